Background: an optimization exercise with open tools, aiming at small area, a short achievable clock period and few clock cycles per item. Do not read the settings as production practice. The RTL was checked by simulation tests, not by an equivalence proof against the original design. Order is by start time. A run may have started before the one above it ended, and the first run may already hold edits. The series may have gaps, and a smaller design here may also do less where the tests do not look.

===== design/flow/run.sh =====
#!/bin/bash
# synth_recipe.tcl (not shown) runs the flow's synth.tcl, then flattens the netlist and writes it again
# the make line also repeats each setting of config.mk as NAME=value (left out here)
make -C /OpenROAD-flow-scripts/flow DESIGN_CONFIG=/design/flow/config.mk WORK_HOME=/design/flow/orfs CLKGATE_MAP_FILE= SYNTH_SCRIPT=/design/flow/synth_recipe.tcl finish

===== design/flow/constraint.sdc =====
create_clock -name core_clock -period 15.0 [get_ports {clk}]
set_input_delay 3.0000 -clock core_clock [delete_from_list [all_inputs] [get_ports {clk}]]
set_output_delay 3.0000 -clock core_clock [all_outputs]
set_load 0.01 [all_outputs]

===== design/flow/design.v =====
module fxled_csc (
    input  wire        clk,
    input  wire        rst,         
    input  wire        in_valid,
    output wire        in_ready,
    input  wire        op,          
    input  wire [31:0] x0,          
    input  wire [31:0] x1,          
    input  wire [31:0] x2,          
    output reg         out_valid,
    output reg  [31:0] y0,          
    output reg  [31:0] y1,          
    output reg  [31:0] y2           
);
    localparam [27:0] ONE = 28'd134217728;    
    localparam [3:0] S_IDLE   = 4'd0,
                     S_DLOAD  = 4'd1,    
                     S_DRUN   = 4'd2,    
                     S_DSTORE = 4'd3,    
                     S_HV     = 4'd4,    
                     S_HSF    = 4'd5,    
                     S_HSF2   = 4'd6,    
                     S_HP     = 4'd7,    
                     S_HQ     = 4'd8,    
                     S_HT     = 4'd9,    
                     S_HOUT   = 4'd10,   
                     S_DONE   = 4'd11;
    localparam [2:0] P_V = 3'd0, P_S = 3'd1, P_RC = 3'd2, P_GC = 3'd3,
                     P_BC = 3'd4, P_H = 3'd5;
    reg [3:0] state;
    reg [2:0] phase;
    assign in_ready = (state == S_IDLE);
    reg [31:0] a0, a1, a2;
    wire [15:0] r = a0[15:0];
    wire [15:0] g = a1[15:0];
    wire [15:0] b = a2[15:0];
    wire [15:0] mx_rg = (r >= g) ? r : g;
    wire [15:0] mx    = (mx_rg >= b) ? mx_rg : b;
    wire [15:0] mn_rg = (r <= g) ? r : g;
    wire [15:0] mn    = (mn_rg <= b) ? mn_rg : b;
    wire [15:0] d     = mx - mn;
    reg  [27:0] q_v, q_s, q_rc, q_gc, q_bc;
    reg  [31:0] hr_off;
    always @(*) begin
        if (r == mx)
            hr_off = 32'd6 * ONE + {4'd0, q_bc} - {4'd0, q_gc};
        else if (g == mx)
            hr_off = 32'd8 * ONE + {4'd0, q_rc} - {4'd0, q_bc};
        else
            hr_off = 32'd10 * ONE + {4'd0, q_gc} - {4'd0, q_rc};
    end
    reg [44:0] div_n;
    reg [17:0] div_d;
    always @(*) begin
        case (phase)
            P_V:  begin div_n = {mx, 28'd0} + 45'd65535;             div_d = 18'd131070;  end
            P_S:  begin div_n = {d, 28'd0} + {29'd0, mx};                   div_d = {1'b0, mx, 1'b0}; end
            P_RC: begin div_n = {mx - r, 28'd0} + {29'd0, d};               div_d = {1'b0, d, 1'b0};  end
            P_GC: begin div_n = {mx - g, 28'd0} + {29'd0, d};               div_d = {1'b0, d, 1'b0};  end
            P_BC: begin div_n = {mx - b, 28'd0} + {29'd0, d};               div_d = {1'b0, d, 1'b0};  end
            default: begin div_n = {12'd0, hr_off, 1'b0} + 45'd6;    div_d = 18'd12;      end
        endcase
    end
    reg [17:0] drem;
    reg [27:0] dnum;
    reg [27:0] dq;
    reg [4:0]  dcnt;
    wire [18:0] dtrial = {drem, dnum[27]};
    wire        dge    = (dtrial >= {1'b0, div_d});
    wire signed [31:0] hs = a0;
    wire signed [31:0] ss = a1;
    wire signed [31:0] vs = a2;
    localparam signed [33:0] ONE_S = 34'sd134217728;
    reg  signed [33:0] mul_a, mul_b;
    wire signed [67:0] mul_p = mul_a * mul_b;
    wire signed [40:0] mul_r = (mul_p + 68'sd67108864) >>> 27;
    function [15:0] clamp16;
        input signed [40:0] x;
        begin
            if (x < 0)
                clamp16 = 16'd0;
            else if (x > 41'sd65535)
                clamp16 = 16'hFFFF;
            else
                clamp16 = x[15:0];
        end
    endfunction
    wire signed [34:0] h6 = hs * 35'sd6;
    wire signed [7:0]  hi = h6[34:27];             
    wire        [26:0] hf = h6[26:0];              
    wire        [7:0]  hi_pos = hi + 8'd96;        
    wire        [2:0]  hsx = hi_pos % 8'd6;
    reg [15:0] V, P, Q, T;
    reg [26:0] f;
    reg [2:0]  sx;
    reg signed [32:0] sf, sf2;
    always @(*) begin
        mul_a = 34'sd0;
        mul_b = 34'sd0;
        case (state)
            S_HV:   begin mul_a = vs;                 mul_b = 34'sd65535; end
            S_HSF:  begin mul_a = ss;                 mul_b = {7'd0, f}; end
            S_HSF2: begin mul_a = ss;                 mul_b = ONE_S - $signed({7'd0, f}); end
            S_HP:   begin mul_a = {18'd0, V};         mul_b = ONE_S - ss; end
            S_HQ:   begin mul_a = {18'd0, V};         mul_b = ONE_S - sf; end
            S_HT:   begin mul_a = {18'd0, V};         mul_b = ONE_S - sf2; end
            default: ;
        endcase
    end
    always @(posedge clk) begin
        if (rst) begin
            state     <= S_IDLE;
            out_valid <= 1'b0;
        end else begin
            out_valid <= 1'b0;
            case (state)
                S_IDLE: begin
                    if (in_valid) begin
                        a0 <= x0;
                        a1 <= x1;
                        a2 <= x2;
                        if (op)
                            state <= S_HV;
                        else begin
                            phase <= P_V;
                            state <= S_DLOAD;
                        end
                    end
                end
                S_DLOAD: begin
                    drem  <= {1'b0, div_n[44:28]};
                    dnum  <= div_n[27:0];
                    dq    <= 28'd0;
                    dcnt  <= 5'd0;
                    state <= S_DRUN;
                end
                S_DRUN: begin
                    drem <= dge ? (dtrial[17:0] - div_d) : dtrial[17:0];
                    dnum <= {dnum[26:0], 1'b0};
                    dq   <= {dq[26:0], dge};
                    dcnt <= dcnt + 5'd1;
                    if (dcnt == 5'd27)
                        state <= S_DSTORE;
                end
                S_DSTORE: begin
                    state <= S_DLOAD;
                    case (phase)
                        P_V: begin
                            q_v <= dq;
                            if (d == 16'd0) begin
                                y0 <= 32'd0;
                                y1 <= 32'd0;
                                y2 <= {4'd0, dq};
                                out_valid <= 1'b1;
                                state <= S_DONE;
                            end else
                                phase <= P_S;
                        end
                        P_S:  begin q_s  <= dq; phase <= P_RC; end
                        P_RC: begin q_rc <= dq; phase <= P_GC; end
                        P_GC: begin q_gc <= dq; phase <= P_BC; end
                        P_BC: begin q_bc <= dq; phase <= P_H;  end
                        default: begin
                            y0 <= (dq >= ONE) ? {4'd0, dq - ONE} : {4'd0, dq};
                            y1 <= {4'd0, q_s};
                            y2 <= {4'd0, q_v};
                            out_valid <= 1'b1;
                            state <= S_DONE;
                        end
                    endcase
                end
                S_HV: begin
                    V  <= clamp16(mul_r);
                    f  <= hf;
                    sx <= hsx;
                    if (ss == 32'sd0) begin
                        y0 <= {16'd0, clamp16(mul_r)};
                        y1 <= {16'd0, clamp16(mul_r)};
                        y2 <= {16'd0, clamp16(mul_r)};
                        out_valid <= 1'b1;
                        state <= S_DONE;
                    end else
                        state <= S_HSF;
                end
                S_HSF:  begin sf  <= mul_r[32:0]; state <= S_HSF2; end
                S_HSF2: begin sf2 <= mul_r[32:0]; state <= S_HP;   end
                S_HP:   begin P <= clamp16(mul_r); state <= S_HQ;  end
                S_HQ:   begin Q <= clamp16(mul_r); state <= S_HT;  end
                S_HT:   begin T <= clamp16(mul_r); state <= S_HOUT; end
                S_HOUT: begin
                    case (sx)
                        3'd0: begin y0 <= {16'd0, V}; y1 <= {16'd0, T}; y2 <= {16'd0, P}; end
                        3'd1: begin y0 <= {16'd0, Q}; y1 <= {16'd0, V}; y2 <= {16'd0, P}; end
                        3'd2: begin y0 <= {16'd0, P}; y1 <= {16'd0, V}; y2 <= {16'd0, T}; end
                        3'd3: begin y0 <= {16'd0, P}; y1 <= {16'd0, Q}; y2 <= {16'd0, V}; end
                        3'd4: begin y0 <= {16'd0, T}; y1 <= {16'd0, P}; y2 <= {16'd0, V}; end
                        default: begin y0 <= {16'd0, V}; y1 <= {16'd0, P}; y2 <= {16'd0, Q}; end
                    endcase
                    out_valid <= 1'b1;
                    state <= S_DONE;
                end
                default: state <= S_IDLE;    
            endcase
        end
    end
endmodule

===== design/flow/config.mk =====
export PLATFORM = sky130hd
export DESIGN_NAME = fxled_csc
export DESIGN_NICKNAME = fxled_csc
export VERILOG_FILES = /design/flow/design.v
export SDC_FILE = /design/flow/constraint.sdc
export NUM_CORES = 4
export LEC_CHECK = 0
export CAP_MARGIN = 20
export CORE_MARGIN = 2
export CORE_UTILIZATION = 30
export SLEW_MARGIN = 20

==> results of run 1 <==
## through the flow
stage	hold slack [ns]	setup slack, ns	cell area (µm²)	cells
2_1_floorplan	0.484	1.88	78400	8393
3_3_place_gp	0.503	0.868	84700	11800
3_5_place_dp	0.508	0.616	84700	11800
4_1_cts	0.511	0.536	87100	11900
5_1_grt	0.538	0.0132	87200	11900
6_report	0.511	0.791	87200	11900
## logic make-up after synthesis
family          Yosys count  synth area share
buf+inv                1860            0.0905
xor+xnor                291            0.0328
flops                   566             0.217
compound gates         1440             0.123
simple gates           2343             0.136
mux                     121            0.0164
other cells               2         0.0000963
fa+ha+maj              1674             0.384
## placed cells by master, fill, tap and decap left out, types with 165 or more instances in the layout
cell type | netlist | layout
clkdlybuf4s50_1 | 0 | 185
a21o_1 | 179 | 178
ha_1 | 472 | 472
xnor2_1 | 184 | 179
edfxtp_1 | 561 | 561
buf_4 | 12 | 165
fa_1 | 1202 | 1202
nor2_1 | 577 | 560
nand2_1 | 1027 | 1027
a21oi_1 | 381 | 371
and2_1 | 165 | 165
o21ai_0 | 255 | 254
inv_1 | 1479 | 1479
## flip-flops by register name, summed over array words and instances, names as in the netlist, 18 cells and up
name	flops
sf2	33
q_bc	28
q_s	28
f	26
sf	33
y0	28
q_gc	28
a2	32
a1	32
a0	32
q_rc	28
y2	28
drem	18
y1	28
dnum	28
q_v	28
dq	28
## worst min-delay path by stage
stage / startpoint / end / slack [ns]
floorplan: dnum[0]$_SDFFCE_PP0P_ / dnum[1]$_DFFE_PP_ / 0.48
global placement: q_s[25]$_DFFE_PP_ / y1[25]$_DFFE_PP_ / 0.50
detailed placement: q_s[26]$_DFFE_PP_ / y1[26]$_DFFE_PP_ / 0.51
CTS: dnum[1]$_DFFE_PP_ / dnum[2]$_DFFE_PP_ / 0.51
global route: q_s[20]$_DFFE_PP_ / y1[20]$_DFFE_PP_ / 0.54
finish: dnum[1]$_DFFE_PP_ / dnum[2]$_DFFE_PP_ / 0.51
## routing by layer
layer | routed length, µm | track usage
met2 | 123000 | 0.329
met1 | 113000 | 0.270
met4 | 14600 | 0.0931
met3 | 23000 | 0.0369
met5 | 22 | 0
## cell type report
type,count,area share
sequential,566,0.194
clock buffer,87,0.0208
tap,3402,0.0488
antenna,9,0.000258
timing repair buffer,355,0.0365
multi-input combinational,5967,0.629
inverter,1483,0.0638
clock inverter,40,0.00616
==> results.txt, run 1 <==
* Aggregate global routing overflow at 0
* Starting Density at 0.301
* Rows at 187
* Top Family by Delay on Critical Path: simple AND/OR/NAND/NOR gates
* Synth Flop Type: edfxtp_1
* Wirelength, routed at 274 mm
* Worst R2R Start: state[3]$_SDFFE_PP0P_
* Synth area leader: fa_1
* Area grow syn2layout at 11.8%
* RSZ-0062 raised after global routing: false
* Setup bufs post-CTS at 0
* Ports at 198
* Critical path peak fanout at 44
* Drt initial violations at 5884
* Crit Path Class: reg2reg
* Synthesized area per cell at 9.40 µm²
* Slew HR at 0.165
* Nets at 10200
* Final Max Slew Viols at 0
* Unique masters post-synth at 101
* Synthesis Warnings at 1
* Synth top area cells: fa_1, edfxtp_1, ha_1
* Antenna viol nets, final at 0
* Async S/R FF share, synth at 0
* Drt drc at 0
* Post-synth top area share at 0.308
* CP max stage delay at 0.82 ns
* Most frequent cell on the critical path: fa_1
* EDFF count, synth at 561
* Fraction of layout cells with a size suffix above 1 at 0.0524
* CP Capture Type: register
* Fmax at 70.4 MHz
* CTS root buffer: clkbuf_16
* Worst-case reg-to-reg path depth at 40
* Reg clk slew, reported paths at 0.07 ns
* Largest net degree at the start of global routing at 80
* Worst path arrival time at 14.55 ns
* Initial antenna violation count at 19
* Width of the chip at 514 µm
* Clk sinks at 566
* CP bufs+invs at 8
* Reg2Reg Setup Slack at 0.79 ns
* Global-route wire length before repair at 409 mm
* Post_cts resized at 0
* CP endpoint: P[15]$_DFFE_PP_
* GRT Resource Usage Total at 0.205
* Hold depth at 1
* Routed wire per std cell at 23.0 µm
* CTS Buffer Depth at 3
* Worst hold path type: reg2reg
* IO Port Bufs at 185
* Final setup violating endpoints at 0
* Clk Latency, worst-skew pair at 0.70 ns
* Clk_skew at 0.0605 ns
* Post-DP HPWL at 220 mm
* Critical-path top delay cell: o221ai_2
* CP startpoint kind: register
* Core Footprint at 259000 µm²
* Storage cell area at 16900 µm²
* Placer Congestion at 0.970
* Final Cycle Share at 0.947
* Pre-antenna DRT Iters at 8
* Slew @ Worst Pin at 1.25 ns
* Multi-input gate area at 54900 µm²
* CTS Buf Count at 70
* Worst reg2reg endpoint: P[15]$_DFFE_PP_
* # H-tree levels at 3
* Final Util at 0.337
* Outcome: finished clean
* Required @ worst endpoint at 15.34 ns
* Crit path launch: state[3]$_SDFFE_PP0P_
* Die H at 514 µm
* Fill count at 26200
* Vias at 62300
* Setup_tns at 0 ns
* Post-synthesis cell count at 8297
* Most frequent cell after synthesis: inv_1
* WP depth at 40
* DR vias/cell at 5.23
* Max cap viols at 0
* Register area share after synthesis at 0.217
* Die area at 264000 µm²
* Top cell types by occurrence after synthesis: inv_1, fa_1, nand2_1
* CTS Hold Buffers Added at 0
* Vias in the first global route at 64400
* Crit path time final at 14.21 ns
* Mapped Area at 78000 µm²
* Final Hold Viols at 0
* Register bit total from synthesis at 566
* CTS tree: built
Testbench counts, summed over its fixed seeds: cycles 420,949, items 8,000.
Power of run 1 is not shown: the default activity estimate is doubtful for this run.
## Run 2: large edit since run 1, in outline
design/flow/design.v: 206 -> 3893 lines; modules unchanged: 0
  fxled_csc: edited, 206 -> 705 lines, not shown
  fx_m1: new, 1419 lines, shown in part
  fx_m2: new, 872 lines, not shown
  fx_m3: new, 897 lines, not shown
==> module fx_m1 as of run 2, first 39 of 1419 lines <==
module fx_m1(input [31:0] a, input [27:0] b,
    output [59:0] s, output [59:0] c);
    wire n0 = a[1];
    wire n1 = a[0] ^ 1'b0;
    wire n2 = (a[1] & ~a[0] & ~1'b0) | (~a[1] & a[0] & 1'b0);
    wire n3 = ((n1 & b[0])) ^ n0;
    wire n4 = ((n1 & b[1]) | (n2 & b[0])) ^ n0;
    wire n5 = ((n1 & b[2]) | (n2 & b[1])) ^ n0;
    wire n6 = ((n1 & b[3]) | (n2 & b[2])) ^ n0;
    wire n7 = ((n1 & b[4]) | (n2 & b[3])) ^ n0;
    wire n8 = ((n1 & b[5]) | (n2 & b[4])) ^ n0;
    wire n9 = ((n1 & b[6]) | (n2 & b[5])) ^ n0;
    wire n10 = ((n1 & b[7]) | (n2 & b[6])) ^ n0;
    wire n11 = ((n1 & b[8]) | (n2 & b[7])) ^ n0;
    wire n12 = ((n1 & b[9]) | (n2 & b[8])) ^ n0;
    wire n13 = ((n1 & b[10]) | (n2 & b[9])) ^ n0;
    wire n14 = ((n1 & b[11]) | (n2 & b[10])) ^ n0;
    wire n15 = ((n1 & b[12]) | (n2 & b[11])) ^ n0;
    wire n16 = ((n1 & b[13]) | (n2 & b[12])) ^ n0;
    wire n17 = ((n1 & b[14]) | (n2 & b[13])) ^ n0;
    wire n18 = ((n1 & b[15]) | (n2 & b[14])) ^ n0;
    wire n19 = ((n1 & b[16]) | (n2 & b[15])) ^ n0;
    wire n20 = ((n1 & b[17]) | (n2 & b[16])) ^ n0;
    wire n21 = ((n1 & b[18]) | (n2 & b[17])) ^ n0;
    wire n22 = ((n1 & b[19]) | (n2 & b[18])) ^ n0;
    wire n23 = ((n1 & b[20]) | (n2 & b[19])) ^ n0;
    wire n24 = ((n1 & b[21]) | (n2 & b[20])) ^ n0;
    wire n25 = ((n1 & b[22]) | (n2 & b[21])) ^ n0;
    wire n26 = ((n1 & b[23]) | (n2 & b[22])) ^ n0;
    wire n27 = ((n1 & b[24]) | (n2 & b[23])) ^ n0;
    wire n28 = ((n1 & b[25]) | (n2 & b[24])) ^ n0;
    wire n29 = ((n1 & b[26]) | (n2 & b[25])) ^ n0;
    wire n30 = ((n1 & b[27]) | (n2 & b[26])) ^ n0;
    wire n31 = ((n2 & b[27])) ^ n0;
    wire n32 = (1'b0) ^ n0;
    wire n33 = ~n32;
    wire n34 = a[3];
    wire n35 = a[2] ^ a[1];
    wire n36 = (a[3] & ~a[2] & ~a[1]) | (~a[3] & a[2] & a[1]);
--- a/design/flow/config.mk
+++ b/design/flow/config.mk
@@ -7,5 +7,6 @@
 export LEC_CHECK = 0
+export ABC_AREA = 1
 export CAP_MARGIN = 20
 export CORE_MARGIN = 2
-export CORE_UTILIZATION = 30
+export CORE_UTILIZATION = 50
 export SLEW_MARGIN = 20
==> run 2 against run 1 <==
- wire length grew 43%
- clock skew is 0.017 ns higher
- critical path depth shrank 13
- first-iteration DRC count is 54% higher
- critical endpoint is now dr_1[11]$_DFF_P_
- via count rose by 71%
- highest routed layer unchanged
- register-to-register slack gained 7.9 ns
- maximum frequency increased by 130%
- still clean
- flip-flop and latch count is 1504 higher
==> results.txt, run 2 <==
* Setup_tns at 0 ns (unchanged)
* Non-filler cells, final at 19800 (+66%)
* Pre-antenna DRT Iters at 10 (+2)
* DR vias/cell at 5.38 (+2.9%)
* Crit path time final at 6.27 ns (-7.94 ns)
* Required @ worst endpoint at 15.72 ns (+0.38 ns)
* Area grow syn2layout at 9.65%
* Most frequent cell on the critical path: nand2_1
* Post-synth top area share at 0.297 (-0.0110)
* Top reg by flops: hp
* Fmax at 159 MHz (+130%)
* Slew @ Worst Pin at 1.14 ns (-0.114 ns)
* Drt initial violations at 9056 (+54%)
* Clk sinks at 2070 (+270%)
* Final Cycle Share at 0.418 (-0.529)
* Critical-path top delay cell: a21oi_2
* Max cap viols at 0 (unchanged)
* Final Max Slew Viols at 0 (unchanged)
* Crit Path Class: reg2reg
* Placed cell count at 19400 (+65%)
* Post_cts resized at 0 (unchanged)
* Antenna viol nets, final at 0 (unchanged)
* Routed wire per std cell at 19.7 µm (-14%)
* Synth area leader: dfxtp_1
* EDFF count, synth at 97 (-83%)
* Vias in the first global route at 105000 (+63%)
* Commonest non-fill, non-tap cells in the layout: nand2_1, inv_1, dfxtp_1
* Most frequent cell after synthesis: nand2_1
* CP startpoint kind: register
* Rows at 189 (+1.1%)
* Top cell types by occurrence after synthesis: nand2_1, inv_1, dfxtp_1
* Worst path arrival time at 6.99 ns (-7.56 ns)
* CTS tree: built
* Final Hold Viols at 0 (unchanged)
* Synth top area cells: dfxtp_1, fa_1, ha_1
* Slew HR at 0.241 (+0.0758)
* GRT Resource Usage Total at 0.284 (+0.0784)
* Final Util at 0.550 (+0.214)
* Post-DP HPWL at 298 mm (+35%)
* Die area at 270000 µm² (+2.1%)
* Register bit total from synthesis at 2070 (+270%)
* Initial antenna violation count at 12 (-7)
* Wirelength, routed at 391 mm (+43%)
* Fraction of layout cells with a size suffix above 1 at 0.0512 (-0.00114)
* CTS Hold Buffers Added at 0 (unchanged)
* Max reg flops at 624
* Starting Density at 0.502 (+0.201)
* Synthesis Warnings at 2 (+1)
* Vias at 107000 (+71%)
* Post-synthesis cell count at 16100 (+95%)
* Async S/R FF share, synth at 0 (unchanged)
* RSZ-0062 raised after global routing: false
* Clk_skew at 0.0771 ns (+0.0166 ns)
* CTS root buffer: clkbuf_16
* Setup bufs post-CTS at 0 (unchanged)
* CTS Buffer Depth at 4 (+1)
* # H-tree levels at 4 (+1)
* Clk Latency, worst-skew pair at 0.90 ns (+0.20 ns)
* Register area share after synthesis at 0.319 (+0.102)
* Ports at 198 (unchanged)
* Most common cell after layout, fill and taps aside: nand2_1
* CTS Buf Count at 215 (+210%)
* Worst hold path type: reg2reg
* Biggest regs: hp (624), qs3 (50), qc3 (48)
* Synthesized area per cell at 8.23 µm² (-13%)
* Outcome: finished clean
* Unique masters post-synth at 83 (-18%)
* Mapped Area at 133000 µm² (+70%)
* IO Port Bufs at 184 (-0.54%)
* CP bufs+invs at 4 (-4)
* Critical path peak fanout at 40 (-9.1%)
* Reg clk slew, reported paths at 0.06 ns (about the same)
* Drt drc at 0 (unchanged)
* Nets at 17900 (+76%)
* Aggregate global routing overflow at 0 (unchanged)
* Die H at 519 µm (+1.0%)
* CP max stage delay at 0.54 ns (-0.28 ns)
* Synth Flop Type: dfxtp_1
* Top Family by Delay on Critical Path: compound AO/OA/AOI/OAI gates
* Core Footprint at 265000 µm² (+2.2%)
* Width of the chip at 519 µm (+1.0%)
* Largest net degree at the start of global routing at 75 (-6.3%)
* Global-route wire length before repair at 604 mm (+48%)
* Final setup violating endpoints at 0 (unchanged)
* CP Capture Type: register
* Placer Congestion at 0.954 (-1.6%)
[run 2: cell families (layout without fill, tap and decap cells)]
| group | count (synthesis) | count (layout) | synth area share |
|---|---|---|---|
| AO/OA/AOI/OAI | 2629 | 2629 | 0.115 |
| flip-flops | 2070 | 2070 | 0.319 |
| AND/OR/NAND/NOR | 5223 | 5223 | 0.168 |
| adder cells (fa/ha/maj) | 1768 | 1768 | 0.215 |
| buffers and inverters | 2994 | 3104 | 0.0876 |
| other | 1 | 21 | 0.0000282 |
| multiplexers | 4 | 4 | 0.000330 |
| XOR/XNOR | 1450 | 1450 | 0.0959 |
[run 2: path summary, 6_finish.rpt]
check | startpoint | end | slack, ns | cells after the start
setup / recovery | xv2$_DFF_P_ | dr_1[11]$_DFF_P_ | 8.73 | 27
hold / removal | dq_2[0]$_DFF_P_ | dq_3[2]$_DFF_P_ | 0.26 | 0
setup reg to reg | xv2$_DFF_P_ | dr_1[11]$_DFF_P_ | 8.73 | 27
hold reg to reg | dq_2[0]$_DFF_P_ | dq_3[2]$_DFF_P_ | 0.26 | 0
[run 2: routing by layer]
metal  GRT usage  vias up  share of wire
li1            -    52000              -
met1       0.379    49900           0.43
met2       0.464     4003           0.45
met3      0.0472      776          0.075
met4       0.100        2          0.039
met5           0        -       0.000023
[run 2: final cells by class]
type	count	area, µm²
diodes	7	17.5
well taps	3533	4420
clock buffers	273	6000
flip-flops and latches	2070	42400
inverters	2352	8830
multi-input cells	11100	78900
clock inverters	124	1860
repair buffers	355	3130
fillers	24800	119000
[run 2: metrics by stage]
stage / hold slack (ns) / cell area (µm²) / worst slack, ns
final: 0.260 / 146000 / 8.73
after CTS: 0.254 / 146000 / 8.66
after global routing: 0.259 / 146000 / 8.07
after global placement: 0.310 / 138000 / 8.75
after floorplan: 0.310 / 133000 / 9.49
after detailed placement: 0.312 / 138000 / 8.68
Testbench counts for the RTL of run 2, summed over its fixed seeds: cycles 8,654, items 8,000.
Power of run 2 is left out: the tool's default activity adds up to more than one toggle a clock period on the data nets, which glitch-free logic cannot reach.
## Run 3: large edit since run 2, in outline
design/flow/design.v: 3893 -> 3891 lines; modules unchanged: 0
  fxled_csc: edited, 705 -> 695 lines
  fx_m1: edited, 1419 -> 1419 lines, shown in part
  fx_m2: edited, 872 -> 872 lines, not shown
  fx_fa: new, 4 lines
  fx_ha: new, 4 lines
  fx_m3: edited, 897 -> 897 lines, not shown
==> module fxled_csc, changes in run 3 <==
@@ -14,3 +14,3 @@
 );
-    reg        rdy;
+    reg        rdy, hld;
     reg        v0, op0;
@@ -18,3 +18,4 @@
     assign in_ready = rdy;
-    wire take = in_valid & rdy;
+    wire take  = in_valid & rdy;
+    wire stall = take & ~op & v0 & ~op0;
     always @(posedge clk) begin
@@ -22,8 +23,10 @@
             rdy <= 1'b1;
+            hld <= 1'b0;
             v0  <= 1'b0;
         end else begin
-            rdy <= ~(take & ~op & v0 & ~op0);
-            if (rdy) v0 <= in_valid;
+            rdy <= ~stall;
+            hld <= stall;
+            if (!hld) v0 <= in_valid;
         end
-        if (rdy) begin
+        if (!hld) begin
             op0 <= op;
@@ -34,13 +37,13 @@
     end
-    reg [16:1] vld;
-    reg [16:1] opk;
+    reg [17:1] vld;
+    reg [17:1] opk;
     always @(posedge clk) begin
         if (rst) begin
-            vld       <= 16'd0;
+            vld       <= 17'd0;
             out_valid <= 1'b0;
         end else begin
-            vld       <= {vld[15:1], v0 & rdy};
-            out_valid <= vld[16];
+            vld       <= {vld[16:1], v0 & ~hld};
+            out_valid <= vld[17];
         end
-        opk <= {opk[15:1], op0};
+        opk <= {opk[16:1], op0};
     end
@@ -326,10 +329,6 @@
     fx_m1 u_m1 (.a(s1), .b(g1), .s(m1s), .c(m1c));
-    wire [27:0] m1lo = {1'b0, m1s[26:0]} + {1'b0, m1c[26:0]};
     wire [49:0] m2s, m2c;
     fx_m2 u_m2 (.a(V1), .b(s1), .e(V1), .s(m2s), .c(m2c));
-    wire [27:0] m2lo = {1'b0, m2s[26:0]} + {1'b0, m2c[26:0]};
-    reg [32:0] ws2, wc2;
-    reg        wk2;
-    reg [22:0] ps2, pc2;
-    reg        pk2;
+    reg [59:0] ws2, wc2;
+    reg [49:0] ps2, pc2;
     reg [15:0] V2;
@@ -337,12 +336,9 @@
     always @(posedge clk) begin
-        ws2 <= m1s[59:27]; wc2 <= m1c[59:27]; wk2 <= m1lo[27];
-        ps2 <= m2s[49:27]; pc2 <= m2c[49:27]; pk2 <= m2lo[27];
+        ws2 <= m1s; wc2 <= m1c; ps2 <= m2s; pc2 <= m2c;
         V2 <= V1; sx2 <= sx1;
     end
-    wire [32:0] ww = ws2 + wc2 + {32'd0, wk2};
-    wire [49:0] m3s, m3c;
-    fx_m3 u_m3 (.a(V2), .b(ww), .e(V2), .s(m3s), .c(m3c));
-    wire [22:0] pf = ps2 + pc2 + {22'd0, pk2};
-    wire [15:0] pcl = pf[22] ? 16'd0 : (|pf[21:16] ? 16'hFFFF : pf[15:0]);
-    reg [49:0] qs3, qc3;
+    wire [59:0] wf = ws2 + wc2;
+    wire [49:0] pf = ps2 + pc2;
+    wire [15:0] pcl = pf[49] ? 16'd0 : (|pf[48:43] ? 16'hFFFF : pf[42:27]);
+    reg [32:0] W3;
     reg [15:0] V3, P3;
@@ -350,6 +346,14 @@
     always @(posedge clk) begin
-        qs3 <= m3s; qc3 <= m3c;
-        V3 <= V2; P3 <= pcl; sx3 <= sx2;
+        W3 <= wf[59:27]; V3 <= V2; P3 <= pcl; sx3 <= sx2;
+    end
+    wire [49:0] m3s, m3c;
+    fx_m3 u_m3 (.a(V3), .b(W3), .e(V3), .s(m3s), .c(m3c));
+    reg [49:0] qs4, qc4;
+    reg [15:0] V4, P4;
+    reg [2:0]  sx4;
+    always @(posedge clk) begin
+        qs4 <= m3s; qc4 <= m3c;
+        V4 <= V3; P4 <= P3; sx4 <= sx3;
     end
-    wire [49:0] qt = qs3 + qc3;
+    wire [49:0] qt = qs4 + qc4;
     wire [15:0] qtc = qt[49] ? 16'd0 : (|qt[48:43] ? 16'hFFFF : qt[42:27]);
@@ -357,15 +361,14 @@
     always @(*) begin
-        case (sx3)
-            3'd0: begin hr_r = V3;  hr_g = qtc; hr_b = P3;  end
-            3'd1: begin hr_r = qtc; hr_g = V3;  hr_b = P3;  end
-            3'd2: begin hr_r = P3;  hr_g = V3;  hr_b = qtc; end
-            3'd3: begin hr_r = P3;  hr_g = qtc; hr_b = V3;  end
-            3'd4: begin hr_r = qtc; hr_g = P3;  hr_b = V3;  end
-            default: begin hr_r = V3; hr_g = P3; hr_b = qtc; end
+        case (sx4)
+            3'd0: begin hr_r = V4;  hr_g = qtc; hr_b = P4;  end
+            3'd1: begin hr_r = qtc; hr_g = V4;  hr_b = P4;  end
+            3'd2: begin hr_r = P4;  hr_g = V4;  hr_b = qtc; end
+            3'd3: begin hr_r = P4;  hr_g = qtc; hr_b = V4;  end
+            3'd4: begin hr_r = qtc; hr_g = P4;  hr_b = V4;  end
+            default: begin hr_r = V4; hr_g = P4; hr_b = qtc; end
         endcase
     end
-    reg [47:0] hp [4:16];
+    reg [47:0] hp [5:17];
     always @(posedge clk) begin
-        hp[4] <= {hr_r, hr_g, hr_b};
-        hp[5] <= hp[4];
+        hp[5] <= {hr_r, hr_g, hr_b};
         hp[6] <= hp[5];
@@ -381,2 +384,3 @@
         hp[16] <= hp[15];
+        hp[17] <= hp[16];
     end
@@ -385,11 +389,12 @@
     wire [15:0] cb = a2[15:0];
-    wire [16:0] d_rg = {1'b0, cr} - {1'b0, cg};
-    wire [16:0] d_gr = {1'b0, cg} - {1'b0, cr};
-    wire [16:0] d_gb = {1'b0, cg} - {1'b0, cb};
-    wire [16:0] d_bg = {1'b0, cb} - {1'b0, cg};
-    wire [16:0] d_rb = {1'b0, cr} - {1'b0, cb};
-    wire [16:0] d_br = {1'b0, cb} - {1'b0, cr};
-    wire ge_rg = ~d_rg[16], ge_gr = ~d_gr[16];
-    wire ge_gb = ~d_gb[16], ge_bg = ~d_bg[16];
-    wire ge_rb = ~d_rb[16], ge_br = ~d_br[16];
+    reg  [15:0] r1, g1c, b1;
+    reg         ge_rg, ge_gb, ge_rb, eq_rg, eq_gb, eq_rb;
+    always @(posedge clk) begin
+        r1 <= cr; g1c <= cg; b1 <= cb;
+        ge_rg <= (cr >= cg); ge_gb <= (cg >= cb); ge_rb <= (cr >= cb);
+        eq_rg <= (cr == cg); eq_gb <= (cg == cb); eq_rb <= (cr == cb);
+    end
+    wire ge_gr = ~ge_rg | eq_rg;
+    wire ge_bg = ~ge_gb | eq_gb;
+    wire ge_br = ~ge_rb | eq_rb;
     wire r_mx = ge_rg & ge_rb;
@@ -406,16 +411,9 @@
     wire sel_b = ~r_mx & ~g_mx;
-    wire [15:0] mx = sel_r ? cr : (sel_g ? cg : cb);
-    wire [15:0] mn = r_mn ? cr : (g_mn ? cg : (b_mn ? cb : mx));
-    reg  [15:0] dd;
-    always @(*) begin
-        if (sel_r)      dd = g_mn ? d_rg[15:0] : (b_mn ? d_rb[15:0] : 16'd0);
-        else if (sel_g) dd = r_mn ? d_gr[15:0] : (b_mn ? d_gb[15:0] : 16'd0);
-        else            dd = r_mn ? d_br[15:0] : (g_mn ? d_bg[15:0] : 16'd0);
-    end
-    reg  [15:0] mm;
-    always @(*) begin
-        if (sel_r)      mm = g_md ? d_rg[15:0] : (b_md ? d_rb[15:0] : 16'd0);
-        else if (sel_g) mm = r_md ? d_gr[15:0] : (b_md ? d_gb[15:0] : 16'd0);
-        else            mm = r_md ? d_br[15:0] : (g_md ? d_bg[15:0] : 16'd0);
-    end
+    wire [15:0] mx = sel_r ? r1 : (sel_g ? g1c : b1);
+    wire        dz = ~(r_mn | g_mn | b_mn);
+    wire [15:0] mn = r_mn ? r1 : (g_mn ? g1c : b1);
+    wire [15:0] md = r_md ? r1 : (g_md ? g1c : b1);
+    wire        hasmd = r_md | g_md | b_md;
+    wire [15:0] dd = dz ? 16'd0 : (mx - mn);
+    wire [15:0] mm = hasmd ? (mx - md) : 16'd0;
     wire p_mn = sel_r ? b_mn : (sel_g ? r_mn : g_mn);
@@ -433,17 +431,3 @@
     end
-    wire sone = r_mn ? (cr == 16'd0) : (g_mn ? (cg == 16'd0) : (b_mn ? (cb == 16'd0) : 1'b0));
-    wire dz   = ~(r_mn | g_mn | b_mn);
-    reg [15:0] sn1, sd1, xn1, xd1;
-    reg [2:0]  r61;
-    reg        ng1, so1, dz1;
-    always @(posedge clk) begin
-        sn1 <= (sone | dz) ? 16'd0 : dd;
-        sd1 <= mx;
-        xn1 <= mm;
-        xd1 <= dd;
-        r61 <= rem0;
-        ng1 <= hneg;
-        so1 <= sone;
-        dz1 <= dz;
-    end
+    wire sone = ~dz & (mn == 16'd0);
     reg [15:0] xn2, xd2;
@@ -452,12 +436,18 @@
     always @(posedge clk) begin
-        xn2 <= xn1; xd2 <= xd1; r62 <= r61; ng2 <= ng1;
+        xn2 <= mm; xd2 <= dd; r62 <= rem0; ng2 <= hneg;
         xv2 <= vld[1] & ~opk[1] & ~rst;
     end
-    wire [16:0] dr_0 = xv2 ? {xn2, 1'b0} : {sn1, 1'b0};
-    wire [15:0] dd_0 = xv2 ? xd2 : sd1;
-    wire [2:0]  d6_0 = xv2 ? r62 : r61;
-    wire        dx_0 = xv2;
-    wire        dn_0 = xv2 & ng2;
-    wire        fo_0 = so1;
-    wire        fz_0 = dz1;
+    reg [16:0] dr_0;
+    reg [15:0] dd_0;
+    reg [2:0]  d6_0;
+    reg        dx_0, dn_0, fo_0, fz_0;
+    always @(posedge clk) begin
+        dr_0 <= xv2 ? {xn2, 1'b0} : {(sone ? 16'd0 : dd), 1'b0};
+        dd_0 <= xv2 ? xd2 : mx;
+        d6_0 <= xv2 ? r62 : rem0;
+        dx_0 <= xv2;
+        dn_0 <= xv2 & ng2;
+        fo_0 <= sone;
+        fz_0 <= dz;
+    end
     function [17:0] drow;       
@@ -485,4 +475,2 @@
     wire [3:0]  z_1_0 = d6(d6_0, y_1_0[17] ^ dn_0);
-    wire [17:0] y_1_1 = drow(y_1_0[16:0], dd_0, 1'b0);
-    wire [3:0]  z_1_1 = d6(z_1_0[2:0], y_1_1[17] ^ dn_0);
     reg [16:0] dr_1;
@@ -491,7 +479,7 @@
     reg        dx_1, dn_1, fo_1, fz_1;
-    reg [1:0] dq_1;
+    reg [0:0] dq_1;
     always @(posedge clk) begin
-        dr_1 <= y_1_1[16:0]; dd_1 <= dd_0; d6_1 <= z_1_1[2:0];
+        dr_1 <= y_1_0[16:0]; dd_1 <= dd_0; d6_1 <= z_1_0[2:0];
         dx_1 <= dx_0; dn_1 <= dn_0; fo_1 <= fo_0; fz_1 <= fz_0;
-        dq_1 <= {(dx_0 ? z_1_0[3] : y_1_0[17]), (dx_0 ? z_1_1[3] : y_1_1[17])};
+        dq_1 <= {(dx_0 ? z_1_0[3] : y_1_0[17])};
     end
@@ -505,3 +493,3 @@
     reg        dx_2, dn_2, fo_2, fz_2;
-    reg [3:0] dq_2;
+    reg [2:0] dq_2;
     always @(posedge clk) begin
@@ -519,3 +507,3 @@
     reg        dx_3, dn_3, fo_3, fz_3;
-    reg [5:0] dq_3;
+    reg [4:0] dq_3;
     always @(posedge clk) begin
@@ -533,3 +521,3 @@
     reg        dx_4, dn_4, fo_4, fz_4;
-    reg [7:0] dq_4;
+    reg [6:0] dq_4;
     always @(posedge clk) begin
@@ -547,3 +535,3 @@
     reg        dx_5, dn_5, fo_5, fz_5;
-    reg [9:0] dq_5;
+    reg [8:0] dq_5;
     always @(posedge clk) begin
@@ -555,3 +543,3 @@
     wire [3:0]  z_6_0 = d6(d6_5, y_6_0[17] ^ dn_5);
-    wire [17:0] y_6_1 = drow(y_6_0[16:0], dd_5, dd_5[15]);
+    wire [17:0] y_6_1 = drow(y_6_0[16:0], dd_5, 1'b0);
     wire [3:0]  z_6_1 = d6(z_6_0[2:0], y_6_1[17] ^ dn_5);
@@ -561,3 +549,3 @@
     reg        dx_6, dn_6, fo_6, fz_6;
-    reg [11:0] dq_6;
+    reg [10:0] dq_6;
     always @(posedge clk) begin
@@ -567,5 +555,5 @@
     end
-    wire [17:0] y_7_0 = drow(dr_6, dd_6, dd_6[14]);
+    wire [17:0] y_7_0 = drow(dr_6, dd_6, dd_6[15]);
     wire [3:0]  z_7_0 = d6(d6_6, y_7_0[17] ^ dn_6);
-    wire [17:0] y_7_1 = drow(y_7_0[16:0], dd_6, dd_6[13]);
+    wire [17:0] y_7_1 = drow(y_7_0[16:0], dd_6, dd_6[14]);
     wire [3:0]  z_7_1 = d6(z_7_0[2:0], y_7_1[17] ^ dn_6);
@@ -575,3 +563,3 @@
     reg        dx_7, dn_7, fo_7, fz_7;
-    reg [13:0] dq_7;
+    reg [12:0] dq_7;
     always @(posedge clk) begin
@@ -581,5 +569,5 @@
     end
-    wire [17:0] y_8_0 = drow(dr_7, dd_7, dd_7[12]);
+    wire [17:0] y_8_0 = drow(dr_7, dd_7, dd_7[13]);
     wire [3:0]  z_8_0 = d6(d6_7, y_8_0[17] ^ dn_7);
-    wire [17:0] y_8_1 = drow(y_8_0[16:0], dd_7, dd_7[11]);
+    wire [17:0] y_8_1 = drow(y_8_0[16:0], dd_7, dd_7[12]);
     wire [3:0]  z_8_1 = d6(z_8_0[2:0], y_8_1[17] ^ dn_7);
@@ -589,3 +577,3 @@
     reg        dx_8, dn_8, fo_8, fz_8;
-    reg [15:0] dq_8;
+    reg [14:0] dq_8;
     always @(posedge clk) begin
@@ -595,5 +583,5 @@
     end
-    wire [17:0] y_9_0 = drow(dr_8, dd_8, dd_8[10]);
+    wire [17:0] y_9_0 = drow(dr_8, dd_8, dd_8[11]);
     wire [3:0]  z_9_0 = d6(d6_8, y_9_0[17] ^ dn_8);
-    wire [17:0] y_9_1 = drow(y_9_0[16:0], dd_8, dd_8[9]);
+    wire [17:0] y_9_1 = drow(y_9_0[16:0], dd_8, dd_8[10]);
     wire [3:0]  z_9_1 = d6(z_9_0[2:0], y_9_1[17] ^ dn_8);
@@ -603,3 +591,3 @@
     reg        dx_9, dn_9, fo_9, fz_9;
-    reg [17:0] dq_9;
+    reg [16:0] dq_9;
     always @(posedge clk) begin
@@ -609,5 +597,5 @@
     end
-    wire [17:0] y_10_0 = drow(dr_9, dd_9, dd_9[8]);
+    wire [17:0] y_10_0 = drow(dr_9, dd_9, dd_9[9]);
     wire [3:0]  z_10_0 = d6(d6_9, y_10_0[17] ^ dn_9);
-    wire [17:0] y_10_1 = drow(y_10_0[16:0], dd_9, dd_9[7]);
+    wire [17:0] y_10_1 = drow(y_10_0[16:0], dd_9, dd_9[8]);
     wire [3:0]  z_10_1 = d6(z_10_0[2:0], y_10_1[17] ^ dn_9);
@@ -617,3 +605,3 @@
     reg        dx_10, dn_10, fo_10, fz_10;
-    reg [19:0] dq_10;
+    reg [18:0] dq_10;
     always @(posedge clk) begin
@@ -623,5 +611,5 @@
     end
-    wire [17:0] y_11_0 = drow(dr_10, dd_10, dd_10[6]);
+    wire [17:0] y_11_0 = drow(dr_10, dd_10, dd_10[7]);
     wire [3:0]  z_11_0 = d6(d6_10, y_11_0[17] ^ dn_10);
-    wire [17:0] y_11_1 = drow(y_11_0[16:0], dd_10, dd_10[5]);
+    wire [17:0] y_11_1 = drow(y_11_0[16:0], dd_10, dd_10[6]);
     wire [3:0]  z_11_1 = d6(z_11_0[2:0], y_11_1[17] ^ dn_10);
@@ -631,3 +619,3 @@
     reg        dx_11, dn_11, fo_11, fz_11;
-    reg [21:0] dq_11;
+    reg [20:0] dq_11;
     always @(posedge clk) begin
@@ -637,5 +625,5 @@
     end
-    wire [17:0] y_12_0 = drow(dr_11, dd_11, dd_11[4]);
+    wire [17:0] y_12_0 = drow(dr_11, dd_11, dd_11[5]);
     wire [3:0]  z_12_0 = d6(d6_11, y_12_0[17] ^ dn_11);
-    wire [17:0] y_12_1 = drow(y_12_0[16:0], dd_11, dd_11[3]);
+    wire [17:0] y_12_1 = drow(y_12_0[16:0], dd_11, dd_11[4]);
     wire [3:0]  z_12_1 = d6(z_12_0[2:0], y_12_1[17] ^ dn_11);
@@ -645,3 +633,3 @@
     reg        dx_12, dn_12, fo_12, fz_12;
-    reg [23:0] dq_12;
+    reg [22:0] dq_12;
     always @(posedge clk) begin
@@ -651,5 +639,5 @@
     end
-    wire [17:0] y_13_0 = drow(dr_12, dd_12, dd_12[2]);
+    wire [17:0] y_13_0 = drow(dr_12, dd_12, dd_12[3]);
     wire [3:0]  z_13_0 = d6(d6_12, y_13_0[17] ^ dn_12);
-    wire [17:0] y_13_1 = drow(y_13_0[16:0], dd_12, dd_12[1]);
+    wire [17:0] y_13_1 = drow(y_13_0[16:0], dd_12, dd_12[2]);
     wire [3:0]  z_13_1 = d6(z_13_0[2:0], y_13_1[17] ^ dn_12);
@@ -659,3 +647,3 @@
     reg        dx_13, dn_13, fo_13, fz_13;
-    reg [25:0] dq_13;
+    reg [24:0] dq_13;
     always @(posedge clk) begin
@@ -665,4 +653,6 @@
     end
-    wire [17:0] y_14_0 = drow(dr_13, dd_13, dd_13[0]);
+    wire [17:0] y_14_0 = drow(dr_13, dd_13, dd_13[1]);
     wire [3:0]  z_14_0 = d6(d6_13, y_14_0[17] ^ dn_13);
+    wire [17:0] y_14_1 = drow(y_14_0[16:0], dd_13, dd_13[0]);
+    wire [3:0]  z_14_1 = d6(z_14_0[2:0], y_14_1[17] ^ dn_13);
     reg [16:0] dr_14;
@@ -673,5 +663,5 @@
     always @(posedge clk) begin
-        dr_14 <= y_14_0[16:0]; dd_14 <= dd_13; d6_14 <= z_14_0[2:0];
+        dr_14 <= y_14_1[16:0]; dd_14 <= dd_13; d6_14 <= z_14_1[2:0];
         dx_14 <= dx_13; dn_14 <= dn_13; fo_14 <= fo_13; fz_14 <= fz_13;
-        dq_14 <= {dq_13, (dx_13 ? z_14_0[3] : y_14_0[17])};
+        dq_14 <= {dq_13, (dx_13 ? z_14_0[3] : y_14_0[17]), (dx_13 ? z_14_1[3] : y_14_1[17])};
     end
@@ -691,6 +681,6 @@
     always @(posedge clk) begin
-        if (opk[16]) begin
-            o0 <= {12'd0, hp[16][47:32]};
-            o1 <= {12'd0, hp[16][31:16]};
-            o2 <= {12'd0, hp[16][15:0]};
+        if (opk[17]) begin
+            o0 <= {12'd0, hp[17][47:32]};
+            o1 <= {12'd0, hp[17][31:16]};
+            o2 <= {12'd0, hp[17][15:0]};
         end else begin
==> module fx_m1 as of run 3, first 39 of 1419 lines <==
module fx_m1(input [31:0] a, input [27:0] b,
    output [59:0] s, output [59:0] c);
    wire n0 = a[1];
    wire n1 = a[0] ^ 1'b0;
    wire n2 = (a[1] & ~a[0] & ~1'b0) | (~a[1] & a[0] & 1'b0);
    wire n3 = ((n1 & b[0])) ^ n0;
    wire n4 = ((n1 & b[1]) | (n2 & b[0])) ^ n0;
    wire n5 = ((n1 & b[2]) | (n2 & b[1])) ^ n0;
    wire n6 = ((n1 & b[3]) | (n2 & b[2])) ^ n0;
    wire n7 = ((n1 & b[4]) | (n2 & b[3])) ^ n0;
    wire n8 = ((n1 & b[5]) | (n2 & b[4])) ^ n0;
    wire n9 = ((n1 & b[6]) | (n2 & b[5])) ^ n0;
    wire n10 = ((n1 & b[7]) | (n2 & b[6])) ^ n0;
    wire n11 = ((n1 & b[8]) | (n2 & b[7])) ^ n0;
    wire n12 = ((n1 & b[9]) | (n2 & b[8])) ^ n0;
    wire n13 = ((n1 & b[10]) | (n2 & b[9])) ^ n0;
    wire n14 = ((n1 & b[11]) | (n2 & b[10])) ^ n0;
    wire n15 = ((n1 & b[12]) | (n2 & b[11])) ^ n0;
    wire n16 = ((n1 & b[13]) | (n2 & b[12])) ^ n0;
    wire n17 = ((n1 & b[14]) | (n2 & b[13])) ^ n0;
    wire n18 = ((n1 & b[15]) | (n2 & b[14])) ^ n0;
    wire n19 = ((n1 & b[16]) | (n2 & b[15])) ^ n0;
    wire n20 = ((n1 & b[17]) | (n2 & b[16])) ^ n0;
    wire n21 = ((n1 & b[18]) | (n2 & b[17])) ^ n0;
    wire n22 = ((n1 & b[19]) | (n2 & b[18])) ^ n0;
    wire n23 = ((n1 & b[20]) | (n2 & b[19])) ^ n0;
    wire n24 = ((n1 & b[21]) | (n2 & b[20])) ^ n0;
    wire n25 = ((n1 & b[22]) | (n2 & b[21])) ^ n0;
    wire n26 = ((n1 & b[23]) | (n2 & b[22])) ^ n0;
    wire n27 = ((n1 & b[24]) | (n2 & b[23])) ^ n0;
    wire n28 = ((n1 & b[25]) | (n2 & b[24])) ^ n0;
    wire n29 = ((n1 & b[26]) | (n2 & b[25])) ^ n0;
    wire n30 = ((n1 & b[27]) | (n2 & b[26])) ^ n0;
    wire n31 = ((n2 & b[27])) ^ n0;
    wire n32 = (1'b0) ^ n0;
    wire n33 = ~n32;
    wire n34 = a[3];
    wire n35 = a[2] ^ a[1];
    wire n36 = (a[3] & ~a[2] & ~a[1]) | (~a[3] & a[2] & a[1]);
==> module fx_fa as of run 3 <==
module fx_fa(input a, input b, input c, output s, output co);
    assign s  = a ^ b ^ c;
    assign co = (a & b) | (a & c) | (b & c);
endmodule
==> module fx_ha as of run 3 <==
module fx_ha(input a, input b, output s, output co);
    assign s  = a ^ b;
    assign co = a & b;
endmodule
--- a/design/flow/config.mk
+++ b/design/flow/config.mk
@@ -12 +12,2 @@
 export SLEW_MARGIN = 20
+export SYNTH_HIERARCHICAL = 1
==> run 3 against run 2 <==
- setup slack improved by 0.29 ns
- worst hold slack barely moved
- largest cell class unchanged
- still clean on timing, DRC and antenna
- clock skew rose by 0.015 ns
==> results.txt, run 3 <==
* Wirelength, routed at 444 mm (+14%)
* Simple-gate portion of the synthesized area at 0.283 (+0.116)
* Final Cycle Share at 0.399 (-0.0194)
* Setup ws final at 9.02 ns (+0.291 ns)
* Setup_tns at 0 ns (unchanged)
* CP Capture Type: register
* Register area share after synthesis at 0.321 (+0.00204)
* XOR/XNOR share of the synthesized area at 0.0296 (-0.0663)
* Synth area leader: dfxtp_1
* CTS Buf Count at 233 (+8.4%)
* Crit path launch: s1[11]$_DFF_P_
* RSZ-0062 raised after global routing: false
* Ports at 198 (unchanged)
* # H-tree levels at 4 (unchanged)
* Hold path endpoint: hp[10][32]$_DFF_P_
* Fill count at 27100 (+9.4%)
* Worst reg2reg endpoint: wc2[33]$_DFF_P_
* Starting Density at 0.502 (about the same)
* Core Footprint at 285000 µm² (+7.6%)
* Post-synth top area share at 0.301 (+0.00358)
* Rows at 196 (+3.7%)
* CTS Hold Buffers Added at 0 (unchanged)
* Largest family of logic cells by synthesized area: simple AND/OR/NAND/NOR gates
* Final Hold Viols at 0 (unchanged)
* Final Max Slew Viols at 0 (unchanged)
* Post-DP HPWL at 325 mm (+9.1%)
* EDFF count, synth at 97 (unchanged)
* CTS root buffer: clkbuf_16
* Die H at 538 µm (+3.7%)
* Synthesized area per cell at 7.56 µm² (-8.1%)
* Max reg flops at 624 (unchanged)
* Hold path startpoint: hp[9][32]$_DFF_P_
* Drt initial violations at 10800 (+19%)
* Top cell types by occurrence after synthesis: nand2_1, dfxtp_1, nand3_1
* CP startpoint kind: register
* Post-synthesis cell count at 18900 (+17%)
* Fmax at 167 MHz (+4.9%)
* Die area at 290000 µm² (+7.5%)
* Mux contribution to synthesized area at 0.000394 (+0.0000644)
* Most frequent cell after synthesis: nand2_1
* Crit Path Class: reg2reg
* Post_cts resized at 0 (unchanged)
* Required @ worst endpoint at 15.73 ns (about the same)
* Fraction of layout cells with a size suffix above 1 at 0.0461 (-0.00517)
* Clk_skew at 0.0926 ns (+0.0155 ns)
* Routed wire per std cell at 19.8 µm (+0.46%)
* Hold WS at 0.259 ns (-0.000272 ns)
* Nets at 20300 (+13%)
* Setup Slack @ Placement at 9.21 ns (+0.533 ns)
* Clk sinks at 2245 (+8.5%)
* Compound-Gate Fraction of Synth Area at 0.0835 (-0.0311)
* Synth top area cells: dfxtp_1, nand2_1, fa_1
* Slew HR at 0.196 (-0.0445)
* Mapped Area at 143000 µm² (+7.6%)
* Final setup violating endpoints at 0 (unchanged)
* Worst path arrival time at 6.71 ns (-0.28 ns)
* Global-route wire length before repair at 682 mm (+13%)
* Area grow syn2layout at 7.21%
* Async S/R FF share, synth at 0 (unchanged)
* Adder-Cell Fraction of Synth Area at 0.201 (-0.0131)
* Biggest regs: hp (624), wc2 (60), ws2 (60)
* Storage cell area at 46000 µm² (+8.3%)
* Synthesis Warnings at 8 (+6)
* Reg clk slew, reported paths at 0.06 ns (about the same)
* Critical path peak fanout at 34 (-15%)
* Unique masters post-synth at 72 (-13%)
* Slew @ Worst Pin at 1.20 ns (+0.0652 ns)
* Largest net degree at the start of global routing at 80 (+6.7%)
* Reg2Reg Setup Slack at 9.02 ns (+0.29 ns)
* Top reg by flops: hp
* Drt drc at 0 (unchanged)
* CTS Buffer Depth at 4 (unchanged)
* Worst-case reg-to-reg path depth at 15 (-44%)
* Multi-input gate area at 85800 µm² (+8.8%)
* CTS tree: built
* Setup bufs post-CTS at 0 (unchanged)
* Outcome: finished clean
* Initial antenna violation count at 17 (+5)
* Crit path time final at 5.98 ns (-0.291 ns)
* Vias at 123000 (+15%)
* Register bit total from synthesis at 2245 (+8.5%)
* Clk Latency, worst-skew pair at 0.96 ns (+0.06 ns)
* Width of the chip at 538 µm (+3.7%)
* Aggregate global routing overflow at 0 (unchanged)
* Synth Flop Type: dfxtp_1
* Commonest non-fill, non-tap cells in the layout: nand2_1, dfxtp_1, nand3_1
* Hold depth at 0 (unchanged)
* Pre-antenna DRT Iters at 8 (-2)
* Worst hold path type: reg2reg
* DR vias/cell at 5.47 (+1.7%)
* Worst R2R Start: s1[11]$_DFF_P_
* Placer Congestion at 0.954 (unchanged)
* Most common cell after layout, fill and taps aside: nand2_1
* Vias in the first global route at 117000 (+12%)
* Antenna viol nets, final at 0 (unchanged)
* GRT Resource Usage Total at 0.300 (+0.0160)
* Max cap viols at 0 (unchanged)
* IO Port Bufs at 184 (unchanged)
run 3: cells by family (layout without fill, tap and decap cells):
kind of cell / after synthesis / after routing
xor+xnor: 481 / 481
compound gates: 2144 / 2144
buf+inv: 2493 / 2145
mux: 5 / 5
other cells: 7 / 72
simple gates: 9765 / 9765
flops: 2245 / 2245
fa+ha+maj: 1760 / 1760
run 3: critical path, stage by stage (launching register included):
cell     delay (ns)
dfxtp_2        0.96
buf_4          0.55
inv_1          0.08
buf_4          0.27
nand3_1        0.16
nand2_2        0.40
nand2_1        0.21
nand2_1        0.07
nand2_1        0.06
nand2_1        0.07
fa_1           0.52
fa_1           0.54
fa_1           0.45
fa_1           0.43
fa_1           0.55
fa_1           0.42
run 3: how the worst max path moves through the flow:
stage / end / depth (start not counted)
2_1_floorplan: wc2[32]$_DFF_P_ / 15
3_3_place_gp: dr_10[10]$_DFF_P_ / 21
3_5_place_dp: wc2[34]$_DFF_P_ / 15
4_1_cts: wc2[34]$_DFF_P_ / 15
5_1_grt: dr_10[5]$_DFF_P_ / 21
6_report: wc2[33]$_DFF_P_ / 15
run 3: layout make-up:
cell class	count	share of cell area
antenna	10	0.000163
clock inverter	131	0.0124
clock buffer	295	0.0422
tap	3762	0.0307
timing repair buffer	340	0.0200
sequential	2245	0.300
inverter	1379	0.0338
multi-input combinational	14200	0.561
run 3: metrics by stage:
step           std cells   util  cell area [µm²]
6_report           22400  0.538           153000
5_1_grt            22400  0.538           153000
3_3_place_gp       21900  0.508           145000
3_5_place_dp       21900  0.508           145000
4_1_cts            22400  0.537           153000
2_1_floorplan      19000      -           143000
run 3: per-layer routing:
layer | part of all wire | GRT usage
met4 | 0.039 | 0.109
met5 | 0.000092 | 0
met3 | 0.085 | 0.0567
met2 | 0.45 | 0.484
met1 | 0.43 | 0.399
run 3: Yosys stat by module, one instance, submodules excluded:
module / flops+latches / cells inside / copies in the design / cell area, µm²
fx_ha: 0 / 1 / 106 / 12.5
fx_m1: 0 / 3109 / 1 / 13300
fxled_csc: 2245 / 11100 / 1 / 93900
fx_m3: 0 / 1895 / 1 / 8540
fx_fa: 0 / 1 / 871 / 20.0
fx_m2: 0 / 1846 / 1 / 8350
Testbench counts for the RTL of run 3, summed over its fixed seeds: cycles 8,662, items 8,000.
Power of run 3 is not shown: the default activity estimate is doubtful for this run.
==> run 4: too many edits to list; what changed since run 3 <==
design/flow/design.v: 3891 -> 3885 lines; modules unchanged: 0
  fxled_csc: edited, 695 -> 745 lines
  fx_m1: edited, 1419 -> 1371 lines, shown in part
  fx_m2: edited, 872 -> 872 lines, not shown
  fx_m3: edited, 897 -> 897 lines, not shown
  removed: fx_fa, fx_ha
==> module fxled_csc, changes in run 4 <==
@@ -17,2 +17,3 @@
     reg [31:0] a0, a1, a2;
+    reg        ge_rg, ge_gb, ge_rb, eq_rg, eq_gb, eq_rb;
     assign in_ready = rdy;
@@ -32,2 +33,8 @@
             op0 <= op;
+            ge_rg <= (x0[15:0] >= x1[15:0]);
+            ge_gb <= (x1[15:0] >= x2[15:0]);
+            ge_rb <= (x0[15:0] >= x2[15:0]);
+            eq_rg <= (x0[15:0] == x1[15:0]);
+            eq_gb <= (x1[15:0] == x2[15:0]);
+            eq_rb <= (x0[15:0] == x2[15:0]);
             a0 <= x0;
@@ -37,13 +44,13 @@
     end
-    reg [17:1] vld;
-    reg [17:1] opk;
+    reg [16:1] vld;
+    reg [16:1] opk;
     always @(posedge clk) begin
         if (rst) begin
-            vld       <= 17'd0;
+            vld       <= 16'd0;
             out_valid <= 1'b0;
         end else begin
-            vld       <= {vld[16:1], v0 & ~hld};
-            out_valid <= vld[17];
+            vld       <= {vld[15:1], v0 & ~hld};
+            out_valid <= vld[16];
         end
-        opk <= {opk[16:1], op0};
+        opk <= {opk[15:1], op0};
     end
@@ -320,2 +327,51 @@
     wire [27:0] hg = hsx[0] ? {1'b0, hf} : (28'd134217728 - {1'b0, hf});
+    wire [15:0] sen, se1, se2;
+    assign sen[0] = ss[1];
+    assign se1[0] = ss[0] ^ 1'b0;
+    assign se2[0] = (ss[1] & ~ss[0] & ~1'b0) | (~ss[1] & ss[0] & 1'b0);
+    assign sen[1] = ss[3];
+    assign se1[1] = ss[2] ^ ss[1];
+    assign se2[1] = (ss[3] & ~ss[2] & ~ss[1]) | (~ss[3] & ss[2] & ss[1]);
+    assign sen[2] = ss[5];
+    assign se1[2] = ss[4] ^ ss[3];
+    assign se2[2] = (ss[5] & ~ss[4] & ~ss[3]) | (~ss[5] & ss[4] & ss[3]);
+    assign sen[3] = ss[7];
+    assign se1[3] = ss[6] ^ ss[5];
+    assign se2[3] = (ss[7] & ~ss[6] & ~ss[5]) | (~ss[7] & ss[6] & ss[5]);
+    assign sen[4] = ss[9];
+    assign se1[4] = ss[8] ^ ss[7];
+    assign se2[4] = (ss[9] & ~ss[8] & ~ss[7]) | (~ss[9] & ss[8] & ss[7]);
+    assign sen[5] = ss[11];
+    assign se1[5] = ss[10] ^ ss[9];
+    assign se2[5] = (ss[11] & ~ss[10] & ~ss[9]) | (~ss[11] & ss[10] & ss[9]);
+    assign sen[6] = ss[13];
+    assign se1[6] = ss[12] ^ ss[11];
+    assign se2[6] = (ss[13] & ~ss[12] & ~ss[11]) | (~ss[13] & ss[12] & ss[11]);
+    assign sen[7] = ss[15];
+    assign se1[7] = ss[14] ^ ss[13];
+    assign se2[7] = (ss[15] & ~ss[14] & ~ss[13]) | (~ss[15] & ss[14] & ss[13]);
+    assign sen[8] = ss[17];
+    assign se1[8] = ss[16] ^ ss[15];
+    assign se2[8] = (ss[17] & ~ss[16] & ~ss[15]) | (~ss[17] & ss[16] & ss[15]);
+    assign sen[9] = ss[19];
+    assign se1[9] = ss[18] ^ ss[17];
+    assign se2[9] = (ss[19] & ~ss[18] & ~ss[17]) | (~ss[19] & ss[18] & ss[17]);
+    assign sen[10] = ss[21];
+    assign se1[10] = ss[20] ^ ss[19];
+    assign se2[10] = (ss[21] & ~ss[20] & ~ss[19]) | (~ss[21] & ss[20] & ss[19]);
+    assign sen[11] = ss[23];
+    assign se1[11] = ss[22] ^ ss[21];
+    assign se2[11] = (ss[23] & ~ss[22] & ~ss[21]) | (~ss[23] & ss[22] & ss[21]);
+    assign sen[12] = ss[25];
+    assign se1[12] = ss[24] ^ ss[23];
+    assign se2[12] = (ss[25] & ~ss[24] & ~ss[23]) | (~ss[25] & ss[24] & ss[23]);
+    assign sen[13] = ss[27];
+    assign se1[13] = ss[26] ^ ss[25];
+    assign se2[13] = (ss[27] & ~ss[26] & ~ss[25]) | (~ss[27] & ss[26] & ss[25]);
+    assign sen[14] = ss[29];
+    assign se1[14] = ss[28] ^ ss[27];
+    assign se2[14] = (ss[29] & ~ss[28] & ~ss[27]) | (~ss[29] & ss[28] & ss[27]);
+    assign sen[15] = ss[31];
+    assign se1[15] = ss[30] ^ ss[29];
+    assign se2[15] = (ss[31] & ~ss[30] & ~ss[29]) | (~ss[31] & ss[30] & ss[29]);
     reg [15:0] V1;
@@ -324,7 +380,9 @@
     reg [2:0]  sx1;
+    reg [15:0] sbn1, sb11, sb21;
     always @(posedge clk) begin
         V1 <= vc; s1 <= ss; g1 <= hg; sx1 <= hsx;
+        sbn1 <= sen; sb11 <= se1; sb21 <= se2;
     end
     wire [59:0] m1s, m1c;
-    fx_m1 u_m1 (.a(s1), .b(g1), .s(m1s), .c(m1c));
+    fx_m1 u_m1 (.bn(sbn1), .b1(sb11), .b2(sb21), .b(g1), .s(m1s), .c(m1c));
     wire [49:0] m2s, m2c;
@@ -370,3 +428,3 @@
     end
-    reg [47:0] hp [5:17];
+    reg [47:0] hp [5:16];
     always @(posedge clk) begin
@@ -384,14 +442,6 @@
         hp[16] <= hp[15];
-        hp[17] <= hp[16];
-    end
-    wire [15:0] cr = a0[15:0];
-    wire [15:0] cg = a1[15:0];
-    wire [15:0] cb = a2[15:0];
-    reg  [15:0] r1, g1c, b1;
-    reg         ge_rg, ge_gb, ge_rb, eq_rg, eq_gb, eq_rb;
-    always @(posedge clk) begin
-        r1 <= cr; g1c <= cg; b1 <= cb;
-        ge_rg <= (cr >= cg); ge_gb <= (cg >= cb); ge_rb <= (cr >= cb);
-        eq_rg <= (cr == cg); eq_gb <= (cg == cb); eq_rb <= (cr == cb);
     end
+    wire [15:0] r1  = a0[15:0];
+    wire [15:0] g1c = a1[15:0];
+    wire [15:0] b1  = a2[15:0];
     wire ge_gr = ~ge_rg | eq_rg;
@@ -437,3 +487,3 @@
         xn2 <= mm; xd2 <= dd; r62 <= rem0; ng2 <= hneg;
-        xv2 <= vld[1] & ~opk[1] & ~rst;
+        xv2 <= v0 & ~hld & ~op0 & ~rst;
     end
@@ -681,6 +731,6 @@
     always @(posedge clk) begin
-        if (opk[17]) begin
-            o0 <= {12'd0, hp[17][47:32]};
-            o1 <= {12'd0, hp[17][31:16]};
-            o2 <= {12'd0, hp[17][15:0]};
+        if (opk[16]) begin
+            o0 <= {12'd0, hp[16][47:32]};
+            o1 <= {12'd0, hp[16][31:16]};
+            o2 <= {12'd0, hp[16][15:0]};
         end else begin
==> module fx_m1 as of run 4, first 31 of 1371 lines <==
module fx_m1(input [15:0] bn, input [15:0] b1, input [15:0] b2, input [27:0] b,
    output [59:0] s, output [59:0] c);
    wire n0 = ((b1[0] & b[0])) ^ bn[0];
    wire n1 = ((b1[0] & b[1]) | (b2[0] & b[0])) ^ bn[0];
    wire n2 = ((b1[0] & b[2]) | (b2[0] & b[1])) ^ bn[0];
    wire n3 = ((b1[0] & b[3]) | (b2[0] & b[2])) ^ bn[0];
    wire n4 = ((b1[0] & b[4]) | (b2[0] & b[3])) ^ bn[0];
    wire n5 = ((b1[0] & b[5]) | (b2[0] & b[4])) ^ bn[0];
    wire n6 = ((b1[0] & b[6]) | (b2[0] & b[5])) ^ bn[0];
    wire n7 = ((b1[0] & b[7]) | (b2[0] & b[6])) ^ bn[0];
    wire n8 = ((b1[0] & b[8]) | (b2[0] & b[7])) ^ bn[0];
    wire n9 = ((b1[0] & b[9]) | (b2[0] & b[8])) ^ bn[0];
    wire n10 = ((b1[0] & b[10]) | (b2[0] & b[9])) ^ bn[0];
    wire n11 = ((b1[0] & b[11]) | (b2[0] & b[10])) ^ bn[0];
    wire n12 = ((b1[0] & b[12]) | (b2[0] & b[11])) ^ bn[0];
    wire n13 = ((b1[0] & b[13]) | (b2[0] & b[12])) ^ bn[0];
    wire n14 = ((b1[0] & b[14]) | (b2[0] & b[13])) ^ bn[0];
    wire n15 = ((b1[0] & b[15]) | (b2[0] & b[14])) ^ bn[0];
    wire n16 = ((b1[0] & b[16]) | (b2[0] & b[15])) ^ bn[0];
    wire n17 = ((b1[0] & b[17]) | (b2[0] & b[16])) ^ bn[0];
    wire n18 = ((b1[0] & b[18]) | (b2[0] & b[17])) ^ bn[0];
    wire n19 = ((b1[0] & b[19]) | (b2[0] & b[18])) ^ bn[0];
    wire n20 = ((b1[0] & b[20]) | (b2[0] & b[19])) ^ bn[0];
    wire n21 = ((b1[0] & b[21]) | (b2[0] & b[20])) ^ bn[0];
    wire n22 = ((b1[0] & b[22]) | (b2[0] & b[21])) ^ bn[0];
    wire n23 = ((b1[0] & b[23]) | (b2[0] & b[22])) ^ bn[0];
    wire n24 = ((b1[0] & b[24]) | (b2[0] & b[23])) ^ bn[0];
    wire n25 = ((b1[0] & b[25]) | (b2[0] & b[24])) ^ bn[0];
    wire n26 = ((b1[0] & b[26]) | (b2[0] & b[25])) ^ bn[0];
    wire n27 = ((b1[0] & b[27]) | (b2[0] & b[26])) ^ bn[0];
    wire n28 = ((b2[0] & b[27])) ^ bn[0];
--- a/design/flow/config.mk
+++ b/design/flow/config.mk
@@ -8,6 +8,5 @@
 export ABC_AREA = 1
-export CAP_MARGIN = 20
+export CAP_MARGIN = 50
 export CORE_MARGIN = 2
-export CORE_UTILIZATION = 50
-export SLEW_MARGIN = 20
-export SYNTH_HIERARCHICAL = 1
+export CORE_UTILIZATION = 60
+export SLEW_MARGIN = 60
==> run 4 against run 3 <==
- still clean on timing, DRC and antenna
- wire length is 6.5% lower
- maximum frequency is 13% higher
- die area is 22% lower
- critical path type unchanged
- highest routed layer unchanged
==> results.txt, run 4 <==
* Outcome: finished clean
* Worst hold path type: reg2reg
* Wirelength, routed at 415 mm (-6.5%)
* Register area share after synthesis at 0.337 (+0.0153)
* CP bufs+invs at 4 (+1)
* Synth Flop Type: dfxtp_1
* Initial antenna violation count at 18 (+1)
* Crit Path Class: reg2reg
* Setup_tns at 0 ns (unchanged)
* Hold path endpoint: hp[14][11]$_DFF_P_
* CTS Buffer Depth at 3 (-1)
* GRT Resource Usage Total at 0.362 (+0.0623)
* Placer Congestion at 1.01 (+6.1%)
* CP Capture Type: register
* Worst reg2reg endpoint: dr_10[10]$_DFF_P_
* Synthesized area per cell at 8.40 µm² (+11%)
* Required @ worst endpoint at 15.73 ns (about the same)
* # H-tree levels at 4 (unchanged)
* Async S/R FF share, synth at 0 (unchanged)
* Vias in the first global route at 112000 (-4.4%)
* Ports at 198 (unchanged)
* Post_cts resized at 0 (unchanged)
* Crit path time final at 5.29 ns (-0.688 ns)
* Slew @ Worst Pin at 0.661 ns (-0.543 ns)
* Aggregate global routing overflow at 0 (unchanged)
* Fill count at 18200 (-33%)
* RSZ-0062 raised after global routing: false
* Worst-case reg-to-reg path depth at 22 (+7)
* Critical path peak fanout at 27 (-21%)
* Final Hold Viols at 0 (unchanged)
* Post-synth top area share at 0.313 (+0.0124)
* Antenna viol nets, final at 0 (unchanged)
* Hold path startpoint: hp[13][11]$_DFF_P_
* Drt initial violations at 10500 (-2.4%)
* Synthesis Warnings at 2 (-6)
* Biggest regs: hp (576), ws2 (60), wc2 (58)
* Unique masters post-synth at 79 (+9.7%)
* Global-route wire length before repair at 633 mm (-7.3%)
* IO Port Bufs at 184 (unchanged)
* CTS Hold Buffers Added at 0 (unchanged)
* Max cap viols at 0 (unchanged)
* Clk Latency, worst-skew pair at 0.95 ns (about the same)
* CP startpoint kind: register
* Die H at 475 µm (-12%)
* Fmax at 189 MHz (+13%)
* Max reg flops at 576 (-7.7%)
* Setup bufs post-CTS at 0 (unchanged)
* Mapped Area at 133000 µm² (-6.8%)
* Hold depth at 0 (unchanged)
* Rows at 172 (-12%)
* Reg2Reg Setup Slack at 9.71 ns (+0.69 ns)
* Starting Density at 0.604 (+0.103)
* Nets at 17700 (-13%)
* Largest net degree at the start of global routing at 59 (-26%)
* Register bit total from synthesis at 2187 (-2.6%)
* Critical-path top delay cell: a21oi_4
* Post-synthesis cell count at 15800 (-16%)
* Final Cycle Share at 0.353 (-0.0459)
* Slew HR at 0.559 (+0.363)
* Top Family by Delay on Critical Path: simple AND/OR/NAND/NOR gates
* Most common cell after layout, fill and taps aside: nand2_1
* Synth top area cells: dfxtp_1, fa_1, ha_1
* Width of the chip at 475 µm (-12%)
* Cells along the critical path: inv_1 -> ha_1 -> nand2_1 -> nor3_1 -> inv_1 -> nor3_1 -> nand4_1 -> nand3_1 -> buf_4 -> nor2_1 -> a21oi_1 -> ha_1 -> nand2_1 -> inv_1 -> a21oi_1 -> o21ai_0 -> nand3_1 -> o2111ai_1 -> a21oi_4 -> nand2_2 -> nand2_1 -> nand2_1
* Final setup violating endpoints at 0 (unchanged)
* CTS Buf Count at 218 (-6.4%)
* Clk_skew at 0.128 ns (+0.0357 ns)
* Core Footprint at 220000 µm² (-23%)
* Top cell types by occurrence after synthesis: nand2_1, inv_1, dfxtp_1
* Clk sinks at 2187 (-2.6%)
* Post-DP HPWL at 313 mm (-3.8%)
* Vias at 110000 (-10%)
* Multi-input gate area at 76900 µm² (-10%)
* Drt drc at 0 (unchanged)
* CTS root buffer: clkbuf_16
* Reg clk slew, reported paths at 0.07 ns (about the same)
* EDFF count, synth at 103 (+6.2%)
* Most frequent cell after synthesis: nand2_1
* Pre-antenna DRT Iters at 9 (+1)
* Die area at 226000 µm² (-22%)
* Area grow syn2layout at 9.49%
* Fraction of layout cells with a size suffix above 1 at 0.0559 (+0.00982)
* Synth area leader: dfxtp_1
* DR vias/cell at 5.81 (+6.1%)
* CTS tree: built
* Worst R2R Start: dd_9[14]$_DFF_P_
* Worst path arrival time at 6.02 ns (-0.69 ns)
* Routed wire per std cell at 21.8 µm (+10%)
* Storage cell area at 44800 µm² (-2.4%)
* Most frequent cell on the critical path: nand2_1
* Final Max Slew Viols at 0 (unchanged)
* Commonest non-fill, non-tap cells in the layout: nand2_1, inv_1, dfxtp_1
* CP max stage delay at 0.53 ns (-0.43 ns)
* Top reg by flops: hp
==> run 4: logic make-up (layout without fill, tap and decap cells) <==
| kind of cell | count (synthesis) | count (layout) | synth area share |
|---|---|---|---|
| and+or+nand+nor | 4533 | 4533 | 0.143 |
| buffers and inverters | 3071 | 3251 | 0.0888 |
| AOI/OAI and AO/OA | 2853 | 2853 | 0.124 |
| DFF | 2187 | 2187 | 0.337 |
| adders and majority gates | 1738 | 1738 | 0.211 |
| xor gates and xnor gates | 1446 | 1446 | 0.0953 |
| muxes | 12 | 12 | 0.00102 |
| other | 1 | 23 | 0.0000282 |
==> run 4: layout make-up <==
class                           instances  share of cell area
Multi-Input combinational cell      10600               0.527
Sequential cell                      2187               0.308
Clock inverter                        128              0.0103
Timing Repair Buffer                  359              0.0226
Inverter                             2482              0.0643
Antenna cell                            9            0.000155
Tap cell                             2958              0.0254
Clock buffer                          282              0.0420
==> run 4: worst max path at each step <==
stage	start	to	slack, ns	cells past startpoint
after global routing	dd_9[13]$_DFF_P_	dr_10[7]$_DFF_P_	9.21	22
after CTS	dd_9[13]$_DFF_P_	dr_10[10]$_DFF_P_	9.79	22
final	dd_9[14]$_DFF_P_	dr_10[10]$_DFF_P_	9.71	22
after floorplan	sbn1[1]$_DFF_P_	wc2[27]$_DFF_P_	10.49	13
after detailed placement	x1[3]	ge_rg$_DFFE_PN_	9.83	9
after global placement	V3[9]$_DFF_P_	qc4[35]$_DFF_P_	9.69	14
==> run 4: per-stage QoR <==
stage | instance area [µm²] | hold slack [ns] | std cells | setup slack [ns] | utilization
floorplan | 133000 | 0.310 | 15900 | 10.49 | -
global placement | 137000 | 0.310 | 18500 | 9.69 | 0.624
detailed placement | 138000 | 0.312 | 18600 | 9.83 | 0.627
CTS | 146000 | 0.239 | 19000 | 9.79 | 0.661
global route | 146000 | 0.267 | 19000 | 9.21 | 0.662
finish | 146000 | 0.245 | 19000 | 9.71 | 0.662
==> run 4: per-layer routing <==
layer | up-vias | GRT usage | part of all wire
met1 | 51900 | 0.430 | 0.38
met5 | - | 0 | 0.00023
met4 | 12 | 0.221 | 0.071
met2 | 5611 | 0.594 | 0.46
li1 | 51200 | - | -
met3 | 1602 | 0.0856 | 0.093
==> run 4: worst reg2reg max path: cells and delay by family, from the launching register on <==
| kind | cells | cell delay (ns) |
|---|---|---|
| AO/OA/AOI/OAI | 5 | 1.43 |
| adder cells (fa/ha/maj) | 2 | 0.70 |
| buffers and inverters | 4 | 0.62 |
| AND/OR/NAND/NOR | 11 | 1.83 |
| flip-flops | 1 | 0.51 |
Testbench counts for the RTL of run 4, summed over its fixed seeds: cycles 8,654, items 8,000.
Power of run 4 is not shown: default switching activity piles up to over one toggle a cycle in this logic, so the estimate is an artifact.
==> run 5: changes to the inputs <==
--- a/design/flow/design.v
+++ b/design/flow/design.v
@@ -44,13 +44,13 @@
     end
-    reg [16:1] vld;
-    reg [16:1] opk;
+    reg [15:1] vld;
+    reg [15:1] opk;
     always @(posedge clk) begin
         if (rst) begin
-            vld       <= 16'd0;
+            vld       <= 15'd0;
             out_valid <= 1'b0;
         end else begin
-            vld       <= {vld[15:1], v0 & ~hld};
-            out_valid <= vld[16];
+            vld       <= {vld[14:1], v0 & ~hld};
+            out_valid <= vld[15];
         end
-        opk <= {opk[15:1], op0};
+        opk <= {opk[14:1], op0};
     end
@@ -428,3 +428,3 @@
     end
-    reg [47:0] hp [5:16];
+    reg [47:0] hp [5:15];
     always @(posedge clk) begin
@@ -441,3 +441,2 @@
         hp[15] <= hp[14];
-        hp[16] <= hp[15];
     end
@@ -482,8 +481,7 @@
     wire sone = ~dz & (mn == 16'd0);
-    reg [15:0] xn2, xd2;
-    reg [2:0]  r62;
-    reg        ng2, xv2;
+    reg [15:0] sn2, sd2;
+    reg        so2, sz2, sv2;
     always @(posedge clk) begin
-        xn2 <= mm; xd2 <= dd; r62 <= rem0; ng2 <= hneg;
-        xv2 <= v0 & ~hld & ~op0 & ~rst;
+        sn2 <= sone ? 16'd0 : dd; sd2 <= mx; so2 <= sone; sz2 <= dz;
+        sv2 <= v0 & ~hld & ~op0 & ~rst;
     end
@@ -491,12 +489,9 @@
     reg [15:0] dd_0;
-    reg [2:0]  d6_0;
-    reg        dx_0, dn_0, fo_0, fz_0;
+    reg [3:0]  fl_0;
+    reg        dx_0;
     always @(posedge clk) begin
-        dr_0 <= xv2 ? {xn2, 1'b0} : {(sone ? 16'd0 : dd), 1'b0};
-        dd_0 <= xv2 ? xd2 : mx;
-        d6_0 <= xv2 ? r62 : rem0;
-        dx_0 <= xv2;
-        dn_0 <= xv2 & ng2;
-        fo_0 <= sone;
-        fz_0 <= dz;
+        dr_0 <= sv2 ? {sn2, 1'b0} : {mm, 1'b0};
+        dd_0 <= sv2 ? sd2 : dd;
+        fl_0 <= sv2 ? {so2, sz2, 2'b00} : {rem0, hneg};
+        dx_0 <= ~sv2;
     end
@@ -524,25 +519,27 @@
     wire [17:0] y_1_0 = drow(dr_0, dd_0, 1'b0);
-    wire [3:0]  z_1_0 = d6(d6_0, y_1_0[17] ^ dn_0);
+    wire [3:0]  z_1_0 = d6(fl_0[3:1], y_1_0[17] ^ fl_0[0]);
+    wire [17:0] y_1_1 = drow(y_1_0[16:0], dd_0, 1'b0);
+    wire [3:0]  z_1_1 = d6(z_1_0[2:0], y_1_1[17] ^ fl_0[0]);
     reg [16:0] dr_1;
     reg [15:0] dd_1;
-    reg [2:0]  d6_1;
-    reg        dx_1, dn_1, fo_1, fz_1;
-    reg [0:0] dq_1;
-    always @(posedge clk) begin
-        dr_1 <= y_1_0[16:0]; dd_1 <= dd_0; d6_1 <= z_1_0[2:0];
-        dx_1 <= dx_0; dn_1 <= dn_0; fo_1 <= fo_0; fz_1 <= fz_0;
-        dq_1 <= {(dx_0 ? z_1_0[3] : y_1_0[17])};
+    reg [3:0]  fl_1;
+    reg        dx_1;
+    reg [1:0] dq_1;
+    always @(posedge clk) begin
+        dr_1 <= y_1_1[16:0]; dd_1 <= dd_0; dx_1 <= dx_0;
+        fl_1 <= dx_0 ? {z_1_1[2:0], fl_0[0]} : fl_0;
+        dq_1 <= {(dx_0 ? z_1_0[3] : y_1_0[17]), (dx_0 ? z_1_1[3] : y_1_1[17])};
     end
     wire [17:0] y_2_0 = drow(dr_1, dd_1, 1'b0);
-    wire [3:0]  z_2_0 = d6(d6_1, y_2_0[17] ^ dn_1);
+    wire [3:0]  z_2_0 = d6(fl_1[3:1], y_2_0[17] ^ fl_1[0]);
     wire [17:0] y_2_1 = drow(y_2_0[16:0], dd_1, 1'b0);
-    wire [3:0]  z_2_1 = d6(z_2_0[2:0], y_2_1[17] ^ dn_1);
+    wire [3:0]  z_2_1 = d6(z_2_0[2:0], y_2_1[17] ^ fl_1[0]);
     reg [16:0] dr_2;
     reg [15:0] dd_2;
-    reg [2:0]  d6_2;
-    reg        dx_2, dn_2, fo_2, fz_2;
-    reg [2:0] dq_2;
+    reg [3:0]  fl_2;
+    reg        dx_2;
+    reg [3:0] dq_2;
     always @(posedge clk) begin
-        dr_2 <= y_2_1[16:0]; dd_2 <= dd_1; d6_2 <= z_2_1[2:0];
-        dx_2 <= dx_1; dn_2 <= dn_1; fo_2 <= fo_1; fz_2 <= fz_1;
+        dr_2 <= y_2_1[16:0]; dd_2 <= dd_1; dx_2 <= dx_1;
+        fl_2 <= dx_1 ? {z_2_1[2:0], fl_1[0]} : fl_1;
         dq_2 <= {dq_1, (dx_1 ? z_2_0[3] : y_2_0[17]), (dx_1 ? z_2_1[3] : y_2_1[17])};
@@ -550,13 +547,13 @@
     wire [17:0] y_3_0 = drow(dr_2, dd_2, 1'b0);
-    wire [3:0]  z_3_0 = d6(d6_2, y_3_0[17] ^ dn_2);
+    wire [3:0]  z_3_0 = d6(fl_2[3:1], y_3_0[17] ^ fl_2[0]);
     wire [17:0] y_3_1 = drow(y_3_0[16:0], dd_2, 1'b0);
-    wire [3:0]  z_3_1 = d6(z_3_0[2:0], y_3_1[17] ^ dn_2);
+    wire [3:0]  z_3_1 = d6(z_3_0[2:0], y_3_1[17] ^ fl_2[0]);
     reg [16:0] dr_3;
     reg [15:0] dd_3;
-    reg [2:0]  d6_3;
-    reg        dx_3, dn_3, fo_3, fz_3;
-    reg [4:0] dq_3;
+    reg [3:0]  fl_3;
+    reg        dx_3;
+    reg [5:0] dq_3;
     always @(posedge clk) begin
-        dr_3 <= y_3_1[16:0]; dd_3 <= dd_2; d6_3 <= z_3_1[2:0];
-        dx_3 <= dx_2; dn_3 <= dn_2; fo_3 <= fo_2; fz_3 <= fz_2;
+        dr_3 <= y_3_1[16:0]; dd_3 <= dd_2; dx_3 <= dx_2;
+        fl_3 <= dx_2 ? {z_3_1[2:0], fl_2[0]} : fl_2;
         dq_3 <= {dq_2, (dx_2 ? z_3_0[3] : y_3_0[17]), (dx_2 ? z_3_1[3] : y_3_1[17])};
@@ -564,13 +561,13 @@
     wire [17:0] y_4_0 = drow(dr_3, dd_3, 1'b0);
-    wire [3:0]  z_4_0 = d6(d6_3, y_4_0[17] ^ dn_3);
+    wire [3:0]  z_4_0 = d6(fl_3[3:1], y_4_0[17] ^ fl_3[0]);
     wire [17:0] y_4_1 = drow(y_4_0[16:0], dd_3, 1'b0);
-    wire [3:0]  z_4_1 = d6(z_4_0[2:0], y_4_1[17] ^ dn_3);
+    wire [3:0]  z_4_1 = d6(z_4_0[2:0], y_4_1[17] ^ fl_3[0]);
     reg [16:0] dr_4;
     reg [15:0] dd_4;
-    reg [2:0]  d6_4;
-    reg        dx_4, dn_4, fo_4, fz_4;
-    reg [6:0] dq_4;
+    reg [3:0]  fl_4;
+    reg        dx_4;
+    reg [7:0] dq_4;
     always @(posedge clk) begin
-        dr_4 <= y_4_1[16:0]; dd_4 <= dd_3; d6_4 <= z_4_1[2:0];
-        dx_4 <= dx_3; dn_4 <= dn_3; fo_4 <= fo_3; fz_4 <= fz_3;
+        dr_4 <= y_4_1[16:0]; dd_4 <= dd_3; dx_4 <= dx_3;
+        fl_4 <= dx_3 ? {z_4_1[2:0], fl_3[0]} : fl_3;
         dq_4 <= {dq_3, (dx_3 ? z_4_0[3] : y_4_0[17]), (dx_3 ? z_4_1[3] : y_4_1[17])};
@@ -578,13 +575,13 @@
     wire [17:0] y_5_0 = drow(dr_4, dd_4, 1'b0);
-    wire [3:0]  z_5_0 = d6(d6_4, y_5_0[17] ^ dn_4);
+    wire [3:0]  z_5_0 = d6(fl_4[3:1], y_5_0[17] ^ fl_4[0]);
     wire [17:0] y_5_1 = drow(y_5_0[16:0], dd_4, 1'b0);
-    wire [3:0]  z_5_1 = d6(z_5_0[2:0], y_5_1[17] ^ dn_4);
+    wire [3:0]  z_5_1 = d6(z_5_0[2:0], y_5_1[17] ^ fl_4[0]);
     reg [16:0] dr_5;
     reg [15:0] dd_5;
-    reg [2:0]  d6_5;
-    reg        dx_5, dn_5, fo_5, fz_5;
-    reg [8:0] dq_5;
+    reg [3:0]  fl_5;
+    reg        dx_5;
+    reg [9:0] dq_5;
     always @(posedge clk) begin
-        dr_5 <= y_5_1[16:0]; dd_5 <= dd_4; d6_5 <= z_5_1[2:0];
-        dx_5 <= dx_4; dn_5 <= dn_4; fo_5 <= fo_4; fz_5 <= fz_4;
+        dr_5 <= y_5_1[16:0]; dd_5 <= dd_4; dx_5 <= dx_4;
+        fl_5 <= dx_4 ? {z_5_1[2:0], fl_4[0]} : fl_4;
         dq_5 <= {dq_4, (dx_4 ? z_5_0[3] : y_5_0[17]), (dx_4 ? z_5_1[3] : y_5_1[17])};
@@ -592,138 +589,123 @@
     wire [17:0] y_6_0 = drow(dr_5, dd_5, 1'b0);
-    wire [3:0]  z_6_0 = d6(d6_5, y_6_0[17] ^ dn_5);
-    wire [17:0] y_6_1 = drow(y_6_0[16:0], dd_5, 1'b0);
-    wire [3:0]  z_6_1 = d6(z_6_0[2:0], y_6_1[17] ^ dn_5);
+    wire [3:0]  z_6_0 = d6(fl_5[3:1], y_6_0[17] ^ fl_5[0]);
+    wire [17:0] y_6_1 = drow(y_6_0[16:0], dd_5, dd_5[15]);
+    wire [3:0]  z_6_1 = d6(z_6_0[2:0], y_6_1[17] ^ fl_5[0]);
     reg [16:0] dr_6;
     reg [15:0] dd_6;
-    reg [2:0]  d6_6;
-    reg        dx_6, dn_6, fo_6, fz_6;
-    reg [10:0] dq_6;
+    reg [3:0]  fl_6;
+    reg        dx_6;
+    reg [11:0] dq_6;
     always @(posedge clk) begin
-        dr_6 <= y_6_1[16:0]; dd_6 <= dd_5; d6_6 <= z_6_1[2:0];
-        dx_6 <= dx_5; dn_6 <= dn_5; fo_6 <= fo_5; fz_6 <= fz_5;
+        dr_6 <= y_6_1[16:0]; dd_6 <= dd_5; dx_6 <= dx_5;
+        fl_6 <= dx_5 ? {z_6_1[2:0], fl_5[0]} : fl_5;
         dq_6 <= {dq_5, (dx_5 ? z_6_0[3] : y_6_0[17]), (dx_5 ? z_6_1[3] : y_6_1[17])};
     end
-    wire [17:0] y_7_0 = drow(dr_6, dd_6, dd_6[15]);
-    wire [3:0]  z_7_0 = d6(d6_6, y_7_0[17] ^ dn_6);
-    wire [17:0] y_7_1 = drow(y_7_0[16:0], dd_6, dd_6[14]);
-    wire [3:0]  z_7_1 = d6(z_7_0[2:0], y_7_1[17] ^ dn_6);
+    wire [17:0] y_7_0 = drow(dr_6, dd_6, dd_6[14]);
+    wire [3:0]  z_7_0 = d6(fl_6[3:1], y_7_0[17] ^ fl_6[0]);
+    wire [17:0] y_7_1 = drow(y_7_0[16:0], dd_6, dd_6[13]);
+    wire [3:0]  z_7_1 = d6(z_7_0[2:0], y_7_1[17] ^ fl_6[0]);
     reg [16:0] dr_7;
     reg [15:0] dd_7;
-    reg [2:0]  d6_7;
-    reg        dx_7, dn_7, fo_7, fz_7;
-    reg [12:0] dq_7;
+    reg [3:0]  fl_7;
+    reg        dx_7;
+    reg [13:0] dq_7;
     always @(posedge clk) begin
-        dr_7 <= y_7_1[16:0]; dd_7 <= dd_6; d6_7 <= z_7_1[2:0];
-        dx_7 <= dx_6; dn_7 <= dn_6; fo_7 <= fo_6; fz_7 <= fz_6;
+        dr_7 <= y_7_1[16:0]; dd_7 <= dd_6; dx_7 <= dx_6;
+        fl_7 <= dx_6 ? {z_7_1[2:0], fl_6[0]} : fl_6;
         dq_7 <= {dq_6, (dx_6 ? z_7_0[3] : y_7_0[17]), (dx_6 ? z_7_1[3] : y_7_1[17])};
     end
-    wire [17:0] y_8_0 = drow(dr_7, dd_7, dd_7[13]);
-    wire [3:0]  z_8_0 = d6(d6_7, y_8_0[17] ^ dn_7);
-    wire [17:0] y_8_1 = drow(y_8_0[16:0], dd_7, dd_7[12]);
-    wire [3:0]  z_8_1 = d6(z_8_0[2:0], y_8_1[17] ^ dn_7);
+    wire [17:0] y_8_0 = drow(dr_7, dd_7, dd_7[12]);
+    wire [3:0]  z_8_0 = d6(fl_7[3:1], y_8_0[17] ^ fl_7[0]);
+    wire [17:0] y_8_1 = drow(y_8_0[16:0], dd_7, dd_7[11]);
+    wire [3:0]  z_8_1 = d6(z_8_0[2:0], y_8_1[17] ^ fl_7[0]);
     reg [16:0] dr_8;
     reg [15:0] dd_8;
-    reg [2:0]  d6_8;
-    reg        dx_8, dn_8, fo_8, fz_8;
-    reg [14:0] dq_8;
+    reg [3:0]  fl_8;
+    reg        dx_8;
+    reg [15:0] dq_8;
     always @(posedge clk) begin
-        dr_8 <= y_8_1[16:0]; dd_8 <= dd_7; d6_8 <= z_8_1[2:0];
-        dx_8 <= dx_7; dn_8 <= dn_7; fo_8 <= fo_7; fz_8 <= fz_7;
+        dr_8 <= y_8_1[16:0]; dd_8 <= dd_7; dx_8 <= dx_7;
+        fl_8 <= dx_7 ? {z_8_1[2:0], fl_7[0]} : fl_7;
         dq_8 <= {dq_7, (dx_7 ? z_8_0[3] : y_8_0[17]), (dx_7 ? z_8_1[3] : y_8_1[17])};
     end
-    wire [17:0] y_9_0 = drow(dr_8, dd_8, dd_8[11]);
-    wire [3:0]  z_9_0 = d6(d6_8, y_9_0[17] ^ dn_8);
-    wire [17:0] y_9_1 = drow(y_9_0[16:0], dd_8, dd_8[10]);
-    wire [3:0]  z_9_1 = d6(z_9_0[2:0], y_9_1[17] ^ dn_8);
+    wire [17:0] y_9_0 = drow(dr_8, dd_8, dd_8[10]);
+    wire [3:0]  z_9_0 = d6(fl_8[3:1], y_9_0[17] ^ fl_8[0]);
+    wire [17:0] y_9_1 = drow(y_9_0[16:0], dd_8, dd_8[9]);
+    wire [3:0]  z_9_1 = d6(z_9_0[2:0], y_9_1[17] ^ fl_8[0]);
     reg [16:0] dr_9;
     reg [15:0] dd_9;
-    reg [2:0]  d6_9;
-    reg        dx_9, dn_9, fo_9, fz_9;
-    reg [16:0] dq_9;
+    reg [3:0]  fl_9;
+    reg        dx_9;
+    reg [17:0] dq_9;
     always @(posedge clk) begin
-        dr_9 <= y_9_1[16:0]; dd_9 <= dd_8; d6_9 <= z_9_1[2:0];
-        dx_9 <= dx_8; dn_9 <= dn_8; fo_9 <= fo_8; fz_9 <= fz_8;
+        dr_9 <= y_9_1[16:0]; dd_9 <= dd_8; dx_9 <= dx_8;
+        fl_9 <= dx_8 ? {z_9_1[2:0], fl_8[0]} : fl_8;
         dq_9 <= {dq_8, (dx_8 ? z_9_0[3] : y_9_0[17]), (dx_8 ? z_9_1[3] : y_9_1[17])};
     end
-    wire [17:0] y_10_0 = drow(dr_9, dd_9, dd_9[9]);
-    wire [3:0]  z_10_0 = d6(d6_9, y_10_0[17] ^ dn_9);
-    wire [17:0] y_10_1 = drow(y_10_0[16:0], dd_9, dd_9[8]);
-    wire [3:0]  z_10_1 = d6(z_10_0[2:0], y_10_1[17] ^ dn_9);
+    wire [17:0] y_10_0 = drow(dr_9, dd_9, dd_9[8]);
+    wire [3:0]  z_10_0 = d6(fl_9[3:1], y_10_0[17] ^ fl_9[0]);
+    wire [17:0] y_10_1 = drow(y_10_0[16:0], dd_9, dd_9[7]);
+    wire [3:0]  z_10_1 = d6(z_10_0[2:0], y_10_1[17] ^ fl_9[0]);
     reg [16:0] dr_10;
     reg [15:0] dd_10;
-    reg [2:0]  d6_10;
-    reg        dx_10, dn_10, fo_10, fz_10;
-    reg [18:0] dq_10;
+    reg [3:0]  fl_10;
+    reg        dx_10;
+    reg [19:0] dq_10;
     always @(posedge clk) begin
-        dr_10 <= y_10_1[16:0]; dd_10 <= dd_9; d6_10 <= z_10_1[2:0];
-        dx_10 <= dx_9; dn_10 <= dn_9; fo_10 <= fo_9; fz_10 <= fz_9;
+        dr_10 <= y_10_1[16:0]; dd_10 <= dd_9; dx_10 <= dx_9;
+        fl_10 <= dx_9 ? {z_10_1[2:0], fl_9[0]} : fl_9;
         dq_10 <= {dq_9, (dx_9 ? z_10_0[3] : y_10_0[17]), (dx_9 ? z_10_1[3] : y_10_1[17])};
     end
-    wire [17:0] y_11_0 = drow(dr_10, dd_10, dd_10[7]);
-    wire [3:0]  z_11_0 = d6(d6_10, y_11_0[17] ^ dn_10);
-    wire [17:0] y_11_1 = drow(y_11_0[16:0], dd_10, dd_10[6]);
-    wire [3:0]  z_11_1 = d6(z_11_0[2:0], y_11_1[17] ^ dn_10);
+    wire [17:0] y_11_0 = drow(dr_10, dd_10, dd_10[6]);
+    wire [3:0]  z_11_0 = d6(fl_10[3:1], y_11_0[17] ^ fl_10[0]);
+    wire [17:0] y_11_1 = drow(y_11_0[16:0], dd_10, dd_10[5]);
+    wire [3:0]  z_11_1 = d6(z_11_0[2:0], y_11_1[17] ^ fl_10[0]);
     reg [16:0] dr_11;
     reg [15:0] dd_11;
-    reg [2:0]  d6_11;
-    reg        dx_11, dn_11, fo_11, fz_11;
-    reg [20:0] dq_11;
+    reg [3:0]  fl_11;
+    reg        dx_11;
+    reg [21:0] dq_11;
     always @(posedge clk) begin
-        dr_11 <= y_11_1[16:0]; dd_11 <= dd_10; d6_11 <= z_11_1[2:0];
-        dx_11 <= dx_10; dn_11 <= dn_10; fo_11 <= fo_10; fz_11 <= fz_10;
+        dr_11 <= y_11_1[16:0]; dd_11 <= dd_10; dx_11 <= dx_10;
+        fl_11 <= dx_10 ? {z_11_1[2:0], fl_10[0]} : fl_10;
         dq_11 <= {dq_10, (dx_10 ? z_11_0[3] : y_11_0[17]), (dx_10 ? z_11_1[3] : y_11_1[17])};
     end
-    wire [17:0] y_12_0 = drow(dr_11, dd_11, dd_11[5]);
-    wire [3:0]  z_12_0 = d6(d6_11, y_12_0[17] ^ dn_11);
-    wire [17:0] y_12_1 = drow(y_12_0[16:0], dd_11, dd_11[4]);
-    wire [3:0]  z_12_1 = d6(z_12_0[2:0], y_12_1[17] ^ dn_11);
+    wire [17:0] y_12_0 = drow(dr_11, dd_11, dd_11[4]);
+    wire [3:0]  z_12_0 = d6(fl_11[3:1], y_12_0[17] ^ fl_11[0]);
+    wire [17:0] y_12_1 = drow(y_12_0[16:0], dd_11, dd_11[3]);
+    wire [3:0]  z_12_1 = d6(z_12_0[2:0], y_12_1[17] ^ fl_11[0]);
     reg [16:0] dr_12;
     reg [15:0] dd_12;
-    reg [2:0]  d6_12;
-    reg        dx_12, dn_12, fo_12, fz_12;
-    reg [22:0] dq_12;
+    reg [3:0]  fl_12;
+    reg        dx_12;
+    reg [23:0] dq_12;
     always @(posedge clk) begin
-        dr_12 <= y_12_1[16:0]; dd_12 <= dd_11; d6_12 <= z_12_1[2:0];
-        dx_12 <= dx_11; dn_12 <= dn_11; fo_12 <= fo_11; fz_12 <= fz_11;
+        dr_12 <= y_12_1[16:0]; dd_12 <= dd_11; dx_12 <= dx_11;
+        fl_12 <= dx_11 ? {z_12_1[2:0], fl_11[0]} : fl_11;
         dq_12 <= {dq_11, (dx_11 ? z_12_0[3] : y_12_0[17]), (dx_11 ? z_12_1[3] : y_12_1[17])};
     end
-    wire [17:0] y_13_0 = drow(dr_12, dd_12, dd_12[3]);
-    wire [3:0]  z_13_0 = d6(d6_12, y_13_0[17] ^ dn_12);
-    wire [17:0] y_13_1 = drow(y_13_0[16:0], dd_12, dd_12[2]);
-    wire [3:0]  z_13_1 = d6(z_13_0[2:0], y_13_1[17] ^ dn_12);
+    wire [17:0] y_13_0 = drow(dr_12, dd_12, dd_12[2]);
+    wire [3:0]  z_13_0 = d6(fl_12[3:1], y_13_0[17] ^ fl_12[0]);
+    wire [17:0] y_13_1 = drow(y_13_0[16:0], dd_12, dd_12[1]);
+    wire [3:0]  z_13_1 = d6(z_13_0[2:0], y_13_1[17] ^ fl_12[0]);
     reg [16:0] dr_13;
     reg [15:0] dd_13;
-    reg [2:0]  d6_13;
-    reg        dx_13, dn_13, fo_13, fz_13;
-    reg [24:0] dq_13;
+    reg [3:0]  fl_13;
+    reg        dx_13;
+    reg [25:0] dq_13;
     always @(posedge clk) begin
-        dr_13 <= y_13_1[16:0]; dd_13 <= dd_12; d6_13 <= z_13_1[2:0];
-        dx_13 <= dx_12; dn_13 <= dn_12; fo_13 <= fo_12; fz_13 <= fz_12;
+        dr_13 <= y_13_1[16:0]; dd_13 <= dd_12; dx_13 <= dx_12;
+        fl_13 <= dx_12 ? {z_13_1[2:0], fl_12[0]} : fl_12;
         dq_13 <= {dq_12, (dx_12 ? z_13_0[3] : y_13_0[17]), (dx_12 ? z_13_1[3] : y_13_1[17])};
     end
-    wire [17:0] y_14_0 = drow(dr_13, dd_13, dd_13[1]);
-    wire [3:0]  z_14_0 = d6(d6_13, y_14_0[17] ^ dn_13);
-    wire [17:0] y_14_1 = drow(y_14_0[16:0], dd_13, dd_13[0]);
-    wire [3:0]  z_14_1 = d6(z_14_0[2:0], y_14_1[17] ^ dn_13);
-    reg [16:0] dr_14;
-    reg [15:0] dd_14;
-    reg [2:0]  d6_14;
-    reg        dx_14, dn_14, fo_14, fz_14;
-    reg [26:0] dq_14;
-    always @(posedge clk) begin
-        dr_14 <= y_14_1[16:0]; dd_14 <= dd_13; d6_14 <= z_14_1[2:0];
-        dx_14 <= dx_13; dn_14 <= dn_13; fo_14 <= fo_13; fz_14 <= fz_13;
-        dq_14 <= {dq_13, (dx_13 ? z_14_0[3] : y_14_0[17]), (dx_13 ? z_14_1[3] : y_14_1[17])};
-    end
-    reg [26:0] sq;
-    reg [15:0] smx;
-    reg        sso, sdz;
-    always @(posedge clk) begin
-        sq <= dq_14; smx <= dd_14; sso <= fo_14; sdz <= fz_14;
-    end
-    wire        hinc = ({1'b0, d6_14} + (dn_14 ? 4'd4 : 4'd3)) >= 4'd6;
-    wire [26:0] hh_f = dq_14 + {26'd0, hinc};
-    wire [27:0] ss_f = sso ? 28'd134217728 : {1'b0, sq};
-    wire [27:0] vv_f = {1'b0, smx, 11'd0} + {17'd0, ({1'b0, smx} + 17'd16) >> 5};
-    wire [27:0] rh = sdz ? 28'd0 : {1'b0, hh_f};
+    wire [17:0] yl = drow(dr_13, dd_13, dd_13[0]);
+    wire [3:0]  zl = d6(fl_13[3:1], yl[17] ^ fl_13[0]);
+    wire        hinc = ({1'b0, zl[2:0]} + (fl_13[0] ? 4'd4 : 4'd3)) >= 4'd6;
+    reg  [26:0] hq;
+    always @(posedge clk) hq <= {dq_13, zl[3]} + {26'd0, hinc};
+    wire        sso = fl_13[3];
+    wire        sdz = fl_13[2];
+    wire [27:0] ss_f = sso ? 28'd134217728 : {1'b0, dq_13, yl[17]};
+    wire [27:0] vv_f = {1'b0, dd_13, 11'd0} + {17'd0, ({1'b0, dd_13} + 17'd16) >> 5};
+    wire [27:0] rh = sdz ? 28'd0 : {1'b0, hq};
     wire [27:0] rs = sdz ? 28'd0 : ss_f;
@@ -731,6 +713,6 @@
     always @(posedge clk) begin
-        if (opk[16]) begin
-            o0 <= {12'd0, hp[16][47:32]};
-            o1 <= {12'd0, hp[16][31:16]};
-            o2 <= {12'd0, hp[16][15:0]};
+        if (opk[15]) begin
+            o0 <= {12'd0, hp[15][47:32]};
+            o1 <= {12'd0, hp[15][31:16]};
+            o2 <= {12'd0, hp[15][15:0]};
         end else begin
==> run 5 against run 4 <==
- maximum frequency is 4.6% lower
- register-to-register slack got worse by 0.26 ns
- non-clock buffer count is 36 lower
- area after synthesis decreased by 1.8%
- cell count shrank 1.5%
- critical path type unchanged
- die area fell by 1.8%
==> results.txt, run 5 <==
* Post-DP Area at 135000 µm² (-2.1%)
* Placer Congestion at 0.997 (-1.5%)
* Vias in the first global route at 112000 (-0.23%)
* Synth area leader: dfxtp_1
* RSZ-0062 raised after global routing: false
* Rows at 171 (-0.58%)
* Reg clk slew, reported paths at 0.06 ns (about the same)
* Post-synthesis cell count at 15700 (-0.79%)
* Met2 wire len at 183 mm (-3.0%)
* Starting Density at 0.603 (-0.00154)
* Max reg flops at 528 (-8.3%)
* Register area share after synthesis at 0.322 (-0.0145)
* Die area at 222000 µm² (-1.8%)
* Wirelength, routed at 407 mm (-2.0%)
* Mapped Area at 131000 µm² (-1.8%)
* Worst path arrival time at 6.25 ns (+0.23 ns)
* Final Cycle Share at 0.370 (+0.0171)
* Crit Path Class: reg2reg
* Most frequent cell on the critical path: nand2_1
* Synth top area cells: dfxtp_1, fa_1, ha_1
* Width of the chip at 471 µm (-0.90%)
* M1 wire length at 161 mm (+2.2%)
* Aggregate global routing overflow at 0 (unchanged)
* Ports at 198 (unchanged)
* CP bufs+invs at 3 (-1)
* Crit path time final at 5.55 ns (+0.257 ns)
* Largest net degree at the start of global routing at 68 (+15%)
* Final setup violating endpoints at 0 (unchanged)
* CTS root buffer: clkbuf_16
* Final Hold Viols at 0 (unchanged)
* CTS tree: built
* Top Family by Delay on Critical Path: compound AO/OA/AOI/OAI gates
* Post-DP HPWL at 307 mm (-1.9%)
* Top reg by flops: hp
* Top Layer Used: met5
* Register bit total from synthesis at 2052 (-6.2%)
* Clk sinks at 2052 (-6.2%)
* Die H at 471 µm (-0.90%)
* Drt drc at 0 (unchanged)
* DR vias/cell at 5.91 (+1.8%)
* Fmax at 180 MHz (-4.6%)
* Cells along the critical path: inv_1 -> ha_1 -> nand2_1 -> o21ai_1 -> nor2_1 -> o21ai_2 -> nand2_1 -> nand2_1 -> nand2_1 -> nand2_1 -> clkinv_1 -> o21ai_0 -> ha_1 -> a21oi_1 -> nand2_1 -> a21oi_1 -> o21ai_0 -> nand3_1 -> a21boi_0 -> nor2_1 -> nand2_1 -> inv_2 -> o21ai_0
* Post-synth top area share at 0.299 (-0.0149)
* Fraction of layout cells with a size suffix above 1 at 0.0508 (-0.00508)
* Area grow syn2layout at 9.09%
* Post_cts resized at 0 (unchanged)
* Top cell types by occurrence after synthesis: inv_1, nand2_1, dfxtp_1
* Nets at 17500 (-1.1%)
* Clk Latency, worst-skew pair at 0.92 ns (-0.03 ns)
* Met3 wire length at 37.3 mm (-3.3%)
* Clk_skew at 0.130 ns (+0.00174 ns)
* CP startpoint kind: register
* Synthesis Warnings at 2 (unchanged)
* Core Footprint at 217000 µm² (-1.6%)
* Global-route wire length before repair at 628 mm (-0.73%)
* Biggest regs: hp (528), ws2 (60), wc2 (58)
* CP max stage delay at 0.53 ns (about the same)
* Most frequent cell after synthesis: inv_1
* CP Capture Type: register
* Slew @ Worst Pin at 0.674 ns (+0.0130 ns)
* Antenna viol nets, final at 0 (unchanged)
* CTS Hold Buffers Added at 0 (unchanged)
* Setup_tns at 0 ns (unchanged)
* Synthesized area per cell at 8.32 µm² (-1.0%)
* Final Max Slew Viols at 0 (unchanged)
* EDFF count, synth at 103 (unchanged)
* Vias at 111000 (+0.25%)
* Worst hold path type: reg2reg
* Unique masters post-synth at 74 (-6.3%)
* CTS Buffer Depth at 3 (unchanged)
* Routed wire per std cell at 21.7 µm (-0.53%)
* Outcome: finished clean
* CTS Buf Count at 203 (-6.9%)
* Async S/R FF share, synth at 0 (unchanged)
* Pre-antenna DRT Iters at 10 (+1)
* Commonest non-fill, non-tap cells in the layout: inv_1, nand2_1, dfxtp_1
* Drt initial violations at 12100 (+15%)
* Critical path peak fanout at 21 (-22%)
* # H-tree levels at 4 (unchanged)
* Setup bufs post-CTS at 0 (unchanged)
* Critical-path top delay cell: clkinv_1
* IO Port Bufs at 184 (unchanged)
* Slew HR at 0.550 (-0.00865)
* Initial antenna violation count at 17 (-1)
* Final Util at 0.658 (-0.00412)
* GRT Resource Usage Total at 0.360 (-0.00233)
* Max cap viols at 0 (unchanged)
* Final Instance Area at 143000 µm² (-2.2%)
* Most common cell after layout, fill and taps aside: inv_1
* Synth Flop Type: dfxtp_1
* Required @ worst endpoint at 15.70 ns (-0.03 ns)
run 5: kinds of logic (layout without fill, tap and decap cells):
kind of cell,after synthesis,after routing,synth area share
other,1,47,0.0000287
AND/OR/NAND/NOR,4273,4273,0.136
buffers and inverters,3130,3228,0.0919
AO/OA/AOI/OAI,3042,3042,0.136
flip-flops,2052,2052,0.322
adder cells (fa/ha/maj),1737,1737,0.215
XOR/XNOR,1468,1468,0.0984
multiplexers,13,13,0.00112
run 5: final timing paths:
check / start / endpoint / slack, ns / cells after the start
setup reg to reg: dd_2[3]$_DFF_P_ / dr_3[16]$_DFF_P_ / 9.45 / 23
hold / removal: sx3[2]$_DFF_P_ / sx4[2]$_DFF_P_ / 0.26 / 0
hold reg to reg: sx3[2]$_DFF_P_ / sx4[2]$_DFF_P_ / 0.26 / 0
setup / recovery: dd_2[3]$_DFF_P_ / dr_3[16]$_DFF_P_ / 9.45 / 23
run 5: final cells by class:
cell class / instances / area (µm²)
Clock inverter: 113 / 1560
Fill cell: 17800 / 74200
Timing Repair Buffer: 323 / 3060
Sequential cell: 2052 / 42200
Inverter: 2531 / 9590
Clock buffer: 261 / 5590
Multi-Input combinational cell: 10500 / 77000
Antenna cell: 33 / 82.6
Tap cell: 2854 / 3570
run 5: through the flow:
stage / instances / hold slack [ns] / worst slack (ns)
after floorplan: 15700 / 0.310 / 10.49
after global placement: 18300 / 0.310 / 9.55
after detailed placement: 18300 / 0.312 / 9.76
after CTS: 18700 / 0.259 / 9.68
after global routing: 18700 / 0.252 / 8.86
final: 18700 / 0.262 / 9.45
run 5: metal layers:
metal / global-route usage / vias up
met5: 0 / -
met3: 0.0718 / 1530
met4: 0.181 / 4
met1: 0.456 / 52200
met2: 0.585 / 5980
li1: - / 50900
Testbench counts for the RTL of run 5, summed over its fixed seeds: cycles 8,646, items 8,000.
Power of run 5 is left out for the same reason.
==> run 6: changes to the inputs <==
--- a/design/flow/design.v
+++ b/design/flow/design.v
@@ -385,8 +385,12 @@
     end
-    wire [59:0] m1s, m1c;
-    fx_m1 u_m1 (.bn(sbn1), .b1(sb11), .b2(sb21), .b(g1), .s(m1s), .c(m1c));
-    wire [49:0] m2s, m2c;
-    fx_m2 u_m2 (.a(V1), .b(s1), .e(V1), .s(m2s), .c(m2c));
-    reg [59:0] ws2, wc2;
-    reg [49:0] ps2, pc2;
+    wire [59:14] m1s, m1c;
+    wire         m1k;
+    fx_m1 u_m1 (.bn(sbn1), .b1(sb11), .b2(sb21), .b(g1), .s(m1s), .c(m1c), .cy(m1k));
+    wire [49:14] m2s, m2c;
+    wire         m2k;
+    fx_m2 u_m2 (.a(V1), .b(s1), .e(V1), .s(m2s), .c(m2c), .cy(m2k));
+    reg [59:14] ws2, wc2;
+    reg         wk2;
+    reg [49:14] ps2, pc2;
+    reg         pk2;
     reg [15:0] V2;
@@ -394,8 +398,9 @@
     always @(posedge clk) begin
-        ws2 <= m1s; wc2 <= m1c; ps2 <= m2s; pc2 <= m2c;
+        ws2 <= m1s; wc2 <= m1c; wk2 <= m1k;
+        ps2 <= m2s; pc2 <= m2c; pk2 <= m2k;
         V2 <= V1; sx2 <= sx1;
     end
-    wire [59:0] wf = ws2 + wc2;
-    wire [49:0] pf = ps2 + pc2;
-    wire [15:0] pcl = pf[49] ? 16'd0 : (|pf[48:43] ? 16'hFFFF : pf[42:27]);
+    wire [45:0] wf = ws2 + wc2 + {45'd0, wk2};
+    wire [35:0] pf = ps2 + pc2 + {35'd0, pk2};
+    wire [15:0] pcl = pf[35] ? 16'd0 : (|pf[34:29] ? 16'hFFFF : pf[28:13]);
     reg [32:0] W3;
@@ -404,7 +409,9 @@
     always @(posedge clk) begin
-        W3 <= wf[59:27]; V3 <= V2; P3 <= pcl; sx3 <= sx2;
+        W3 <= wf[45:13]; V3 <= V2; P3 <= pcl; sx3 <= sx2;
     end
-    wire [49:0] m3s, m3c;
-    fx_m3 u_m3 (.a(V3), .b(W3), .e(V3), .s(m3s), .c(m3c));
-    reg [49:0] qs4, qc4;
+    wire [49:10] m3s, m3c;
+    wire         m3k;
+    fx_m3 u_m3 (.a(V3), .b(W3), .e(V3), .s(m3s), .c(m3c), .cy(m3k));
+    reg [49:10] qs4, qc4;
+    reg         qk4;
     reg [15:0] V4, P4;
@@ -412,7 +419,7 @@
     always @(posedge clk) begin
-        qs4 <= m3s; qc4 <= m3c;
+        qs4 <= m3s; qc4 <= m3c; qk4 <= m3k;
         V4 <= V3; P4 <= P3; sx4 <= sx3;
     end
-    wire [49:0] qt = qs4 + qc4;
-    wire [15:0] qtc = qt[49] ? 16'd0 : (|qt[48:43] ? 16'hFFFF : qt[42:27]);
+    wire [39:0] qt = qs4 + qc4 + {39'd0, qk4};
+    wire [15:0] qtc = qt[39] ? 16'd0 : (|qt[38:33] ? 16'hFFFF : qt[32:17]);
     reg [15:0] hr_r, hr_g, hr_b;
@@ -493,3 +500,3 @@
         dr_0 <= sv2 ? {sn2, 1'b0} : {mm, 1'b0};
-        dd_0 <= sv2 ? sd2 : dd;
+        dd_0 <= ~(sv2 ? sd2 : dd);
         fl_0 <= sv2 ? {so2, sz2, 2'b00} : {rem0, hneg};
@@ -505,3 +512,3 @@
             t  = {r, nb};
-            df = {1'b0, t} - {2'b00, dv, 1'b0};
+            df = {1'b0, t} + {2'b11, dv, 1'b1} + 19'd1;
             drow = df[18] ? {1'b0, t[16:0]} : {1'b1, df[16:0]};
@@ -590,3 +597,3 @@
     wire [3:0]  z_6_0 = d6(fl_5[3:1], y_6_0[17] ^ fl_5[0]);
-    wire [17:0] y_6_1 = drow(y_6_0[16:0], dd_5, dd_5[15]);
+    wire [17:0] y_6_1 = drow(y_6_0[16:0], dd_5, ~dd_5[15]);
     wire [3:0]  z_6_1 = d6(z_6_0[2:0], y_6_1[17] ^ fl_5[0]);
@@ -602,5 +609,5 @@
     end
-    wire [17:0] y_7_0 = drow(dr_6, dd_6, dd_6[14]);
+    wire [17:0] y_7_0 = drow(dr_6, dd_6, ~dd_6[14]);
     wire [3:0]  z_7_0 = d6(fl_6[3:1], y_7_0[17] ^ fl_6[0]);
-    wire [17:0] y_7_1 = drow(y_7_0[16:0], dd_6, dd_6[13]);
+    wire [17:0] y_7_1 = drow(y_7_0[16:0], dd_6, ~dd_6[13]);
     wire [3:0]  z_7_1 = d6(z_7_0[2:0], y_7_1[17] ^ fl_6[0]);
@@ -616,5 +623,5 @@
     end
-    wire [17:0] y_8_0 = drow(dr_7, dd_7, dd_7[12]);
+    wire [17:0] y_8_0 = drow(dr_7, dd_7, ~dd_7[12]);
     wire [3:0]  z_8_0 = d6(fl_7[3:1], y_8_0[17] ^ fl_7[0]);
-    wire [17:0] y_8_1 = drow(y_8_0[16:0], dd_7, dd_7[11]);
+    wire [17:0] y_8_1 = drow(y_8_0[16:0], dd_7, ~dd_7[11]);
     wire [3:0]  z_8_1 = d6(z_8_0[2:0], y_8_1[17] ^ fl_7[0]);
@@ -630,5 +637,5 @@
     end
-    wire [17:0] y_9_0 = drow(dr_8, dd_8, dd_8[10]);
+    wire [17:0] y_9_0 = drow(dr_8, dd_8, ~dd_8[10]);
     wire [3:0]  z_9_0 = d6(fl_8[3:1], y_9_0[17] ^ fl_8[0]);
-    wire [17:0] y_9_1 = drow(y_9_0[16:0], dd_8, dd_8[9]);
+    wire [17:0] y_9_1 = drow(y_9_0[16:0], dd_8, ~dd_8[9]);
     wire [3:0]  z_9_1 = d6(z_9_0[2:0], y_9_1[17] ^ fl_8[0]);
@@ -644,5 +651,5 @@
     end
-    wire [17:0] y_10_0 = drow(dr_9, dd_9, dd_9[8]);
+    wire [17:0] y_10_0 = drow(dr_9, dd_9, ~dd_9[8]);
     wire [3:0]  z_10_0 = d6(fl_9[3:1], y_10_0[17] ^ fl_9[0]);
-    wire [17:0] y_10_1 = drow(y_10_0[16:0], dd_9, dd_9[7]);
+    wire [17:0] y_10_1 = drow(y_10_0[16:0], dd_9, ~dd_9[7]);
     wire [3:0]  z_10_1 = d6(z_10_0[2:0], y_10_1[17] ^ fl_9[0]);
@@ -658,5 +665,5 @@
     end
-    wire [17:0] y_11_0 = drow(dr_10, dd_10, dd_10[6]);
+    wire [17:0] y_11_0 = drow(dr_10, dd_10, ~dd_10[6]);
     wire [3:0]  z_11_0 = d6(fl_10[3:1], y_11_0[17] ^ fl_10[0]);
-    wire [17:0] y_11_1 = drow(y_11_0[16:0], dd_10, dd_10[5]);
+    wire [17:0] y_11_1 = drow(y_11_0[16:0], dd_10, ~dd_10[5]);
     wire [3:0]  z_11_1 = d6(z_11_0[2:0], y_11_1[17] ^ fl_10[0]);
@@ -672,5 +679,5 @@
     end
-    wire [17:0] y_12_0 = drow(dr_11, dd_11, dd_11[4]);
+    wire [17:0] y_12_0 = drow(dr_11, dd_11, ~dd_11[4]);
     wire [3:0]  z_12_0 = d6(fl_11[3:1], y_12_0[17] ^ fl_11[0]);
-    wire [17:0] y_12_1 = drow(y_12_0[16:0], dd_11, dd_11[3]);
+    wire [17:0] y_12_1 = drow(y_12_0[16:0], dd_11, ~dd_11[3]);
     wire [3:0]  z_12_1 = d6(z_12_0[2:0], y_12_1[17] ^ fl_11[0]);
@@ -686,5 +693,5 @@
     end
-    wire [17:0] y_13_0 = drow(dr_12, dd_12, dd_12[2]);
+    wire [17:0] y_13_0 = drow(dr_12, dd_12, ~dd_12[2]);
     wire [3:0]  z_13_0 = d6(fl_12[3:1], y_13_0[17] ^ fl_12[0]);
-    wire [17:0] y_13_1 = drow(y_13_0[16:0], dd_12, dd_12[1]);
+    wire [17:0] y_13_1 = drow(y_13_0[16:0], dd_12, ~dd_12[1]);
     wire [3:0]  z_13_1 = d6(z_13_0[2:0], y_13_1[17] ^ fl_12[0]);
@@ -700,3 +707,3 @@
     end
-    wire [17:0] yl = drow(dr_13, dd_13, dd_13[0]);
+    wire [17:0] yl = drow(dr_13, dd_13, ~dd_13[0]);
     wire [3:0]  zl = d6(fl_13[3:1], yl[17] ^ fl_13[0]);
@@ -708,3 +715,4 @@
     wire [27:0] ss_f = sso ? 28'd134217728 : {1'b0, dq_13, yl[17]};
-    wire [27:0] vv_f = {1'b0, dd_13, 11'd0} + {17'd0, ({1'b0, dd_13} + 17'd16) >> 5};
+    wire [15:0] smx = ~dd_13;
+    wire [27:0] vv_f = {1'b0, smx, 11'd0} + {17'd0, ({1'b0, smx} + 17'd16) >> 5};
     wire [27:0] rh = sdz ? 28'd0 : {1'b0, hq};
@@ -728,3 +736,3 @@
 module fx_m1(input [15:0] bn, input [15:0] b1, input [15:0] b2, input [27:0] b,
-    output [59:0] s, output [59:0] c);
+    output [59:14] s, output [59:14] c, output cy);
     wire n0 = ((b1[0] & b[0])) ^ bn[0];
@@ -2095,7 +2103,11 @@
     wire n1365 = n493 & 1'b1;
-    assign s = {n1365, n1363, n1361, n1359, n1357, n1355, n1353, n1351, n1349, n1347, n1345, n1343, n1341, n1339, n1337, n1335, n1333, n1331, n1329, n1327, n1325, n1323, n1321, n1319, n1317, n1315, n1313, n1311, n1309, n1307, n1305, n1303, n1301, n1299, n1297, n1295, n1293, n1291, n1289, n1287, n1285, n1283, n1281, n1279, n1277, n1275, n1273, n1271, n1269, n1267, n1265, n1263, n1261, n1259, n1257, n1255, n1253, n1252, n1, n0};
-    assign c = {n495, n1364, n1362, n1360, n1358, n1356, n1354, n1352, n1350, n1348, n1346, n1344, n1342, n1340, n1338, n1336, n1334, n1332, n1330, n1328, n1326, n1324, n1322, n1320, n1318, n1316, n1314, n1312, n1310, n1308, n1306, n1304, n1302, n1300, n1298, n1296, n1294, n1292, n1290, n1288, n1286, n1284, n1282, n1280, n1278, n1276, n1274, n1272, n1270, n1268, n1266, n1264, n1262, n1260, n1258, n1256, n1254, bn[1], 1'b0, bn[0]};
+    wire [59:0] r0 = {n1365, n1363, n1361, n1359, n1357, n1355, n1353, n1351, n1349, n1347, n1345, n1343, n1341, n1339, n1337, n1335, n1333, n1331, n1329, n1327, n1325, n1323, n1321, n1319, n1317, n1315, n1313, n1311, n1309, n1307, n1305, n1303, n1301, n1299, n1297, n1295, n1293, n1291, n1289, n1287, n1285, n1283, n1281, n1279, n1277, n1275, n1273, n1271, n1269, n1267, n1265, n1263, n1261, n1259, n1257, n1255, n1253, n1252, n1, n0};
+    wire [59:0] r1 = {n495, n1364, n1362, n1360, n1358, n1356, n1354, n1352, n1350, n1348, n1346, n1344, n1342, n1340, n1338, n1336, n1334, n1332, n1330, n1328, n1326, n1324, n1322, n1320, n1318, n1316, n1314, n1312, n1310, n1308, n1306, n1304, n1302, n1300, n1298, n1296, n1294, n1292, n1290, n1288, n1286, n1284, n1282, n1280, n1278, n1276, n1274, n1272, n1270, n1268, n1266, n1264, n1262, n1260, n1258, n1256, n1254, bn[1], 1'b0, bn[0]};
+    wire [14:0] lo = {1'b0, r0[13:0]} + {1'b0, r1[13:0]};
+    assign cy = lo[14];
+    assign s = r0[59:14];
+    assign c = r1[59:14];
 endmodule
 module fx_m2(input [15:0] a, input [31:0] b, input [15:0] e,
-    output [49:0] s, output [49:0] c);
+    output [49:14] s, output [49:14] c, output cy);
     wire n0 = ~a[1];
@@ -2967,7 +2979,11 @@
     wire n866 = n330 & 1'b1;
-    assign s = {1'b1, n866, n864, n862, n860, n858, n856, n854, n852, n850, n848, n846, n844, n842, n840, n838, n836, n834, n832, n830, n828, n826, n824, n822, n820, n818, n816, n814, n812, n810, n808, n806, n804, n802, n800, n798, n796, n794, n792, n790, n788, n786, n784, n782, n780, n778, n776, n775, n4, n3};
-    assign c = {1'b0, n332, n865, n863, n861, n859, n857, n855, n853, n851, n849, n847, n845, n843, n841, n839, n837, n835, n833, n831, n829, n827, n825, n823, n821, n819, n817, n815, n813, n811, n809, n807, n805, n803, n801, n799, n797, n795, n793, n791, n789, n787, n785, n783, n781, n779, n777, n37, 1'b0, n0};
+    wire [49:0] r0 = {1'b1, n866, n864, n862, n860, n858, n856, n854, n852, n850, n848, n846, n844, n842, n840, n838, n836, n834, n832, n830, n828, n826, n824, n822, n820, n818, n816, n814, n812, n810, n808, n806, n804, n802, n800, n798, n796, n794, n792, n790, n788, n786, n784, n782, n780, n778, n776, n775, n4, n3};
+    wire [49:0] r1 = {1'b0, n332, n865, n863, n861, n859, n857, n855, n853, n851, n849, n847, n845, n843, n841, n839, n837, n835, n833, n831, n829, n827, n825, n823, n821, n819, n817, n815, n813, n811, n809, n807, n805, n803, n801, n799, n797, n795, n793, n791, n789, n787, n785, n783, n781, n779, n777, n37, 1'b0, n0};
+    wire [14:0] lo = {1'b0, r0[13:0]} + {1'b0, r1[13:0]};
+    assign cy = lo[14];
+    assign s = r0[49:14];
+    assign c = r1[49:14];
 endmodule
 module fx_m3(input [15:0] a, input [32:0] b, input [15:0] e,
-    output [49:0] s, output [49:0] c);
+    output [49:10] s, output [49:10] c, output cy);
     wire n0 = ~a[1];
@@ -3864,4 +3880,8 @@
     wire n891 = n339 & 1'b1;
-    assign s = {n891, n889, n887, n885, n883, n881, n879, n877, n875, n873, n871, n869, n867, n865, n863, n861, n859, n857, n855, n853, n851, n849, n847, n845, n843, n841, n839, n837, n835, n833, n831, n829, n827, n825, n823, n821, n819, n817, n815, n813, n811, n809, n807, n805, n803, n801, n799, n798, n4, n3};
-    assign c = {n341, n890, n888, n886, n884, n882, n880, n878, n876, n874, n872, n870, n868, n866, n864, n862, n860, n858, n856, n854, n852, n850, n848, n846, n844, n842, n840, n838, n836, n834, n832, n830, n828, n826, n824, n822, n820, n818, n816, n814, n812, n810, n808, n806, n804, n802, n800, n38, 1'b0, n0};
+    wire [49:0] r0 = {n891, n889, n887, n885, n883, n881, n879, n877, n875, n873, n871, n869, n867, n865, n863, n861, n859, n857, n855, n853, n851, n849, n847, n845, n843, n841, n839, n837, n835, n833, n831, n829, n827, n825, n823, n821, n819, n817, n815, n813, n811, n809, n807, n805, n803, n801, n799, n798, n4, n3};
+    wire [49:0] r1 = {n341, n890, n888, n886, n884, n882, n880, n878, n876, n874, n872, n870, n868, n866, n864, n862, n860, n858, n856, n854, n852, n850, n848, n846, n844, n842, n840, n838, n836, n834, n832, n830, n828, n826, n824, n822, n820, n818, n816, n814, n812, n810, n808, n806, n804, n802, n800, n38, 1'b0, n0};
+    wire [10:0] lo = {1'b0, r0[9:0]} + {1'b0, r1[9:0]};
+    assign cy = lo[10];
+    assign s = r0[49:10];
+    assign c = r1[49:10];
 endmodule
==> run 6 against run 5 <==
- critical endpoint is now hq[25]$_DFF_P_
- non-clock buffer count increased by 32
- critical path depth increased by 4
- still clean
- clock skew shrank 0.031 ns
- via count shrank 3.2%
- cell count shrank 3.3%
==> results.txt, run 6 <==
* Setup_tns at 0 ns (unchanged)
* Area grow syn2layout at 9.64%
* Starting Density at 0.604 (+0.000715)
* Die H at 463 µm (-1.5%)
* Post-synth top area share at 0.298 (about the same)
* Clk sinks at 1991 (-3.0%)
* Critical-path top delay cell: fa_1
* Hold depth at 0 (unchanged)
* RSZ-0062 raised after global routing: false
* Vias in the first global route at 109000 (-2.0%)
* Max cap viols at 0 (unchanged)
* Worst R2R Start: dd_13[3]$_DFF_P_
* Die area at 215000 µm² (-3.1%)
* Final Hold Viols at 0 (unchanged)
* Final setup violating endpoints at 0 (unchanged)
* Final Instance Area at 139000 µm² (-2.6%)
* DR vias/cell at 5.92 (+0.12%)
* CTS root buffer: clkbuf_16
* Worst hold path type: reg2reg
* Synthesis Warnings at 2 (unchanged)
* Slew HR at 0.563 (+0.0124)
* Initial antenna violation count at 15 (-2)
* Pre-antenna DRT Iters at 7 (-3)
* Global-route wire length before repair at 614 mm (-2.2%)
* Fmax at 181 MHz (+0.68%)
* Worst path arrival time at 6.38 ns (+0.13 ns)
* Slew @ Worst Pin at 0.649 ns (-0.0255 ns)
* Final Max Slew Viols at 0 (unchanged)
* Largest net degree at the start of global routing at 71 (+4.4%)
* Core Footprint at 210000 µm² (-3.2%)
* Synth area leader: dfxtp_1
* Unique masters post-synth at 66 (-11%)
* Placed cell count at 17700 (-3.2%)
* IO Port Bufs at 184 (unchanged)
* CTS Buffer Depth at 3 (unchanged)
* CP Capture Type: register
* Antenna viol nets, final at 0 (unchanged)
* Drt drc at 0 (unchanged)
* Worst reg2reg endpoint: hq[25]$_DFF_P_
* Ports at 198 (unchanged)
* Routed wire per std cell at 22.1 µm (+1.5%)
* Most frequent cell after synthesis: nand2_1
* Register area share after synthesis at 0.323 (+0.000647)
* Aggregate global routing overflow at 0 (unchanged)
* Required @ worst endpoint at 15.87 ns (+0.17 ns)
* CTS Buf Count at 198 (-2.5%)
* Register bit total from synthesis at 1991 (-3.0%)
* Post_cts resized at 0 (unchanged)
* Post-synthesis cell count at 15100 (-3.7%)
* Post-DP Area at 131000 µm² (-2.7%)
* EDFF count, synth at 103 (unchanged)
* CP startpoint kind: register
* Critical path peak fanout at 4 (-81%)
* Width of the chip at 463 µm (-1.5%)
* Setup bufs post-CTS at 0 (unchanged)
* Worst-case reg-to-reg path depth at 27 (+17%)
* CTS Hold Buffers Added at 0 (unchanged)
* Fraction of layout cells with a size suffix above 1 at 0.0518 (+0.00101)
* Synthesized area per cell at 8.37 µm² (+0.62%)
* Drt initial violations at 10200 (-16%)
* Vias at 107000 (-3.2%)
* Clk Latency, worst-skew pair at 0.94 ns (+0.02 ns)
* Mapped Area at 127000 µm² (-3.1%)
* Nets at 17000 (-3.1%)
* Hold path startpoint: hp[11][23]$_DFF_P_
* # H-tree levels at 4 (unchanged)
* CTS tree: built
* Crit Path Class: reg2reg
* Top reg by flops: hp
* Reg2Reg Setup Slack at 9.49 ns (+0.04 ns)
* Placer Congestion at 1.05 (+5.4%)
* Rows at 168 (-1.8%)
* Biggest regs: hp (528), wc2 (46), ws2 (46)
* Max reg flops at 528 (unchanged)
* Most common cell after layout, fill and taps aside: nand2_1
* Hold WS at 0.259 ns (-0.00344 ns)
* Async S/R FF share, synth at 0 (unchanged)
* Clk_skew at 0.0987 ns (-0.0314 ns)
* CP bufs+invs at 1 (-2)
* Reg clk slew, reported paths at 0.07 ns (about the same)
* Non-filler cells, final at 18100 (-3.3%)
* Commonest non-fill, non-tap cells in the layout: nand2_1, inv_1, dfxtp_1
* Top Family by Delay on Critical Path: simple AND/OR/NAND/NOR gates
* Final Cycle Share at 0.367 (-0.00248)
* Synth top area cells: dfxtp_1, fa_1, ha_1
* Top cell types by occurrence after synthesis: nand2_1, inv_1, dfxtp_1
* Crit path time final at 5.51 ns (-0.0373 ns)
* CP max stage delay at 0.41 ns (-0.12 ns)
* Synth Flop Type: dfxtp_1
* Outcome: finished clean
* GRT Resource Usage Total at 0.364 (+0.00391)
* Wirelength, routed at 399 mm (-1.8%)
* Post-DP HPWL at 295 mm (-3.8%)
* Hold path endpoint: hp[12][23]$_DFF_P_
run 6: changes by cell type after synthesis, moves of 27 or more:
| cell | previous run | this run |
|---|---|---|
| inv_1 | 2465 | 2176 |
| a21oi_1 | 845 | 749 |
| nand2_1 | 2381 | 2457 |
| nor2_1 | 928 | 859 |
| dfxtp_1 | 1949 | 1888 |
| o21bai_1 | 89 | 50 |
| xor2_1 | 1250 | 1215 |
| nor3_1 | 118 | 85 |
| nand4_1 | 121 | 90 |
| o21ai_0 | 702 | 733 |
| nand3_1 | 559 | 586 |
| o21ai_1 | 45 | 18 |
run 6: per-stage QoR:
stage | setup slack, ns | utilization
final | 9.49 | 0.662
after CTS | 9.50 | 0.661
after detailed placement | 9.74 | 0.626
after global routing | 9.01 | 0.662
after floorplan | 10.33 | -
after global placement | 9.55 | 0.624
run 6: worst register-to-register path: stages (launching register included):
cell	delay, ns
dfxtp_1	0.37
ha_1	0.32
nand2_1	0.06
nor2_1	0.09
nor2_1	0.04
o211a_1	0.10
o21ai_0	0.15
nand3_1	0.09
nand2_1	0.07
a21oi_1	0.07
o21ai_1	0.31
ha_1	0.28
inv_1	0.08
fa_1	0.41
xor2_1	0.18
o211ai_1	0.24
ha_1	0.23
nand2_1	0.08
nor2_1	0.16
nand3_1	0.18
nor2_1	0.27
nand3_1	0.27
nor3_2	0.29
nand3_1	0.25
nor3_2	0.32
nand3_1	0.21
nor2_1	0.20
xor2_1	0.16
run 6: cell type report:
class / count / area, µm²
antenna: 11 / 27.5
clock buffer: 245 / 5340
clock inverter: 123 / 1940
fill: 17200 / 70900
inverter: 2245 / 8470
multi-input combinational: 10300 / 75400
sequential: 1991 / 40900
tap: 2805 / 3510
timing repair buffer: 355 / 3280
run 6: how the worst max path moves through the flow:
stage / start / to / slack (ns) / cells after the start
floorplan: sbn1[5]$_DFF_P_ / wc2[29]$_DFF_P_ / 10.33 / 14
global placement: sbn1[5]$_DFF_P_ / wc2[29]$_DFF_P_ / 9.55 / 12
detailed placement: sbn1[3]$_DFF_P_ / wc2[29]$_DFF_P_ / 9.74 / 13
CTS: dd_13[3]$_DFF_P_ / hq[25]$_DFF_P_ / 9.50 / 27
global route: dd_13[3]$_DFF_P_ / hq[23]$_DFF_P_ / 9.01 / 27
finish: dd_13[3]$_DFF_P_ / hq[25]$_DFF_P_ / 9.49 / 27
run 6: kinds of logic after synthesis:
kind of cell / after synthesis / share of synthesized area
AO/OA/AOI/OAI: 2855 / 0.130
XOR/XNOR: 1440 / 0.0996
adder cells (fa/ha/maj): 1738 / 0.221
buffers and inverters: 2831 / 0.0850
flip-flops: 1991 / 0.323
multiplexers: 10 / 0.000869
other: 1 / 0.0000296
AND/OR/NAND/NOR: 4270 / 0.140
run 6: layer usage:
layer | up-vias | routed length, µm | part of all wire | GRT usage
met5 | - | 196 | 0.00049 | 0.00267
met3 | 1604 | 34900 | 0.087 | 0.0786
met2 | 5488 | 185000 | 0.46 | 0.603
li1 | 49200 | - | - | -
met4 | 14 | 26600 | 0.067 | 0.212
met1 | 50800 | 152000 | 0.38 | 0.435
Testbench counts for the RTL of run 6, summed over its fixed seeds: cycles 8,646, items 8,000.
Power of run 6 is left out for the same reason.
==> run 7: changes to the inputs <==
--- a/design/flow/config.mk
+++ b/design/flow/config.mk
@@ -10,3 +10,4 @@
 export CORE_MARGIN = 2
-export CORE_UTILIZATION = 60
+export CORE_UTILIZATION = 70
+export PLACE_DENSITY = 0.75
 export SLEW_MARGIN = 60
==> run 7 against run 6 <==
- maximum frequency shrank 11%
- utilization grew 10 points
- critical path depth grew 1
- design area shrank 0.67%
- highest routed layer unchanged
- count of clock-buffer cells in the layout grew 20
- die area shrank 14%
- cell count shrank 2.5%
- still clean
- wire length grew 4.4%
==> results.txt, run 7 <==
* GRT Resource Usage Total at 0.443 (+0.0799)
* Synthesized area per cell at 8.37 µm² (unchanged)
* Top cell types by occurrence after synthesis: nand2_1, inv_1, dfxtp_1
* Max cap viols at 0 (unchanged)
* Slew @ Worst Pin at 0.640 ns (-0.00921 ns)
* Core Footprint at 180000 µm² (-14%)
* Reg2Reg Setup Slack at 8.80 ns (-0.69 ns)
* Post-DP HPWL at 296 mm (+0.29%)
* Placer Congestion at 1.04 (-1.2%)
* CP max stage delay at 0.43 ns (+0.02 ns)
* Pre-antenna DRT Iters at 27 (+20)
* CP bufs+invs at 1 (unchanged)
* WP depth at 28 (+3.7%)
* Clk_skew at 0.122 ns (+0.0232 ns)
* Top Family by Delay on Critical Path: simple AND/OR/NAND/NOR gates
* Clk sinks at 1991 (unchanged)
* Wirelength, routed at 417 mm (+4.4%)
* Crit path time final at 6.20 ns (+0.691 ns)
* Mapped Area at 127000 µm² (unchanged)
* Most common cell after layout, fill and taps aside: nand2_1
* Slew HR at 0.569 (+0.00621)
* Ports at 198 (unchanged)
* CTS Hold Buffers Added at 0 (unchanged)
* Register area share after synthesis at 0.323 (unchanged)
* # H-tree levels at 4 (unchanged)
* Width of the chip at 429 µm (-7.4%)
* Crit Path Class: reg2reg
* Reg clk slew, reported paths at 0.07 ns (about the same)
* Aggregate global routing overflow at 0 (unchanged)
* Initial antenna violation count at 21 (+6)
* CTS tree: built
* Clk Latency, worst-skew pair at 0.93 ns (about the same)
* Critical path peak fanout at 5 (+1)
* Outcome: finished clean
* Required @ worst endpoint at 15.86 ns (about the same)
* RSZ-0062 raised after global routing: false
* Async S/R FF share, synth at 0 (unchanged)
* Post_cts resized at 0 (unchanged)
* Synth Flop Type: dfxtp_1
* Worst R2R Start: dd_13[3]$_DFF_P_
* Synthesis Warnings at 2 (unchanged)
* Area grow syn2layout at 8.90%
* Final Max Slew Viols at 0 (unchanged)
* Rows at 156 (-7.1%)
* Most frequent cell on the critical path: nand2_1
* Register bit total from synthesis at 1991 (unchanged)
* Worst-case reg-to-reg path depth at 28 (+3.7%)
* Crit path launch: dd_13[3]$_DFF_P_
* Critical-path top delay cell: nor3_1
* Die area at 184000 µm² (-14%)
* Final setup violating endpoints at 0 (unchanged)
* Fmax at 161 MHz (-11%)
* Biggest regs: hp (528), wc2 (46), ws2 (46)
* Most frequent cell after synthesis: nand2_1
* Final Cycle Share at 0.413 (+0.0460)
* Fraction of layout cells with a size suffix above 1 at 0.0522 (+0.000344)
* Top reg by flops: hp
* CTS root buffer: clkbuf_16
* Setup bufs post-CTS at 0 (unchanged)
* Max reg flops at 528 (unchanged)
* Vias at 112000 (+5.0%)
* Final Hold Viols at 0 (unchanged)
* DR vias/cell at 6.38 (+7.7%)
* Drt initial violations at 13700 (+34%)
* Routed wire per std cell at 23.6 µm (+7.1%)
* Worst hold path type: reg2reg
* CP startpoint kind: register
* Largest net degree at the start of global routing at 51 (-28%)
* Placed cell count at 17300 (-2.6%)
* Non-filler cells, final at 17600 (-2.5%)
* Post-synthesis cell count at 15100 (unchanged)
* Setup_tns at 0 ns (unchanged)
* Nets at 16900 (-0.14%)
* EDFF count, synth at 103 (unchanged)
* Antenna viol nets, final at 0 (unchanged)
* CTS Buf Count at 198 (unchanged)
* Vias in the first global route at 115000 (+5.0%)
* Worst path arrival time at 7.06 ns (+0.68 ns)
* Synth area leader: dfxtp_1
* CP endpoint: hq[26]$_DFF_P_
* Synth top area cells: dfxtp_1, fa_1, ha_1
* CTS Buffer Depth at 3 (unchanged)
* Unique masters post-synth at 66 (unchanged)
* Starting Density at 0.703 (+0.0993)
* CP Capture Type: register
* Drt drc at 0 (unchanged)
* Die H at 429 µm (-7.4%)
* Post-synth top area share at 0.298 (unchanged)
* IO Port Bufs at 184 (unchanged)
* Global-route wire length before repair at 641 mm (+4.4%)
* Worst reg2reg endpoint: hq[26]$_DFF_P_
* Commonest non-fill, non-tap cells in the layout: nand2_1, inv_1, dfxtp_1
[run 7: logic make-up (layout without fill, tap and decap cells)]
| group | Yosys count | in the layout | share of synthesized area |
|---|---|---|---|
| mux | 10 | 10 | 0.000869 |
| fa+ha+maj | 1738 | 1738 | 0.221 |
| compound gates | 2855 | 2855 | 0.130 |
| other cells | 1 | 24 | 0.0000296 |
| xor+xnor | 1440 | 1440 | 0.0996 |
| flops | 1991 | 1991 | 0.323 |
| simple gates | 4270 | 4270 | 0.140 |
| buf+inv | 2831 | 2944 | 0.0850 |
[run 7: layout make-up]
| type | count | area (µm²) |
|---|---|---|
| antenna | 10 | 25.0 |
| clock buffer | 265 | 5610 |
| clock inverter | 103 | 1400 |
| fill | 12100 | 42200 |
| inverter | 2245 | 8480 |
| multi-input combinational | 10300 | 75500 |
| sequential | 1991 | 40900 |
| tap | 2370 | 2970 |
| timing repair buffer | 331 | 3050 |
[run 7: worst reg2reg max path, delay by kind of cell, from the launching register on]
| kind | cells | cell delay (ns) |
|---|---|---|
| fa+ha+maj | 5 | 1.51 |
| xor+xnor | 2 | 0.37 |
| simple gates | 15 | 2.73 |
| flops | 1 | 0.41 |
| compound gates | 5 | 1.10 |
| buf+inv | 1 | 0.08 |
[run 7: worst min path at each step]
stage | end | cells after the start | start
after global placement | opk[7]$_DFF_P_ | 0 | opk[6]$_DFF_P_
after floorplan | P4[0]$_DFF_P_ | 0 | P3[0]$_SDFF_PN0_
after global routing | P4[12]$_DFF_P_ | 0 | P3[12]$_SDFF_PN0_
after CTS | hp[6][20]$_DFF_P_ | 0 | hp[5][20]$_DFF_P_
after detailed placement | V3[15]$_DFF_P_ | 0 | V2[15]$_DFF_P_
final | hp[6][20]$_DFF_P_ | 0 | hp[5][20]$_DFF_P_
[run 7: routing by layer]
layer	GRT usage	vias up	wire length, µm
li1	-	49200	-
met1	0.519	52300	147000
met2	0.693	8161	183000
met3	0.133	2795	49600
met4	0.322	26	37600
met5	0	-	254
[run 7: metrics by stage]
stage	hold slack, ns	utilization	setup WS, ns	instance area [µm²]
4_1_cts	0.268	0.765	8.95	138000
2_1_floorplan	0.310	-	10.33	127000
5_1_grt	0.281	0.765	8.43	138000
3_3_place_gp	0.310	0.723	9.50	130000
6_report	0.274	0.766	8.80	138000
3_5_place_dp	0.312	0.726	9.15	131000
Power of run 7 is left out for the same reason.
==> run 8: changes to the inputs <==
--- a/design/flow/config.mk
+++ b/design/flow/config.mk
@@ -8,6 +8,5 @@
 export ABC_AREA = 1
-export CAP_MARGIN = 50
+export CAP_MARGIN = 70
 export CORE_MARGIN = 2
-export CORE_UTILIZATION = 70
-export PLACE_DENSITY = 0.75
-export SLEW_MARGIN = 60
+export CORE_UTILIZATION = 60
+export SLEW_MARGIN = 80
==> run 8 against run 7 <==
- wire length is 0.80% lower
- first-iteration DRC count is 19% lower
- area after synthesis stayed put
- via count is 2.6% lower
- count of clock-buffer cells in the layout is 6 lower
- worst hold slack worse by 0.0044 ns
- global-route usage is 7.1 points lower
- clock skew is 0.0015 ns lower
- critical path type unchanged
==> results.txt, run 8 <==
* Clk Latency, worst-skew pair at 0.93 ns (about the same)
* Crit path time final at 5.25 ns (-0.947 ns)
* Most common cell after layout, fill and taps aside: nand2_1
* Final Hold Viols at 0 (unchanged)
* Starting Density at 0.604 (-0.0993)
* Synthesis Warnings at 2 (unchanged)
* Synth area leader: dfxtp_1
* Pre-antenna DRT Iters at 13 (-52%)
* Vias at 110000 (-2.6%)
* Register area share after synthesis at 0.323 (unchanged)
* Ports at 198 (unchanged)
* Initial antenna violation count at 17 (-19%)
* Routed wire per std cell at 22.6 µm (-4.5%)
* Nets at 17200 (+1.5%)
* Multi-input gate area at 78700 µm² (+4.3%)
* Width of the chip at 463 µm (+7.9%)
* Storage cell area at 41100 µm² (+0.30%)
* CTS Buffer Depth at 3 (unchanged)
* Hold depth at 0 (unchanged)
* Slew @ Worst Pin at 0.607 ns (-0.0321 ns)
* Post_cts resized at 0 (unchanged)
* CTS root buffer: clkbuf_16
* Most frequent cell after synthesis: nand2_1
* Aggregate global routing overflow at 0 (unchanged)
* EDFF count, synth at 103 (unchanged)
* Fmax at 190 MHz (+18%)
* # H-tree levels at 4 (unchanged)
* Die H at 463 µm (+7.9%)
* Mapped Area at 127000 µm² (unchanged)
* Required @ worst endpoint at 15.86 ns (about the same)
* Slew HR at 0.595 (+0.0259)
* Top cell types by occurrence after synthesis: nand2_1, inv_1, dfxtp_1
* Synthesized area per cell at 8.37 µm² (unchanged)
* Die area at 215000 µm² (+17%)
* Clk sinks at 1991 (unchanged)
* CTS tree: built
* Reg clk slew, reported paths at 0.07 ns (about the same)
* Biggest regs: hp (528), wc2 (46), ws2 (46)
* Fill count at 16000 (+32%)
* DR vias/cell at 5.98 (-6.3%)
* CTS Buf Count at 200 (+1.0%)
* Drt initial violations at 11100 (-19%)
* CP startpoint kind: register
* Setup bufs post-CTS at 0 (unchanged)
* Final Cycle Share at 0.350 (-0.0631)
* Synth Flop Type: dfxtp_1
* Wirelength, routed at 413 mm (-0.80%)
* Worst-case reg-to-reg path depth at 27 (-3.6%)
* Register bit total from synthesis at 1991 (unchanged)
* Unique masters post-synth at 66 (unchanged)
* CP Capture Type: register
* Critical path peak fanout at 4 (-1)
* Worst path arrival time at 6.12 ns (-0.94 ns)
* Fraction of layout cells with a size suffix above 1 at 0.103 (+0.0512)
* Max reg flops at 528 (unchanged)
* Post-synthesis cell count at 15100 (unchanged)
* GRT Resource Usage Total at 0.372 (-0.0711)
* IO Port Bufs at 184 (unchanged)
* Async S/R FF share, synth at 0 (unchanged)
* Max cap viols at 0 (unchanged)
* Final setup violating endpoints at 0 (unchanged)
* Setup_tns at 0 ns (unchanged)
* Top reg by flops: hp
* Post-synth top area share at 0.298 (unchanged)
* Global-route wire length before repair at 629 mm (-2.0%)
* Core Footprint at 210000 µm² (+16%)
* Synth top area cells: dfxtp_1, fa_1, ha_1
* RSZ-0062 raised after global routing: false
* Clk_skew at 0.120 ns (-0.00150 ns)
* Commonest non-fill, non-tap cells in the layout: nand2_1, inv_1, dfxtp_1
* Vias in the first global route at 112000 (-2.8%)
* Area grow syn2layout at 15.6%
* Worst hold path type: reg2reg
* Largest net degree at the start of global routing at 35 (-31%)
* Outcome: finished clean
* Reg2Reg Setup Slack at 9.75 ns (+0.95 ns)
* Crit Path Class: reg2reg
* Rows at 168 (+7.7%)
* CTS Hold Buffers Added at 0 (unchanged)
* Drt drc at 0 (unchanged)
* Placer Congestion at 1.05 (+1.2%)
* Final Max Slew Viols at 0 (unchanged)
* Antenna viol nets, final at 0 (unchanged)
* Post-DP HPWL at 308 mm (+4.1%)
-- run 8: cell counts after synthesis --
No cell type changed its count.
-- run 8: worst paths after layout --
check	startpoint	to
max	dd_13[3]$_DFF_P_	hq[21]$_DFF_P_
max reg2reg	dd_13[3]$_DFF_P_	hq[21]$_DFF_P_
min	hp[5][32]$_DFF_P_	hp[6][32]$_DFF_P_
min reg2reg	hp[5][32]$_DFF_P_	hp[6][32]$_DFF_P_
-- run 8: kinds of logic after synthesis --
family          synth area share
mux                     0.000869
buf+inv                   0.0850
fa+ha+maj                  0.221
simple gates               0.140
flops                      0.323
compound gates             0.130
xor+xnor                  0.0996
other cells            0.0000296
-- run 8: cell type report --
class	instances	share of cell area
multi-input combinational	10300	0.538
sequential	1991	0.280
inverter	2245	0.0600
timing repair buffer	576	0.0469
clock buffer	259	0.0385
tap	2805	0.0240
clock inverter	118	0.0125
antenna	11	0.000188
-- run 8: through the flow --
stage                     instances  area, µm²  hold WS, ns  utilization  setup slack (ns)
after detailed placement      17900     137000        0.312        0.655              9.61
after CTS                     18300     145000        0.254        0.690              9.56
after global routing          18300     146000        0.267        0.698              9.28
after floorplan               15100     127000        0.310            -             10.33
after global placement        17700     131000        0.310        0.624              9.55
final                         18300     146000        0.270        0.698              9.75
-- run 8: routing by layer --
| layer | vias up | track usage | part of all wire |
|---|---|---|---|
| met5 | - | 0.000446 | 0.00065 |
| met4 | 18 | 0.228 | 0.075 |
| met2 | 6157 | 0.612 | 0.46 |
| li1 | 49700 | - | - |
| met3 | 1990 | 0.0829 | 0.093 |
| met1 | 51700 | 0.445 | 0.37 |
-- run 8: critical path: stages, from the launching register on --
cell      delay, ns
dfxtp_2        0.37
ha_1           0.30
nand2_1        0.06
nor2_1         0.09
nor2_1         0.04
o211a_1        0.10
o21ai_0        0.15
nand3_1        0.09
nand2_1        0.07
a21oi_1        0.07
o21ai_2        0.23
ha_1           0.24
inv_1          0.07
fa_1           0.40
xor2_1         0.17
o211ai_1       0.23
ha_1           0.22
nand2_1        0.07
nor2_1         0.20
nand3_1        0.20
nor2_2         0.23
nand3_1        0.28
nor3_4         0.25
nand3_1        0.26
nor3_4         0.26
nand3_1        0.22
nor2_1         0.17
xor2_1         0.18
Power of run 8 is left out for the same reason.
==> run 9: changes to the inputs <==
--- a/design/flow/design.v
+++ b/design/flow/design.v
@@ -385,11 +385,11 @@
     end
-    wire [59:14] m1s, m1c;
+    wire [59:10] m1s, m1c;
     wire         m1k;
     fx_m1 u_m1 (.bn(sbn1), .b1(sb11), .b2(sb21), .b(g1), .s(m1s), .c(m1c), .cy(m1k));
-    wire [49:14] m2s, m2c;
+    wire [49:10] m2s, m2c;
     wire         m2k;
     fx_m2 u_m2 (.a(V1), .b(s1), .e(V1), .s(m2s), .c(m2c), .cy(m2k));
-    reg [59:14] ws2, wc2;
+    reg [59:10] ws2, wc2;
     reg         wk2;
-    reg [49:14] ps2, pc2;
+    reg [49:10] ps2, pc2;
     reg         pk2;
@@ -402,5 +402,5 @@
     end
-    wire [45:0] wf = ws2 + wc2 + {45'd0, wk2};
-    wire [35:0] pf = ps2 + pc2 + {35'd0, pk2};
-    wire [15:0] pcl = pf[35] ? 16'd0 : (|pf[34:29] ? 16'hFFFF : pf[28:13]);
+    wire [49:0] wf = ws2 + wc2 + {49'd0, wk2};
+    wire [39:0] pf = ps2 + pc2 + {39'd0, pk2};
+    wire [15:0] pcl = pf[39] ? 16'd0 : (|pf[38:33] ? 16'hFFFF : pf[32:17]);
     reg [32:0] W3;
@@ -409,3 +409,3 @@
     always @(posedge clk) begin
-        W3 <= wf[45:13]; V3 <= V2; P3 <= pcl; sx3 <= sx2;
+        W3 <= wf[49:17]; V3 <= V2; P3 <= pcl; sx3 <= sx2;
     end
@@ -710,4 +710,9 @@
     wire        hinc = ({1'b0, zl[2:0]} + (fl_13[0] ? 4'd4 : 4'd3)) >= 4'd6;
-    reg  [26:0] hq;
-    always @(posedge clk) hq <= {dq_13, zl[3]} + {26'd0, hinc};
+    reg  [26:0] hq0;
+    reg         hq1;
+    always @(posedge clk) begin
+        hq0 <= {dq_13, zl[3]};
+        hq1 <= hinc;
+    end
+    wire [26:0] hq = hq0 + {26'd0, hq1};
     wire        sso = fl_13[3];
@@ -736,3 +741,3 @@
 module fx_m1(input [15:0] bn, input [15:0] b1, input [15:0] b2, input [27:0] b,
-    output [59:14] s, output [59:14] c, output cy);
+    output [59:10] s, output [59:10] c, output cy);
     wire n0 = ((b1[0] & b[0])) ^ bn[0];
@@ -2105,9 +2110,9 @@
     wire [59:0] r1 = {n495, n1364, n1362, n1360, n1358, n1356, n1354, n1352, n1350, n1348, n1346, n1344, n1342, n1340, n1338, n1336, n1334, n1332, n1330, n1328, n1326, n1324, n1322, n1320, n1318, n1316, n1314, n1312, n1310, n1308, n1306, n1304, n1302, n1300, n1298, n1296, n1294, n1292, n1290, n1288, n1286, n1284, n1282, n1280, n1278, n1276, n1274, n1272, n1270, n1268, n1266, n1264, n1262, n1260, n1258, n1256, n1254, bn[1], 1'b0, bn[0]};
-    wire [14:0] lo = {1'b0, r0[13:0]} + {1'b0, r1[13:0]};
-    assign cy = lo[14];
-    assign s = r0[59:14];
-    assign c = r1[59:14];
+    wire [10:0] lo = {1'b0, r0[9:0]} + {1'b0, r1[9:0]};
+    assign cy = lo[10];
+    assign s = r0[59:10];
+    assign c = r1[59:10];
 endmodule
 module fx_m2(input [15:0] a, input [31:0] b, input [15:0] e,
-    output [49:14] s, output [49:14] c, output cy);
+    output [49:10] s, output [49:10] c, output cy);
     wire n0 = ~a[1];
@@ -2981,6 +2986,6 @@
     wire [49:0] r1 = {1'b0, n332, n865, n863, n861, n859, n857, n855, n853, n851, n849, n847, n845, n843, n841, n839, n837, n835, n833, n831, n829, n827, n825, n823, n821, n819, n817, n815, n813, n811, n809, n807, n805, n803, n801, n799, n797, n795, n793, n791, n789, n787, n785, n783, n781, n779, n777, n37, 1'b0, n0};
-    wire [14:0] lo = {1'b0, r0[13:0]} + {1'b0, r1[13:0]};
-    assign cy = lo[14];
-    assign s = r0[49:14];
-    assign c = r1[49:14];
+    wire [10:0] lo = {1'b0, r0[9:0]} + {1'b0, r1[9:0]};
+    assign cy = lo[10];
+    assign s = r0[49:10];
+    assign c = r1[49:10];
 endmodule
--- a/design/flow/config.mk
+++ b/design/flow/config.mk
@@ -8,5 +8,5 @@
 export ABC_AREA = 1
-export CAP_MARGIN = 70
+export CAP_MARGIN = 50
 export CORE_MARGIN = 2
 export CORE_UTILIZATION = 60
-export SLEW_MARGIN = 80
+export SLEW_MARGIN = 60
==> run 9 against run 8 <==
- maximum frequency increased by 0.15%
- synthesized cell count rose by 0.87%
- critical path type unchanged
- worst hold slack worse by 0.016 ns
- die area is 0.76% higher
==> results.txt, run 9 <==
* CTS Buf Count at 202 (+1.0%)
* Largest net degree at the start of global routing at 72 (+110%)
* Worst R2R Start: dd_4[3]$_DFF_P_
* # H-tree levels at 4 (unchanged)
* Width of the chip at 465 µm (+0.38%)
* Worst hold path type: reg2reg
* Most frequent cell on the critical path: nand2_1
* Critical path peak fanout at 27 (+23)
* Clk sinks at 2008 (+0.85%)
* Rows at 169 (+0.60%)
* Ports at 198 (unchanged)
* Post-synth top area share at 0.299 (+0.000387)
* Synth top area cells: dfxtp_1, fa_1, ha_1
* CTS Buffer Depth at 3 (unchanged)
* Top cell types by occurrence after synthesis: nand2_1, inv_1, dfxtp_1
* EDFF count, synth at 103 (unchanged)
* Crit path time final at 5.25 ns (-0.00767 ns)
* CP startpoint kind: register
* Post_cts resized at 0 (unchanged)
* Biggest regs: hp (528), wc2 (50), ws2 (50)
* Most common cell after layout, fill and taps aside: nand2_1
* Final setup violating endpoints at 0 (unchanged)
* Most frequent cell after synthesis: nand2_1
* Pre-antenna DRT Iters at 9 (-4)
* Post-synthesis cell count at 15300 (+0.87%)
* Outcome: finished clean
* Synthesis Warnings at 2 (unchanged)
* Clk_skew at 0.106 ns (-0.0146 ns)
* Vias at 108000 (-1.4%)
* Drt drc at 0 (unchanged)
* Initial antenna violation count at 24 (+7)
* Drt initial violations at 11100 (-0.21%)
* Final Max Slew Viols at 0 (unchanged)
* Post-DP Area at 132000 µm² (-3.7%)
* CTS Hold Buffers Added at 0 (unchanged)
* Top reg by flops: hp
* Fill count at 17400 (+8.9%)
* Hold path endpoint: dq_10[12]$_DFF_P_
* Required @ worst endpoint at 15.77 ns (-0.09 ns)
* Wirelength, routed at 395 mm (-4.4%)
* Worst path arrival time at 6.01 ns (-0.11 ns)
* Register bit total from synthesis at 2008 (+0.85%)
* Max cap viols at 0 (unchanged)
* Core Footprint at 212000 µm² (+0.90%)
* Setup Slack @ Placement at 9.85 ns (+0.236 ns)
* Synth Flop Type: dfxtp_1
* Clk Latency, worst-skew pair at 0.92 ns (about the same)
* Final Cycle Share at 0.350 (-0.000511)
* Die H at 465 µm (+0.38%)
* Hold depth at 0 (unchanged)
* Slew @ Worst Pin at 0.732 ns (+0.125 ns)
* Vias in the first global route at 109000 (-2.3%)
* Routed wire per std cell at 21.7 µm (-3.9%)
* Async S/R FF share, synth at 0 (unchanged)
* GRT Resource Usage Total at 0.358 (-0.0142)
* Fmax at 191 MHz (+0.15%)
* Register area share after synthesis at 0.323 (about the same)
* Reg clk slew, reported paths at 0.07 ns (about the same)
* Starting Density at 0.603 (-0.000766)
* Final Instance Area at 140000 µm² (-4.5%)
* Aggregate global routing overflow at 0 (unchanged)
* Hold path startpoint: dq_9[10]$_DFF_P_
* Synthesized area per cell at 8.36 µm² (-0.10%)
* Global-route wire length before repair at 610 mm (-3.0%)
* RSZ-0062 raised after global routing: false
* CTS tree: built
* Reg2Reg Setup Slack at 9.75 ns (about the same)
* CP max stage delay at 0.54 ns (+0.14 ns)
* Max reg flops at 528 (unchanged)
* Worst-case reg-to-reg path depth at 20 (-26%)
* DR vias/cell at 5.92 (-0.87%)
* Setup bufs post-CTS at 0 (unchanged)
* Worst reg2reg endpoint: dr_5[2]$_DFF_P_
* Synth area leader: dfxtp_1
* Setup ws final at 9.75 ns (+0.00767 ns)
* Commonest non-fill, non-tap cells in the layout: nand2_1, inv_1, dfxtp_1
* Post-DP HPWL at 295 mm (-4.3%)
* Die area at 216000 µm² (+0.76%)
* Cells along the critical path: ha_1 -> nand2_1 -> o21ai_0 -> nor2_1 -> o21ai_2 -> nand2_1 -> nand2_1 -> nand2_1 -> nand2_2 -> inv_2 -> o21ai_0 -> ha_1 -> a21oi_1 -> a21boi_0 -> o21ai_0 -> nand3_1 -> nand4_1 -> nand2_1 -> nand3_2 -> o21ai_0
* Slew HR at 0.512 (-0.0833)
* Nets at 17100 (-0.69%)
* Critical-path top delay cell: o21ai_0
* Mapped Area at 128000 µm² (+0.77%)
* CP Capture Type: register
* CTS root buffer: clkbuf_16
* Final Hold Viols at 0 (unchanged)
* IO Port Bufs at 184 (unchanged)
* Unique masters post-synth at 67 (+1.5%)
* Setup_tns at 0 ns (unchanged)
* Antenna viol nets, final at 0 (unchanged)
* Placer Congestion at 0.995 (-5.4%)
* Fraction of layout cells with a size suffix above 1 at 0.0514 (-0.0520)
* Area grow syn2layout at 9.50%
* Crit Path Class: reg2reg
-- run 9: changes by cell type in the layout (fill, tap and decap cells not counted), sizes merged, moves of 18 or more --
| cell | before | now |
|---|---|---|
| buf | 354 | 142 |
| a21oi | 749 | 889 |
| nand2 | 2462 | 2354 |
| nand3 | 593 | 525 |
| nor2 | 864 | 908 |
| o21ai | 755 | 792 |
| nand4 | 90 | 121 |
| inv | 2206 | 2231 |
| nor3 | 90 | 113 |
| a21o | 70 | 52 |
-- run 9: layout make-up --
class                           instances  area, µm²  share of cell area
Multi-Input combinational cell      10400      75900               0.543
Sequential cell                      2008      41300               0.295
Inverter                             2271       8590              0.0615
Clock buffer                          262       5670              0.0406
Tap cell                             2821       3530              0.0253
Timing Repair Buffer                  325       3020              0.0216
Clock inverter                        122       1700              0.0122
Antenna cell                            8       20.0            0.000143
-- run 9: routing by layer --
metal | vias to the layer above | GRT usage | routed length (µm)
met2 | 5921 | 0.572 | 175000
met1 | 50800 | 0.453 | 157000
li1 | 49800 | - | -
met4 | 12 | 0.198 | 25700
met3 | 1481 | 0.0757 | 37800
met5 | - | 0 | 84
-- run 9: how the worst max path moves through the flow --
stage | start | cells past startpoint | endpoint | slack, ns
global placement | V1[0]$_SDFF_PP0_ | 11 | pc2[20]$_DFF_P_ | 9.73
global route | dd_4[2]$_DFF_P_ | 22 | dr_5[2]$_DFF_P_ | 9.40
detailed placement | x2[14] | 9 | ge_gb$_DFFE_PN_ | 9.85
finish | dd_4[3]$_DFF_P_ | 20 | dr_5[2]$_DFF_P_ | 9.75
floorplan | sbn1[1]$_DFF_P_ | 14 | wc2[30]$_DFF_P_ | 10.31
CTS | dd_4[2]$_DFF_P_ | 20 | dr_5[2]$_DFF_P_ | 9.91
-- run 9: critical path, delay by kind of cell (launching register included) --
kind / cells / cell delay [ns]
adder cells (fa/ha/maj): 2 / 0.71
AND/OR/NAND/NOR: 10 / 1.74
flip-flops: 1 / 0.38
buffers and inverters: 1 / 0.21
AO/OA/AOI/OAI: 7 / 2.03
-- run 9: logic make-up (layout without fill, tap and decap cells) --
family / Yosys count / after routing / synth area share
muxes: 13 / 13 / 0.00115
AOI/OAI and AO/OA: 3046 / 3046 / 0.137
and+or+nand+nor: 4159 / 4159 / 0.135
DFF: 2008 / 2008 / 0.323
other: 1 / 22 / 0.0000294
adders and majority gates: 1734 / 1734 / 0.219
xor gates and xnor gates: 1449 / 1449 / 0.0994
buffers and inverters: 2858 / 2980 / 0.0851
-- run 9: metrics by stage --
step / cells / util / hold WS, ns
after floorplan: 15300 / - / 0.310
after global placement: 17800 / 0.623 / 0.309
after detailed placement: 17800 / 0.625 / 0.312
after CTS: 18200 / 0.660 / 0.241
after global routing: 18200 / 0.660 / 0.255
final: 18200 / 0.660 / 0.254
Testbench counts for the RTL of run 9, summed over its fixed seeds: cycles 8,646, items 8,000.
Power of run 9 is left out for the same reason.
==> run 10: changes to the inputs <==
--- a/design/flow/config.mk
+++ b/design/flow/config.mk
@@ -8,5 +8,5 @@
 export ABC_AREA = 1
-export CAP_MARGIN = 50
+export CAP_MARGIN = 30
 export CORE_MARGIN = 2
 export CORE_UTILIZATION = 60
-export SLEW_MARGIN = 60
+export SLEW_MARGIN = 40
==> run 10 against run 9 <==
- still clean on timing, DRC and antenna
- flip-flop and latch count unchanged
- register-to-register slack got worse by 0.44 ns
- setup slack got worse by 0.44 ns
- utilization decreased by 0.11 points
- design area decreased by 0.17%
- maximum frequency decreased by 7.7%
- worst hold slack improved by 0.0044 ns
- non-clock buffer count decreased by 7
- critical path depth increased by 2
- critical endpoint is now dq_8[0]$_DFF_P_
==> results.txt, run 10 <==
* Slew HR at 0.363 (-0.149)
* Clk_skew at 0.0924 ns (-0.0134 ns)
* Worst-case reg-to-reg path depth at 22 (+10%)
* Synth Flop Type: dfxtp_1
* Mapped Area at 128000 µm² (unchanged)
* Final setup violating endpoints at 0 (unchanged)
* Reg2Reg Setup Slack at 9.32 ns (-0.44 ns)
* Crit path time final at 5.68 ns (+0.438 ns)
* CP max stage delay at 0.68 ns (+0.14 ns)
* Nets at 17100 (-0.029%)
* Crit Path Class: reg2reg
* Fill count at 17500 (+0.48%)
* Post-synth top area share at 0.299 (unchanged)
* Vias in the first global route at 109000 (+0.32%)
* Post-DP Area at 132000 µm² (-0.19%)
* Setup bufs post-CTS at 0 (unchanged)
* Vias at 108000 (-0.14%)
* Wirelength, routed at 396 mm (+0.18%)
* CTS root buffer: clkbuf_16
* Biggest regs: hp (528), wc2 (50), ws2 (50)
* Reg clk slew, reported paths at 0.06 ns (about the same)
* Core Footprint at 212000 µm² (unchanged)
* GRT Resource Usage Total at 0.359 (+0.00103)
* Clk Latency, worst-skew pair at 0.90 ns (-0.02 ns)
* Final Instance Area at 139000 µm² (-0.17%)
* Most common cell after layout, fill and taps aside: nand2_1
* Top reg by flops: hp
* CP endpoint: dq_8[0]$_DFF_P_
* Initial antenna violation count at 22 (-8.3%)
* Pre-antenna DRT Iters at 9 (unchanged)
* Top cell types by occurrence after synthesis: nand2_1, inv_1, dfxtp_1
* Final Hold Viols at 0 (unchanged)
* CP Capture Type: register
* CTS Hold Buffers Added at 0 (unchanged)
* Setup_tns at 0 ns (unchanged)
* CTS tree: built
* Outcome: finished clean
* Synthesized area per cell at 8.36 µm² (unchanged)
* CTS Buffer Depth at 3 (unchanged)
* Register bit total from synthesis at 2008 (unchanged)
* Routed wire per std cell at 21.7 µm (+0.20%)
* Worst path arrival time at 6.36 ns (+0.35 ns)
* Register area share after synthesis at 0.323 (unchanged)
* Max cap viols at 0 (unchanged)
* Die H at 465 µm (unchanged)
* Critical path peak fanout at 33 (+22%)
* Drt drc at 0 (unchanged)
* Non-filler cells, final at 18200 (-0.016%)
* Clk sinks at 2008 (unchanged)
* Slew @ Worst Pin at 0.956 ns (+0.223 ns)
* Commonest non-fill, non-tap cells in the layout: nand2_1, inv_1, dfxtp_1
* Largest net degree at the start of global routing at 59 (-18%)
* Final Cycle Share at 0.379 (+0.0292)
* Fmax at 176 MHz (-7.7%)
* Post_cts resized at 0 (unchanged)
* Die area at 216000 µm² (unchanged)
* Synth top area cells: dfxtp_1, fa_1, ha_1
* Crit path launch: dd_7[12]$_DFF_P_
* Synth area leader: dfxtp_1
* Post-synthesis cell count at 15300 (unchanged)
* Rows at 169 (unchanged)
* Drt initial violations at 11300 (+1.6%)
* # H-tree levels at 4 (unchanged)
* Aggregate global routing overflow at 0 (unchanged)
* Critical-path top delay cell: clkinv_1
* Placed cell count at 17800 (-0.039%)
* Area grow syn2layout at 9.31%
* DR vias/cell at 5.92 (-0.12%)
* Async S/R FF share, synth at 0 (unchanged)
* Global-route wire length before repair at 612 mm (+0.30%)
* RSZ-0062 raised after global routing: false
* Worst hold path type: reg2reg
* Cells along the critical path: ha_1 -> nand2_1 -> inv_1 -> nand2_1 -> nor2_1 -> nand4_1 -> nand3_1 -> buf_4 -> mux2_2 -> ha_1 -> nand2_1 -> o21ai_0 -> a21oi_1 -> o21bai_1 -> nand2_1 -> nand2_1 -> nand2_1 -> nand2_1 -> a21oi_1 -> nand2_1 -> clkinv_1 -> o21ai_0
* Fraction of layout cells with a size suffix above 1 at 0.0448 (-0.00654)
* Width of the chip at 465 µm (unchanged)
* Post-DP HPWL at 295 mm (about the same)
* Synthesis Warnings at 2 (unchanged)
* Worst reg2reg endpoint: dq_8[0]$_DFF_P_
* Antenna viol nets, final at 0 (unchanged)
* Unique masters post-synth at 67 (unchanged)
* Final Max Slew Viols at 0 (unchanged)
* Ports at 198 (unchanged)
* Worst R2R Start: dd_7[12]$_DFF_P_
* CP startpoint kind: register
* Most frequent cell on the critical path: nand2_1
* EDFF count, synth at 103 (unchanged)
* Starting Density at 0.603 (unchanged)
* IO Port Bufs at 184 (unchanged)
* Required @ worst endpoint at 15.67 ns (-0.10 ns)
* CTS Buf Count at 204 (+0.99%)
* Most frequent cell after synthesis: nand2_1
* Max reg flops at 528 (unchanged)
* Placer Congestion at 0.995 (unchanged)
==> run 10: worst min-delay path by stage <==
stage	start	end	slack, ns	cells past startpoint
6_report	dq_12[10]$_DFF_P_	dq_13[12]$_DFF_P_	0.26	0
5_1_grt	dq_12[10]$_DFF_P_	dq_13[12]$_DFF_P_	0.27	0
4_1_cts	dq_12[10]$_DFF_P_	dq_13[12]$_DFF_P_	0.26	0
3_5_place_dp	V2[10]$_DFF_P_	V3[10]$_DFF_P_	0.31	0
3_3_place_gp	hp[11][24]$_DFF_P_	hp[12][24]$_DFF_P_	0.31	0
2_1_floorplan	P3[0]$_SDFF_PN0_	P4[0]$_DFF_P_	0.31	0
==> run 10: cell families after synthesis <==
logic type | after synthesis | synth area share
other | 1 | 0.0000294
XOR/XNOR | 1449 | 0.0994
multiplexers | 13 | 0.00115
adder cells (fa/ha/maj) | 1734 | 0.219
flip-flops | 2008 | 0.323
buffers and inverters | 2858 | 0.0851
AO/OA/AOI/OAI | 3046 | 0.137
AND/OR/NAND/NOR | 4159 | 0.135
==> run 10: layout make-up <==
| type | count | area, µm² | share of cell area |
|---|---|---|---|
| Timing Repair Buffer | 318 | 2930 | 0.0210 |
| Multi-Input combinational cell | 10400 | 75700 | 0.543 |
| Antenna cell | 10 | 25.0 | 0.000179 |
| Inverter | 2271 | 8560 | 0.0614 |
| Sequential cell | 2008 | 41300 | 0.296 |
| Tap cell | 2821 | 3530 | 0.0253 |
| Clock buffer | 256 | 5610 | 0.0402 |
| Clock inverter | 130 | 1860 | 0.0134 |
==> run 10: worst max-delay path, delay by kind of cell, from the launching register on <==
kind / cells / cell delay (ns)
muxes: 1 / 0.40
buffers and inverters: 3 / 1.08
and+or+nand+nor: 11 / 1.36
AOI/OAI and AO/OA: 5 / 1.41
adders and majority gates: 2 / 0.76
DFF: 1 / 0.43
==> run 10: routing by layer <==
| metal | global-route usage | part of all wire | wire (µm) |
|---|---|---|---|
| met3 | 0.0765 | 0.095 | 37500 |
| met2 | 0.572 | 0.44 | 176000 |
| met5 | 0 | 0.00033 | 129 |
| met1 | 0.456 | 0.40 | 157000 |
| met4 | 0.196 | 0.064 | 25400 |
==> run 10: per-stage QoR <==
step                      hold slack (ns)  utilization  setup slack [ns]
final                               0.258        0.659              9.32
after global routing                0.274        0.659              8.84
after CTS                           0.255        0.659              9.71
after detailed placement            0.312        0.624              9.83
after global placement              0.309        0.623              9.73
after floorplan                     0.310            -             10.31
Power of run 10 is left out for the same reason.
==> run 11: changes to the inputs <==
--- a/design/flow/config.mk
+++ b/design/flow/config.mk
@@ -8,5 +8,5 @@
 export ABC_AREA = 1
-export CAP_MARGIN = 30
+export CAP_MARGIN = 50
 export CORE_MARGIN = 2
-export CORE_UTILIZATION = 60
-export SLEW_MARGIN = 40
+export CORE_UTILIZATION = 55
+export SLEW_MARGIN = 60
==> run 11 against run 10 <==
- wire length up 2.4%
- still clean
- sequential share of layout area fell by 0.15 points
- synthesized cell count did not move
- cell count rose by 1.3%
- critical path depth fell by 2
- area after synthesis stayed put
- flip-flop and latch count stayed put
- die area increased by 9.0%
- maximum frequency increased by 5.8%
- highest routed layer unchanged
- via count down 0.70%
- first-iteration DRC count decreased by 10%
- setup slack improved by 0.31 ns
==> results.txt, run 11 <==
* Outcome: finished clean
* CTS root buffer: clkbuf_16
* Post-synth top area share at 0.299 (unchanged)
* Ports at 198 (unchanged)
* CTS Buf Count at 206 (+0.98%)
* CP startpoint kind: register
* Max cap viols at 0 (unchanged)
* Nets at 17100 (+0.15%)
* IO Port Bufs at 184 (unchanged)
* Synthesis Warnings at 2 (unchanged)
* DR vias/cell at 5.80 (-2.0%)
* Async S/R FF share, synth at 0 (unchanged)
* # H-tree levels at 4 (unchanged)
* Worst hold path type: reg2reg
* Top reg by flops: hp
* Commonest non-fill, non-tap cells in the layout: nand2_1, inv_1, dfxtp_1
* Width of the chip at 486 µm (+4.4%)
* Die H at 486 µm (+4.4%)
* Fraction of layout cells with a size suffix above 1 at 0.0526 (+0.00777)
* Die area at 236000 µm² (+9.0%)
* Fill count at 20100 (+15%)
* Antenna viol nets, final at 0 (unchanged)
* Worst path arrival time at 6.01 ns (-0.35 ns)
* Pre-antenna DRT Iters at 11 (+2)
* Starting Density at 0.554 (-0.0489)
* Placer Congestion at 0.981 (-1.4%)
* Vias in the first global route at 108000 (-1.2%)
* Most common cell after layout, fill and taps aside: nand2_1
* RSZ-0062 raised after global routing: false
* Max reg flops at 528 (unchanged)
* Synth Flop Type: dfxtp_1
* Drt drc at 0 (unchanged)
* Final setup violating endpoints at 0 (unchanged)
* Clk sinks at 2008 (unchanged)
* CP Capture Type: register
* Crit Path Class: reg2reg
* Final Hold Viols at 0 (unchanged)
* Rows at 176 (+4.1%)
* CTS Hold Buffers Added at 0 (unchanged)
* Final Cycle Share at 0.358 (-0.0208)
* Vias at 107000 (-0.70%)
* Post_cts resized at 0 (unchanged)
* Clk Latency, worst-skew pair at 0.93 ns (+0.03 ns)
* Reg clk slew, reported paths at 0.06 ns (about the same)
* Setup bufs post-CTS at 0 (unchanged)
* Slew HR at 0.567 (+0.204)
* Synth top area cells: dfxtp_1, fa_1, ha_1
* Global-route wire length before repair at 625 mm (+2.1%)
* Final Max Slew Viols at 0 (unchanged)
* Register area share after synthesis at 0.323 (unchanged)
* Unique masters post-synth at 67 (unchanged)
* CTS tree: built
* Post-synthesis cell count at 15300 (unchanged)
* Drt initial violations at 10100 (-10%)
* Clk_skew at 0.113 ns (+0.0203 ns)
* Critical path peak fanout at 33 (unchanged)
* Fmax at 186 MHz (+5.8%)
* Initial antenna violation count at 29 (+32%)
* GRT Resource Usage Total at 0.338 (-0.0208)
* Routed wire per std cell at 21.9 µm (+1.1%)
* CTS Buffer Depth at 3 (unchanged)
* Post-DP HPWL at 306 mm (+3.8%)
* Crit path time final at 5.37 ns (-0.311 ns)
* Synthesized area per cell at 8.36 µm² (unchanged)
* Wirelength, routed at 405 mm (+2.4%)
* Synth area leader: dfxtp_1
* Most frequent cell after synthesis: nand2_1
* Required @ worst endpoint at 15.64 ns (-0.03 ns)
* Area grow syn2layout at 9.89%
* Final Util at 0.609 (-0.0503)
* Register bit total from synthesis at 2008 (unchanged)
* Largest net degree at the start of global routing at 58 (-1.7%)
* Setup_tns at 0 ns (unchanged)
* Mapped Area at 128000 µm² (unchanged)
* Aggregate global routing overflow at 0 (unchanged)
* Top cell types by occurrence after synthesis: nand2_1, inv_1, dfxtp_1
* Slew @ Worst Pin at 0.648 ns (-0.308 ns)
* Biggest regs: hp (528), wc2 (50), ws2 (50)
* Core Footprint at 230000 µm² (+8.8%)
* EDFF count, synth at 103 (unchanged)
-- run 11: path summary, 6_finish.rpt --
| path | start | endpoint | slack, ns | cells after the start |
|---|---|---|---|---|
| setup / recovery | dd_6[14]$_DFF_P_ | dq_7[0]$_DFF_P_ | 9.63 | 20 |
| hold / removal | dq_7[9]$_DFF_P_ | dq_8[11]$_DFF_P_ | 0.24 | 0 |
| setup reg to reg | dd_6[14]$_DFF_P_ | dq_7[0]$_DFF_P_ | 9.63 | 20 |
| hold reg to reg | dq_7[9]$_DFF_P_ | dq_8[11]$_DFF_P_ | 0.24 | 0 |
-- run 11: cells by family (layout without fill, tap and decap cells) --
group / Yosys count / count (layout) / share of synthesized area
fa+ha+maj: 1734 / 1734 / 0.219
mux: 13 / 13 / 0.00115
simple gates: 4159 / 4159 / 0.135
compound gates: 3046 / 3046 / 0.137
other cells: 1 / 36 / 0.0000294
flops: 2008 / 2008 / 0.323
xor+xnor: 1449 / 1449 / 0.0994
buf+inv: 2858 / 3000 / 0.0851
-- run 11: layout make-up --
type	count	area [µm²]	area share
Antenna cell	22	55.1	0.000393
Clock buffer	259	5680	0.0405
Clock inverter	129	1780	0.0127
Inverter	2271	8580	0.0612
Multi-Input combinational cell	10400	76000	0.542
Sequential cell	2008	41300	0.294
Tap cell	3026	3790	0.0270
Timing Repair Buffer	341	3110	0.0222
-- run 11: layer usage --
| layer | up-vias | wire [µm] | GRT usage |
|---|---|---|---|
| met3 | 1310 | 34900 | 0.0674 |
| li1 | 49800 | - | - |
| met4 | 20 | 23300 | 0.171 |
| met2 | 5072 | 182000 | 0.542 |
| met1 | 50900 | 165000 | 0.434 |
| met5 | - | 119 | 0 |
-- run 11: critical path, stage by stage (launching register included) --
cell and delay, ns:
dfxtp_1 0.45, ha_1 0.45, nand4_1 0.19, nor3_1 0.25
nand4_1 0.12, nand3_1 0.10, buf_4 0.35, mux2_2 0.40
ha_1 0.34, a21oi_1 0.16, o21ai_0 0.15, a21oi_1 0.16
o21bai_1 0.10, nand2_1 0.07, nand2_1 0.10, nand2_1 0.09
nand2_1 0.12, a21oi_1 0.31, nand2_1 0.36, inv_2 0.51
o21ai_0 0.30
-- run 11: metrics by stage --
step           hold slack [ns]  setup WS (ns)  instances  cell area, µm²
2_1_floorplan            0.310          10.31      15300          128000
3_3_place_gp             0.310           9.54      18000          132000
3_5_place_dp             0.312           9.78      18100          133000
4_1_cts                  0.227           9.69      18400          140000
5_1_grt                  0.241           9.20      18500          140000
6_report                 0.243           9.63      18500          140000
Power of run 11 is left out for the same reason.
--- run 12: outline of the changes from run 11 ---
design/flow/design.v: 3892 -> 3900 lines; modules unchanged: 1
  fx_m1: edited, 1375 -> 1375 lines, shown in part
  fx_m2: edited, 876 -> 876 lines, not shown
  fx_fa: new, 4 lines
  fx_ha: new, 4 lines
  fx_m3: edited, 901 -> 901 lines, not shown
==> module fx_m1 as of run 12, first 30 of 1375 lines <==
module fx_m1(input [15:0] bn, input [15:0] b1, input [15:0] b2, input [27:0] b,
    output [59:10] s, output [59:10] c, output cy);
    wire n0 = ((b1[0] & b[0])) ^ bn[0];
    wire n1 = ((b1[0] & b[1]) | (b2[0] & b[0])) ^ bn[0];
    wire n2 = ((b1[0] & b[2]) | (b2[0] & b[1])) ^ bn[0];
    wire n3 = ((b1[0] & b[3]) | (b2[0] & b[2])) ^ bn[0];
    wire n4 = ((b1[0] & b[4]) | (b2[0] & b[3])) ^ bn[0];
    wire n5 = ((b1[0] & b[5]) | (b2[0] & b[4])) ^ bn[0];
    wire n6 = ((b1[0] & b[6]) | (b2[0] & b[5])) ^ bn[0];
    wire n7 = ((b1[0] & b[7]) | (b2[0] & b[6])) ^ bn[0];
    wire n8 = ((b1[0] & b[8]) | (b2[0] & b[7])) ^ bn[0];
    wire n9 = ((b1[0] & b[9]) | (b2[0] & b[8])) ^ bn[0];
    wire n10 = ((b1[0] & b[10]) | (b2[0] & b[9])) ^ bn[0];
    wire n11 = ((b1[0] & b[11]) | (b2[0] & b[10])) ^ bn[0];
    wire n12 = ((b1[0] & b[12]) | (b2[0] & b[11])) ^ bn[0];
    wire n13 = ((b1[0] & b[13]) | (b2[0] & b[12])) ^ bn[0];
    wire n14 = ((b1[0] & b[14]) | (b2[0] & b[13])) ^ bn[0];
    wire n15 = ((b1[0] & b[15]) | (b2[0] & b[14])) ^ bn[0];
    wire n16 = ((b1[0] & b[16]) | (b2[0] & b[15])) ^ bn[0];
    wire n17 = ((b1[0] & b[17]) | (b2[0] & b[16])) ^ bn[0];
    wire n18 = ((b1[0] & b[18]) | (b2[0] & b[17])) ^ bn[0];
    wire n19 = ((b1[0] & b[19]) | (b2[0] & b[18])) ^ bn[0];
    wire n20 = ((b1[0] & b[20]) | (b2[0] & b[19])) ^ bn[0];
    wire n21 = ((b1[0] & b[21]) | (b2[0] & b[20])) ^ bn[0];
    wire n22 = ((b1[0] & b[22]) | (b2[0] & b[21])) ^ bn[0];
    wire n23 = ((b1[0] & b[23]) | (b2[0] & b[22])) ^ bn[0];
    wire n24 = ((b1[0] & b[24]) | (b2[0] & b[23])) ^ bn[0];
    wire n25 = ((b1[0] & b[25]) | (b2[0] & b[24])) ^ bn[0];
    wire n26 = ((b1[0] & b[26]) | (b2[0] & b[25])) ^ bn[0];
    wire n27 = ((b1[0] & b[27]) | (b2[0] & b[26])) ^ bn[0];
==> module fx_fa as of run 12 <==
module fx_fa(input a, input b, input c, output s, output co);
    assign s  = a ^ b ^ c;
    assign co = (a & b) | (a & c) | (b & c);
endmodule
==> module fx_ha as of run 12 <==
module fx_ha(input a, input b, output s, output co);
    assign s  = a ^ b;
    assign co = a & b;
endmodule
--- a/design/flow/config.mk
+++ b/design/flow/config.mk
@@ -10,3 +10,4 @@
 export CORE_MARGIN = 2
-export CORE_UTILIZATION = 55
+export CORE_UTILIZATION = 60
 export SLEW_MARGIN = 60
+export SYNTH_HIERARCHICAL = 1
==> run 12 against run 11 <==
- via count rose by 5.1%
- setup slack improved by 0.27 ns
- critical endpoint is now dr_11[3]$_DFF_P_
- global-route usage is 0.69 points higher
- synthesized cell count increased by 10%
- clock skew increased by 0.016 ns
- register-to-register slack better by 0.27 ns
- first-iteration DRC count is 6.3% higher
==> results.txt, run 12 <==
* Outcome: finished clean
* Clk Latency, worst-skew pair at 0.94 ns (about the same)
* # H-tree levels at 4 (unchanged)
* Unique masters post-synth at 70 (+4.5%)
* Placed cell count at 19300 (+6.8%)
* Synthesis Warnings at 8 (+6)
* Synth top area cells: dfxtp_1, fa_1, nand2_1
* Top cell types by occurrence after synthesis: nand2_1, dfxtp_1, nand3_1
* Vias in the first global route at 108000 (+0.15%)
* Max cap viols at 0 (unchanged)
* CTS root buffer: clkbuf_16
* Die area at 229000 µm² (-3.1%)
* Antenna viol nets, final at 0 (unchanged)
* Slew @ Worst Pin at 0.624 ns (-0.0243 ns)
* Crit path time final at 5.10 ns (-0.272 ns)
* Crit Path Class: reg2reg
* Most common cell after layout, fill and taps aside: nand2_1
* Required @ worst endpoint at 15.74 ns (+0.10 ns)
* Biggest regs: hp (528), wc2 (50), ws2 (50)
* Register area share after synthesis at 0.306 (-0.0169)
* Fraction of layout cells with a size suffix above 1 at 0.0700 (+0.0175)
* Drt initial violations at 10700 (+6.3%)
* Routed wire per std cell at 20.3 µm (-7.3%)
* Post-synth top area share at 0.283 (-0.0156)
* Most frequent cell after synthesis: nand2_1
* Pre-antenna DRT Iters at 7 (-4)
* Critical path peak fanout at 22 (-33%)
* CP Capture Type: register
* Worst hold path type: reg2reg
* Final Hold Viols at 0 (unchanged)
* Post_cts resized at 0 (unchanged)
* Final setup violating endpoints at 0 (unchanged)
* Wirelength, routed at 401 mm (-1.1%)
* RSZ-0062 raised after global routing: false
* Initial antenna violation count at 18 (-38%)
* DR vias/cell at 5.71 (-1.5%)
* Hold path startpoint: dq_6[11]$_DFF_P_
* Mapped Area at 135000 µm² (+5.7%)
* Global-route wire length before repair at 619 mm (-0.85%)
* Synth Flop Type: dfxtp_1
* Non-filler cells, final at 19700 (+6.7%)
* Nets at 18400 (+7.5%)
* Max reg flops at 528 (unchanged)
* Post-synthesis cell count at 16900 (+10%)
* Setup_tns at 0 ns (unchanged)
* Largest net degree at the start of global routing at 58 (unchanged)
* Top reg by flops: hp
* Drt drc at 0 (unchanged)
* Setup bufs post-CTS at 0 (unchanged)
* Synthesized area per cell at 8.00 µm² (-4.3%)
* IO Port Bufs at 184 (unchanged)
* Rows at 174 (-1.1%)
* GRT Resource Usage Total at 0.345 (+0.00694)
* Worst-case reg-to-reg path depth at 20 (unchanged)
* Clk_skew at 0.129 ns (+0.0160 ns)
* Core Footprint at 224000 µm² (-2.6%)
* Slew HR at 0.584 (+0.0177)
* Async S/R FF share, synth at 0 (unchanged)
* EDFF count, synth at 103 (unchanged)
* Reg2Reg Setup Slack at 9.90 ns (+0.27 ns)
* Fmax at 196 MHz (+5.3%)
* Width of the chip at 478 µm (-1.5%)
* Reg clk slew, reported paths at 0.06 ns (about the same)
* Worst R2R Start: dr_10[3]$_DFF_P_
* Final Max Slew Viols at 0 (unchanged)
* Crit path launch: dr_10[3]$_DFF_P_
* Post-DP HPWL at 296 mm (-3.3%)
* Synth area leader: dfxtp_1
* Register bit total from synthesis at 2012 (+0.20%)
* Worst path arrival time at 5.85 ns (-0.16 ns)
* Clk sinks at 2012 (+0.20%)
* CTS tree: built
* Die H at 478 µm (-1.5%)
* Placer Congestion at 0.975 (-0.58%)
* Area grow syn2layout at 6.98%
* Aggregate global routing overflow at 0 (unchanged)
* Ports at 198 (unchanged)
* Worst reg2reg endpoint: dr_11[3]$_DFF_P_
* CP startpoint kind: register
* CTS Buffer Depth at 3 (unchanged)
* CTS Hold Buffers Added at 0 (unchanged)
* Starting Density at 0.602 (+0.0477)
* Commonest non-fill, non-tap cells in the layout: nand2_1, dfxtp_1, nand3_1
* Final Cycle Share at 0.340 (-0.0181)
* Vias at 113000 (+5.1%)
* Fill count at 19800 (-1.1%)
* CP endpoint: dr_11[3]$_DFF_P_
* CTS Buf Count at 205 (-0.49%)
## run 12: cell types whose count changed after synthesis, sizes merged, moves of 57 or more
cell	before	now
nand2	2354	4634
inv	2223	1220
o22ai	940	19
nand3	525	1393
buf	152	770
o21ai	792	1235
xor2	1225	796
clkbuf	435	241
fa	840	897
## run 12: cell type report
cell class | instances | area, µm² | area share
antenna | 30 | 75.1 | 0.000520
clock buffer | 261 | 5640 | 0.0391
clock inverter | 126 | 1750 | 0.0121
inverter | 1226 | 4740 | 0.0328
multi-input combinational | 12700 | 83300 | 0.577
sequential | 2012 | 41400 | 0.287
tap | 2992 | 3740 | 0.0259
timing repair buffer | 389 | 3710 | 0.0257
## run 12: worst min-delay path by stage
stage                        end  cells after the start
3_5_place_dp      P4[12]$_DFF_P_                      0
4_1_cts         dq_7[13]$_DFF_P_                      0
6_report        dq_7[13]$_DFF_P_                      0
3_3_place_gp   dq_12[19]$_DFF_P_                      0
5_1_grt        hp[7][45]$_DFF_P_                      0
2_1_floorplan      P4[0]$_DFF_P_                      0
## run 12: per-module statistics from Yosys, one instance, submodules excluded
module     flip-flops and latches  times used  cells inside
fx_m1                           0           1          1766
fx_fa                           0         871             1
fx_m2                           0           1          1846
fx_m3                           0           1          1894
fxled_csc                    2012           1         10400
fx_ha                           0         106             1
## run 12: worst max-delay path, cell delays in order (launching register included)
cell	delay (ns)
dfxtp_1	0.33
ha_1	0.34
nand2_1	0.09
o21ai_0	0.31
nand2_1	0.08
nand2_1	0.09
nand2_1	0.08
nand3_2	0.29
buf_4	0.27
mux2_2	0.37
ha_1	0.35
nand3_1	0.09
nand2_1	0.10
a21oi_1	0.09
o21ai_0	0.43
nand3_1	0.15
nand4_1	0.14
a21oi_1	0.09
nand3_1	0.32
clkinv_1	0.53
o21ai_0	0.34
## run 12: per-stage QoR
stage	utilization	hold slack (ns)	area [µm²]	setup slack (ns)
finish	0.644	0.218	144000	9.90
global route	0.644	0.239	144000	9.39
CTS	0.642	0.213	144000	10.01
detailed placement	0.609	0.312	137000	9.83
global placement	0.605	0.310	136000	9.58
floorplan	-	0.310	135000	10.83
## run 12: cell families after synthesis
logic type,count (synthesis),synth area share
compound gates,2557,0.111
other cells,5,0.000139
simple gates,7326,0.225
fa+ha+maj,1756,0.213
flops,2012,0.306
xor+xnor,964,0.0626
buf+inv,2237,0.0813
mux,13,0.00108
## run 12: metal layers
metal	share of wire	vias to the layer above	GRT usage
met5	0.00010	-	0
met4	0.057	6	0.175
met3	0.089	1258	0.0695
met2	0.44	5163	0.537
met1	0.42	52000	0.457
li1	-	54100	-
Testbench counts for the RTL of run 12, summed over its fixed seeds: cycles 8,646, items 8,000.
Power of run 12 is left out for the same reason.
==> run 13: too many edits to list; what changed since run 12 <==
design/flow/design.v: 3900 -> 3930 lines; modules unchanged: 0
  fxled_csc: edited, 740 -> 778 lines
  fx_m1: edited, 1375 -> 1375 lines, shown in part
  fx_m2: edited, 876 -> 876 lines, not shown
  fx_m3: edited, 901 -> 901 lines, not shown
  removed: fx_fa, fx_ha
==> module fxled_csc, changes in run 13 <==
@@ -516,2 +516,14 @@
     endfunction
+    function [34:0] drow2;      
+        input [16:0] r;
+        input [15:0] dv;
+        input        nb;
+        reg   [17:0] t;
+        reg   [18:0] df;
+        begin
+            t  = {r, nb};
+            df = {1'b0, t} + {2'b11, dv, 1'b1} + 19'd1;
+            drow2 = {~df[18], df[16:0], t[16:0]};
+        end
+    endfunction
     function [3:0] d6;          
@@ -527,5 +539,6 @@
     wire [3:0]  z_1_0 = d6(fl_0[3:1], y_1_0[17] ^ fl_0[0]);
-    wire [17:0] y_1_1 = drow(y_1_0[16:0], dd_0, 1'b0);
-    wire [3:0]  z_1_1 = d6(z_1_0[2:0], y_1_1[17] ^ fl_0[0]);
-    reg [16:0] dr_1;
+    wire [34:0] v_1_1 = drow2(y_1_0[16:0], dd_0, 1'b0);
+    wire [3:0]  z_1_1 = d6(z_1_0[2:0], v_1_1[34] ^ fl_0[0]);
+    reg [16:0] dt_1, df_1;
+    reg        ds_1;
     reg [15:0] dd_1;
@@ -535,11 +548,13 @@
     always @(posedge clk) begin
-        dr_1 <= y_1_1[16:0]; dd_1 <= dd_0; dx_1 <= dx_0;
+        dt_1 <= v_1_1[16:0]; df_1 <= v_1_1[33:17]; ds_1 <= v_1_1[34];
+        dd_1 <= dd_0; dx_1 <= dx_0;
         fl_1 <= dx_0 ? {z_1_1[2:0], fl_0[0]} : fl_0;
-        dq_1 <= {(dx_0 ? z_1_0[3] : y_1_0[17]), (dx_0 ? z_1_1[3] : y_1_1[17])};
+        dq_1 <= {(dx_0 ? z_1_0[3] : y_1_0[17]), (dx_0 ? z_1_1[3] : v_1_1[34])};
     end
-    wire [17:0] y_2_0 = drow(dr_1, dd_1, 1'b0);
+    wire [17:0] y_2_0 = drow((ds_1 ? df_1 : dt_1), dd_1, 1'b0);
     wire [3:0]  z_2_0 = d6(fl_1[3:1], y_2_0[17] ^ fl_1[0]);
-    wire [17:0] y_2_1 = drow(y_2_0[16:0], dd_1, 1'b0);
-    wire [3:0]  z_2_1 = d6(z_2_0[2:0], y_2_1[17] ^ fl_1[0]);
-    reg [16:0] dr_2;
+    wire [34:0] v_2_1 = drow2(y_2_0[16:0], dd_1, 1'b0);
+    wire [3:0]  z_2_1 = d6(z_2_0[2:0], v_2_1[34] ^ fl_1[0]);
+    reg [16:0] dt_2, df_2;
+    reg        ds_2;
     reg [15:0] dd_2;
@@ -549,11 +564,13 @@
     always @(posedge clk) begin
-        dr_2 <= y_2_1[16:0]; dd_2 <= dd_1; dx_2 <= dx_1;
+        dt_2 <= v_2_1[16:0]; df_2 <= v_2_1[33:17]; ds_2 <= v_2_1[34];
+        dd_2 <= dd_1; dx_2 <= dx_1;
         fl_2 <= dx_1 ? {z_2_1[2:0], fl_1[0]} : fl_1;
-        dq_2 <= {dq_1, (dx_1 ? z_2_0[3] : y_2_0[17]), (dx_1 ? z_2_1[3] : y_2_1[17])};
+        dq_2 <= {dq_1, (dx_1 ? z_2_0[3] : y_2_0[17]), (dx_1 ? z_2_1[3] : v_2_1[34])};
     end
-    wire [17:0] y_3_0 = drow(dr_2, dd_2, 1'b0);
+    wire [17:0] y_3_0 = drow((ds_2 ? df_2 : dt_2), dd_2, 1'b0);
     wire [3:0]  z_3_0 = d6(fl_2[3:1], y_3_0[17] ^ fl_2[0]);
-    wire [17:0] y_3_1 = drow(y_3_0[16:0], dd_2, 1'b0);
-    wire [3:0]  z_3_1 = d6(z_3_0[2:0], y_3_1[17] ^ fl_2[0]);
-    reg [16:0] dr_3;
+    wire [34:0] v_3_1 = drow2(y_3_0[16:0], dd_2, 1'b0);
+    wire [3:0]  z_3_1 = d6(z_3_0[2:0], v_3_1[34] ^ fl_2[0]);
+    reg [16:0] dt_3, df_3;
+    reg        ds_3;
     reg [15:0] dd_3;
@@ -563,11 +580,13 @@
     always @(posedge clk) begin
-        dr_3 <= y_3_1[16:0]; dd_3 <= dd_2; dx_3 <= dx_2;
+        dt_3 <= v_3_1[16:0]; df_3 <= v_3_1[33:17]; ds_3 <= v_3_1[34];
+        dd_3 <= dd_2; dx_3 <= dx_2;
         fl_3 <= dx_2 ? {z_3_1[2:0], fl_2[0]} : fl_2;
-        dq_3 <= {dq_2, (dx_2 ? z_3_0[3] : y_3_0[17]), (dx_2 ? z_3_1[3] : y_3_1[17])};
+        dq_3 <= {dq_2, (dx_2 ? z_3_0[3] : y_3_0[17]), (dx_2 ? z_3_1[3] : v_3_1[34])};
     end
-    wire [17:0] y_4_0 = drow(dr_3, dd_3, 1'b0);
+    wire [17:0] y_4_0 = drow((ds_3 ? df_3 : dt_3), dd_3, 1'b0);
     wire [3:0]  z_4_0 = d6(fl_3[3:1], y_4_0[17] ^ fl_3[0]);
-    wire [17:0] y_4_1 = drow(y_4_0[16:0], dd_3, 1'b0);
-    wire [3:0]  z_4_1 = d6(z_4_0[2:0], y_4_1[17] ^ fl_3[0]);
-    reg [16:0] dr_4;
+    wire [34:0] v_4_1 = drow2(y_4_0[16:0], dd_3, 1'b0);
+    wire [3:0]  z_4_1 = d6(z_4_0[2:0], v_4_1[34] ^ fl_3[0]);
+    reg [16:0] dt_4, df_4;
+    reg        ds_4;
     reg [15:0] dd_4;
@@ -577,11 +596,13 @@
     always @(posedge clk) begin
-        dr_4 <= y_4_1[16:0]; dd_4 <= dd_3; dx_4 <= dx_3;
+        dt_4 <= v_4_1[16:0]; df_4 <= v_4_1[33:17]; ds_4 <= v_4_1[34];
+        dd_4 <= dd_3; dx_4 <= dx_3;
         fl_4 <= dx_3 ? {z_4_1[2:0], fl_3[0]} : fl_3;
-        dq_4 <= {dq_3, (dx_3 ? z_4_0[3] : y_4_0[17]), (dx_3 ? z_4_1[3] : y_4_1[17])};
+        dq_4 <= {dq_3, (dx_3 ? z_4_0[3] : y_4_0[17]), (dx_3 ? z_4_1[3] : v_4_1[34])};
     end
-    wire [17:0] y_5_0 = drow(dr_4, dd_4, 1'b0);
+    wire [17:0] y_5_0 = drow((ds_4 ? df_4 : dt_4), dd_4, 1'b0);
     wire [3:0]  z_5_0 = d6(fl_4[3:1], y_5_0[17] ^ fl_4[0]);
-    wire [17:0] y_5_1 = drow(y_5_0[16:0], dd_4, 1'b0);
-    wire [3:0]  z_5_1 = d6(z_5_0[2:0], y_5_1[17] ^ fl_4[0]);
-    reg [16:0] dr_5;
+    wire [34:0] v_5_1 = drow2(y_5_0[16:0], dd_4, 1'b0);
+    wire [3:0]  z_5_1 = d6(z_5_0[2:0], v_5_1[34] ^ fl_4[0]);
+    reg [16:0] dt_5, df_5;
+    reg        ds_5;
     reg [15:0] dd_5;
@@ -591,11 +612,13 @@
     always @(posedge clk) begin
-        dr_5 <= y_5_1[16:0]; dd_5 <= dd_4; dx_5 <= dx_4;
+        dt_5 <= v_5_1[16:0]; df_5 <= v_5_1[33:17]; ds_5 <= v_5_1[34];
+        dd_5 <= dd_4; dx_5 <= dx_4;
         fl_5 <= dx_4 ? {z_5_1[2:0], fl_4[0]} : fl_4;
-        dq_5 <= {dq_4, (dx_4 ? z_5_0[3] : y_5_0[17]), (dx_4 ? z_5_1[3] : y_5_1[17])};
+        dq_5 <= {dq_4, (dx_4 ? z_5_0[3] : y_5_0[17]), (dx_4 ? z_5_1[3] : v_5_1[34])};
     end
-    wire [17:0] y_6_0 = drow(dr_5, dd_5, 1'b0);
+    wire [17:0] y_6_0 = drow((ds_5 ? df_5 : dt_5), dd_5, 1'b0);
     wire [3:0]  z_6_0 = d6(fl_5[3:1], y_6_0[17] ^ fl_5[0]);
-    wire [17:0] y_6_1 = drow(y_6_0[16:0], dd_5, ~dd_5[15]);
-    wire [3:0]  z_6_1 = d6(z_6_0[2:0], y_6_1[17] ^ fl_5[0]);
-    reg [16:0] dr_6;
+    wire [34:0] v_6_1 = drow2(y_6_0[16:0], dd_5, ~dd_5[15]);
+    wire [3:0]  z_6_1 = d6(z_6_0[2:0], v_6_1[34] ^ fl_5[0]);
+    reg [16:0] dt_6, df_6;
+    reg        ds_6;
     reg [15:0] dd_6;
@@ -605,11 +628,13 @@
     always @(posedge clk) begin
-        dr_6 <= y_6_1[16:0]; dd_6 <= dd_5; dx_6 <= dx_5;
+        dt_6 <= v_6_1[16:0]; df_6 <= v_6_1[33:17]; ds_6 <= v_6_1[34];
+        dd_6 <= dd_5; dx_6 <= dx_5;
         fl_6 <= dx_5 ? {z_6_1[2:0], fl_5[0]} : fl_5;
-        dq_6 <= {dq_5, (dx_5 ? z_6_0[3] : y_6_0[17]), (dx_5 ? z_6_1[3] : y_6_1[17])};
+        dq_6 <= {dq_5, (dx_5 ? z_6_0[3] : y_6_0[17]), (dx_5 ? z_6_1[3] : v_6_1[34])};
     end
-    wire [17:0] y_7_0 = drow(dr_6, dd_6, ~dd_6[14]);
+    wire [17:0] y_7_0 = drow((ds_6 ? df_6 : dt_6), dd_6, ~dd_6[14]);
     wire [3:0]  z_7_0 = d6(fl_6[3:1], y_7_0[17] ^ fl_6[0]);
-    wire [17:0] y_7_1 = drow(y_7_0[16:0], dd_6, ~dd_6[13]);
-    wire [3:0]  z_7_1 = d6(z_7_0[2:0], y_7_1[17] ^ fl_6[0]);
-    reg [16:0] dr_7;
+    wire [34:0] v_7_1 = drow2(y_7_0[16:0], dd_6, ~dd_6[13]);
+    wire [3:0]  z_7_1 = d6(z_7_0[2:0], v_7_1[34] ^ fl_6[0]);
+    reg [16:0] dt_7, df_7;
+    reg        ds_7;
     reg [15:0] dd_7;
@@ -619,11 +644,13 @@
     always @(posedge clk) begin
-        dr_7 <= y_7_1[16:0]; dd_7 <= dd_6; dx_7 <= dx_6;
+        dt_7 <= v_7_1[16:0]; df_7 <= v_7_1[33:17]; ds_7 <= v_7_1[34];
+        dd_7 <= dd_6; dx_7 <= dx_6;
         fl_7 <= dx_6 ? {z_7_1[2:0], fl_6[0]} : fl_6;
-        dq_7 <= {dq_6, (dx_6 ? z_7_0[3] : y_7_0[17]), (dx_6 ? z_7_1[3] : y_7_1[17])};
+        dq_7 <= {dq_6, (dx_6 ? z_7_0[3] : y_7_0[17]), (dx_6 ? z_7_1[3] : v_7_1[34])};
     end
-    wire [17:0] y_8_0 = drow(dr_7, dd_7, ~dd_7[12]);
+    wire [17:0] y_8_0 = drow((ds_7 ? df_7 : dt_7), dd_7, ~dd_7[12]);
     wire [3:0]  z_8_0 = d6(fl_7[3:1], y_8_0[17] ^ fl_7[0]);
-    wire [17:0] y_8_1 = drow(y_8_0[16:0], dd_7, ~dd_7[11]);
-    wire [3:0]  z_8_1 = d6(z_8_0[2:0], y_8_1[17] ^ fl_7[0]);
-    reg [16:0] dr_8;
+    wire [34:0] v_8_1 = drow2(y_8_0[16:0], dd_7, ~dd_7[11]);
+    wire [3:0]  z_8_1 = d6(z_8_0[2:0], v_8_1[34] ^ fl_7[0]);
+    reg [16:0] dt_8, df_8;
+    reg        ds_8;
     reg [15:0] dd_8;
@@ -633,11 +660,13 @@
     always @(posedge clk) begin
-        dr_8 <= y_8_1[16:0]; dd_8 <= dd_7; dx_8 <= dx_7;
+        dt_8 <= v_8_1[16:0]; df_8 <= v_8_1[33:17]; ds_8 <= v_8_1[34];
+        dd_8 <= dd_7; dx_8 <= dx_7;
         fl_8 <= dx_7 ? {z_8_1[2:0], fl_7[0]} : fl_7;
-        dq_8 <= {dq_7, (dx_7 ? z_8_0[3] : y_8_0[17]), (dx_7 ? z_8_1[3] : y_8_1[17])};
+        dq_8 <= {dq_7, (dx_7 ? z_8_0[3] : y_8_0[17]), (dx_7 ? z_8_1[3] : v_8_1[34])};
     end
-    wire [17:0] y_9_0 = drow(dr_8, dd_8, ~dd_8[10]);
+    wire [17:0] y_9_0 = drow((ds_8 ? df_8 : dt_8), dd_8, ~dd_8[10]);
     wire [3:0]  z_9_0 = d6(fl_8[3:1], y_9_0[17] ^ fl_8[0]);
-    wire [17:0] y_9_1 = drow(y_9_0[16:0], dd_8, ~dd_8[9]);
-    wire [3:0]  z_9_1 = d6(z_9_0[2:0], y_9_1[17] ^ fl_8[0]);
-    reg [16:0] dr_9;
+    wire [34:0] v_9_1 = drow2(y_9_0[16:0], dd_8, ~dd_8[9]);
+    wire [3:0]  z_9_1 = d6(z_9_0[2:0], v_9_1[34] ^ fl_8[0]);
+    reg [16:0] dt_9, df_9;
+    reg        ds_9;
     reg [15:0] dd_9;
@@ -647,11 +676,13 @@
     always @(posedge clk) begin
-        dr_9 <= y_9_1[16:0]; dd_9 <= dd_8; dx_9 <= dx_8;
+        dt_9 <= v_9_1[16:0]; df_9 <= v_9_1[33:17]; ds_9 <= v_9_1[34];
+        dd_9 <= dd_8; dx_9 <= dx_8;
         fl_9 <= dx_8 ? {z_9_1[2:0], fl_8[0]} : fl_8;
-        dq_9 <= {dq_8, (dx_8 ? z_9_0[3] : y_9_0[17]), (dx_8 ? z_9_1[3] : y_9_1[17])};
+        dq_9 <= {dq_8, (dx_8 ? z_9_0[3] : y_9_0[17]), (dx_8 ? z_9_1[3] : v_9_1[34])};
     end
-    wire [17:0] y_10_0 = drow(dr_9, dd_9, ~dd_9[8]);
+    wire [17:0] y_10_0 = drow((ds_9 ? df_9 : dt_9), dd_9, ~dd_9[8]);
     wire [3:0]  z_10_0 = d6(fl_9[3:1], y_10_0[17] ^ fl_9[0]);
-    wire [17:0] y_10_1 = drow(y_10_0[16:0], dd_9, ~dd_9[7]);
-    wire [3:0]  z_10_1 = d6(z_10_0[2:0], y_10_1[17] ^ fl_9[0]);
-    reg [16:0] dr_10;
+    wire [34:0] v_10_1 = drow2(y_10_0[16:0], dd_9, ~dd_9[7]);
+    wire [3:0]  z_10_1 = d6(z_10_0[2:0], v_10_1[34] ^ fl_9[0]);
+    reg [16:0] dt_10, df_10;
+    reg        ds_10;
     reg [15:0] dd_10;
@@ -661,11 +692,13 @@
     always @(posedge clk) begin
-        dr_10 <= y_10_1[16:0]; dd_10 <= dd_9; dx_10 <= dx_9;
+        dt_10 <= v_10_1[16:0]; df_10 <= v_10_1[33:17]; ds_10 <= v_10_1[34];
+        dd_10 <= dd_9; dx_10 <= dx_9;
         fl_10 <= dx_9 ? {z_10_1[2:0], fl_9[0]} : fl_9;
-        dq_10 <= {dq_9, (dx_9 ? z_10_0[3] : y_10_0[17]), (dx_9 ? z_10_1[3] : y_10_1[17])};
+        dq_10 <= {dq_9, (dx_9 ? z_10_0[3] : y_10_0[17]), (dx_9 ? z_10_1[3] : v_10_1[34])};
     end
-    wire [17:0] y_11_0 = drow(dr_10, dd_10, ~dd_10[6]);
+    wire [17:0] y_11_0 = drow((ds_10 ? df_10 : dt_10), dd_10, ~dd_10[6]);
     wire [3:0]  z_11_0 = d6(fl_10[3:1], y_11_0[17] ^ fl_10[0]);
-    wire [17:0] y_11_1 = drow(y_11_0[16:0], dd_10, ~dd_10[5]);
-    wire [3:0]  z_11_1 = d6(z_11_0[2:0], y_11_1[17] ^ fl_10[0]);
-    reg [16:0] dr_11;
+    wire [34:0] v_11_1 = drow2(y_11_0[16:0], dd_10, ~dd_10[5]);
+    wire [3:0]  z_11_1 = d6(z_11_0[2:0], v_11_1[34] ^ fl_10[0]);
+    reg [16:0] dt_11, df_11;
+    reg        ds_11;
     reg [15:0] dd_11;
@@ -675,11 +708,13 @@
     always @(posedge clk) begin
-        dr_11 <= y_11_1[16:0]; dd_11 <= dd_10; dx_11 <= dx_10;
+        dt_11 <= v_11_1[16:0]; df_11 <= v_11_1[33:17]; ds_11 <= v_11_1[34];
+        dd_11 <= dd_10; dx_11 <= dx_10;
         fl_11 <= dx_10 ? {z_11_1[2:0], fl_10[0]} : fl_10;
-        dq_11 <= {dq_10, (dx_10 ? z_11_0[3] : y_11_0[17]), (dx_10 ? z_11_1[3] : y_11_1[17])};
+        dq_11 <= {dq_10, (dx_10 ? z_11_0[3] : y_11_0[17]), (dx_10 ? z_11_1[3] : v_11_1[34])};
     end
-    wire [17:0] y_12_0 = drow(dr_11, dd_11, ~dd_11[4]);
+    wire [17:0] y_12_0 = drow((ds_11 ? df_11 : dt_11), dd_11, ~dd_11[4]);
     wire [3:0]  z_12_0 = d6(fl_11[3:1], y_12_0[17] ^ fl_11[0]);
-    wire [17:0] y_12_1 = drow(y_12_0[16:0], dd_11, ~dd_11[3]);
-    wire [3:0]  z_12_1 = d6(z_12_0[2:0], y_12_1[17] ^ fl_11[0]);
-    reg [16:0] dr_12;
+    wire [34:0] v_12_1 = drow2(y_12_0[16:0], dd_11, ~dd_11[3]);
+    wire [3:0]  z_12_1 = d6(z_12_0[2:0], v_12_1[34] ^ fl_11[0]);
+    reg [16:0] dt_12, df_12;
+    reg        ds_12;
     reg [15:0] dd_12;
@@ -689,11 +724,13 @@
     always @(posedge clk) begin
-        dr_12 <= y_12_1[16:0]; dd_12 <= dd_11; dx_12 <= dx_11;
+        dt_12 <= v_12_1[16:0]; df_12 <= v_12_1[33:17]; ds_12 <= v_12_1[34];
+        dd_12 <= dd_11; dx_12 <= dx_11;
         fl_12 <= dx_11 ? {z_12_1[2:0], fl_11[0]} : fl_11;
-        dq_12 <= {dq_11, (dx_11 ? z_12_0[3] : y_12_0[17]), (dx_11 ? z_12_1[3] : y_12_1[17])};
+        dq_12 <= {dq_11, (dx_11 ? z_12_0[3] : y_12_0[17]), (dx_11 ? z_12_1[3] : v_12_1[34])};
     end
-    wire [17:0] y_13_0 = drow(dr_12, dd_12, ~dd_12[2]);
+    wire [17:0] y_13_0 = drow((ds_12 ? df_12 : dt_12), dd_12, ~dd_12[2]);
     wire [3:0]  z_13_0 = d6(fl_12[3:1], y_13_0[17] ^ fl_12[0]);
-    wire [17:0] y_13_1 = drow(y_13_0[16:0], dd_12, ~dd_12[1]);
-    wire [3:0]  z_13_1 = d6(z_13_0[2:0], y_13_1[17] ^ fl_12[0]);
-    reg [16:0] dr_13;
+    wire [34:0] v_13_1 = drow2(y_13_0[16:0], dd_12, ~dd_12[1]);
+    wire [3:0]  z_13_1 = d6(z_13_0[2:0], v_13_1[34] ^ fl_12[0]);
+    reg [16:0] dt_13, df_13;
+    reg        ds_13;
     reg [15:0] dd_13;
@@ -703,7 +740,8 @@
     always @(posedge clk) begin
-        dr_13 <= y_13_1[16:0]; dd_13 <= dd_12; dx_13 <= dx_12;
+        dt_13 <= v_13_1[16:0]; df_13 <= v_13_1[33:17]; ds_13 <= v_13_1[34];
+        dd_13 <= dd_12; dx_13 <= dx_12;
         fl_13 <= dx_12 ? {z_13_1[2:0], fl_12[0]} : fl_12;
-        dq_13 <= {dq_12, (dx_12 ? z_13_0[3] : y_13_0[17]), (dx_12 ? z_13_1[3] : y_13_1[17])};
+        dq_13 <= {dq_12, (dx_12 ? z_13_0[3] : y_13_0[17]), (dx_12 ? z_13_1[3] : v_13_1[34])};
     end
-    wire [17:0] yl = drow(dr_13, dd_13, ~dd_13[0]);
+    wire [17:0] yl = drow(ds_13 ? df_13 : dt_13, dd_13, ~dd_13[0]);
     wire [3:0]  zl = d6(fl_13[3:1], yl[17] ^ fl_13[0]);
==> module fx_m1 as of run 13, first 30 of 1375 lines <==
module fx_m1(input [15:0] bn, input [15:0] b1, input [15:0] b2, input [27:0] b,
    output [59:10] s, output [59:10] c, output cy);
    wire n0 = ((b1[0] & b[0])) ^ bn[0];
    wire n1 = ((b1[0] & b[1]) | (b2[0] & b[0])) ^ bn[0];
    wire n2 = ((b1[0] & b[2]) | (b2[0] & b[1])) ^ bn[0];
    wire n3 = ((b1[0] & b[3]) | (b2[0] & b[2])) ^ bn[0];
    wire n4 = ((b1[0] & b[4]) | (b2[0] & b[3])) ^ bn[0];
    wire n5 = ((b1[0] & b[5]) | (b2[0] & b[4])) ^ bn[0];
    wire n6 = ((b1[0] & b[6]) | (b2[0] & b[5])) ^ bn[0];
    wire n7 = ((b1[0] & b[7]) | (b2[0] & b[6])) ^ bn[0];
    wire n8 = ((b1[0] & b[8]) | (b2[0] & b[7])) ^ bn[0];
    wire n9 = ((b1[0] & b[9]) | (b2[0] & b[8])) ^ bn[0];
    wire n10 = ((b1[0] & b[10]) | (b2[0] & b[9])) ^ bn[0];
    wire n11 = ((b1[0] & b[11]) | (b2[0] & b[10])) ^ bn[0];
    wire n12 = ((b1[0] & b[12]) | (b2[0] & b[11])) ^ bn[0];
    wire n13 = ((b1[0] & b[13]) | (b2[0] & b[12])) ^ bn[0];
    wire n14 = ((b1[0] & b[14]) | (b2[0] & b[13])) ^ bn[0];
    wire n15 = ((b1[0] & b[15]) | (b2[0] & b[14])) ^ bn[0];
    wire n16 = ((b1[0] & b[16]) | (b2[0] & b[15])) ^ bn[0];
    wire n17 = ((b1[0] & b[17]) | (b2[0] & b[16])) ^ bn[0];
    wire n18 = ((b1[0] & b[18]) | (b2[0] & b[17])) ^ bn[0];
    wire n19 = ((b1[0] & b[19]) | (b2[0] & b[18])) ^ bn[0];
    wire n20 = ((b1[0] & b[20]) | (b2[0] & b[19])) ^ bn[0];
    wire n21 = ((b1[0] & b[21]) | (b2[0] & b[20])) ^ bn[0];
    wire n22 = ((b1[0] & b[22]) | (b2[0] & b[21])) ^ bn[0];
    wire n23 = ((b1[0] & b[23]) | (b2[0] & b[22])) ^ bn[0];
    wire n24 = ((b1[0] & b[24]) | (b2[0] & b[23])) ^ bn[0];
    wire n25 = ((b1[0] & b[25]) | (b2[0] & b[24])) ^ bn[0];
    wire n26 = ((b1[0] & b[26]) | (b2[0] & b[25])) ^ bn[0];
    wire n27 = ((b1[0] & b[27]) | (b2[0] & b[26])) ^ bn[0];
--- a/design/flow/config.mk
+++ b/design/flow/config.mk
@@ -12,2 +12 @@
 export SLEW_MARGIN = 60
-export SYNTH_HIERARCHICAL = 1
==> run 13 against run 12 <==
- register-to-register slack got worse by 0.50 ns
- sequential share of layout area increased by 2.8 points
- worst hold slack improved by 0.063 ns
- cell count decreased by 5.8%
- critical path depth increased by 2
- first-iteration DRC count decreased by 9.0%
- setup slack got worse by 0.50 ns
- critical path type unchanged
==> results.txt, run 13 <==
* Post_cts resized at 0 (unchanged)
* M1 wire length at 153 mm (-8.6%)
* Pre-antenna DRT Iters at 12 (+5)
* Post-DP Area at 136000 µm² (-0.13%)
* # H-tree levels at 4 (unchanged)
* Top Family by Delay on Critical Path: simple AND/OR/NAND/NOR gates
* Placer Congestion at 1.01 (+3.4%)
* Reg clk slew, reported paths at 0.07 ns (about the same)
* Core Footprint at 219000 µm² (-2.3%)
* CTS root buffer: clkbuf_16
* CP Capture Type: register
* CP max stage delay at 0.64 ns (+0.11 ns)
* Max reg flops at 528 (unchanged)
* Initial antenna violation count at 16 (-2)
* Drt initial violations at 9755 (-9.0%)
* Worst hold path type: reg2reg
* Final Instance Area at 145000 µm² (+0.21%)
* Top reg by flops: hp
* Final setup violating endpoints at 0 (unchanged)
* Fmax at 179 MHz (-8.9%)
* Wirelength, routed at 397 mm (-0.96%)
* Post-synthesis cell count at 15500 (-7.9%)
* Ports at 198 (unchanged)
* Final Hold Viols at 0 (unchanged)
* Post-DP HPWL at 299 mm (+1.1%)
* Vias in the first global route at 110000 (+2.0%)
* Critical path peak fanout at 21 (-4.5%)
* Synthesis Warnings at 2 (-6)
* Mapped Area at 132000 µm² (-2.3%)
* Met2 wire len at 183 mm (+4.9%)
* Setup bufs post-CTS at 0 (unchanged)
* GRT Resource Usage Total at 0.350 (+0.00487)
* Final Cycle Share at 0.373 (+0.0334)
* Final Max Slew Viols at 0 (unchanged)
* Most common cell after layout, fill and taps aside: nand2_1
* Fraction of layout cells with a size suffix above 1 at 0.0510 (-0.0191)
* Setup_tns at 0 ns (unchanged)
* Top cell types by occurrence after synthesis: nand2_1, inv_1, dfxtp_1
* Vias at 108000 (-4.3%)
* CTS Buffer Depth at 3 (unchanged)
* Crit Path Class: reg2reg
* Rows at 172 (-1.1%)
* Final Util at 0.660 (+0.0165)
* CTS Buf Count at 217 (+5.9%)
* Nets at 17300 (-5.6%)
* Synth top area cells: dfxtp_1, fa_1, ha_1
* Antenna viol nets, final at 0 (unchanged)
* CP startpoint kind: register
* CP bufs+invs at 3 (+1)
* Largest net degree at the start of global routing at 72 (+24%)
* Die H at 473 µm (-1.2%)
* Slew @ Worst Pin at 0.656 ns (+0.0322 ns)
* Critical-path top delay cell: dfxtp_1
* RSZ-0062 raised after global routing: false
* Aggregate global routing overflow at 0 (unchanged)
* CTS Hold Buffers Added at 0 (unchanged)
* Fill count at 18000 (-9.3%)
* Outcome: finished clean
* Drt drc at 0 (unchanged)
* Register area share after synthesis at 0.346 (+0.0394)
* Commonest non-fill, non-tap cells in the layout: nand2_1, inv_1, dfxtp_1
* IO Port Bufs at 184 (unchanged)
* Crit path time final at 5.60 ns (+0.501 ns)
* Worst path arrival time at 6.43 ns (+0.58 ns)
* Top Layer Used: met5
* Starting Density at 0.601 (about the same)
* Required @ worst endpoint at 15.83 ns (+0.09 ns)
* Routed wire per std cell at 21.4 µm (+5.1%)
* CTS tree: built
* Most frequent cell after synthesis: nand2_1
* Met3 wire length at 35.0 mm (-2.0%)
* Post-synth top area share at 0.322 (+0.0388)
* Slew HR at 0.558 (-0.0261)
* DR vias/cell at 5.80 (+1.6%)
* Biggest regs: hp (528), wc2 (50), ws2 (50)
* Clk sinks at 2223 (+10%)
* EDFF count, synth at 103 (unchanged)
* Clk_skew at 0.111 ns (-0.0174 ns)
* Synthesized area per cell at 8.48 µm² (+6.1%)
* Area grow syn2layout at 9.76%
* Cells along the critical path: inv_1 -> or2_2 -> o21ai_0 -> inv_1 -> ha_1 -> nand3_1 -> nor3_1 -> nand4_1 -> nand3_2 -> inv_1 -> or2_1 -> o21ai_0 -> ha_1 -> nand2_1 -> nor2_1 -> a211oi_1 -> o221ai_1 -> a21boi_0 -> o21ai_0 -> nand2_1 -> nand2_1 -> xor2_1
* Global-route wire length before repair at 613 mm (-0.95%)
* Register bit total from synthesis at 2223 (+10%)
* Width of the chip at 473 µm (-1.2%)
* Die area at 223000 µm² (-2.3%)
* Async S/R FF share, synth at 0 (unchanged)
* Max cap viols at 0 (unchanged)
* Clk Latency, worst-skew pair at 0.93 ns (about the same)
* Unique masters post-synth at 65 (-7.1%)
* Synth Flop Type: dfxtp_1
* Synth area leader: dfxtp_1
-- run 13: layout make-up --
cell class	count	area, µm²	share of cell area
tap	2871	3590	0.0248
inverter	2273	8590	0.0594
sequential	2223	45600	0.315
clock inverter	139	1970	0.0136
clock buffer	271	5990	0.0414
multi-input combinational	10500	75800	0.524
antenna	6	15.0	0.000104
timing repair buffer	334	3100	0.0214
-- run 13: final timing paths --
check	from	end	slack, ns	depth (start not counted)
hold / removal	hp[8][24]$_DFF_P_	hp[9][24]$_DFF_P_	0.28	0
hold reg to reg	hp[8][24]$_DFF_P_	hp[9][24]$_DFF_P_	0.28	0
setup reg to reg	ds_7$_DFF_P_	df_8[14]$_DFF_P_	9.40	22
setup / recovery	ds_7$_DFF_P_	df_8[14]$_DFF_P_	9.40	22
-- run 13: routing by layer --
layer	GRT usage	up-vias
li1	-	50300
met1	0.422	50900
met2	0.579	5125
met3	0.0799	1423
met4	0.194	2
met5	0	-
-- run 13: metrics by stage --
stage	std cells	hold WS, ns	setup slack (ns)
after floorplan	15500	0.310	10.31
after global placement	18100	0.310	9.25
after detailed placement	18200	0.312	9.49
after CTS	18600	0.267	9.47
after global routing	18600	0.277	8.78
final	18600	0.281	9.40
-- run 13: kinds of logic after synthesis --
logic type               count (synthesis)  share of synthesized area
adder cells (fa/ha/maj)               1734                      0.212
AND/OR/NAND/NOR                       4445                      0.138
multiplexers                            13                    0.00107
XOR/XNOR                              1449                     0.0963
buffers and inverters                 2866                     0.0825
other                                    1                  0.0000285
AO/OA/AOI/OAI                         2799                      0.124
flip-flops                            2223                      0.346
-- run 13: worst reg2reg max path, stage by stage, from the launching register on --
cell and delay (ns):
dfxtp_1 0.64, inv_1 0.39, or2_2 0.38, o21ai_0 0.11, inv_1 0.07, ha_1 0.34, nand3_1 0.12, nor3_1 0.28
nand4_1 0.17, nand3_2 0.34, inv_1 0.30, or2_1 0.28, o21ai_0 0.17, ha_1 0.32, nand2_1 0.07, nor2_1 0.04
a211oi_1 0.41, o221ai_1 0.30, a21boi_0 0.32, o21ai_0 0.17, nand2_1 0.09, nand2_1 0.06, xor2_1 0.14
Testbench counts for the RTL of run 13, summed over its fixed seeds: cycles 8,646, items 8,000.
Power of run 13 is left out for the same reason.

-- afterwards: timing with drivers on the ports --
Ports are ideal in the flow. The routed layouts listed here were re-timed in OpenROAD.
Step 1 sets driving cells, clkbuf_16 on the clock port and buf_2 on the other inputs (assumed; they add their load-dependent delay and slew).
Step 2 adds t to the input delays and takes it off the output delays; t is the mean of the earliest and latest rising clock arrival at the registers after step 1. Input paths then give back, and output paths get back, about the clock's delay inside the block.
a / b / c = ideal ports / drivers / drivers and shift; a / b = the first two.
| run | t, ns | setup slack, ns | worst setup path after step 2 | latest minus earliest clock arrival (ns) | slew at the worst register clock pin (ns) |
|---|---|---|---|---|---|
| run 1 | 0.781 | 0.791 / 0.791 / 0.791 | register to register | 0.062 / 0.062 | 0.07 / 0.07 |
| run 2 | 0.955 | 8.730 / 8.730 / 8.730 | register to register | 0.094 / 0.094 | 0.07 / 0.07 |
| run 3 | 1.022 | 9.021 / 9.021 / 9.021 | register to register | 0.109 / 0.109 | 0.07 / 0.07 |
| run 4 | 0.999 | 9.709 / 9.709 / 9.709 | register to register | 0.144 / 0.144 | 0.07 / 0.07 |
| run 5 | 0.958 | 9.452 / 9.452 / 9.452 | register to register | 0.142 / 0.141 | 0.08 / 0.08 |
| run 6 | 0.974 | 9.489 / 9.489 / 9.489 | register to register | 0.130 / 0.129 | 0.07 / 0.07 |
| run 7 | 0.971 | 8.798 / 8.798 / 8.798 | register to register | 0.124 / 0.124 | 0.07 / 0.07 |
| run 8 | 0.975 | 9.745 / 9.745 / 9.554 | input to register | 0.139 / 0.139 | 0.08 / 0.08 |
| run 9 | 0.965 | 9.753 / 9.753 / 9.753 | register to register | 0.105 / 0.106 | 0.08 / 0.08 |
| run 10 | 0.974 | 9.315 / 9.315 / 9.315 | register to register | 0.133 / 0.133 | 0.07 / 0.07 |
| run 11 | 0.978 | 9.627 / 9.627 / 9.627 | register to register | 0.114 / 0.115 | 0.08 / 0.08 |
| run 12 | 0.981 | 9.899 / 9.899 / 9.899 | register to register | 0.131 / 0.131 | 0.07 / 0.07 |
| run 13 | 0.965 | 9.398 / 9.398 / 9.398 | register to register | 0.142 / 0.142 | 0.08 / 0.08 |
After both steps setup and hold are still met in every run listed. The setup slack of run 8, which loses most, moves by 0.000 ns with the drivers and by -0.191 ns with both steps.
